This is an optimization exercise on Yosys and OpenROAD, whose aim is small area, not a production implementation.
At most, simulation tests tie the RTL to the original design; equivalence was not proved.
The runs stand in the order in which they began. Some may have run side by side, so a run need not build on the results above it, and the first need not be the original design.
Some runs may be left out. An edit can pass the tests and still lose a function that they never use.
For runs 3 and 4, only the layout was checked, not whether the RTL still works.
The clock cells of runs 6 to 10 come from the design's own scripts or RTL, not from TritonCTS.
No driver is modelled on the clock port, so clock power and skew are understated where the tree is cut down; a real chip needs a root buffer or a tree.

[design/flow/run.sh]
#!/bin/bash
# synth_recipe.tcl (not shown) runs the flow's synth.tcl, then flattens the netlist and writes it again
# the make line also repeats each setting of config.mk as NAME=value (left out here)
make -C /OpenROAD-flow-scripts/flow DESIGN_CONFIG=/design/flow/config.mk WORK_HOME=/design/flow/orfs CLKGATE_MAP_FILE= SYNTH_SCRIPT=/design/flow/synth_recipe.tcl finish
[design/flow/config.mk]
export PLATFORM = sky130hd
export DESIGN_NAME = dds_bridge
export DESIGN_NICKNAME = dds_bridge
export VERILOG_FILES = /design/flow/design.v
export SDC_FILE = /design/flow/constraint.sdc
export NUM_CORES = 4
export LEC_CHECK = 0
export CAP_MARGIN = 20
export CORE_MARGIN = 2
export CORE_UTILIZATION = 40
export SLEW_MARGIN = 20
[design/flow/constraint.sdc]
create_clock -name core_clock -period 10.0 [get_ports {clk}]
set_input_delay 2.0000 -clock core_clock [delete_from_list [all_inputs] [get_ports {clk}]]
set_output_delay 2.0000 -clock core_clock [all_outputs]
set_load 0.01 [all_outputs]
[design/flow/design.v]
module dds_parser (
    input  wire         clk,
    input  wire         rst,
    input  wire         byte_valid,     
    input  wire [7:0]   byte_in,
    output reg          resolve,        
    output reg  [3:0]   resolve_op,     
    output reg  [2:0]   slot,
    output reg  [7:0]   addrc0,         
    output reg  [7:0]   addrc1,
    output reg  [3:0]   nlen,
    output reg  [143:0] pay             
);
    localparam OP_TEST = 4'd1, OP_IDN = 4'd2, OP_RESET = 4'd3, OP_PRES = 4'd4,
               OP_WR = 4'd5, OP_RD = 4'd6, OP_SETF = 4'd7, OP_SETA = 4'd8,
               OP_SETP = 4'd9;
    localparam P_IDLE = 4'd0, P_INDEX = 4'd1, P_ADDR = 4'd2, P_DLEN = 4'd3,
               P_DATA = 4'd4, P_FREQ = 4'd5, P_AMP = 4'd6, P_PHASE = 4'd7,
               P_IDN = 4'd8;
    reg [3:0] pstate;
    reg [4:0] pos;
    wire is_hex = (byte_in >= "0" && byte_in <= "9") || (byte_in >= "a" && byte_in <= "f");
    reg [7:0] idn_expect;
    always @(*) begin
        case (pos[2:0])
            3'd1:    idn_expect = "I";
            3'd2:    idn_expect = "D";
            3'd3:    idn_expect = "N";
            default: idn_expect = "?";
        endcase
    end
    always @(*) begin
        resolve    = 1'b0;
        resolve_op = 4'd0;
        if (byte_valid && byte_in != "/") begin
            case (pstate)
                P_IDLE: begin
                    if (byte_in == "X") begin resolve = 1'b1; resolve_op = OP_RESET; end
                    else if (byte_in == "?") begin resolve = 1'b1; resolve_op = OP_PRES; end
                end
                P_IDN:
                    if (byte_in == idn_expect && pos == 5'd4) begin
                        resolve = 1'b1; resolve_op = OP_IDN;
                    end
                P_INDEX:
                    if (pos == 5'd1 && byte_in == "T") begin
                        resolve = 1'b1; resolve_op = OP_TEST;
                    end
                P_ADDR:
                    if (pos == 5'd2 && byte_in != "L") begin
                        resolve = 1'b1; resolve_op = OP_RD;
                    end
                P_DATA:
                    if (is_hex && pos + 5'd1 == {nlen, 1'b0}) begin
                        resolve = 1'b1; resolve_op = OP_WR;
                    end
                P_FREQ:
                    if (is_hex && pos == 5'd7) begin
                        resolve = 1'b1; resolve_op = OP_SETF;
                    end
                P_AMP:
                    if (is_hex && pos == 5'd3) begin
                        resolve = 1'b1; resolve_op = OP_SETA;
                    end
                P_PHASE:
                    if (is_hex && pos == 5'd3) begin
                        resolve = 1'b1; resolve_op = OP_SETP;
                    end
                default: ;
            endcase
        end
    end
    always @(posedge clk) begin
        if (rst) begin
            pstate <= P_IDLE;
            pos    <= 5'd0;
            slot   <= 3'd0;
            addrc0 <= "0";
            addrc1 <= "0";
            nlen   <= 4'd0;
            pay    <= 144'd0;
        end else if (byte_valid) begin
            if (byte_in == "/") begin
                pstate <= P_IDLE;
                pos    <= 5'd0;
            end else begin
                case (pstate)
                    P_IDLE: begin
                        if (byte_in == "I") begin
                            pstate <= P_INDEX;
                            pos    <= 5'd0;
                        end else if (byte_in == "*") begin
                            pstate <= P_IDN;
                            pos    <= 5'd1;
                        end
                    end
                    P_IDN: begin
                        if (byte_in == idn_expect && pos != 5'd4)
                            pos <= pos + 5'd1;
                        else
                            pstate <= P_IDLE;
                    end
                    P_INDEX: begin
                        if (pos == 5'd0) begin
                            if (byte_in >= "1" && byte_in <= "8") begin
                                slot <= byte_in[2:0] - 3'd1;
                                pos  <= 5'd1;
                            end else
                                pstate <= P_IDLE;
                        end else begin
                            pos <= 5'd0;
                            case (byte_in)
                                "R":     pstate <= P_ADDR;
                                "F":     pstate <= P_FREQ;
                                "A":     pstate <= P_AMP;
                                "P":     pstate <= P_PHASE;
                                default: pstate <= P_IDLE;    
                            endcase
                        end
                    end
                    P_ADDR: begin
                        if (pos == 5'd2) begin
                            if (byte_in == "L") begin
                                pstate <= P_DLEN;
                                pos    <= 5'd0;
                            end else
                                pstate <= P_IDLE;         
                        end else if (is_hex) begin
                            if (pos == 5'd0) addrc0 <= byte_in;
                            else             addrc1 <= byte_in;
                            pos <= pos + 5'd1;
                        end else
                            pstate <= P_IDLE;
                    end
                    P_DLEN: begin
                        if (pos == 5'd0) begin
                            if (byte_in >= "1" && byte_in <= "9") begin
                                nlen <= byte_in[3:0];
                                pos  <= 5'd1;
                            end else
                                pstate <= P_IDLE;
                        end else begin
                            if (byte_in == "D") begin
                                pstate <= P_DATA;
                                pos    <= 5'd0;
                            end else
                                pstate <= P_IDLE;
                        end
                    end
                    P_DATA, P_FREQ, P_AMP, P_PHASE: begin
                        if (is_hex) begin
                            pay[8*pos +: 8] <= byte_in;
                            pos <= pos + 5'd1;
                            if (resolve)
                                pstate <= P_IDLE;
                        end else
                            pstate <= P_IDLE;
                    end
                    default: pstate <= P_IDLE;
                endcase
            end
        end
    end
endmodule
module dds_spi_byte #(
    parameter HALF = 2
) (
    input  wire       clk,
    input  wire       rst,
    input  wire       start,
    input  wire [7:0] din,
    output reg  [7:0] dout,
    output reg        done,
    output reg        sclk,
    output wire       mosi,
    input  wire       miso
);
    localparam S_IDLE = 2'd0, S_LOW = 2'd1, S_HIGH = 2'd2;
    reg [1:0] state;
    reg [7:0] sh;
    reg [2:0] bitcnt;
    reg [3:0] cnt;
    assign mosi = sh[7];
    always @(posedge clk) begin
        if (rst) begin
            state  <= S_IDLE;
            sh     <= 8'd0;
            bitcnt <= 3'd0;
            cnt    <= 4'd0;
            dout   <= 8'd0;
            done   <= 1'b0;
            sclk   <= 1'b0;
        end else begin
            done <= 1'b0;
            case (state)
                S_IDLE: begin
                    if (start) begin
                        sh     <= din;
                        bitcnt <= 3'd7;
                        cnt    <= 4'd0;
                        state  <= S_LOW;
                    end
                end
                S_LOW: begin
                    if (cnt == HALF - 1) begin
                        sclk  <= 1'b1;
                        cnt   <= 4'd0;
                        state <= S_HIGH;
                    end else
                        cnt <= cnt + 4'd1;
                end
                S_HIGH: begin
                    if (cnt == 4'd0)
                        dout <= {dout[6:0], miso};
                    if (cnt == HALF - 1) begin
                        sclk <= 1'b0;
                        cnt  <= 4'd0;
                        if (bitcnt == 3'd0) begin
                            done  <= 1'b1;
                            state <= S_IDLE;
                        end else begin
                            sh     <= {sh[6:0], 1'b0};
                            bitcnt <= bitcnt - 3'd1;
                            state  <= S_LOW;
                        end
                    end else
                        cnt <= cnt + 4'd1;
                end
                default: state <= S_IDLE;
            endcase
        end
    end
endmodule
module dds_xfer #(
    parameter SETTLE = 4
) (
    input  wire        clk,
    input  wire        rst,
    input  wire        start,
    input  wire [1:0]  kind,        
    input  wire [1:0]  slot,
    input  wire [7:0]  addr,
    input  wire [3:0]  len,         
    input  wire [63:0] wdata,       
    output reg         done,        
    output reg  [63:0] rrb,         
    output reg         dds_rst,
    output reg         io_update,
    output reg  [3:0]  cs_n,
    output wire        sclk,
    output wire        mosi,
    input  wire        miso
);
    localparam K_STROBE = 2'd0, K_WRITE = 2'd1, K_READ = 2'd2;
    localparam S_IDLE = 4'd0, S_RSTH = 4'd1, S_RSTL = 4'd2, S_CS = 4'd3,
               S_SHIFT = 4'd4, S_SHWAIT = 4'd5, S_CSD = 4'd6, S_IOH = 4'd7,
               S_IOL = 4'd8, S_SETTLE = 4'd9, S_DONE = 4'd10;
    reg [3:0]  state;
    reg [3:0]  ret;           
    reg [3:0]  cnt;
    reg [3:0]  bidx;          
    reg [1:0]  r_kind;
    reg [1:0]  r_slot;
    reg [7:0]  r_addr;
    reg [3:0]  r_len;
    reg [63:0] r_wdata;
    wire       spi_start = (state == S_SHIFT);
    reg  [7:0] spi_din;
    wire [7:0] spi_dout;
    wire       spi_done;
    always @(*) begin
        if (bidx == 4'd0)
            spi_din = (r_kind == K_READ) ? (r_addr | 8'h80) : r_addr;
        else if (r_kind == K_READ)
            spi_din = 8'h00;
        else
            spi_din = r_wdata[8*(bidx - 4'd1) +: 8];
    end
    dds_spi_byte u_spi (
        .clk  (clk),
        .rst  (rst),
        .start(spi_start),
        .din  (spi_din),
        .dout (spi_dout),
        .done (spi_done),
        .sclk (sclk),
        .mosi (mosi),
        .miso (miso)
    );
    always @(posedge clk) begin
        if (rst) begin
            state     <= S_IDLE;
            ret       <= S_IDLE;
            cnt       <= 4'd0;
            bidx      <= 4'd0;
            r_kind    <= K_STROBE;
            r_slot    <= 2'd0;
            r_addr    <= 8'd0;
            r_len     <= 4'd0;
            r_wdata   <= 64'd0;
            done      <= 1'b0;
            rrb       <= 64'd0;
            dds_rst   <= 1'b0;
            io_update <= 1'b0;
            cs_n      <= 4'hf;
        end else begin
            done <= 1'b0;
            case (state)
                S_IDLE: begin
                    if (start) begin
                        r_kind  <= kind;
                        r_slot  <= slot;
                        r_addr  <= addr;
                        r_len   <= len;
                        r_wdata <= wdata;
                        state   <= (kind == K_READ) ? S_CS : S_RSTH;
                    end
                end
                S_RSTH: begin
                    dds_rst <= 1'b1;
                    ret     <= S_RSTL;
                    cnt     <= 4'd0;
                    state   <= S_SETTLE;
                end
                S_RSTL: begin
                    dds_rst <= 1'b0;
                    ret     <= (r_kind == K_STROBE) ? S_DONE : S_CS;
                    cnt     <= 4'd0;
                    state   <= S_SETTLE;
                end
                S_CS: begin
                    cs_n[r_slot] <= 1'b0;
                    bidx  <= 4'd0;
                    ret   <= S_SHIFT;
                    cnt   <= 4'd0;
                    state <= S_SETTLE;
                end
                S_SHIFT: state <= S_SHWAIT;
                S_SHWAIT: begin
                    if (spi_done) begin
                        if (r_kind == K_READ && bidx != 4'd0)
                            rrb[8*(bidx - 4'd1) +: 8] <= spi_dout;
                        bidx  <= bidx + 4'd1;
                        ret   <= (bidx == r_len) ? S_CSD : S_SHIFT;
                        cnt   <= 4'd0;
                        state <= S_SETTLE;
                    end
                end
                S_CSD: begin
                    cs_n  <= 4'hf;
                    ret   <= (r_kind == K_READ) ? S_DONE : S_IOH;
                    cnt   <= 4'd0;
                    state <= S_SETTLE;
                end
                S_IOH: begin
                    io_update <= 1'b1;
                    ret       <= S_IOL;
                    cnt       <= 4'd0;
                    state     <= S_SETTLE;
                end
                S_IOL: begin
                    io_update <= 1'b0;
                    ret       <= S_DONE;
                    cnt       <= 4'd0;
                    state     <= S_SETTLE;
                end
                S_SETTLE: begin
                    if (cnt == SETTLE - 1)
                        state <= ret;
                    else
                        cnt <= cnt + 4'd1;
                end
                S_DONE: begin
                    done  <= 1'b1;
                    state <= S_IDLE;
                end
                default: state <= S_IDLE;
            endcase
        end
    end
endmodule
module dds_bridge (
    input  wire       clk,
    input  wire       rst,           
    input  wire       rx_valid,
    input  wire [7:0] rx_data,
    output wire       rx_ready,      
    output reg        tx_valid,
    output reg  [7:0] tx_data,
    input  wire       tx_ready,
    output wire       dds_rst,
    output wire       io_update,
    output wire [3:0] cs_n,
    output wire       sclk,
    output wire       mosi,
    input  wire       miso
);
    localparam OP_IDLE = 4'd0, OP_TEST = 4'd1, OP_IDN = 4'd2, OP_RESET = 4'd3,
               OP_PRES = 4'd4, OP_WR = 4'd5, OP_RD = 4'd6, OP_SETF = 4'd7,
               OP_SETA = 4'd8, OP_SETP = 4'd9;
    localparam K_STROBE = 2'd0, K_WRITE = 2'd1, K_READ = 2'd2;
    localparam [7:0]  ADDR_PROBE    = 8'h00;
    localparam [7:0]  ADDR_3WIRE    = 8'h00;
    localparam [7:0]  ADDR_AMPCTL   = 8'h01;
    localparam [7:0]  ADDR_REFDIV   = 8'h02;
    localparam [7:0]  ADDR_TEST     = 8'h08;
    localparam [7:0]  ADDR_PROFILE0 = 8'h0f;
    localparam [63:0] DATA_REFDIV   = 64'h00000000_00c03f1f;    
    localparam [63:0] DATA_3WIRE    = 64'h00000000_02000000;    
    localparam [63:0] DATA_AMPCTL   = 64'h00000000_00000001;    
    localparam M_DONE = 3'd0, M_ERR_SLOT = 3'd1, M_ERR_REG = 3'd2,
               M_ERR_LEN = 3'd3, M_UNIMPL = 3'd4, M_IDN = 3'd5;
    localparam D_RA_ISSUE = 4'd0, D_RA_WAIT = 4'd1, D_IDLE = 4'd2, D_CMD = 4'd3,
               D_WR_WAIT = 4'd4, D_RD_WAIT = 4'd5, D_PR_ISSUE = 4'd6,
               D_PR_WAIT = 4'd7, D_RMW_WAIT = 4'd8, D_RMW_WRITE = 4'd9,
               D_PSTR = 4'd10, D_PHEX = 4'd11, D_PLIST = 4'd12;
    function [3:0] reg_len(input [7:0] a);
        begin
            case (a)
                8'h00, 8'h01, 8'h02, 8'h03, 8'h04: reg_len = 4'd4;
                8'h05:                             reg_len = 4'd2;
                8'h06:                             reg_len = 4'd0;
                8'h07:                             reg_len = 4'd4;
                8'h08:                             reg_len = 4'd2;
                8'h09, 8'h0a:                      reg_len = 4'd4;
                8'h0b, 8'h0c:                      reg_len = 4'd8;
                8'h0d:                             reg_len = 4'd4;
                8'h0e:                             reg_len = 4'd2;
                8'h0f:                             reg_len = 4'd8;
                default:                           reg_len = 4'd0;
            endcase
        end
    endfunction
    function [3:0] hex_val(input [7:0] c);
        begin
            hex_val = (c <= "9") ? c[3:0] : c[3:0] + 4'd9;
        end
    endfunction
    function [7:0] hex_char(input [3:0] n);
        begin
            hex_char = (n < 4'd10) ? ("0" + {4'd0, n}) : ("a" + {4'd0, n} - 8'd10);
        end
    endfunction
    function [8:0] msg_char(input [2:0] m, input [3:0] i);
        reg [111:0] s;
        reg [3:0]   n;
        begin
            case (m)
                M_DONE:     begin s = "Done\n";          n = 4'd5;  end
                M_ERR_SLOT: begin s = "ERR slot\n";      n = 4'd9;  end
                M_ERR_REG:  begin s = "ERR register\n";  n = 4'd13; end
                M_ERR_LEN:  begin s = "ERR length\n";    n = 4'd11; end
                M_UNIMPL:   begin s = "Unimplemented\n"; n = 4'd14; end
                default:    begin s = "CG-DDS-BRIDGE\n"; n = 4'd14; end
            endcase
            msg_char = {i == n - 4'd1, s[8*(n - 4'd1 - i) +: 8]};
        end
    endfunction
    reg  [3:0]   op;                
    wire         p_resolve;
    wire [3:0]   p_resolve_op;
    wire [2:0]   slot;
    wire [7:0]   addrc0, addrc1;
    wire [3:0]   nlen;
    wire [143:0] pay;
    assign rx_ready = (op == OP_IDLE);
    dds_parser u_parser (
        .clk       (clk),
        .rst       (rst),
        .byte_valid(rx_valid && rx_ready),
        .byte_in   (rx_data),
        .resolve   (p_resolve),
        .resolve_op(p_resolve_op),
        .slot      (slot),
        .addrc0    (addrc0),
        .addrc1    (addrc1),
        .nlen      (nlen),
        .pay       (pay)
    );
    wire [7:0] addr = {hex_val(addrc0), hex_val(addrc1)};
    wire [3:0] alen = reg_len(addr);
    function [7:0] pay_byte(input [143:0] p, input integer k);
        begin
            pay_byte = {hex_val(p[16*k +: 8]), hex_val(p[16*k + 8 +: 8])};
        end
    endfunction
    reg         x_start;
    reg  [1:0]  x_kind;
    reg  [1:0]  x_slot;
    reg  [7:0]  x_addr;
    reg  [3:0]  x_len;
    reg  [63:0] buf_r;              
    wire        x_done;
    wire [63:0] rrb;
    dds_xfer u_xfer (
        .clk      (clk),
        .rst      (rst),
        .start    (x_start),
        .kind     (x_kind),
        .slot     (x_slot),
        .addr     (x_addr),
        .len      (x_len),
        .wdata    (buf_r),
        .done     (x_done),
        .rrb      (rrb),
        .dds_rst  (dds_rst),
        .io_update(io_update),
        .cs_n     (cs_n),
        .sclk     (sclk),
        .mosi     (mosi),
        .miso     (miso)
    );
    reg  [3:0] dstate;
    reg        booting;             
    reg  [1:0] ra_slot;             
    reg  [1:0] ra_step;             
    reg        test_bit;
    reg  [3:0] present;
    reg  [2:0] msg;
    reg  [3:0] idx;                 
    reg  [1:0] ph;                  
    reg  [2:0] ls;                  
    reg  [3:0] plen;                
    wire [8:0] mc = msg_char(msg, idx);
    wire [7:0] rrb_byte = rrb[8*idx[2:0] +: 8];
    always @(*) begin
        tx_valid = 1'b0;
        tx_data  = 8'h00;
        case (dstate)
            D_PSTR: begin
                tx_valid = 1'b1;
                tx_data  = mc[7:0];
            end
            D_PHEX: begin
                tx_valid = 1'b1;
                case (ph)
                    2'd0:    tx_data = hex_char(rrb_byte[7:4]);
                    2'd1:    tx_data = hex_char(rrb_byte[3:0]);
                    default: tx_data = (idx == plen - 4'd1) ? 8'h0a : " ";
                endcase
            end
            D_PLIST: begin
                if (ls == 3'd4) begin
                    tx_valid = 1'b1;
                    tx_data  = 8'h0a;
                end else if (present[ls[1:0]]) begin
                    tx_valid = 1'b1;
                    case (ph)
                        2'd0:    tx_data = "I";
                        2'd1:    tx_data = "1" + {6'd0, ls[1:0]};
                        default: tx_data = " ";
                    endcase
                end
            end
            default: ;
        endcase
    end
    wire tx_fire = tx_valid && tx_ready;
    always @(posedge clk) begin
        if (rst) begin
            op       <= OP_IDLE;
            dstate   <= D_RA_ISSUE;
            booting  <= 1'b1;
            ra_slot  <= 2'd0;
            ra_step  <= 2'd0;
            test_bit <= 1'b0;
            present  <= 4'd0;
            msg      <= M_DONE;
            idx      <= 4'd0;
            ph       <= 2'd0;
            ls       <= 3'd0;
            plen     <= 4'd0;
            x_start  <= 1'b0;
            x_kind   <= K_STROBE;
            x_slot   <= 2'd0;
            x_addr   <= 8'd0;
            x_len    <= 4'd0;
            buf_r    <= 64'd0;
        end else begin
            x_start <= 1'b0;
            if (p_resolve)
                op <= p_resolve_op;
            case (dstate)
                D_RA_ISSUE: begin
                    x_start <= 1'b1;
                    x_slot  <= ra_slot;
                    case (ra_step)
                        2'd0: x_kind <= K_STROBE;
                        2'd1: begin x_kind <= K_WRITE; x_addr <= ADDR_REFDIV; x_len <= 4'd4; buf_r <= DATA_REFDIV; end
                        2'd2: begin x_kind <= K_WRITE; x_addr <= ADDR_3WIRE;  x_len <= 4'd4; buf_r <= DATA_3WIRE;  end
                        default: begin x_kind <= K_WRITE; x_addr <= ADDR_AMPCTL; x_len <= 4'd4; buf_r <= DATA_AMPCTL; end
                    endcase
                    dstate <= D_RA_WAIT;
                end
                D_RA_WAIT: begin
                    if (x_done) begin
                        ra_step <= ra_step + 2'd1;
                        if (ra_step == 2'd3) begin
                            ra_slot <= ra_slot + 2'd1;
                            if (ra_slot == 2'd3) begin
                                if (booting) begin
                                    booting <= 1'b0;
                                    dstate  <= D_IDLE;
                                end else begin
                                    msg    <= M_DONE;
                                    idx    <= 4'd0;
                                    dstate <= D_PSTR;
                                end
                            end else
                                dstate <= D_RA_ISSUE;
                        end else
                            dstate <= D_RA_ISSUE;
                    end
                end
                D_IDLE: begin
                    if (op != OP_IDLE)
                        dstate <= D_CMD;
                end
                D_CMD: begin
                    idx <= 4'd0;
                    ph  <= 2'd0;
                    case (op)
                        OP_TEST: begin
                            if (slot[2]) begin
                                msg <= M_ERR_SLOT; dstate <= D_PSTR;
                            end else begin
                                test_bit <= ~test_bit;
                                x_start  <= 1'b1;
                                x_kind   <= K_WRITE;
                                x_slot   <= slot[1:0];
                                x_addr   <= ADDR_TEST;
                                x_len    <= 4'd2;
                                buf_r    <= {48'd0, 7'd0, ~test_bit, 8'h00};
                                dstate   <= D_WR_WAIT;
                            end
                        end
                        OP_IDN: begin
                            msg <= M_IDN; dstate <= D_PSTR;
                        end
                        OP_RESET: begin
                            ra_slot <= 2'd0;
                            ra_step <= 2'd0;
                            dstate  <= D_RA_ISSUE;
                        end
                        OP_PRES: begin
                            ra_slot <= 2'd0;
                            dstate  <= D_PR_ISSUE;
                        end
                        OP_WR: begin
                            if (slot[2]) begin
                                msg <= M_ERR_SLOT; dstate <= D_PSTR;
                            end else if (alen == 4'd0) begin
                                msg <= M_ERR_REG; dstate <= D_PSTR;
                            end else if (nlen < alen) begin
                                msg <= M_ERR_LEN; dstate <= D_PSTR;
                            end else begin
                                x_start <= 1'b1;
                                x_kind  <= K_WRITE;
                                x_slot  <= slot[1:0];
                                x_addr  <= addr;
                                x_len   <= alen;
                                buf_r   <= {pay_byte(pay, 7), pay_byte(pay, 6), pay_byte(pay, 5), pay_byte(pay, 4),
                                            pay_byte(pay, 3), pay_byte(pay, 2), pay_byte(pay, 1), pay_byte(pay, 0)};
                                dstate  <= D_WR_WAIT;
                            end
                        end
                        OP_RD: begin
                            if (slot[2]) begin
                                msg <= M_ERR_SLOT; dstate <= D_PSTR;
                            end else if (alen == 4'd0) begin
                                msg <= M_ERR_REG; dstate <= D_PSTR;
                            end else begin
                                x_start <= 1'b1;
                                x_kind  <= K_READ;
                                x_slot  <= slot[1:0];
                                x_addr  <= addr;
                                x_len   <= alen;
                                plen    <= alen;
                                dstate  <= D_RD_WAIT;
                            end
                        end
                        OP_SETF, OP_SETA: begin
                            if (slot[2]) begin
                                msg <= M_ERR_SLOT; dstate <= D_PSTR;
                            end else begin
                                x_start <= 1'b1;
                                x_kind  <= K_READ;
                                x_slot  <= slot[1:0];
                                x_addr  <= ADDR_PROFILE0;
                                x_len   <= 4'd8;
                                dstate  <= D_RMW_WAIT;
                            end
                        end
                        OP_SETP: begin
                            msg <= M_UNIMPL; dstate <= D_PSTR;
                        end
                        default: begin
                            msg <= M_DONE; dstate <= D_PSTR;
                        end
                    endcase
                end
                D_WR_WAIT: begin
                    if (x_done) begin
                        msg    <= M_DONE;
                        idx    <= 4'd0;
                        dstate <= D_PSTR;
                    end
                end
                D_RD_WAIT: begin
                    if (x_done) begin
                        idx    <= 4'd0;
                        ph     <= 2'd0;
                        dstate <= D_PHEX;
                    end
                end
                D_PR_ISSUE: begin
                    x_start <= 1'b1;
                    x_kind  <= K_READ;
                    x_slot  <= ra_slot;
                    x_addr  <= ADDR_PROBE;
                    x_len   <= 4'd4;
                    dstate  <= D_PR_WAIT;
                end
                D_PR_WAIT: begin
                    if (x_done) begin
                        present[ra_slot] <= (rrb[23:16] != 8'h00);
                        ra_slot <= ra_slot + 2'd1;
                        if (ra_slot == 2'd3) begin
                            ls     <= 3'd0;
                            ph     <= 2'd0;
                            dstate <= D_PLIST;
                        end else
                            dstate <= D_PR_ISSUE;
                    end
                end
                D_RMW_WAIT: begin
                    if (x_done) begin
                        if (op == OP_SETF)
                            buf_r <= {pay_byte(pay, 3), pay_byte(pay, 2), pay_byte(pay, 1), pay_byte(pay, 0),
                                      rrb[31:0]};
                        else
                            buf_r <= {rrb[63:16], pay_byte(pay, 1), pay_byte(pay, 0)};
                        dstate <= D_RMW_WRITE;
                    end
                end
                D_RMW_WRITE: begin
                    x_start <= 1'b1;
                    x_kind  <= K_WRITE;
                    x_addr  <= ADDR_PROFILE0;
                    x_len   <= 4'd8;
                    dstate  <= D_WR_WAIT;
                end
                D_PSTR: begin
                    if (tx_fire) begin
                        if (mc[8]) begin
                            idx <= 4'd0;
                            if (msg == M_DONE) begin
                                op     <= OP_IDLE;
                                dstate <= D_IDLE;
                            end else
                                msg <= M_DONE;
                        end else
                            idx <= idx + 4'd1;
                    end
                end
                D_PHEX: begin
                    if (tx_fire) begin
                        if (ph == 2'd2) begin
                            ph <= 2'd0;
                            if (idx == plen - 4'd1) begin
                                idx    <= 4'd0;
                                msg    <= M_DONE;
                                dstate <= D_PSTR;
                            end else
                                idx <= idx + 4'd1;
                        end else
                            ph <= ph + 2'd1;
                    end
                end
                D_PLIST: begin
                    if (ls == 3'd4) begin
                        if (tx_fire) begin
                            idx    <= 4'd0;
                            msg    <= M_DONE;
                            dstate <= D_PSTR;
                        end
                    end else if (!present[ls[1:0]]) begin
                        ls <= ls + 3'd1;
                    end else if (tx_fire) begin
                        if (ph == 2'd2) begin
                            ph <= 2'd0;
                            ls <= ls + 3'd1;
                        end else
                            ph <= ph + 2'd1;
                    end
                end
                default: dstate <= D_IDLE;
            endcase
        end
    end
endmodule
==> reports/results.txt, run 1 <==
The startpoint identified for the worst register-to-register timing path is u_parser.addrc1[0]. The boundary pin count is 31. Later-pin clock latency in the skew report: 0.62 ns. Subtracting the final worst setup slack from the clock period gives 7.38 ns.

The proportion of synthesized area in mux cells is 0.0880. Among all flip-flop cells after synthesis, the most frequent one is dfxtp_1. The max-slew headroom at the worst pin is 0.165, and the number of buffers inserted to repair setup after CTS is 0.

The logs give 0 for the number of endpoints with negative hold slack in the final report and 0 for the final antenna diode count. The accumulated negative setup slack was 0 ns; the maximum fanout along the worst path was 30. The detailed-routing iteration count for the pre-antenna-repair pass was 8; the CTS clock-pin slew for the worst setup and hold paths was 0.06 ns.

Data arrives at the worst endpoint at 5.38 ns. Library cell contributing the largest single delay on the critical path: fa_1. Initial core utilization: 0.402. The run finished with no timing, DRC or antenna violations. Setup violations remaining at the end of the flow were counted as 0.

Terminating pin of the worst hold path: u_xfer.r_wdata[43]. The top-area cell type share of the netlist area is 0.362. The number of gates resized after CTS was 0.

Data on the critical path is required at its endpoint by 8.00 ns. Across the run, the number of max-cap violations was 0. The final layout contains 3213 nets. The cell count after synthesis came out at 3192. The floorplan step set the die height to 258 um. The tightest min-delay check is of the reg2reg type.

The tools report the number of max-slew violations in the final report as 0. The capture instance of the worst register-to-register path is buf_r[45]. After detailed routing, the number of remaining DRC violations is 0.

The tools report the number of nets with antenna violations after routing as 0. The buffer cell driving the clock tree root is clkbuf_16. The count of buffers from port buffering works out to 29. The horizontal extent of the die works out to 258 um. Mean routed wirelength per cell: 18.7 um. The region available for standard cell placement spans 64100 um^2.

Summed over all nets, the half-perimeter wirelength after detailed placement is 50.5 mm. TritonCTS built the clock tree. The clock arrives with 0.0301 ns of skew. The placer congestion estimate came out at 0.907.

After synthesis, the cell types taking the most area are dfxtp_1 36%, nor2_1 7.3%, nand2_1 5.5%. The fraction of the mapped netlist area in compound gates came out at 0.192. The internal reg-to-reg setup slack is 4.33 ns, and the stage delay of the slowest cell on the critical path is 1.06 ns. Yosys mapped the design onto 96 distinct sky130hd cell types. The biggest area contributor in the post-synthesis netlist is dfxtp_1.

After detailed routing, the total wire length is 74.2 mm. The area enclosed by the die boundary was 66500 um^2. Static timing analysis puts the maximum clock frequency at 136 MHz.

For the overall track demand over capacity in global routing, the log shows 0.218. The startpoint identified for the worst hold timing path is buf_r[43]. The fraction of the mapped netlist area in simple logic gates was 0.222. Walking the worst path, the cells encountered are nor2b_1 > inv_1 > nor2_1 > inv_1 > fa_1 > nor2_1 > a21oi_1 > nor2_1 > a2111oi_0 > a21oi_1 > o31ai_1 > a221o_1 > clkdlybuf4s50_1. For the pin with the worst max-slew slack, the measured transition is 1.24 ns. The longest clock path from root to sink contains 3 buffers. In this run the mean area of a mapped cell was 8.08 um^2.

The sequential-to-total area share from yosys stat was 0.362. The worst setup path is launched from a flop. The worst setup path category is reg2out.

The adder and majority cell fraction of the synthesized area works out to 0.0571. The dominant combinational cell family by area after synthesis is simple AND/OR/NAND/NOR gates. The via count of the first global-routing pass is 20.2k, and the number of antenna violations at the first check in global routing is 1. For this run the aggregate overflow at the end of global routing stands at 0.

The number of register bits inferred by synthesis was 466; the hold-fix buffer count after cts was 0. Measured in cells, the most critical reg-to-reg path has a length of 20. The nature of the critical path endpoint is an output pin. For the pin count of the biggest net entering global routing, the log shows 109. Synthesized netlist net count: 3319. The first global-routing pass estimated 117 mm of wire.

Counting instances, the worst hold path has a depth of 2. The post-synthesis xor/xnor area fraction was 0.0280. The most numerous cell type found on the critical path is nor2_1. The cell area after technology mapping was 25800 um^2; the final cycle utilization of the critical path was 0.738. The fraction of layout instances using a drive strength above 1 came out at 0.0676. Setup repair after global routing left no endpoint under its margin.

Async set-or-reset flop fraction in the synthesized netlist: 0. The routed layout has 22.5k vias. After detailed routing, the number of vias per cell comes to 5.64. The violation count after the first detailed-route iteration was 2166.

Number of enable-type register cells in the synthesized netlist: 0. In this run, CTS created clock tree buffers numbering 51. The number of sinks on the clock net came out at 466.

Compared with the post-synthesis result, the final layout area differs by 9.23%. During synthesis, Yosys emitted a total of 4 warnings. The run gives 93 as the total number of placement rows. The H-tree generated during clock tree synthesis spans 2 levels.
-- cell usage in the layout, fill, tap and decap left out, types with 28 or more instances in the layout --
| master | instances |
|---|---|
| nor3_1 | 55 |
| a211oi_1 | 74 |
| nor2_1 | 503 |
| clkdlybuf4s50_1 | 28 |
| clkbuf_16 | 51 |
| buf_4 | 42 |
| mux2i_1 | 142 |
| a22oi_1 | 65 |
| inv_1 | 93 |
| nand2b_1 | 41 |
| nand2_1 | 379 |
| mux4_2 | 33 |
| a21oi_1 | 270 |
| nand3_1 | 49 |
| dfxtp_1 | 466 |
| xnor2_1 | 55 |
| o21ai_0 | 117 |
| ha_1 | 113 |
-- cells in the mapped netlist, drive strengths merged, types with 57 or more instances --
master,count
nor2,516
a211oi,75
inv,94
a22oi,65
o21ai,119
a21oi,272
mux2i,142
clkbuf,183
dfxtp,466
nand2,379
nor3,57
ha,113
-- kinds of logic (layout without fill, tap and decap cells) --
group / count (synthesis) / after routing
adders and majority gates: 118 / 118
other: 1 / 1
buffers and inverters: 327 / 258
DFF: 466 / 466
and+or+nand+nor: 1255 / 1255
AOI/OAI and AO/OA: 760 / 760
xor gates and xnor gates: 81 / 81
muxes: 184 / 184
-- flip-flops by register name (all words and copies together) (netlist names), 5 cells and up --
name,count
u_parser.addrc1,8
buf_r,64
u_xfer.u_spi.dout,8
u_parser.addrc0,8
u_xfer.r_addr,8
u_xfer.rrb,64
u_parser.pos,5
u_xfer.r_wdata,64
u_xfer.u_spi.sh,8
x_addr,8
u_parser.pay,128
-- cell type report --
type	count	area, um^2
tap	855	1070
clock inverter	17	170
multi-input combinational	2399	15200
sequential	466	9330
inverter	97	364
timing repair buffer	71	611
fill	6488	35900
clock buffer	73	1460
-- how the worst max path moves through the flow --
stage / slack (ns) / to / cells after the start / start
6_report: 2.62 / tx_data[1] / 13 / msg[0]
4_1_cts: 2.65 / tx_data[1] / 13 / msg[0]
2_1_floorplan: 4.75 / tx_data[2] / 13 / msg[2]
5_1_grt: 2.16 / tx_data[2] / 13 / msg[0]
3_5_place_dp: 3.32 / tx_data[1] / 13 / msg[0]
3_3_place_gp: 3.34 / tx_data[1] / 13 / msg[0]
-- layer usage --
metal,part of all wire,GRT usage,vias to the layer above
met5,0.00018,0,-
met4,0.028,0.0689,2
met3,0.062,0.0362,112
met2,0.43,0.325,614
met1,0.48,0.318,10637
li1,-,-,11085
-- worst max-delay path, delay by kind of cell, from the launching register on --
| kind | cells | cell delay, ns |
|---|---|---|
| flip-flops | 1 | 0.96 |
| AND/OR/NAND/NOR | 4 | 0.72 |
| adder cells (fa/ha/maj) | 1 | 1.06 |
| AO/OA/AOI/OAI | 5 | 1.33 |
| buffers and inverters | 3 | 0.70 |
-- metrics by stage --
step | hold slack (ns) | util | instance area (um^2) | std cells | worst slack, ns
5_1_grt | 0.454 | 0.439 | 28200 | 3978 | 2.16
3_3_place_gp | 0.429 | 0.414 | 26500 | 3888 | 3.34
4_1_cts | 0.431 | 0.439 | 28200 | 3978 | 2.65
2_1_floorplan | 0.407 | - | 25800 | 3192 | 4.75
6_report | 0.440 | 0.439 | 28200 | 3978 | 2.62
3_5_place_dp | 0.427 | 0.414 | 26500 | 3888 | 3.32
Power of run 1 is not shown: the default activity estimate is doubtful for this run.
==> run 2: changes to the inputs <==
==> design/flow/design.v (replaced) <==
module dds_bridge (
    input  wire       clk,
    input  wire       rst,           
    input  wire       rx_valid,
    input  wire [7:0] rx_data,
    output wire       rx_ready,      
    output reg        tx_valid,
    output reg  [7:0] tx_data,
    input  wire       tx_ready,
    output wire       dds_rst,
    output wire       io_update,
    output wire [3:0] cs_n,
    output wire       sclk,
    output wire       mosi,
    input  wire       miso
);
    localparam OP_NONE = 4'd0, OP_TEST = 4'd1, OP_IDN = 4'd2, OP_RESET = 4'd3,
               OP_PRES = 4'd4, OP_WR = 4'd5, OP_RD = 4'd6, OP_SETF = 4'd7,
               OP_SETA = 4'd8, OP_SETP = 4'd9;
    localparam P_IDLE = 4'd0, P_INDEX = 4'd1, P_ADDR = 4'd2, P_DLEN = 4'd3,
               P_DATA = 4'd4, P_FREQ = 4'd5, P_AMP = 4'd6, P_PHASE = 4'd7,
               P_IDN = 4'd8;
    localparam ST_GO = 4'd0, ST_RST = 4'd1, ST_PRST = 4'd2, ST_BYTES = 4'd3,
               ST_PCS = 4'd4, ST_IO = 4'd5, ST_PIO = 4'd6, ST_PSTR = 4'd7,
               ST_HEX = 4'd8;
    localparam M_DONE = 3'd0, M_ERR_SLOT = 3'd1, M_ERR_REG = 3'd2,
               M_ERR_LEN = 3'd3, M_UNIMPL = 3'd4, M_IDN = 3'd5,
               M_PITEM = 3'd6, M_NL = 3'd7;
    reg  [3:0]  op;
    reg  [3:0]  ps;
    reg  [4:0]  pos;
    reg  [2:0]  slot;
    reg  [7:0]  A;
    reg  [3:0]  nlen;
    reg  [63:0] B;
    reg  [3:0]  S;
    reg  [1:0]  c;
    reg  [3:0]  st;
    reg  [7:0]  V;                  
    reg         booting;
    reg  [1:0]  ra_slot;
    reg  [1:0]  ra_step;
    reg         tflag;
    reg         nz;
    reg  [2:0]  msg;
    reg  [3:0]  idx;
    assign rx_ready = (op == OP_NONE);
    wire [3:0] vbyte = V[7:4];
    wire [2:0] vbit  = V[3:1];
    wire       vhalf = V[0];
    wire       tick  = (c == 2'd3);
    wire       bv     = rx_valid && rx_ready;
    wire [7:0] b      = rx_data;
    wire       is_dig = (b >= "0" && b <= "9");
    wire       is_af  = (b >= "a" && b <= "f");
    wire       is_hex = is_dig || is_af;
    wire [3:0] nib    = is_dig ? b[3:0] : b[3:0] + 4'd9;
    wire l0 = (A[7:4] != 4'h0) || (A[3:0] == 4'h6);
    wire l2 = (A == 8'h05) || (A == 8'h08) || (A == 8'h0e);
    wire l8 = (A == 8'h0b) || (A == 8'h0c) || (A == 8'h0f);
    wire l4 = !l0 && !l2 && !l8;
    wire [3:0] alen = l8 ? 4'd8 : l4 ? 4'd4 : l2 ? 4'd2 : 4'd0;
    reg [7:0] idn_expect;
    always @(*) begin
        case (pos[2:0])
            3'd1:    idn_expect = "I";
            3'd2:    idn_expect = "D";
            3'd3:    idn_expect = "N";
            default: idn_expect = "?";
        endcase
    end
    reg       resolve;
    reg [3:0] resolve_op;
    always @(*) begin
        resolve    = 1'b0;
        resolve_op = OP_NONE;
        if (bv && b != "/") begin
            case (ps)
                P_IDLE: begin
                    if (b == "X") begin resolve = 1'b1; resolve_op = OP_RESET; end
                    else if (b == "?") begin resolve = 1'b1; resolve_op = OP_PRES; end
                end
                P_IDN:
                    if (b == idn_expect && pos == 5'd4) begin
                        resolve = 1'b1; resolve_op = OP_IDN;
                    end
                P_INDEX:
                    if (pos == 5'd1 && b == "T") begin
                        resolve = 1'b1; resolve_op = OP_TEST;
                    end
                P_ADDR:
                    if (pos == 5'd2 && b != "L") begin
                        resolve = 1'b1; resolve_op = OP_RD;
                    end
                P_DATA:
                    if (is_hex && pos + 5'd1 == {nlen, 1'b0}) begin
                        resolve = 1'b1; resolve_op = OP_WR;
                    end
                P_FREQ:
                    if (is_hex && pos == 5'd7) begin
                        resolve = 1'b1; resolve_op = OP_SETF;
                    end
                P_AMP:
                    if (is_hex && pos == 5'd3) begin
                        resolve = 1'b1; resolve_op = OP_SETA;
                    end
                P_PHASE:
                    if (is_hex && pos == 5'd3) begin
                        resolve = 1'b1; resolve_op = OP_SETP;
                    end
                default: ;
            endcase
        end
    end
    wire in_data = bv && is_hex && (ps == P_DATA);
    wire cap_ok  = l8 ? !pos[4] : l4 ? (pos[4:3] == 2'd0) : (pos[4:2] == 3'd0);
    wire push_d  = in_data && !l0 && cap_ok;
    wire push_f  = bv && is_hex && (ps == P_FREQ);
    wire push_a  = bv && is_hex && (ps == P_AMP);
    wire push_g0 = push_a || (push_d && !l0);
    wire push_g1 = push_d && (l4 || l8);
    wire push_g2 = push_f || (push_d && l8);
    wire ins3    = push_a || (push_d && l2);
    wire ins7    = push_d && l4;
    wire [3:0] cmd    = booting ? OP_RESET : op;
    wire m_ra   = (cmd == OP_RESET);
    wire m_pres = (cmd == OP_PRES);
    wire m_test = (cmd == OP_TEST);
    wire m_wr   = (cmd == OP_WR);
    wire m_rd   = (cmd == OP_RD);
    wire m_rmw  = (cmd == OP_SETF) || (cmd == OP_SETA);
    wire is_strobe = m_ra && (ra_step == 2'd0);
    wire is_read   = m_pres || m_rd || (m_rmw && !ra_step[0]);
    wire [3:0] nb = (m_ra || m_pres) ? 4'd5 :
                    m_test           ? 4'd3 :
                    m_rmw            ? 4'd9 : (alen + 4'd1);
    reg [7:0] cb;
    always @(*) begin
        cb = 8'h00;
        if (m_ra) begin
            case ({ra_step, vbyte[2:0]})
                {2'd1, 3'd0}: cb = 8'h02;
                {2'd1, 3'd1}: cb = 8'h1f;
                {2'd1, 3'd2}: cb = 8'h3f;
                {2'd1, 3'd3}: cb = 8'hc0;
                {2'd2, 3'd4}: cb = 8'h02;
                {2'd3, 3'd0}: cb = 8'h01;
                {2'd3, 3'd1}: cb = 8'h01;
                default:      cb = 8'h00;
            endcase
        end else if (vbyte == 4'd0) begin
            if (m_pres)      cb = 8'h80;
            else if (m_test) cb = 8'h08;
            else if (m_rmw)  cb = {!ra_step[0], 7'h0f};
            else             cb = {m_rd | A[7], A[6:0]};
        end else if (m_test) begin
            cb = {7'd0, tflag && vbyte == 4'd2};
        end
    end
    wire use_s = (vbyte != 4'd0) && (m_wr || (m_rmw && ra_step[0]));
    assign mosi = use_s ? S[3] : cb[~vbit];
    wire keep = m_rmw && !ra_step[0] &&
                ((op == OP_SETF) ? (vbyte >= 4'd5) : (vbyte <= 4'd2));
    wire capture = (st == ST_BYTES) && vhalf && (c == 2'd0);
    wire cs_act = (st == ST_BYTES) || (st == ST_HEX);
    wire [1:0] csidx = (m_ra || m_pres) ? ra_slot : slot[1:0];
    assign cs_n[0] = !(cs_act && csidx == 2'd0);
    assign cs_n[1] = !(cs_act && csidx == 2'd1);
    assign cs_n[2] = !(cs_act && csidx == 2'd2);
    assign cs_n[3] = !(cs_act && csidx == 2'd3);
    assign dds_rst   = (st == ST_RST);
    assign io_update = (st == ST_IO);
    assign sclk      = vhalf;
    function [7:0] hex_char(input [3:0] n);
        hex_char = (n < 4'd10) ? ("0" + {4'd0, n}) : ("a" + {4'd0, n} - 8'd10);
    endfunction
    function [8:0] msg_char(input [2:0] m, input [3:0] i, input [1:0] rs);
        reg [111:0] s;
        reg [3:0]   n;
        begin
            case (m)
                M_DONE:     begin s = "Done\n";          n = 4'd5;  end
                M_ERR_SLOT: begin s = "ERR slot\n";      n = 4'd9;  end
                M_ERR_REG:  begin s = "ERR register\n";  n = 4'd13; end
                M_ERR_LEN:  begin s = "ERR length\n";    n = 4'd11; end
                M_UNIMPL:   begin s = "Unimplemented\n"; n = 4'd14; end
                M_IDN:      begin s = "CG-DDS-BRIDGE\n"; n = 4'd14; end
                M_PITEM:    begin s = {"I", "1" + {6'd0, rs}, " "}; n = 4'd3; end
                default:    begin s = "\n";              n = 4'd1;  end
            endcase
            msg_char = {i == n - 4'd1, s[8*(n - 4'd1 - i) +: 8]};
        end
    endfunction
    wire [8:0] mc = msg_char(msg, idx, ra_slot);
    wire       hex_last = (idx != 4'd0) || vbit[2];
    always @(*) begin
        tx_valid = (st == ST_PSTR) || (st == ST_HEX);
        if (st == ST_HEX)
            tx_data = (idx == 4'd0) ? hex_char(S) : ((vbyte == nb) ? 8'h0a : " ");
        else
            tx_data = mc[7:0];
    end
    wire tx_fire = tx_valid && tx_ready;
    reg rot;
    always @(*) begin
        rot = 1'b0;
        if (st == ST_BYTES && tick && !booting) begin
            if (V == {nb, 4'd0})
                rot = 1'b1;
            else if (vbyte != 4'd0 && vbit[1:0] == 2'd0 && !vhalf)
                rot = 1'b1;
        end
    end
    always @(posedge clk) begin
        if (rot) begin
            B <= {B[59:0], S};
            S <= B[63:60];
        end else begin
            if (push_g0) B[63:48] <= {B[59:48], ins3 ? nib : B[47:44]};
            if (push_g1) B[47:32] <= {B[43:32], ins7 ? nib : B[31:28]};
            if (push_g2) B[31:0]  <= {B[27:0], nib};
            if (capture && !keep) S <= {S[2:0], miso};
        end
        if (capture && vbyte == 4'd3)
            nz <= nz | miso;
        if (rst) begin
            op      <= OP_NONE;
            ps      <= P_IDLE;
            pos     <= 5'd0;
            c       <= 2'd0;
            st      <= ST_GO;
            V       <= 8'd0;
            booting <= 1'b1;
            ra_slot <= 2'd0;
            ra_step <= 2'd0;
            tflag   <= 1'b0;
            msg     <= M_DONE;
            idx     <= 4'd0;
        end else begin
            c <= c + 2'd1;
            if (resolve)
                op <= resolve_op;
            if (bv) begin
                if (b == "/") begin
                    ps  <= P_IDLE;
                    pos <= 5'd0;
                end else begin
                    case (ps)
                        P_IDLE: begin
                            if (b == "I") begin
                                ps  <= P_INDEX;
                                pos <= 5'd0;
                            end else if (b == "*") begin
                                ps  <= P_IDN;
                                pos <= 5'd1;
                            end
                        end
                        P_IDN: begin
                            if (b == idn_expect && pos != 5'd4)
                                pos <= pos + 5'd1;
                            else
                                ps <= P_IDLE;
                        end
                        P_INDEX: begin
                            if (pos == 5'd0) begin
                                if (b >= "1" && b <= "8") begin
                                    slot <= b[2:0] - 3'd1;
                                    pos  <= 5'd1;
                                end else
                                    ps <= P_IDLE;
                            end else begin
                                pos <= 5'd0;
                                case (b)
                                    "R":     ps <= P_ADDR;
                                    "F":     ps <= P_FREQ;
                                    "A":     ps <= P_AMP;
                                    "P":     ps <= P_PHASE;
                                    default: ps <= P_IDLE;
                                endcase
                            end
                        end
                        P_ADDR: begin
                            if (pos == 5'd2) begin
                                if (b == "L") begin
                                    ps  <= P_DLEN;
                                    pos <= 5'd0;
                                end else
                                    ps <= P_IDLE;
                            end else if (is_hex) begin
                                A   <= {A[3:0], nib};
                                pos <= pos + 5'd1;
                            end else
                                ps <= P_IDLE;
                        end
                        P_DLEN: begin
                            if (pos == 5'd0) begin
                                if (b >= "1" && b <= "9") begin
                                    nlen <= b[3:0];
                                    pos  <= 5'd1;
                                end else
                                    ps <= P_IDLE;
                            end else begin
                                if (b == "D") begin
                                    ps  <= P_DATA;
                                    pos <= 5'd0;
                                end else
                                    ps <= P_IDLE;
                            end
                        end
                        P_DATA, P_FREQ, P_AMP, P_PHASE: begin
                            if (is_hex) begin
                                pos <= pos + 5'd1;
                                if (resolve)
                                    ps <= P_IDLE;
                            end else
                                ps <= P_IDLE;
                        end
                        default: ps <= P_IDLE;
                    endcase
                end
            end
            case (st)
                ST_GO: begin
                    if (tick && (booting || op != OP_NONE)) begin
                        if (m_ra)
                            st <= ST_RST;
                        else if (m_pres) begin
                            st <= ST_BYTES; V <= 8'd0; nz <= 1'b0;
                        end else if (op == OP_IDN) begin
                            st <= ST_PSTR; msg <= M_IDN;
                        end else if (op == OP_SETP) begin
                            st <= ST_PSTR; msg <= M_UNIMPL;
                        end else if (slot[2]) begin
                            st <= ST_PSTR; msg <= M_ERR_SLOT;
                        end else if (m_test) begin
                            tflag <= !tflag;
                            st    <= ST_RST;
                        end else if (m_wr) begin
                            if (l0) begin
                                st <= ST_PSTR; msg <= M_ERR_REG;
                            end else if (nlen < alen) begin
                                st <= ST_PSTR; msg <= M_ERR_LEN;
                            end else
                                st <= ST_RST;
                        end else if (m_rd) begin
                            if (l0) begin
                                st <= ST_PSTR; msg <= M_ERR_REG;
                            end else begin
                                st <= ST_BYTES; V <= 8'd0;
                            end
                        end else begin
                            if (!ra_step[0]) begin
                                st <= ST_BYTES; V <= 8'd0;
                            end else
                                st <= ST_RST;
                        end
                    end
                end
                ST_RST: if (tick) st <= ST_PRST;
                ST_PRST: begin
                    if (tick) begin
                        if (is_strobe) begin
                            ra_step <= ra_step + 2'd1;
                            st      <= ST_GO;
                        end else begin
                            st <= ST_BYTES; V <= 8'd0;
                        end
                    end
                end
                ST_BYTES: begin
                    if (tick) begin
                        if (V == {nb, 4'd0})
                            st <= ST_PCS;
                        else begin
                            V <= V + 8'd1;
                            if (m_rd && vbyte != 4'd0 && vbit[1:0] == 2'd3 && vhalf)
                                st <= ST_HEX;
                        end
                    end
                end
                ST_HEX: begin
                    if (tx_fire) begin
                        if (hex_last) begin
                            idx <= 4'd0;
                            st  <= ST_BYTES;
                        end else
                            idx <= 4'd1;
                    end
                end
                ST_PCS: begin
                    if (tick) begin
                        if (!is_read)
                            st <= ST_IO;
                        else if (m_pres) begin
                            if (nz) begin
                                st <= ST_PSTR; msg <= M_PITEM;
                            end else begin
                                ra_slot <= ra_slot + 2'd1;
                                if (ra_slot == 2'd3) begin
                                    st <= ST_PSTR; msg <= M_NL;
                                end else
                                    st <= ST_GO;
                            end
                        end else if (m_rmw) begin
                            ra_step <= 2'd1;
                            st      <= ST_GO;
                        end else begin
                            st <= ST_PSTR; msg <= M_DONE;
                        end
                    end
                end
                ST_IO: if (tick) st <= ST_PIO;
                ST_PIO: begin
                    if (tick) begin
                        if (m_ra) begin
                            ra_step <= ra_step + 2'd1;
                            if (ra_step == 2'd3) begin
                                ra_slot <= ra_slot + 2'd1;
                                if (ra_slot == 2'd3) begin
                                    if (booting) begin
                                        booting <= 1'b0;
                                        st      <= ST_GO;
                                    end else begin
                                        st <= ST_PSTR; msg <= M_DONE;
                                    end
                                end else
                                    st <= ST_GO;
                            end else
                                st <= ST_GO;
                        end else begin
                            st <= ST_PSTR; msg <= M_DONE;
                        end
                    end
                end
                ST_PSTR: begin
                    if (tx_fire) begin
                        if (mc[8]) begin
                            idx <= 4'd0;
                            case (msg)
                                M_DONE: begin
                                    op      <= OP_NONE;
                                    ra_step <= 2'd0;
                                    ra_slot <= 2'd0;
                                    st      <= ST_GO;
                                end
                                M_PITEM: begin
                                    ra_slot <= ra_slot + 2'd1;
                                    if (ra_slot == 2'd3)
                                        msg <= M_NL;
                                    else
                                        st <= ST_GO;
                                end
                                default: msg <= M_DONE;
                            endcase
                        end else
                            idx <= idx + 4'd1;
                    end
                end
                default: st <= ST_GO;
            endcase
        end
    end
endmodule
==> run 2 against run 1 <==
  * Cell area is 64% lower
  * Critical endpoint unchanged
  * Worst hold slack worse by 0.027 ns
  * Still clean
  * Highest routed layer is now met4
  * Non-clock buffer count is 28 lower
==> reports/results.txt, run 2 <==
The boundary pin count is 31 (unchanged), and the overall track demand over capacity in global routing is 0.216 (was 0.218). The tools report the number of endpoints with negative hold slack in the final report as 0 (unchanged). The via density per instance is 6.24 (was 5.64). The area taken by flip-flops and latches was 3310 um^2 (was 9330 um^2). The tools report the final-layout fill cell count as 2193 (was 6488).

The count of nets after finishing is 1079 (was 3213). The later-pin clock latency in the skew report was 0.43 ns (was 0.62 ns); the internal reg-to-reg setup slack was 6.00 ns (was 4.33 ns). The tools report the number of sinks on the clock net as 124 (was 466). Buffer cell driving the clock tree root: clkbuf_16 (unchanged). The library cell contributing the largest single delay on the critical path is clkdlybuf4s50_1 (was fa_1). The logs give 0.413 ns (was 0.440 ns) for the tightest hold margin and 4 (was 2) for the H-tree depth. For the worst endpoint data arrival time, the log shows 4.68 ns (was 5.38 ns). The type of the tightest min-delay check is reg2reg (unchanged). The total number of placement rows is 55 (was 93), and the routed length on met1 is 12.3 mm (was 35.7 mm). The highest routed metal layer is met4 (was met5). The worst hold path stage count came out at 0 (was 2). Height of the die: 156 um (was 258 um). Global-route wire length before repair: 41.7 mm (was 117 mm). The final cycle utilization of the critical path came out at 0.668 (was 0.738). The run gives 1 (was 4) as the number of warning messages in the yosys log.

The sequential-to-total area share from yosys stat is 0.359 (was 0.362). The startpoint of the worst hold path was B[4] (was buf_r[43]). The aggregate routed wire length came out at 26.2 mm (was 74.2 mm). Most instantiated cells after synthesis: 87 x nor2_1, 83 x edfxtp_1, 71 x nand2_1, 63 x a21oi_1, 63 x clkbuf_1 (was 504 x nor2_1, 466 x dfxtp_1, 379 x nand2_1, 270 x a21oi_1, 183 x clkbuf_1). The fmax came out at 150 MHz (was 136 MHz).

The count of buffers from port buffering was 29 (unchanged); the worst-case clock buffer depth was 2 (was 3). The logs give 0 (unchanged) for the count of maximum capacitance violations and 0 (was 1) for the number of antenna violations at the first check in global routing. The number of buffers inserted to repair setup after CTS came out at 0 (unchanged). The tools report the max-slew headroom at the worst pin as 0.343 (was 0.165).

Main area contributors after synthesis: edfxtp_1 27%, dfxtp_1 8.9%, ha_1 4.3% (was dfxtp_1 36%, nor2_1 7.3%, nand2_1 5.5%). The tools report the placer congestion estimate as 0.930 (was 0.907). Cell taking the most area after synthesis: edfxtp_1 (was dfxtp_1). The minimum clock period after layout works out to 6.68 ns (was 7.38 ns). The tools report the number of remaining DRC errors as 0 (unchanged). For the violation count after the first detailed-route iteration, the log shows 919 (was 2166). The top-area cell type share of the netlist area was 0.270 (was 0.362); the number of buffer and inverter stages on the critical path was 5 (was 3). The number of max-slew violations in the final report is 0 (unchanged), and the via count of the first global-routing pass is 7651 (was 20.2k).

For the area of placed instances, the log shows 9660 um^2 (was 26500 um^2). The post-synthesis area per instance came out at 8.79 um^2 (was 8.08 um^2). The stage delay of the slowest cell on the critical path is 0.56 ns (was 1.06 ns). The worst setup path category is reg2out (unchanged). The total via count after detailed routing is 8306 (was 22.5k).

For the final-report setup violation count, the log shows 0 (unchanged). Sequence of cells on the critical path: buf_4 > inv_1 > nand2_1 > o21ai_0 > and3_1 > inv_1 > fa_1 > buf_4 > nor2b_1 > a21o_1 > a32oi_1 > o22ai_1 > a21oi_1 > mux2_2 > o22ai_1 > clkdlybuf4s50_1 (was nor2b_1 > inv_1 > nor2_1 > inv_1 > fa_1 > nor2_1 > a21oi_1 > nor2_1 > a2111oi_0 > a21oi_1 > o31ai_1 > a221o_1 > clkdlybuf4s50_1). The most common library cell in the layout ignoring fill and taps was nor2_1 (unchanged). For the end-of-flow core utilization, the log shows 0.453 (was 0.439). The layout-stage area growth over the synthesis result was 11.0% (was 9.23%). The most frequently used flop master after synthesis is edfxtp_1 (was dfxtp_1). TritonCTS built the clock tree. The actual slew at the worst max-slew pin was 0.978 ns (was 1.24 ns); the detailed-routing iteration count for the pre-antenna-repair pass was 5 (was 8). The run gives 5430 um^2 (was 15200 um^2) as the multi-input logic area.

Met2 routed wirelength: 11.7 mm (was 31.8 mm). The synthesized netlist net count was 1097 (was 3319); the maximum fanout along the worst path was 39 (was 30). In the final layout, the registers with the most flip-flops are B x64, A x8, V x8. The horizontal extent of the die is 156 um (was 258 um).

The flow ran to the end and the layout has no timing, DRC or antenna violations. The tools report the wire length on met3 as 1.65 mm (was 4.61 mm). The run gives 22600 um^2 (was 64100 um^2) as the total core area. The async set-or-reset flop fraction in the synthesized netlist was 0 (unchanged).

The final instance area was 10300 um^2 (was 28200 um^2); the CTS clock-pin slew for the worst setup and hold paths was 0.07 ns (was 0.06 ns). The kind of start point of the critical path was a flop (unchanged). Largest register by flop count: B (was u_parser.pay). Count of cells along the worst register-to-register path: 7 (was 20). The run gives 0 ns (unchanged) as the accumulated negative setup slack.

For the initial core utilization, the log shows 0.408 (was 0.402). The number of buffers created by CTS was 17 (was 51). The tools report the origin of the critical flop-to-flop path as op[3] (was u_parser.addrc1[0]). The tools report the residual overflow from global routing as 0 (unchanged). Family with the most delay on the worst path: buffers and inverters (was compound AO/OA/AOI/OAI gates). The number of register bits inferred by synthesis is 124 (was 466), and the HPWL after detailed placement is 18.7 mm (was 50.5 mm).

The capture instance of the worst register-to-register path is B[58] (was buf_r[45]). The run gives 0 (unchanged) as the hold-fix buffer count after cts. The run gives 24300 um^2 (was 66500 um^2) as the area enclosed by the die boundary.

The mean routed wirelength per cell was 19.7 um (was 18.7 um); the flip-flop count of the largest register after layout was 64 (was 128). The final antenna diode count was 0 (unchanged); the cell area after technology mapping was 9240 um^2 (was 25800 um^2). Number of enable-type register cells in the synthesized netlist: 83 (was 0). Terminating pin of the worst hold path: B[8] (was u_xfer.r_wdata[43]).

For the pin count of the biggest net entering global routing, the log shows 46 (was 109). The final clock skew came out at 0.0199 ns (was 0.0301 ns). Fraction of layout instances using a drive strength above 1: 0.0784 (was 0.0676).

The logs give 1051 (was 3192) for the synthesized instance count and 8.00 ns (about the same) for the required time of the critical path. Leading cell types in the layout, fill and taps excluded: 87 x nor2_1, 83 x edfxtp_1, 71 x nand2_1, 63 x a21oi_1, 46 x o21ai_0 (was 503 x nor2_1, 466 x dfxtp_1, 379 x nand2_1, 270 x a21oi_1, 142 x mux2i_1). The tools report the post-cts resize count as 0 (unchanged). The tools report the nature of the critical path endpoint as an output pin (unchanged). Setup repair after global routing left no endpoint under its margin. The number of nets with antenna violations after routing is 0 (unchanged). Most numerous cell in the Yosys netlist: nor2_1 (unchanged). The post-synthesis cell type count is 95 (was 96).
run 2: cell count changes after synthesis, moves of 120 or more:
| cell | delta |
|---|---|
| a21oi_1 | -207 |
| mux2i_1 | -131 |
| dfxtp_1 | -425 |
| nor2_1 | -417 |
| clkbuf_1 | -120 |
| nand2_1 | -308 |
run 2: kinds of logic (layout without fill, tap and decap cells):
logic type / count (synthesis) / after routing / synth area share
AO/OA/AOI/OAI: 309 / 309 / 0.237
XOR/XNOR: 28 / 28 / 0.0266
adder cells (fa/ha/maj): 33 / 33 / 0.0455
buffers and inverters: 124 / 119 / 0.0534
flip-flops: 124 / 124 / 0.359
multiplexers: 28 / 28 / 0.0343
other: 1 / 1 / 0.000406
AND/OR/NAND/NOR: 404 / 404 / 0.245
run 2: how the worst max path moves through the flow:
stage / endpoint / from / cells past startpoint
CTS: tx_data[1] / msg[0] / 15
finish: tx_data[1] / msg[0] / 16
floorplan: tx_data[1] / msg[1] / 14
detailed placement: tx_data[1] / msg[0] / 15
global route: tx_data[1] / msg[0] / 15
global placement: tx_data[1] / msg[0] / 15
run 2: area by class of cell:
cell class / count / area share
Clock buffer: 17 / 0.0415
Sequential cell: 124 / 0.323
Clock inverter: 15 / 0.0166
Timing Repair Buffer: 43 / 0.0383
Inverter: 44 / 0.0161
Multi-Input combinational cell: 803 / 0.530
Tap cell: 285 / 0.0348
run 2: metrics by stage:
| step | worst slack (ns) | cells |
|---|---|---|
| final | 3.32 | 1331 |
| after global routing | 3.04 | 1331 |
| after floorplan | 4.55 | 1051 |
| after detailed placement | 3.82 | 1299 |
| after CTS | 3.37 | 1331 |
| after global placement | 3.81 | 1298 |
run 2: worst reg2reg max path, stage by stage, from the launching register on:
cell      delay [ns]
dfxtp_1         0.70
or4b_1          0.56
a21o_1          0.27
a211oi_2        0.34
xnor2_1         0.30
nand4_4         0.23
a21oi_2         0.66
a211o_1         0.58
run 2: metal layers:
metal,GRT usage,up-vias
li1,-,3991
met1,0.309,3955
met2,0.334,320
met3,0.0367,40
met4,0.0647,0
met5,0,-
Power of run 2 is not shown: the default activity estimate is doubtful for this run.
==> run 3: changes to the inputs <==
--- a/design/flow/design.v
+++ b/design/flow/design.v
@@ -177,16 +177,78 @@
     function [8:0] msg_char(input [2:0] m, input [3:0] i, input [1:0] rs);
-        reg [111:0] s;
-        reg [3:0]   n;
+        reg [8:0] r;
         begin
-            case (m)
-                M_DONE:     begin s = "Done\n";          n = 4'd5;  end
-                M_ERR_SLOT: begin s = "ERR slot\n";      n = 4'd9;  end
-                M_ERR_REG:  begin s = "ERR register\n";  n = 4'd13; end
-                M_ERR_LEN:  begin s = "ERR length\n";    n = 4'd11; end
-                M_UNIMPL:   begin s = "Unimplemented\n"; n = 4'd14; end
-                M_IDN:      begin s = "CG-DDS-BRIDGE\n"; n = 4'd14; end
-                M_PITEM:    begin s = {"I", "1" + {6'd0, rs}, " "}; n = 4'd3; end
-                default:    begin s = "\n";              n = 4'd1;  end
+            case ({m, i})
+            {3'd0, 4'd0}: r = {1'b0, 8'h44};
+            {3'd0, 4'd1}: r = {1'b0, 8'h6f};
+            {3'd0, 4'd2}: r = {1'b0, 8'h6e};
+            {3'd0, 4'd3}: r = {1'b0, 8'h65};
+            {3'd0, 4'd4}: r = {1'b1, 8'h0a};
+            {3'd1, 4'd0}: r = {1'b0, 8'h45};
+            {3'd1, 4'd1}: r = {1'b0, 8'h52};
+            {3'd1, 4'd2}: r = {1'b0, 8'h52};
+            {3'd1, 4'd3}: r = {1'b0, 8'h20};
+            {3'd1, 4'd4}: r = {1'b0, 8'h73};
+            {3'd1, 4'd5}: r = {1'b0, 8'h6c};
+            {3'd1, 4'd6}: r = {1'b0, 8'h6f};
+            {3'd1, 4'd7}: r = {1'b0, 8'h74};
+            {3'd1, 4'd8}: r = {1'b1, 8'h0a};
+            {3'd2, 4'd0}: r = {1'b0, 8'h45};
+            {3'd2, 4'd1}: r = {1'b0, 8'h52};
+            {3'd2, 4'd2}: r = {1'b0, 8'h52};
+            {3'd2, 4'd3}: r = {1'b0, 8'h20};
+            {3'd2, 4'd4}: r = {1'b0, 8'h72};
+            {3'd2, 4'd5}: r = {1'b0, 8'h65};
+            {3'd2, 4'd6}: r = {1'b0, 8'h67};
+            {3'd2, 4'd7}: r = {1'b0, 8'h69};
+            {3'd2, 4'd8}: r = {1'b0, 8'h73};
+            {3'd2, 4'd9}: r = {1'b0, 8'h74};
+            {3'd2, 4'd10}: r = {1'b0, 8'h65};
+            {3'd2, 4'd11}: r = {1'b0, 8'h72};
+            {3'd2, 4'd12}: r = {1'b1, 8'h0a};
+            {3'd3, 4'd0}: r = {1'b0, 8'h45};
+            {3'd3, 4'd1}: r = {1'b0, 8'h52};
+            {3'd3, 4'd2}: r = {1'b0, 8'h52};
+            {3'd3, 4'd3}: r = {1'b0, 8'h20};
+            {3'd3, 4'd4}: r = {1'b0, 8'h6c};
+            {3'd3, 4'd5}: r = {1'b0, 8'h65};
+            {3'd3, 4'd6}: r = {1'b0, 8'h6e};
+            {3'd3, 4'd7}: r = {1'b0, 8'h67};
+            {3'd3, 4'd8}: r = {1'b0, 8'h74};
+            {3'd3, 4'd9}: r = {1'b0, 8'h68};
+            {3'd3, 4'd10}: r = {1'b1, 8'h0a};
+            {3'd4, 4'd0}: r = {1'b0, 8'h55};
+            {3'd4, 4'd1}: r = {1'b0, 8'h6e};
+            {3'd4, 4'd2}: r = {1'b0, 8'h69};
+            {3'd4, 4'd3}: r = {1'b0, 8'h6d};
+            {3'd4, 4'd4}: r = {1'b0, 8'h70};
+            {3'd4, 4'd5}: r = {1'b0, 8'h6c};
+            {3'd4, 4'd6}: r = {1'b0, 8'h65};
+            {3'd4, 4'd7}: r = {1'b0, 8'h6d};
+            {3'd4, 4'd8}: r = {1'b0, 8'h65};
+            {3'd4, 4'd9}: r = {1'b0, 8'h6e};
+            {3'd4, 4'd10}: r = {1'b0, 8'h74};
+            {3'd4, 4'd11}: r = {1'b0, 8'h65};
+            {3'd4, 4'd12}: r = {1'b0, 8'h64};
+            {3'd4, 4'd13}: r = {1'b1, 8'h0a};
+            {3'd5, 4'd0}: r = {1'b0, 8'h43};
+            {3'd5, 4'd1}: r = {1'b0, 8'h47};
+            {3'd5, 4'd2}: r = {1'b0, 8'h2d};
+            {3'd5, 4'd3}: r = {1'b0, 8'h44};
+            {3'd5, 4'd4}: r = {1'b0, 8'h44};
+            {3'd5, 4'd5}: r = {1'b0, 8'h53};
+            {3'd5, 4'd6}: r = {1'b0, 8'h2d};
+            {3'd5, 4'd7}: r = {1'b0, 8'h42};
+            {3'd5, 4'd8}: r = {1'b0, 8'h52};
+            {3'd5, 4'd9}: r = {1'b0, 8'h49};
+            {3'd5, 4'd10}: r = {1'b0, 8'h44};
+            {3'd5, 4'd11}: r = {1'b0, 8'h47};
+            {3'd5, 4'd12}: r = {1'b0, 8'h45};
+            {3'd5, 4'd13}: r = {1'b1, 8'h0a};
+            {3'd7, 4'd0}: r = {1'b1, 8'h0a};
+            {3'd6, 4'd0}: r = {1'b0, "I"};
+            {3'd6, 4'd1}: r = {1'b0, 8'h31 + {6'd0, rs}};
+            {3'd6, 4'd2}: r = {1'b1, " "};
+            default:      r = 9'bx;
             endcase
-            msg_char = {i == n - 4'd1, s[8*(n - 4'd1 - i) +: 8]};
+            msg_char = r;
         end
--- a/design/flow/config.mk
+++ b/design/flow/config.mk
@@ -10,2 +10,5 @@
 export CORE_UTILIZATION = 40
+export CTS_BUF_LIST = sky130_fd_sc_hd__clkbuf_8
+export CTS_CLUSTER_DIAMETER = 60
+export CTS_CLUSTER_SIZE = 30
 export SLEW_MARGIN = 20
==> run 3 against run 2 <==
  * Still clean on timing, DRC and antenna
  * Via count shrank 9.3%
  * Non-clock buffer count shrank 8
  * Maximum frequency grew 14%
  * Die area shrank 6.5%
  * Cell area shrank 7.8%
  * Flip-flop and latch count is the same
  * Wire length shrank 9.4%
  * Synthesized cell count shrank 9.0%
  * Clock skew shrank 0.0068 ns
  * Cell count shrank 6.8%
  * Worst setup slack gained 0.81 ns
==> reports/results.txt, run 3 <==
The run finished with no timing, DRC or antenna violations. The type of the tightest min-delay check was reg2reg (unchanged). The accumulated negative setup slack came out at 0 ns (unchanged).

The cell area after technology mapping came out at 8620 um^2 (was 9240 um^2). Total core area: 21100 um^2 (was 22600 um^2). The H-tree depth was 4 (unchanged); the final clock skew was 0.0131 ns (was 0.0199 ns).

The mean routed wirelength per cell is 19.1 um (was 19.7 um), and the number of buffers created by CTS is 17 (unchanged). The post-synthesis area per instance came out at 9.01 um^2 (was 8.79 um^2). Number of sinks on the clock net: 124 (unchanged).

The boundary pin count is 31 (unchanged). The logs give 0 (unchanged) for the number of max-slew violations in the final report and 1 (unchanged) for the number of warning messages in the yosys log. The count of maximum capacitance violations is 0 (unchanged). The cell taking the most area after synthesis is edfxtp_1 (unchanged). Leading cell types in the layout, fill and taps excluded: 86 x nand2_1, 83 x edfxtp_1, 78 x nor2_1, 58 x a21oi_1, 41 x dfxtp_1 (was 87 x nor2_1, 83 x edfxtp_1, 71 x nand2_1, 63 x a21oi_1, 46 x o21ai_0).

The flip-flop count of the largest register after layout is 64 (unchanged), and the number of register bits inferred by synthesis is 124 (unchanged). The maximum fanout along the worst path was 29 (was 39); the total number of placement rows was 53 (was 55). The async set-or-reset flop fraction in the synthesized netlist works out to 0 (unchanged).

Largest registers: B x64, A x8, V x8 (unchanged). The startpoint of the worst hold path is B[56] (was B[4]). The number of enable-type register cells in the synthesized netlist is 83 (unchanged), and the area enclosed by the die boundary is 22700 um^2 (was 24300 um^2).

The hold-fix buffer count after cts was 0 (unchanged). The tools report the synthesized instance count as 956 (was 1051). The most common library cell in the layout ignoring fill and taps is nand2_1 (was nor2_1). Most frequently used flop master after synthesis: edfxtp_1 (unchanged). Later-pin clock latency in the skew report: 0.44 ns (was 0.43 ns). The terminating pin of the worst hold path is B[60] (was B[8]). The count of nets after finishing came out at 988 (was 1079).

The global-route wire length before repair came out at 38.0 mm (was 41.7 mm). The nature of the critical path endpoint was an output pin (unchanged). The residual overflow from global routing was 0 (unchanged); the minimum clock period after layout was 5.86 ns (was 6.68 ns). For the worst endpoint data arrival time, the log shows 3.86 ns (was 4.68 ns). The tools report the capture instance of the worst register-to-register path as B[57] (was B[58]).

The height of the die was 151 um (was 156 um). The largest register by flop count was B (unchanged). The synthesized netlist net count came out at 993 (was 1097). For the number of endpoints with negative hold slack in the final report, the log shows 0 (unchanged). The run gives 44 (was 46) as the pin count of the biggest net entering global routing. Main area contributors after synthesis: edfxtp_1 29%, dfxtp_1 9.5%, nand2_1 3.7% (was edfxtp_1 27%, dfxtp_1 8.9%, ha_1 4.3%). Via density per instance: 6.07 (was 6.24). The tools report the violation count after the first detailed-route iteration as 571 (was 919). Most numerous cell in the Yosys netlist: nand2_1 (was nor2_1).

The tools report the number of nets with antenna violations after routing as 0 (unchanged). The via count of the first global-routing pass is 7067 (was 7651), and the placer congestion estimate is 0.932 (was 0.930). Overall track demand over capacity in global routing: 0.213 (was 0.216).

The post-cts resize count came out at 0 (unchanged). For the number of antenna violations at the first check in global routing, the log shows 1 (was 0). The detailed-routing iteration count for the pre-antenna-repair pass is 7 (was 5), and the post-synthesis cell type count is 105 (was 95). CTS clock-pin slew for the worst setup and hold paths: 0.09 ns (was 0.07 ns). The tools report the kind of start point of the critical path as a flop (unchanged). The run gives 17.3 mm (was 18.7 mm) as the HPWL after detailed placement. For the fmax, the log shows 171 MHz (was 150 MHz). Max-slew headroom at the worst pin: 0.394 (was 0.343). The run gives 8.00 ns (about the same) as the required time of the critical path.

Worst setup path category: reg2out (unchanged). The internal reg-to-reg setup slack came out at 6.29 ns (was 6.00 ns). The buffer cell driving the clock tree root is clkbuf_8 (was clkbuf_16). The sequential-to-total area share from yosys stat came out at 0.384 (was 0.359). The initial core utilization was 0.409 (was 0.408). Most instantiated cells after synthesis: 86 x nand2_1, 83 x edfxtp_1, 78 x nor2_1, 58 x a21oi_1, 43 x clkbuf_1 (was 87 x nor2_1, 83 x edfxtp_1, 71 x nand2_1, 63 x a21oi_1, 63 x clkbuf_1).

The fraction of layout instances using a drive strength above 1 is 0.0934 (was 0.0784). The top-area cell type share of the netlist area came out at 0.289 (was 0.270). The aggregate routed wire length is 23.7 mm (was 26.2 mm), and the final cycle utilization of the critical path is 0.586 (was 0.668). The total via count after detailed routing is 7531 (was 8306). TritonCTS built the clock tree. The layout-stage area growth over the synthesis result is 9.71% (was 11.0%). The number of buffers inserted to repair setup after CTS came out at 0 (unchanged). Setup repair after global routing left no endpoint under its margin.

Origin of the critical flop-to-flop path: op[3] (unchanged). The horizontal extent of the die came out at 151 um (was 156 um). The worst hold path stage count was 0 (unchanged). The count of cells along the worst register-to-register path was 8 (was 7); the number of remaining DRC errors was 0 (unchanged). The run gives 2 (unchanged) as the worst-case clock buffer depth.

Count of buffers from port buffering: 29 (unchanged). The final-report setup violation count is 0 (unchanged). The actual slew at the worst max-slew pin was 0.908 ns (was 0.978 ns).
-- run 3: cell count changes after synthesis, moves of 8 or more --
cell / before / now
clkbuf_1: 63 / 43
nand2_1: 71 / 86
a21o_1: 16 / 7
a22oi_1: 9 / 0
nor2_1: 87 / 78
ha_1: 32 / 24
mux2_1: 12 / 4
-- run 3: cell families (layout without fill, tap and decap cells) --
group                    after synthesis  in the layout  share of synthesized area
AND/OR/NAND/NOR                      400            400                      0.255
AO/OA/AOI/OAI                        256            256                      0.214
flip-flops                           124            124                      0.384
buffers and inverters                100            108                     0.0478
multiplexers                          27             27                     0.0385
adder cells (fa/ha/maj)               24             24                     0.0348
XOR/XNOR                              24             24                     0.0244
other                                  1              2                   0.000435
-- run 3: critical path, cell delays in order (launching register included) --
cell	delay, ns
dfxtp_1	0.93
nor2_1	0.26
a32oi_1	0.26
o32ai_1	0.17
a2111oi_2	0.47
o211a_1	0.22
a31oi_1	0.13
and2_1	0.18
a32oi_1	0.21
clkdlybuf4s50_1	0.57
-- run 3: layout make-up --
| type | count | area, um^2 |
|---|---|---|
| sequential | 124 | 3310 |
| multi-input combinational | 732 | 4900 |
| tap | 275 | 344 |
| fill | 2099 | 11600 |
| timing repair buffer | 35 | 335 |
| clock inverter | 15 | 173 |
| antenna | 1 | 2.50 |
| clock buffer | 17 | 234 |
| inverter | 41 | 154 |
-- run 3: metrics by stage --
step / util / instances / setup slack [ns] / area, um^2 / hold slack [ns]
finish: 0.448 / 1240 / 4.14 / 9460 / 0.416
detailed placement: 0.429 / 1207 / 4.38 / 9050 / 0.405
floorplan: - / 956 / 4.31 / 8620 / 0.400
CTS: 0.448 / 1239 / 4.17 / 9450 / 0.415
global placement: 0.429 / 1207 / 4.46 / 9050 / 0.402
global route: 0.448 / 1239 / 3.79 / 9450 / 0.421
-- run 3: worst max path at each step --
stage | startpoint | end | depth (start not counted)
floorplan | rx_data[0] | B[0] | 9
global placement | rx_data[0] | B[60] | 9
detailed placement | rx_data[0] | B[60] | 9
CTS | op[3] | mosi | 8
global route | op[1] | mosi | 8
finish | idx[2] | tx_data[1] | 9
-- run 3: per-layer routing --
layer	part of all wire	wire [um]	global-route usage	up-vias
met5	0	0	0	-
met4	0.022	511	0.0701	0
met3	0.061	1450	0.0404	41
met2	0.46	10900	0.340	288
met1	0.46	10800	0.291	3591
li1	-	-	-	3611
Power of run 3 is not shown: the default activity estimate is doubtful for this run.
==> run 4: changes to the inputs <==
==> design/flow/config.mk (replaced) <==
export PLATFORM = sky130hd
export DESIGN_NAME = dds_bridge
export DESIGN_NICKNAME = dds_bridge
export VERILOG_FILES = /design/flow/design.v
export SDC_FILE = /design/flow/constraint.sdc
export NUM_CORES = 4
export LEC_CHECK = 0
export CAP_MARGIN = 0
export CORE_MARGIN = 2
export CORE_UTILIZATION = 40
export CTS_BUF_LIST = sky130_fd_sc_hd__clkbuf_4 sky130_fd_sc_hd__clkbuf_8
export SLEW_MARGIN = 0
==> run 4 against run 3 <==
  * Die area stayed put
  * Clock-buffer cell count is the same
  * Clock skew unchanged
  * Worst setup slack did not move
  * Via count is the same
  * First-iteration DRC count unchanged
  * Global-route usage unchanged
  * Synthesized area unchanged
  * Utilization stayed put
  * Wire length did not move
  * Critical path type unchanged
  * Critical endpoint unchanged
==> reports/results.txt, run 4 <==
The final clock skew is 0.0131 ns (unchanged). The fmax came out at 171 MHz (unchanged). The tools report the placer congestion estimate as 0.932 (unchanged). Leading cell types in the layout, fill and taps excluded: 86 x nand2_1, 83 x edfxtp_1, 78 x nor2_1, 58 x a21oi_1, 41 x dfxtp_1 (unchanged). Synthesized netlist net count: 993 (unchanged).

Most frequently used flop master after synthesis: edfxtp_1 (unchanged). The largest register by flop count was B (unchanged). The count of buffers from port buffering is 29 (unchanged), and the mean routed wirelength per cell is 19.1 um (unchanged). The number of register bits inferred by synthesis is 124 (unchanged). The cell area after technology mapping was 8620 um^2 (unchanged); the via density per instance was 6.07 (unchanged). The synthesized instance count was 956 (unchanged); the final cycle utilization of the critical path was 0.586 (unchanged).

The number of antenna violations at the first check in global routing came out at 1 (unchanged). For the total instance count after detailed placement, the log shows 1207 (unchanged). The height of the die was 151 um (unchanged). Number of buffers inserted to repair setup after CTS: 0 (unchanged).

The cell taking the most area after synthesis was edfxtp_1 (unchanged). The total via count after detailed routing was 7531 (unchanged). The most common library cell in the layout ignoring fill and taps is nand2_1 (unchanged). Setup repair after global routing left no endpoint under its margin. The layer carrying the most global-route usage is met2 (unchanged).

The startpoint of the worst hold path was B[56] (unchanged). Nature of the critical path endpoint: an output pin (unchanged). The overall track demand over capacity in global routing was 0.213 (unchanged); the number of enable-type register cells in the synthesized netlist was 83 (unchanged).

The H-tree depth was 4 (unchanged); the top-area cell type share of the netlist area was 0.289 (unchanged). The run gives 0 (unchanged) as the residual overflow from global routing. The most numerous cell in the Yosys netlist was nand2_1 (unchanged). The number of buffers created by CTS was 17 (unchanged); the via count of the first global-routing pass was 7067 (unchanged). The worst setup path category was reg2out (unchanged). Met1 usage in global routing: 0.291 (unchanged). TritonCTS built the clock tree.

Post-synthesis area per instance: 9.01 um^2 (unchanged). The run gives 17.3 mm (unchanged) as the HPWL after detailed placement. The type of the tightest min-delay check was reg2reg (unchanged). The kind of start point of the critical path was a flop (unchanged). The async set-or-reset flop fraction in the synthesized netlist was 0 (unchanged); the post-cts resize count was 0 (unchanged). The logs give 0.44 ns (about the same) for the later-pin clock latency in the skew report and 31 (unchanged) for the boundary pin count.

Largest registers: B x64, A x8, V x8 (unchanged). The horizontal extent of the die is 151 um (unchanged), and the accumulated negative setup slack is 0 ns (unchanged). The logs give 571 (unchanged) for the violation count after the first detailed-route iteration and 8.00 ns (about the same) for the required time of the critical path. The logs give 53 (unchanged) for the total number of placement rows and 105 (unchanged) for the post-synthesis cell type count. The run gives 38.0 mm (unchanged) as the global-route wire length before repair. The actual slew at the worst max-slew pin was 0.908 ns (unchanged); the total core area was 21100 um^2 (unchanged). The met2 demand-to-capacity share in global routing is 0.340 (unchanged).

The origin of the critical flop-to-flop path is op[3] (unchanged). The initial core utilization came out at 0.409 (unchanged). The number of max-slew violations in the final report is 0 (unchanged), and the final standard cell count with taps included and fillers excluded is 1240 (unchanged).

The maximum fanout along the worst path is 29 (unchanged), and the count of nets after finishing is 988 (unchanged). For the area enclosed by the die boundary, the log shows 22700 um^2 (unchanged). Detailed-routing iteration count for the pre-antenna-repair pass: 7 (unchanged). The number of warning messages in the yosys log is 1 (unchanged), and the global-route met3 utilization is 0.0404 (unchanged). The worst-case clock buffer depth was 2 (unchanged); the aggregate routed wire length was 23.7 mm (unchanged). The minimum clock period after layout came out at 5.86 ns (unchanged). Most instantiated cells after synthesis: 86 x nand2_1, 83 x edfxtp_1, 78 x nor2_1, 58 x a21oi_1, 43 x clkbuf_1 (unchanged). The tools report the beginning of the critical path as idx[2] (unchanged).

The tightest hold margin was 0.416 ns (unchanged). The max-slew headroom at the worst pin is 0.394 (unchanged). The flip-flop count of the largest register after layout was 64 (unchanged). The count of maximum capacitance violations was 0 (unchanged).

Main area contributors after synthesis: edfxtp_1 29%, dfxtp_1 9.5%, nand2_1 3.7% (unchanged). The worst endpoint data arrival time was 3.86 ns (about the same); the fraction of layout instances using a drive strength above 1 was 0.0934 (unchanged). Final-report setup violation count: 0 (unchanged). For the pin count of the biggest net entering global routing, the log shows 44 (unchanged). Layout-stage area growth over the synthesis result: 9.71% (unchanged). The hold-fix buffer count after cts was 0 (unchanged); the number of endpoints with negative hold slack in the final report was 0 (unchanged). The number of remaining DRC errors was 0 (unchanged); the sequential-to-total area share from yosys stat was 0.384 (unchanged). The CTS clock-pin slew for the worst setup and hold paths came out at 0.09 ns (about the same). The tools report the buffer cell driving the clock tree root as clkbuf_8 (unchanged). The tools report the number of nets with antenna violations after routing as 0 (unchanged). The run gives 124 (unchanged) as the number of sinks on the clock net. The run finished with no timing, DRC or antenna violations.
==> run 4: cell counts after synthesis <==
No cell type changed its count.
==> run 4: area by class of cell <==
| class | count | area (um^2) |
|---|---|---|
| clock inverters | 15 | 173 |
| diodes | 1 | 2.50 |
| multi-input cells | 732 | 4900 |
| fillers | 2099 | 11600 |
| clock buffers | 17 | 234 |
| well taps | 275 | 344 |
| flip-flops and latches | 124 | 3310 |
| inverters | 41 | 154 |
| repair buffers | 35 | 335 |
==> run 4: worst max-delay path, cell delays in order (launching register included) <==
cell             delay, ns
dfxtp_1               0.93
nor2_1                0.26
a32oi_1               0.26
o32ai_1               0.17
a2111oi_2             0.47
o211a_1               0.22
a31oi_1               0.13
and2_1                0.18
a32oi_1               0.21
clkdlybuf4s50_1       0.57
==> run 4: per-layer routing <==
metal  wire, um  vias up
met4        511        0
li1           -     3611
met5          0        -
met3       1450       41
met1      10800     3591
met2      10900      288
==> run 4: metrics by stage <==
step | util | instance area, um^2 | setup slack, ns
6_report | 0.448 | 9460 | 4.14
4_1_cts | 0.448 | 9450 | 4.17
3_5_place_dp | 0.429 | 9050 | 4.38
3_3_place_gp | 0.429 | 9050 | 4.46
2_1_floorplan | - | 8620 | 4.31
5_1_grt | 0.448 | 9450 | 3.79
==> run 4: final timing paths <==
path	end	cells after the start	slack (ns)
worst min register to register	B[60]	0	0.42
worst max register to register	B[57]	8	6.29
worst max-delay path	tx_data[1]	9	4.14
worst min-delay path	B[60]	0	0.42
==> run 4: cells by family (layout without fill, tap and decap cells) <==
logic type                 after synthesis  in the layout  share of synthesized area
xor gates and xnor gates                24             24                     0.0244
and+or+nand+nor                        400            400                      0.255
muxes                                   27             27                     0.0385
DFF                                    124            124                      0.384
buffers and inverters                  100            108                     0.0478
other                                    1              2                   0.000435
AOI/OAI and AO/OA                      256            256                      0.214
adders and majority gates               24             24                     0.0348
Power of run 4 is not shown: the default activity estimate is doubtful for this run.
==> run 5: changes to the inputs <==
--- a/design/flow/design.v
+++ b/design/flow/design.v
@@ -28,3 +28,3 @@
                M_PITEM = 3'd6, M_NL = 3'd7;
-    reg  [3:0]  op;
+    reg         pend;               
     reg  [3:0]  ps;
@@ -45,4 +45,3 @@
     reg  [2:0]  msg;
-    reg  [3:0]  idx;
-    assign rx_ready = (op == OP_NONE);
+    assign rx_ready = !pend;
     wire [3:0] vbyte = V[7:4];
@@ -124,9 +123,9 @@
     wire ins7    = push_d && l4;
-    wire [3:0] cmd    = booting ? OP_RESET : op;
-    wire m_ra   = (cmd == OP_RESET);
-    wire m_pres = (cmd == OP_PRES);
-    wire m_test = (cmd == OP_TEST);
-    wire m_wr   = (cmd == OP_WR);
-    wire m_rd   = (cmd == OP_RD);
-    wire m_rmw  = (cmd == OP_SETF) || (cmd == OP_SETA);
+    wire run    = pend && !booting;
+    wire m_ra   = booting || (run && ps == P_IDLE && pos[0]);
+    wire m_pres = run && ps == P_IDLE && !pos[0];
+    wire m_test = run && ps == P_INDEX;
+    wire m_wr   = run && ps == P_DATA;
+    wire m_rd   = run && ps == P_ADDR;
+    wire m_rmw  = run && (ps == P_FREQ || ps == P_AMP);
     wire is_strobe = m_ra && (ra_step == 2'd0);
@@ -162,3 +161,3 @@
     wire keep = m_rmw && !ra_step[0] &&
-                ((op == OP_SETF) ? (vbyte >= 4'd5) : (vbyte <= 4'd2));
+                ((ps == P_FREQ) ? (vbyte >= 4'd5) : (vbyte <= 4'd2));
     wire capture = (st == ST_BYTES) && vhalf && (c == 2'd0);
@@ -172,3 +171,3 @@
     assign io_update = (st == ST_IO);
-    assign sclk      = vhalf;
+    assign sclk      = vhalf && (st == ST_BYTES);
     function [7:0] hex_char(input [3:0] n);
@@ -255,4 +254,4 @@
     endfunction
-    wire [8:0] mc = msg_char(msg, idx, ra_slot);
-    wire       hex_last = (idx != 4'd0) || vbit[2];
+    wire [8:0] mc = msg_char(msg, V[3:0], ra_slot);
+    wire       hex_last = msg[0] || vbit[2];
     always @(*) begin
@@ -260,3 +259,3 @@
         if (st == ST_HEX)
-            tx_data = (idx == 4'd0) ? hex_char(S) : ((vbyte == nb) ? 8'h0a : " ");
+            tx_data = !msg[0] ? hex_char(S) : ((vbyte == nb) ? 8'h0a : " ");
         else
@@ -288,3 +287,3 @@
         if (rst) begin
-            op      <= OP_NONE;
+            pend    <= 1'b0;
             ps      <= P_IDLE;
@@ -299,3 +298,2 @@
             msg     <= M_DONE;
-            idx     <= 4'd0;
         end else begin
@@ -303,4 +301,6 @@
             if (resolve)
-                op <= resolve_op;
-            if (bv) begin
+                pend <= 1'b1;
+            if (resolve && ps == P_IDLE)
+                pos[0] <= (b == "X");
+            if (bv && !resolve) begin
                 if (b == "/") begin
@@ -385,3 +385,3 @@
                 ST_GO: begin
-                    if (tick && (booting || op != OP_NONE)) begin
+                    if (tick && (booting || pend)) begin
                         if (m_ra)
@@ -390,8 +390,8 @@
                             st <= ST_BYTES; V <= 8'd0; nz <= 1'b0;
-                        end else if (op == OP_IDN) begin
-                            st <= ST_PSTR; msg <= M_IDN;
-                        end else if (op == OP_SETP) begin
-                            st <= ST_PSTR; msg <= M_UNIMPL;
+                        end else if (ps == P_IDN) begin
+                            st <= ST_PSTR; V <= 8'd0; msg <= M_IDN;
+                        end else if (ps == P_PHASE) begin
+                            st <= ST_PSTR; V <= 8'd0; msg <= M_UNIMPL;
                         end else if (slot[2]) begin
-                            st <= ST_PSTR; msg <= M_ERR_SLOT;
+                            st <= ST_PSTR; V <= 8'd0; msg <= M_ERR_SLOT;
                         end else if (m_test) begin
@@ -401,5 +401,5 @@
                             if (l0) begin
-                                st <= ST_PSTR; msg <= M_ERR_REG;
+                                st <= ST_PSTR; V <= 8'd0; msg <= M_ERR_REG;
                             end else if (nlen < alen) begin
-                                st <= ST_PSTR; msg <= M_ERR_LEN;
+                                st <= ST_PSTR; V <= 8'd0; msg <= M_ERR_LEN;
                             end else
@@ -408,3 +408,3 @@
                             if (l0) begin
-                                st <= ST_PSTR; msg <= M_ERR_REG;
+                                st <= ST_PSTR; V <= 8'd0; msg <= M_ERR_REG;
                             end else begin
@@ -437,4 +437,6 @@
                             V <= V + 8'd1;
-                            if (m_rd && vbyte != 4'd0 && vbit[1:0] == 2'd3 && vhalf)
-                                st <= ST_HEX;
+                            if (m_rd && vbyte != 4'd0 && vbit[1:0] == 2'd3 && vhalf) begin
+                                st     <= ST_HEX;
+                                msg[0] <= 1'b0;
+                            end
                         end
@@ -444,7 +446,6 @@
                     if (tx_fire) begin
-                        if (hex_last) begin
-                            idx <= 4'd0;
-                            st  <= ST_BYTES;
-                        end else
-                            idx <= 4'd1;
+                        if (hex_last)
+                            st <= ST_BYTES;
+                        else
+                            msg[0] <= 1'b1;
                     end
@@ -457,3 +458,3 @@
                             if (nz) begin
-                                st <= ST_PSTR; msg <= M_PITEM;
+                                st <= ST_PSTR; V <= 8'd0; msg <= M_PITEM;
                             end else begin
@@ -461,3 +462,3 @@
                                 if (ra_slot == 2'd3) begin
-                                    st <= ST_PSTR; msg <= M_NL;
+                                    st <= ST_PSTR; V <= 8'd0; msg <= M_NL;
                                 end else
@@ -469,3 +470,3 @@
                         end else begin
-                            st <= ST_PSTR; msg <= M_DONE;
+                            st <= ST_PSTR; V <= 8'd0; msg <= M_DONE;
                         end
@@ -485,3 +486,3 @@
                                     end else begin
-                                        st <= ST_PSTR; msg <= M_DONE;
+                                        st <= ST_PSTR; V <= 8'd0; msg <= M_DONE;
                                     end
@@ -492,3 +493,3 @@
                         end else begin
-                            st <= ST_PSTR; msg <= M_DONE;
+                            st <= ST_PSTR; V <= 8'd0; msg <= M_DONE;
                         end
@@ -499,6 +500,7 @@
                         if (mc[8]) begin
-                            idx <= 4'd0;
+                            V <= 8'd0;
                             case (msg)
                                 M_DONE: begin
-                                    op      <= OP_NONE;
+                                    pend    <= 1'b0;
+                                    ps      <= P_IDLE;
                                     ra_step <= 2'd0;
@@ -517,3 +519,3 @@
                         end else
-                            idx <= idx + 4'd1;
+                            V <= V + 8'd1;
                     end
==> design/flow/flow/run.sh (new file) <==
#!/bin/bash
# Own layout flow. The standard synthesis (synth_recipe.tcl, ORFS's synth.tcl)
# is run a few times, each with ORFS's ABC area script replaced by a deeper
# one (ABC &deepsyn with a different seed); registers and their names come out
# the same every time, since only the combinational mapping changes. The
# smallest result is kept and the standard layout steps run on it, with 1x
# port buffers. Every tool's output goes to a log file in this folder.
set -uo pipefail
W=$PWD
N=${NUM_CORES:-4}
RES=results/sky130hd/dds_bridge/base
for k in $(seq 1 "$N"); do
  rm -rf "scripts_$k" "orfs_$k"
  cp -r "$FLOW_HOME/scripts" "scripts_$k"
  sed "s/@SEED@/$((k * 7))/" flow/abc_deep.script > "scripts_$k/abc_area.script"
done
for k in $(seq 1 "$N"); do
  make -C "$FLOW_HOME" DESIGN_CONFIG="$W/config.mk" WORK_HOME="$W/orfs_$k" CLKGATE_MAP_FILE= \
    SYNTH_SCRIPT="$W/synth_recipe.tcl" SCRIPTS_DIR="$W/scripts_$k" ABC_AREA=1 NUM_CORES=1 \
    synth > "synth_$k.log" 2>&1 &
done
wait
best=""; barea=""
for k in $(seq 1 "$N"); do
  f="orfs_$k/reports/sky130hd/dds_bridge/base/synth_stat.txt"
  [[ -f "orfs_$k/$RES/1_synth.odb" && -f "$f" ]] || continue
  a=$(grep "Chip area for module" "$f" | awk '{print $NF}')
  echo "synthesis $k: area $a" | tee -a synth_pick.log
  if [[ -z "$best" ]] || awk -v a="$a" -v b="$barea" 'BEGIN{exit !(a < b)}'; then
    best=$k; barea=$a
  fi
done
if [[ -z "$best" ]]; then
  echo "no synthesis finished; standard flow" | tee -a synth_pick.log
  bash standard.sh finish > standard.log 2>&1
  exit $?
fi
echo "kept synthesis $best ($barea)" | tee -a synth_pick.log
rm -rf orfs
mv "orfs_$best" orfs
bash standard.sh SCRIPTS_DIR="$W/scripts_$best" ABC_AREA=1 \
  "BUFFER_PORTS_ARGS=-buffer_cell sky130_fd_sc_hd__buf_1" finish > standard.log 2>&1
==> design/flow/flow/abc_deep.script (new file) <==
strash
&get -n
&deepsyn -T 30 -S @SEED@
&put
dch -f
amap
topo
dnsize -c
==> design/flow/standard.sh (new file) <==
#!/bin/bash
# synth_recipe.tcl (not shown) runs the flow's synth.tcl, then flattens the netlist and writes it again
# the make line also repeats each setting of config.mk as NAME=value (left out here)
make -C /OpenROAD-flow-scripts/flow DESIGN_CONFIG=/design/flow/config.mk WORK_HOME=/design/flow/orfs CLKGATE_MAP_FILE= SYNTH_SCRIPT=/design/flow/synth_recipe.tcl "${@:-finish}"
--- a/design/flow/config.mk
+++ b/design/flow/config.mk
@@ -7,6 +7,7 @@
 export LEC_CHECK = 0
-export CAP_MARGIN = 0
+export ABC_AREA = 1
+export CAP_MARGIN = 20
 export CORE_MARGIN = 2
 export CORE_UTILIZATION = 40
-export CTS_BUF_LIST = sky130_fd_sc_hd__clkbuf_4 sky130_fd_sc_hd__clkbuf_8
-export SLEW_MARGIN = 0
+export CTS_BUF_LIST = sky130_fd_sc_hd__clkbuf_8
+export SLEW_MARGIN = 20
removed: design/flow/run.sh
==> run 5 against run 4 <==
  * Flip-flop and latch count decreased by 7
  * Register-to-register slack got worse by 1.2 ns
  * Via count decreased by 18%
  * Clock-buffer cell count unchanged
  * Synthesized cell count decreased by 17%
  * Synthesized area decreased by 22%
  * Utilization increased by 0.33 points
  * Maximum frequency decreased by 6.4%
  * Wire length decreased by 17%
  * Cell area decreased by 21%
  * Cell count decreased by 13%
  * Largest cell class is now sequential cells
==> reports/results.txt, run 5 <==
Most numerous cell in the Yosys netlist: nor2_1 (was nand2_1). The number of antenna violations at the first check in global routing is 0 (was 1), and the number of max-slew violations in the final report is 0 (unchanged). The family with the most delay on the worst path was compound AO/OA/AOI/OAI gates (unchanged). The violation count after the first detailed-route iteration was 527 (was 571). The number of enable-type register cells in the synthesized netlist was 83 (unchanged).

Leading cell types in the layout, fill and taps excluded: 166 x nor2_1, 111 x clkinv_1, 83 x edfxtp_1, 58 x nand2_1, 51 x o21ai_0 (was 86 x nand2_1, 83 x edfxtp_1, 78 x nor2_1, 58 x a21oi_1, 41 x dfxtp_1). Worst setup path category: reg2out (unchanged). Most common library cell in the layout ignoring fill and taps: nor2_1 (was nand2_1). The sequential-to-total area share from yosys stat came out at 0.472 (was 0.384). The minimum clock period after layout is 6.26 ns (was 5.86 ns).

The count of nets after finishing is 877 (was 988). The run gives 19.6 mm (was 23.7 mm) as the aggregate routed wire length. The maximum fanout along the worst path was 11 (was 29); the number of remaining DRC errors was 0 (unchanged). The run gives 0.0127 ns (was 0.0131 ns) as the final clock skew. The CTS clock-pin slew for the worst setup and hold paths works out to 0.07 ns (was 0.09 ns). The cell taking the most area after synthesis was edfxtp_1 (unchanged).

The kind of start point of the critical path is a flop (unchanged). The number of warning messages in the yosys log is 1 (unchanged). The run gives 6720 um^2 (was 8620 um^2) as the cell area after technology mapping. Detailed-routing iteration count for the pre-antenna-repair pass: 5 (was 7). The nature of the critical path endpoint is an output pin (unchanged).

Setup repair after global routing left no endpoint under its margin. The post-synthesis area per instance works out to 8.47 um^2 (was 9.01 um^2). The run gives 5816 (was 7067) as the via count of the first global-routing pass. The most frequently used flop master after synthesis is edfxtp_1 (unchanged).

Post-synthesis cell type count: 50 (was 105). Largest register by flop count: B (unchanged). The type of the tightest min-delay check is reg2reg (unchanged). The run gives 8.00 ns (about the same) as the required time of the critical path. Sequence of cells on the critical path: clkinv_1 > nand2_1 > nor2_1 > nand2_1 > nor2_1 > nor2_1 > clkinv_1 > nor2_1 > o21ai_0 > a21oi_1 > o21ai_0 > a211oi_1 > o211ai_1 > o21ai_0 > clkinv_1 > a32oi_1 > buf_1 (was nor2_1 > a32oi_1 > o32ai_1 > a2111oi_2 > o211a_1 > a31oi_1 > and2_1 > a32oi_1 > clkdlybuf4s50_1). The final critical-path setup slack came out at 3.74 ns (was 4.14 ns).

The flip-flop count of the largest register after layout works out to 64 (unchanged). Post-cts resize count: 0 (unchanged). TritonCTS built the clock tree. The stage delay of the slowest cell on the critical path works out to 0.43 ns (was 0.93 ns).

Most instantiated cells after synthesis: 166 x nor2_1, 111 x clkinv_1, 83 x edfxtp_1, 58 x nand2_1, 51 x o21ai_0 (was 86 x nand2_1, 83 x edfxtp_1, 78 x nor2_1, 58 x a21oi_1, 43 x clkbuf_1). The height of the die is 134 um (was 151 um), and the total core area is 16500 um^2 (was 21100 um^2). The mean routed wirelength per cell is 18.2 um (was 19.1 um), and the overall track demand over capacity in global routing is 0.227 (was 0.213).

The final-report setup violation count came out at 0 (unchanged). The number of endpoints with negative hold slack in the final report was 0 (unchanged); the final antenna diode count was 0 (was 1). Count of buffers from port buffering: 29 (unchanged). The pre-CTS setup slack is 3.45 ns (was 4.38 ns), and the total via count after detailed routing is 6174 (was 7531). The initial core utilization was 0.407 (was 0.409); the final cycle utilization of the critical path was 0.626 (was 0.586). Top-area cell type share of the netlist area: 0.371 (was 0.289).

The total number of placement rows was 47 (was 53). For the area enclosed by the die boundary, the log shows 17800 um^2 (was 22700 um^2). The global-route wire length before repair is 31.5 mm (was 38.0 mm), and the async set-or-reset flop fraction in the synthesized netlist is 0 (unchanged). Worst-case clock buffer depth: 2 (unchanged). The count of maximum capacitance violations was 0 (unchanged). The number of register bits inferred by synthesis works out to 117 (was 124).

The layout-stage area growth over the synthesis result was 11.1% (was 9.71%); the accumulated negative setup slack was 0 ns (unchanged). The final standard cell count with taps included and fillers excluded was 1074 (was 1240); the number of sinks on the clock net was 117 (was 124). For the hold-fix buffer count after cts, the log shows 0 (unchanged). The tools report the H-tree depth as 4 (unchanged).

Library cell contributing the largest single delay on the critical path: o21ai_0 (was dfxtp_1). For the pin count of the biggest net entering global routing, the log shows 33 (was 44). Max-slew headroom at the worst pin: 0.283 (was 0.394). The later-pin clock latency in the skew report is 0.44 ns (about the same), and the fraction of layout instances using a drive strength above 1 is 0.0375 (was 0.0934).

The number of buffers created by CTS is 17 (unchanged), and the synthesized netlist net count is 827 (was 993). Largest registers: B x64, A x8, V x8 (unchanged). The synthesized instance count was 793 (was 956); the fmax was 160 MHz (was 171 MHz). Main area contributors after synthesis: edfxtp_1 37%, dfxtp_1 10%, nor2_1 9.3% (was edfxtp_1 29%, dfxtp_1 9.5%, nand2_1 3.7%). The logs give 0 (unchanged) for the residual overflow from global routing and 0.982 (was 0.932) for the placer congestion estimate. The actual slew at the worst max-slew pin came out at 1.07 ns (was 0.908 ns). The number of buffers inserted to repair setup after CTS was 0 (unchanged). The flow ran to the end and the layout has no timing, DRC or antenna violations.

The number of buffer and inverter stages on the critical path was 4 (was 1); the horizontal extent of the die was 134 um (was 151 um). The number of nets with antenna violations after routing is 0 (unchanged), and the boundary pin count is 31 (unchanged). The via density per instance is 5.75 (was 6.07). The tools report the HPWL after detailed placement as 15.2 mm (was 17.3 mm). Buffer cell driving the clock tree root: clkbuf_8 (unchanged). For the total instance count after detailed placement, the log shows 1044 (was 1207). Most frequent cell on the critical path: nor2_1 (was a32oi_1). The run gives 4.26 ns (was 3.86 ns) as the worst endpoint data arrival time.
==> run 5: cell type report <==
cell class	instances	area (um^2)
flip-flops and latches	117	3170
well taps	220	275
fillers	1618	9060
clock inverters	13	113
repair buffers	32	131
inverters	111	417
multi-input cells	564	3120
clock buffers	17	234
==> run 5: worst reg2reg max path, stage by stage, from the launching register on <==
cell	delay, ns
dfxtp_1	0.37
clkinv_1	0.31
nand2_1	0.29
nor2_1	0.16
nand2_1	0.19
nor2_1	0.09
nor2_1	0.22
clkinv_1	0.21
nor2_1	0.20
o21ai_0	0.15
a21oi_1	0.16
o21ai_0	0.09
a211oi_1	0.22
o211ai_1	0.26
nor2_1	0.23
o211ai_1	0.13
buf_4	0.22
o21ai_0	0.17
or2_0	0.83
==> run 5: cells by family (layout without fill, tap and decap cells) <==
logic type | after synthesis | after routing | share of synthesized area
buffers and inverters | 112 | 173 | 0.0631
flip-flops | 117 | 117 | 0.472
other | 1 | 1 | 0.000558
AO/OA/AOI/OAI | 215 | 215 | 0.212
adder cells (fa/ha/maj) | 21 | 21 | 0.0391
AND/OR/NAND/NOR | 327 | 327 | 0.213
==> run 5: final timing paths <==
path / startpoint / endpoint / slack (ns) / depth (start not counted)
setup / recovery: ps[1] / tx_data[1] / 3.74 / 17
hold reg to reg: B[15] / B[19] / 0.42 / 0
hold / removal: B[15] / B[19] / 0.42 / 0
setup reg to reg: ps[1] / B[44] / 5.11 / 18
==> run 5: metal layers <==
metal,GRT usage,wire length [um],vias up
met5,0,0,-
met4,0.0928,635,0
met3,0.0388,1120,51
met2,0.373,9160,262
met1,0.299,8670,2857
li1,-,-,3004
==> run 5: per-stage QoR <==
stage                      util  hold WS, ns  instance area [um^2]
after floorplan               -        0.400                  6720
after global placement    0.431        0.401                  7120
after detailed placement  0.431        0.405                  7120
after CTS                 0.452        0.417                  7460
after global routing      0.452        0.423                  7460
final                     0.452        0.418                  7460
Power of run 5 is not shown: the default activity estimate is doubtful for this run.
==> run 6: changes to the inputs <==
--- a/design/flow/flow/run.sh
+++ b/design/flow/flow/run.sh
@@ -6,3 +6,4 @@
 # smallest result is kept and the standard layout steps run on it, with 1x
-# port buffers. Every tool's output goes to a log file in this folder.
+# port buffers and the small clock tree of flow/clock_tree.tcl in place of
+# TritonCTS. Every tool's output goes to a log file in this folder.
 set -uo pipefail
@@ -41,2 +42,3 @@
 bash standard.sh SCRIPTS_DIR="$W/scripts_$best" ABC_AREA=1 \
-  "BUFFER_PORTS_ARGS=-buffer_cell sky130_fd_sc_hd__buf_1" finish > standard.log 2>&1
+  "BUFFER_PORTS_ARGS=-buffer_cell sky130_fd_sc_hd__buf_1" \
+  PRE_CTS_TCL="$W/flow/clock_tree.tcl" finish > standard.log 2>&1
==> design/flow/flow/clock_tree.tcl (new file) <==
proc my_split {sinks depth axis} {
  if {$depth == 0} { return [list $sinks] }
  set idx [expr {$axis == 0 ? 1 : 2}]
  set sorted [lsort -integer -index $idx $sinks]
  set h [expr {[llength $sorted] / 2}]
  set a [lrange $sorted 0 [expr {$h - 1}]]
  set b [lrange $sorted $h end]
  return [concat [my_split $a [expr {$depth - 1}] [expr {1 - $axis}]] \
                 [my_split $b [expr {$depth - 1}] [expr {1 - $axis}]]]
}
proc my_centre {g} {
  set sx 0; set sy 0
  foreach s $g { set sx [expr {$sx + [lindex $s 1]}]; set sy [expr {$sy + [lindex $s 2]}] }
  return [list [expr {$sx / [llength $g]}] [expr {$sy / [llength $g]}]]
}
proc my_buffer {name master innet c} {
  set block [ord::get_db_block]
  set inst [odb::dbInst_create $block $master "clkbuf_$name"]
  set net [odb::dbNet_create $block "clknet_$name"]
  $net setSigType CLOCK
  [$inst findITerm A] connect $innet
  [$inst findITerm X] connect $net
  $inst setLocation [lindex $c 0] [lindex $c 1]
  $inst setPlacementStatus PLACED
  return $net
}
proc my_clock_tree {leafbuf midbuf depth} {
  set block [ord::get_db_block]
  set db [ord::get_db]
  set clknet [$block findNet clk]
  set sinks {}
  foreach it [$clknet getITerms] {
    set box [[$it getInst] getBBox]
    lappend sinks [list $it [expr {([$box xMin] + [$box xMax]) / 2}] \
                            [expr {([$box yMin] + [$box yMax]) / 2}]]
  }
  set groups [my_split $sinks $depth 0]
  set lm [$db findMaster $leafbuf]
  set mm [$db findMaster $midbuf]
  set nleaf [llength $groups]
  set k 0
  for {set m 0} {$m * 4 < $nleaf} {incr m} {
    set mine [lrange $groups [expr {$m * 4}] [expr {$m * 4 + 3}]]
    if {$nleaf > 4} {
      set all {}
      foreach g $mine { set all [concat $all $g] }
      set drv [my_buffer "mid_$m" $mm $clknet [my_centre $all]]
    } else {
      set drv $clknet
    }
    foreach g $mine {
      set c [my_centre $g]
      foreach s $g { [lindex $s 0] disconnect }
      set net [my_buffer "leaf_$k" $lm $drv $c]
      foreach s $g { [lindex $s 0] connect $net }
      puts "clock leaf $k: [llength $g] sinks at $c"
      incr k
    }
  }
}

# Run from PRE_CTS_TCL: build the tree now and make the flow's own
# clock_tree_synthesis call only switch the clock to propagated timing.
my_clock_tree sky130_fd_sc_hd__clkbuf_8 sky130_fd_sc_hd__clkbuf_8 3
proc clock_tree_synthesis {args} {
  puts "clock tree already built by clock_tree.tcl"
  set_propagated_clock [all_clocks]
}
==> run 6 against run 5 <==
  * Global-route usage fell by 0.76 points
  * Sequential share of layout area rose by 1.3 points
  * Clock skew rose by 0.035 ns
  * Worst hold slack lost 0.0020 ns
  * Synthesized cell count down 1.8%
  * Utilization decreased by 1.2 points
  * First-iteration DRC count up 34%
  * Critical path depth is 4 lower
  * Die area is 0.36% lower
  * Maximum frequency increased by 2.6%
  * Worst setup slack better by 0.16 ns
==> reports/results.txt, run 6 <==
Startpoint of the worst hold path: B[22] (was B[15]). The mean routed wirelength per cell was 18.9 um (was 18.2 um). The tools report the number of endpoints with negative hold slack in the final report as 0 (unchanged). The run gives 3.89 ns (was 3.74 ns) as the final critical-path setup slack.

The top-area cell type share of the netlist area is 0.372 (was 0.371). Largest registers: B x64, A x8, V x8 (unchanged). Main area contributors after synthesis: edfxtp_1 37%, dfxtp_1 10%, nor2_1 8.9% (was edfxtp_1 37%, dfxtp_1 10%, nor2_1 9.3%). Residual overflow from global routing: 0 (unchanged). The tools report the capture instance of the worst register-to-register path as V[7] (was B[44]). The flip-flop count of the largest register after layout was 64 (unchanged); the number of nets with antenna violations after routing was 0 (unchanged). The fraction of layout instances using a drive strength above 1 is 0.0171 (was 0.0375), and the worst endpoint data arrival time is 4.11 ns (was 4.26 ns). The run gives 5834 (was 5816) as the via count of the first global-routing pass. Most instantiated cells after synthesis: 159 x nor2_1, 103 x clkinv_1, 83 x edfxtp_1, 54 x nand2_1, 45 x o21ai_0 (was 166 x nor2_1, 111 x clkinv_1, 83 x edfxtp_1, 58 x nand2_1, 51 x o21ai_0). The horizontal extent of the die was 133 um (was 134 um).

For the area taken by flip-flops and latches, the log shows 3170 um^2 (unchanged). Number of antenna violations at the first check in global routing: 1 (was 0). The via density per instance works out to 5.87 (was 5.75).

The async set-or-reset flop fraction in the synthesized netlist was 0 (unchanged). The actual slew at the worst max-slew pin came out at 1.07 ns (about the same). The most frequently used flop master after synthesis is edfxtp_1 (unchanged).

The synthesized instance count is 779 (was 793). The area of placed instances is 7100 um^2 (was 7120 um^2), and the CTS clock-pin slew for the worst setup and hold paths is 0.10 ns (was 0.07 ns). The tools report the sequential-to-total area share from yosys stat as 0.474 (was 0.472). The maximum fanout along the worst path works out to 8 (was 11). The run finished with no timing, DRC or antenna violations. For the area enclosed by the die boundary, the log shows 17800 um^2 (about the same).

The tools report the accumulated negative setup slack as 0 ns (unchanged). The boundary pin count came out at 31 (unchanged). Leading cell types in the layout, fill and taps excluded: 159 x nor2_1, 103 x clkinv_1, 83 x edfxtp_1, 54 x nand2_1, 45 x o21ai_0 (was 166 x nor2_1, 111 x clkinv_1, 83 x edfxtp_1, 58 x nand2_1, 51 x o21ai_0). Post-synthesis area per instance: 8.59 um^2 (was 8.47 um^2). The number of enable-type register cells in the synthesized netlist works out to 83 (unchanged). The hold-fix buffer count after cts is 0 (unchanged), and the number of max-slew violations in the final report is 0 (unchanged). The final cycle utilization of the critical path is 0.611 (was 0.626). The tools report the final antenna diode count as 0 (unchanged). The tools report the number of remaining DRC errors as 0 (unchanged). The logs give 1 (unchanged) for the number of warning messages in the yosys log and 0.955 (was 0.982) for the placer congestion estimate. Nature of the critical path endpoint: an output pin (unchanged). The number of register bits inferred by synthesis was 117 (unchanged); the aggregate routed wire length was 19.7 mm (was 19.6 mm). The tools report the cell area after technology mapping as 6690 um^2 (was 6720 um^2). Kind of start point of the critical path: a flop (unchanged). The number of buffers inserted to repair setup after CTS is 0 (unchanged). Most common library cell in the layout ignoring fill and taps: nor2_1 (unchanged).

The total via count after detailed routing is 6112 (was 6174), and the pre-CTS setup slack is 3.71 ns (was 3.45 ns). The global-route wire length before repair is 31.6 mm (was 31.5 mm). The multi-input logic area is 3130 um^2 (was 3120 um^2).

Initial core utilization: 0.406 (was 0.407). The post-synthesis cell type count was 52 (was 50). The total number of placement rows is 47 (unchanged).

The layout-stage area growth over the synthesis result is 8.13% (was 11.1%). Setup repair after global routing left no endpoint under its margin. For the later-pin clock latency in the skew report, the log shows 0.34 ns (was 0.44 ns). The height of the die is 133 um (was 134 um). The post-cts resize count is 0 (unchanged). The terminating pin of the worst hold path is B[26] (was B[19]). The fmax was 164 MHz (was 160 MHz). Total core area: 16500 um^2 (about the same).

The worst setup path category is reg2out (unchanged). The violation count after the first detailed-route iteration is 705 (was 527). The origin of the critical flop-to-flop path was ps[1] (unchanged). The count of buffers from port buffering was 29 (unchanged); the detailed-routing iteration count for the pre-antenna-repair pass was 5 (unchanged). The logs give 8.00 ns (about the same) for the required time of the critical path and 15.4 mm (was 15.2 mm) for the HPWL after detailed placement. Internal reg-to-reg setup slack: 5.29 ns (was 5.11 ns). The count of cells along the worst register-to-register path is 17 (was 18), and the max-slew headroom at the worst pin is 0.276 (was 0.283). For the final-layout fill cell count, the log shows 1654 (was 1618).

The logs give 0.220 (was 0.227) for the overall track demand over capacity in global routing and 0.0479 ns (was 0.0127 ns) for the final clock skew. The tools report the count of maximum capacitance violations as 0 (unchanged). Type of the tightest min-delay check: reg2reg (unchanged). The largest register by flop count was B (unchanged). The tightest hold margin is 0.416 ns (was 0.418 ns). The worst hold path stage count came out at 0 (unchanged).

The run gives 7240 um^2 (was 7460 um^2) as the final instance area. The minimum clock period after layout works out to 6.11 ns (was 6.26 ns). The cell taking the most area after synthesis was edfxtp_1 (unchanged).

The pin count of the biggest net entering global routing is 33 (unchanged), and the final-report setup violation count is 0 (unchanged). The tools report the count of nets after finishing as 857 (was 877). The most numerous cell in the Yosys netlist is nor2_1 (unchanged). The synthesized netlist net count came out at 813 (was 827).
run 6: critical path: stages (launching register included):
cell and delay [ns]:
dfxtp_1 0.49, clkinv_1 0.30, ha_1 0.39, clkinv_1 0.14, o22ai_1 0.11, a221oi_1 0.31, o31ai_1 0.13, or4_1 0.49
or4_1 0.54, nor4_1 0.33, or3_1 0.18, nor2_1 0.04, o21ai_0 0.14, buf_1 0.18
run 6: layout make-up:
type	count	area share
sequential	117	0.438
multi-input combinational	558	0.432
inverter	103	0.0534
tap	220	0.0380
timing repair buffer	33	0.0192
buffer	10	0.0190
run 6: how the worst max path moves through the flow:
stage,to,cells past startpoint,slack (ns),start
global route,tx_data[5],13,3.50,V[1]
finish,tx_data[5],13,3.89,V[1]
CTS,tx_data[5],13,3.89,V[1]
global placement,A[0],15,3.91,rx_data[0]
detailed placement,A[0],15,3.71,rx_data[0]
floorplan,tx_data[5],12,4.80,V[1]
run 6: stage by stage:
stage | utilization | cells
2_1_floorplan | - | 779
3_3_place_gp | 0.431 | 1031
3_5_place_dp | 0.431 | 1031
4_1_cts | 0.440 | 1041
5_1_grt | 0.440 | 1041
6_report | 0.440 | 1041
run 6: routing by layer:
layer  routed length [um]  share of wire  GRT usage
met2                 9310           0.47      0.382
met5                    0              0          0
met3                 1150          0.058     0.0160
met1                 8570           0.43      0.297
met4                  693          0.035     0.0609
run 6: logic make-up (layout without fill, tap and decap cells):
kind of cell | Yosys count | in the layout | synth area share
AND/OR/NAND/NOR | 326 | 326 | 0.218
AO/OA/AOI/OAI | 210 | 210 | 0.209
flip-flops | 117 | 117 | 0.474
buffers and inverters | 104 | 146 | 0.0589
adder cells (fa/ha/maj) | 21 | 21 | 0.0393
other | 1 | 1 | 0.000560
Power of run 6 is not shown: the default activity estimate is doubtful for this run.
==> run 7: changes to the inputs <==
--- a/design/flow/flow/run.sh
+++ b/design/flow/flow/run.sh
@@ -2,4 +2,4 @@
 # Own layout flow. The standard synthesis (synth_recipe.tcl, ORFS's synth.tcl)
-# is run a few times, each with ORFS's ABC area script replaced by a deeper
-# one (ABC &deepsyn with a different seed); registers and their names come out
+# is run eight times (four at once), each with ORFS's ABC area script replaced by a deeper
+# one (ABC &deepsyn with a different seed, two mapping variants); registers and their names come out
 # the same every time, since only the combinational mapping changes. The
@@ -10,3 +10,4 @@
 W=$PWD
-N=${NUM_CORES:-4}
+N=8
+P=${NUM_CORES:-4}
 RES=results/sky130hd/dds_bridge/base
@@ -15,5 +16,6 @@
   cp -r "$FLOW_HOME/scripts" "scripts_$k"
-  sed "s/@SEED@/$((k * 7))/" flow/abc_deep.script > "scripts_$k/abc_area.script"
+  sed "s/@SEED@/$((k * 7 % 101))/" "flow/abc_deep$((k % 2)).script" > "scripts_$k/abc_area.script"
 done
 for k in $(seq 1 "$N"); do
+  if (( k > P )); then wait -n; fi
   make -C "$FLOW_HOME" DESIGN_CONFIG="$W/config.mk" WORK_HOME="$W/orfs_$k" CLKGATE_MAP_FILE= \
==> design/flow/flow/abc_deep0.script (new file) <==
strash
&get -n
&deepsyn -T 30 -S @SEED@
&put
dch -f
amap
topo
dnsize -c
==> design/flow/flow/abc_deep1.script (new file) <==
strash
&get -n
&deepsyn -T 30 -S @SEED@
&put
dch -f
amap
strash
dch -f
amap
topo
dnsize -c
removed: design/flow/flow/abc_deep.script
==> run 7 against run 6 <==
  * Largest cell class unchanged
  * Via count rose by 1.2%
  * Highest routed layer unchanged
  * Maximum frequency fell by 4.0%
  * Utilization rose by 0.066 points
  * Critical path type unchanged
  * Global-route usage fell by 1.1 points
  * Synthesized cell count rose by 0.90%
  * Still clean on timing, DRC and antenna
  * Cell area fell by 0.21%
==> reports/results.txt, run 7 <==
Main area contributors after synthesis: edfxtp_1 37%, dfxtp_1 10%, nor2_1 7.6% (was edfxtp_1 37%, dfxtp_1 10%, nor2_1 8.9%). The post-synthesis area per instance came out at 8.48 um^2 (was 8.59 um^2). The tools report the via count of the first global-routing pass as 5783 (was 5834).

The maximum fanout along the worst path came out at 10 (was 8). The number of register bits inferred by synthesis was 117 (unchanged). The tools report the fmax as 157 MHz (was 164 MHz).

Most instantiated cells after synthesis: 135 x nor2_1, 111 x clkinv_1, 83 x edfxtp_1, 58 x nor3_1, 55 x nand2_1 (was 159 x nor2_1, 103 x clkinv_1, 83 x edfxtp_1, 54 x nand2_1, 45 x o21ai_0). The residual overflow from global routing is 0 (unchanged). Most numerous cell in the Yosys netlist: nor2_1 (unchanged).

The count of buffers from port buffering is 29 (unchanged), and the violation count after the first detailed-route iteration is 595 (was 705). Horizontal extent of the die: 133 um (about the same). The async set-or-reset flop fraction in the synthesized netlist is 0 (unchanged), and the worst endpoint data arrival time is 4.36 ns (was 4.11 ns). The type of the tightest min-delay check is reg2reg (unchanged).

For the number of nets with antenna violations after routing, the log shows 0 (unchanged). The boundary pin count is 31 (unchanged), and the mean routed wirelength per cell is 17.9 um (was 18.9 um). For the later-pin clock latency in the skew report, the log shows 0.33 ns (was 0.34 ns). The logs give 786 (was 779) for the synthesized instance count and 0 (unchanged) for the number of max-slew violations in the final report. The required time of the critical path is 8.00 ns (about the same). The global-route wire length before repair was 30.2 mm (was 31.6 mm); the height of the die was 133 um (about the same). Leading cell types in the layout, fill and taps excluded: 135 x nor2_1, 111 x clkinv_1, 83 x edfxtp_1, 57 x nor3_1, 55 x nand2_1 (was 159 x nor2_1, 103 x clkinv_1, 83 x edfxtp_1, 54 x nand2_1, 45 x o21ai_0). Pin count of the biggest net entering global routing: 33 (unchanged). Largest registers: B x64, A x8, V x8 (unchanged). For the total core area, the log shows 16400 um^2 (was 16500 um^2).

The final-report setup violation count was 0 (unchanged); the detailed-routing iteration count for the pre-antenna-repair pass was 5 (unchanged). Most common library cell in the layout ignoring fill and taps: nor2_1 (unchanged). The number of buffers inserted to repair setup after CTS is 0 (unchanged). The largest register by flop count is B (unchanged).

The logs give 0 (unchanged) for the hold-fix buffer count after cts and 0.302 (was 0.276) for the max-slew headroom at the worst pin. For the HPWL after detailed placement, the log shows 14.4 mm (was 15.4 mm). The worst setup path category was reg2out (unchanged). The accumulated negative setup slack was 0 ns (unchanged); the layout-stage area growth over the synthesis result was 8.39% (was 8.13%). Kind of start point of the critical path: a flop (unchanged). Initial core utilization: 0.406 (about the same). The count of maximum capacitance violations is 0 (unchanged).

The fraction of layout instances using a drive strength above 1 is 0.0205 (was 0.0171), and the post-cts resize count is 0 (unchanged). Count of nets after finishing: 864 (was 857). The logs give 1 (unchanged) for the number of warning messages in the yosys log and 0 (unchanged) for the number of remaining DRC errors. The post-synthesis cell type count was 47 (was 52); the number of enable-type register cells in the synthesized netlist was 83 (unchanged). The run gives 18.8 mm (was 19.7 mm) as the aggregate routed wire length. The CTS clock-pin slew for the worst setup and hold paths works out to 0.11 ns (was 0.10 ns). The final clock skew is 0.0313 ns (was 0.0479 ns), and the minimum clock period after layout is 6.36 ns (was 6.11 ns). The tools report the synthesized netlist net count as 820 (was 813). The area enclosed by the die boundary was 17700 um^2 (was 17800 um^2). The number of antenna violations at the first check in global routing came out at 0 (was 1). For the overall track demand over capacity in global routing, the log shows 0.209 (was 0.220). The most frequently used flop master after synthesis was edfxtp_1 (unchanged). Setup repair after global routing left no endpoint under its margin. Cell taking the most area after synthesis: edfxtp_1 (unchanged).

The flow ran to the end and the layout has no timing, DRC or antenna violations. The placer congestion estimate is 1.03 (was 0.955), and the via density per instance is 5.90 (was 5.87). The nature of the critical path endpoint was an output pin (unchanged). The top-area cell type share of the netlist area came out at 0.374 (was 0.372). The final cycle utilization of the critical path was 0.636 (was 0.611); the sequential-to-total area share from yosys stat was 0.476 (was 0.474). Cell area after technology mapping: 6660 um^2 (was 6690 um^2).

The flip-flop count of the largest register after layout is 64 (unchanged). The actual slew at the worst max-slew pin works out to 1.04 ns (was 1.07 ns). The final antenna diode count came out at 0 (unchanged). The total number of placement rows was 47 (unchanged).

The run gives 6186 (was 6112) as the total via count after detailed routing. The number of endpoints with negative hold slack in the final report was 0 (unchanged).
run 7: cell count changes in the layout (fill, tap and decap cells not counted), moves of 6 or more:
cell | previous run | this run
o21a_1 | 12 | 6
or2_0 | 14 | 3
or3_1 | 9 | 18
nor3_1 | 31 | 57
nor4_1 | 18 | 11
nand3_1 | 19 | 33
nor2_1 | 159 | 135
clkinv_1 | 103 | 111
run 7: layout make-up:
cell class | instances | area (um^2)
sequential | 117 | 3170
fill | 1654 | 9190
buffer | 10 | 138
tap | 220 | 275
multi-input combinational | 557 | 3080
timing repair buffer | 33 | 139
inverter | 111 | 417
run 7: path summary, 6_finish.rpt:
check / startpoint / slack [ns] / cells past startpoint / end
worst max-delay path: V[1] / 3.64 / 14 / tx_data[0]
worst min-delay path: B[33] / 0.41 / 0 / B[37]
worst max register to register: ps[1] / 4.70 / 23 / V[6]
worst min register to register: B[33] / 0.41 / 0 / B[37]
run 7: kinds of logic after synthesis:
kind of cell | Yosys count | share of synthesized area
and+or+nand+nor | 338 | 0.231
AOI/OAI and AO/OA | 197 | 0.189
DFF | 117 | 0.476
buffers and inverters | 112 | 0.0637
adders and majority gates | 21 | 0.0394
other | 1 | 0.000563
run 7: routing by layer:
layer  share of wire  global-route usage
met1            0.44               0.291
met2            0.46               0.350
met3           0.061              0.0157
met4           0.035              0.0585
met5               0                   0
run 7: worst max-delay path, cell delays in order, from the launching register on:
cell and delay (ns):
dfxtp_1 0.56, clkinv_1 0.34, ha_1 0.38, nand3_1 0.21, nand3_1 0.10, nand3_1 0.09, o221ai_1 0.15, or4_1 0.49
a221o_1 0.33, or3_1 0.42, o31ai_1 0.37, or3_1 0.19, nor4_1 0.05, a31oi_1 0.17, buf_1 0.17
run 7: stage by stage:
| step | instance area [um^2] | utilization | cells | hold WS [ns] | setup slack, ns |
|---|---|---|---|---|---|
| 2_1_floorplan | 6660 | - | 786 | 0.400 | 3.99 |
| 3_3_place_gp | 7080 | 0.431 | 1038 | 0.401 | 3.66 |
| 3_5_place_dp | 7080 | 0.431 | 1038 | 0.405 | 3.45 |
| 4_1_cts | 7220 | 0.440 | 1048 | 0.418 | 3.68 |
| 5_1_grt | 7220 | 0.440 | 1048 | 0.420 | 3.28 |
| 6_report | 7220 | 0.440 | 1048 | 0.412 | 3.64 |
Power of run 7 is not shown: the default activity estimate is doubtful for this run.
==> run 8: changes to the inputs <==
--- a/design/flow/design.v
+++ b/design/flow/design.v
@@ -43,4 +43,4 @@
     reg         tflag;
-    reg         nz;
-    reg  [2:0]  msg;
+    reg         nz;                 
+    reg         d;                  
     assign rx_ready = !pend;
@@ -131,3 +131,3 @@
     wire is_strobe = m_ra && (ra_step == 2'd0);
-    wire is_read   = m_pres || m_rd || (m_rmw && !ra_step[0]);
+    wire is_read   = m_pres || m_rd || (m_rmw && !nz);
     wire [3:0] nb = (m_ra || m_pres) ? 4'd5 :
@@ -152,3 +152,3 @@
             else if (m_test) cb = 8'h08;
-            else if (m_rmw)  cb = {!ra_step[0], 7'h0f};
+            else if (m_rmw)  cb = {!nz, 7'h0f};
             else             cb = {m_rd | A[7], A[6:0]};
@@ -158,5 +158,5 @@
     end
-    wire use_s = (vbyte != 4'd0) && (m_wr || (m_rmw && ra_step[0]));
+    wire use_s = (vbyte != 4'd0) && (m_wr || (m_rmw && nz));
     assign mosi = use_s ? S[3] : cb[~vbit];
-    wire keep = m_rmw && !ra_step[0] &&
+    wire keep = m_rmw && !nz &&
                 ((ps == P_FREQ) ? (vbyte >= 4'd5) : (vbyte <= 4'd2));
@@ -254,4 +254,15 @@
     endfunction
+    reg [2:0] msg;
+    always @(*) begin
+        if (d || m_ra)                     msg = M_DONE;
+        else if (m_pres)                   msg = nz ? M_PITEM : M_NL;
+        else if (ps == P_IDN)              msg = M_IDN;
+        else if (ps == P_PHASE)            msg = M_UNIMPL;
+        else if (slot[2])                  msg = M_ERR_SLOT;
+        else if ((m_wr || m_rd) && l0)     msg = M_ERR_REG;
+        else if (m_wr && nlen < alen)      msg = M_ERR_LEN;
+        else                               msg = M_DONE;
+    end
     wire [8:0] mc = msg_char(msg, V[3:0], ra_slot);
-    wire       hex_last = msg[0] || vbit[2];
+    wire       hex_last = d || vbit[2];
     always @(*) begin
@@ -259,3 +270,3 @@
         if (st == ST_HEX)
-            tx_data = !msg[0] ? hex_char(S) : ((vbyte == nb) ? 8'h0a : " ");
+            tx_data = !d ? hex_char(S) : ((vbyte == nb) ? 8'h0a : " ");
         else
@@ -284,3 +295,3 @@
         end
-        if (capture && vbyte == 4'd3)
+        if (capture && vbyte == 4'd3 && m_pres)
             nz <= nz | miso;
@@ -297,3 +308,4 @@
             tflag   <= 1'b0;
-            msg     <= M_DONE;
+            d       <= 1'b0;
+            nz      <= 1'b0;
         end else begin
@@ -389,31 +401,12 @@
                         else if (m_pres) begin
-                            st <= ST_BYTES; V <= 8'd0; nz <= 1'b0;
-                        end else if (ps == P_IDN) begin
-                            st <= ST_PSTR; V <= 8'd0; msg <= M_IDN;
-                        end else if (ps == P_PHASE) begin
-                            st <= ST_PSTR; V <= 8'd0; msg <= M_UNIMPL;
-                        end else if (slot[2]) begin
-                            st <= ST_PSTR; V <= 8'd0; msg <= M_ERR_SLOT;
-                        end else if (m_test) begin
+                            st <= ST_BYTES; nz <= 1'b0;
+                        end else if (msg != M_DONE)
+                            st <= ST_PSTR;         
+                        else if (m_test) begin
                             tflag <= !tflag;
                             st    <= ST_RST;
-                        end else if (m_wr) begin
-                            if (l0) begin
-                                st <= ST_PSTR; V <= 8'd0; msg <= M_ERR_REG;
-                            end else if (nlen < alen) begin
-                                st <= ST_PSTR; V <= 8'd0; msg <= M_ERR_LEN;
-                            end else
-                                st <= ST_RST;
-                        end else if (m_rd) begin
-                            if (l0) begin
-                                st <= ST_PSTR; V <= 8'd0; msg <= M_ERR_REG;
-                            end else begin
-                                st <= ST_BYTES; V <= 8'd0;
-                            end
-                        end else begin
-                            if (!ra_step[0]) begin
-                                st <= ST_BYTES; V <= 8'd0;
-                            end else
-                                st <= ST_RST;
-                        end
+                        end else if (is_read)
+                            st <= ST_BYTES;
+                        else
+                            st <= ST_RST;
                     end
@@ -427,3 +420,3 @@
                         end else begin
-                            st <= ST_BYTES; V <= 8'd0;
+                            st <= ST_BYTES;
                         end
@@ -433,4 +426,6 @@
                     if (tick) begin
-                        if (V == {nb, 4'd0})
+                        if (V == {nb, 4'd0}) begin
                             st <= ST_PCS;
+                            V  <= 8'd0;
+                        end
                         else begin
@@ -439,3 +434,2 @@
                                 st     <= ST_HEX;
-                                msg[0] <= 1'b0;
                             end
@@ -446,6 +440,7 @@
                     if (tx_fire) begin
-                        if (hex_last)
+                        if (hex_last) begin
                             st <= ST_BYTES;
-                        else
-                            msg[0] <= 1'b1;
+                            d  <= 1'b0;
+                        end else
+                            d <= 1'b1;
                     end
@@ -458,3 +453,3 @@
                             if (nz) begin
-                                st <= ST_PSTR; V <= 8'd0; msg <= M_PITEM;
+                                st <= ST_PSTR;
                             end else begin
@@ -462,3 +457,3 @@
                                 if (ra_slot == 2'd3) begin
-                                    st <= ST_PSTR; V <= 8'd0; msg <= M_NL;
+                                    st <= ST_PSTR;
                                 end else
@@ -467,6 +462,6 @@
                         end else if (m_rmw) begin
-                            ra_step <= 2'd1;
+                            nz      <= 1'b1;       
                             st      <= ST_GO;
                         end else begin
-                            st <= ST_PSTR; V <= 8'd0; msg <= M_DONE;
+                            st <= ST_PSTR;
                         end
@@ -486,3 +481,3 @@
                                     end else begin
-                                        st <= ST_PSTR; V <= 8'd0; msg <= M_DONE;
+                                        st <= ST_PSTR;
                                     end
@@ -493,3 +488,3 @@
                         end else begin
-                            st <= ST_PSTR; V <= 8'd0; msg <= M_DONE;
+                            st <= ST_PSTR;
                         end
@@ -503,6 +498,6 @@
                                 M_DONE: begin
+                                    d       <= 1'b0;
                                     pend    <= 1'b0;
                                     ps      <= P_IDLE;
-                                    ra_step <= 2'd0;
-                                    ra_slot <= 2'd0;
+                                    nz      <= 1'b0;
                                     st      <= ST_GO;
@@ -510,9 +505,8 @@
                                 M_PITEM: begin
+                                    nz      <= 1'b0;
                                     ra_slot <= ra_slot + 2'd1;
-                                    if (ra_slot == 2'd3)
-                                        msg <= M_NL;
-                                    else
+                                    if (ra_slot != 2'd3)
                                         st <= ST_GO;
                                 end
-                                default: msg <= M_DONE;
+                                default: d <= 1'b1;
                             endcase
==> run 8 against run 7 <==
  * Flip-flop and latch count down 2
  * Via count down 5.4%
  * Still clean on timing, DRC and antenna
  * Clock skew up 0.0091 ns
  * Cell area down 2.5%
  * Utilization up 0.47 points
  * First-iteration DRC count down 31%
  * Synthesized area down 3.0%
  * Sequential share of layout area up 0.56 points
  * Global-route usage up 0.79 points
  * Synthesized cell count down 5.9%
  * Die area down 2.9%
  * Worst setup slack worse by 1.9 ns
==> reports/results.txt, run 8 <==
The flow ran to the end and the layout has no timing, DRC or antenna violations. The async set-or-reset flop fraction in the synthesized netlist works out to 0 (unchanged). Library cell contributing the largest single delay on the critical path: edfxtp_1 (was dfxtp_1). For the boundary pin count, the log shows 31 (unchanged). Main area contributors after synthesis: edfxtp_1 39%, dfxtp_1 9.9%, nor2_1 7.7% (was edfxtp_1 37%, dfxtp_1 10%, nor2_1 7.6%).

The initial core utilization came out at 0.408 (was 0.406). The multi-input logic area is 2960 um^2 (was 3080 um^2). The worst hold path stage count is 0 (unchanged), and the number of nets with antenna violations after routing is 0 (unchanged). The number of register bits inferred by synthesis works out to 115 (was 117). Hold-fix buffer count after cts: 0 (unchanged). The tools report the terminating pin of the worst hold path as B[45] (was B[37]). The violation count after the first detailed-route iteration was 413 (was 595). The synthesized netlist net count was 775 (was 820); the global-route wire length before repair was 30.3 mm (was 30.2 mm). The kind of start point of the critical path was a flop (unchanged). Worst endpoint data arrival time: 6.27 ns (was 4.36 ns). The pin count of the biggest net entering global routing was 33 (unchanged); the max-slew headroom at the worst pin was 0.306 (was 0.302). The flip-flop count of the largest register after layout is 64 (unchanged), and the final cycle utilization of the critical path is 0.827 (was 0.636).

For the detailed-routing iteration count for the pre-antenna-repair pass, the log shows 5 (unchanged). The layout-stage area growth over the synthesis result works out to 8.94% (was 8.39%). The top-area cell type share of the netlist area is 0.386 (was 0.374), and the number of warning messages in the yosys log is 1 (unchanged). The aggregate routed wire length is 19.1 mm (was 18.8 mm), and the height of the die is 131 um (was 133 um).

The run gives 0.34 ns (was 0.33 ns) as the later-pin clock latency in the skew report. Leading cell types in the layout, fill and taps excluded: 132 x nor2_1, 103 x clkinv_1, 83 x edfxtp_1, 57 x nand2_1, 46 x o21ai_0 (was 135 x nor2_1, 111 x clkinv_1, 83 x edfxtp_1, 57 x nor3_1, 55 x nand2_1). The total number of placement rows is 46 (was 47). For the number of antenna violations at the first check in global routing, the log shows 0 (unchanged). The fmax was 121 MHz (was 157 MHz); the post-synthesis area per instance was 8.73 um^2 (was 8.48 um^2). Via density per instance: 5.85 (was 5.90).

Largest registers: B x64, A x8, V x8 (unchanged). Actual slew at the worst max-slew pin: 1.03 ns (was 1.04 ns). The placer congestion estimate is 0.984 (was 1.03), and the total via count after detailed routing is 5854 (was 6186).

Capture instance of the worst register-to-register path: st[2] (was V[6]). The HPWL after detailed placement came out at 15.0 mm (was 14.4 mm). The run gives 49 (was 47) as the post-synthesis cell type count. The origin of the critical flop-to-flop path is A[0] (was ps[1]).

The synthesized instance count was 740 (was 786). The startpoint of the worst hold path was B[41] (was B[33]). The most numerous cell in the Yosys netlist was nor2_1 (unchanged). The nature of the critical path endpoint is an output pin (unchanged). The number of endpoints with negative hold slack in the final report is 0 (unchanged), and the post-cts resize count is 0 (unchanged). The mean routed wirelength per cell is 19.1 um (was 17.9 um), and the total core area is 15800 um^2 (was 16400 um^2). Via count of the first global-routing pass: 5629 (was 5783). The required time of the critical path was 8.00 ns (about the same).

The fraction of layout instances using a drive strength above 1 is 0.0255 (was 0.0205). The run gives 0 (unchanged) as the number of buffers inserted to repair setup after CTS. The horizontal extent of the die was 131 um (was 133 um); the accumulated negative setup slack was 0 ns (unchanged). The worst setup path category is reg2out (unchanged).

The number of remaining DRC errors came out at 0 (unchanged). The cell taking the most area after synthesis was edfxtp_1 (unchanged). The most frequently used flop master after synthesis was edfxtp_1 (unchanged). For the internal reg-to-reg setup slack, the log shows 4.82 ns (was 4.70 ns). The tools report the final-layout fill cell count as 1603 (was 1654).

The area enclosed by the die boundary came out at 17200 um^2 (was 17700 um^2). The largest register by flop count was B (unchanged). The minimum clock period after layout is 8.27 ns (was 6.36 ns). The tools report the sequential-to-total area share from yosys stat as 0.485 (was 0.476). The number of enable-type register cells in the synthesized netlist was 83 (unchanged). Most instantiated cells after synthesis: 132 x nor2_1, 103 x clkinv_1, 83 x edfxtp_1, 57 x nand2_1, 46 x o21ai_0 (was 135 x nor2_1, 111 x clkinv_1, 83 x edfxtp_1, 58 x nor3_1, 55 x nand2_1). The tools report the count of maximum capacitance violations as 0 (unchanged). The final-report setup violation count is 0 (unchanged).

The overall track demand over capacity in global routing was 0.217 (was 0.209); the stage delay of the slowest cell on the critical path was 0.48 ns (was 0.56 ns). The number of max-slew violations in the final report was 0 (unchanged). The tools report the cell area after technology mapping as 6460 um^2 (was 6660 um^2). The final clock skew is 0.0404 ns (was 0.0313 ns).

The count of buffers from port buffering was 29 (unchanged). The maximum fanout along the worst path is 6 (was 10), and the area taken by flip-flops and latches is 3130 um^2 (was 3170 um^2). The type of the tightest min-delay check is reg2reg (unchanged). Setup repair after global routing left no endpoint under its margin. The CTS clock-pin slew for the worst setup and hold paths is 0.10 ns (was 0.11 ns). The residual overflow from global routing is 0 (unchanged). The most common library cell in the layout ignoring fill and taps was nor2_1 (unchanged).

The logs give 821 (was 864) for the count of nets after finishing and 0 (unchanged) for the final antenna diode count. The count of cells along the worst register-to-register path came out at 24 (was 23).
-- run 8: cell count changes in the layout (fill, tap and decap cells not counted), moves of 5 or more --
cell | previous run | this run
a21oi_1 | 44 | 32
or3_1 | 18 | 7
or4_1 | 8 | 3
clkinv_1 | 111 | 103
or2_0 | 3 | 10
nand3_1 | 33 | 19
nor3_1 | 57 | 34
-- run 8: kinds of logic (layout without fill, tap and decap cells) --
kind of cell    after synthesis  in the layout  share of synthesized area
other cells                   1              1                   0.000580
flops                       115            115                      0.485
compound gates              195            195                      0.200
fa+ha+maj                    22             22                     0.0426
xor+xnor                      1              1                    0.00136
buf+inv                     104            148                     0.0610
simple gates                302            302                      0.210
-- run 8: per-stage QoR --
stage	hold WS (ns)	area, um^2	std cells	util	setup slack [ns]
3_5_place_dp	0.405	6890	990	0.435	2.25
5_1_grt	0.415	7040	1000	0.445	1.07
4_1_cts	0.409	7030	1000	0.444	1.87
2_1_floorplan	0.400	6460	740	-	3.04
3_3_place_gp	0.400	6890	990	0.435	2.48
6_report	0.409	7040	1000	0.445	1.73
-- run 8: critical path: cells and delay by family, from the launching register on --
family | cells | cell delay [ns]
adders and majority gates | 1 | 0.28
buffers and inverters | 5 | 0.72
and+or+nand+nor | 8 | 1.54
AOI/OAI and AO/OA | 14 | 2.90
DFF | 1 | 0.48
-- run 8: worst max path at each step --
stage	from	endpoint	cells after the start
global placement	A[0]	tx_data[0]	28
detailed placement	A[0]	tx_data[0]	28
finish	A[0]	tx_data[0]	28
CTS	A[1]	tx_data[0]	29
floorplan	A[0]	tx_data[0]	27
global route	A[1]	tx_data[0]	29
-- run 8: layer usage --
layer  vias to the layer above  routed length, um  global-route usage  part of all wire
met1                      2773               8170               0.284              0.43
li1                       2810                  -                   -                 -
met2                       220               9110               0.374              0.48
met5                         -                  0                   0                 0
met3                        51               1060              0.0216             0.056
met4                         0                727              0.0773             0.038
-- run 8: area by class of cell --
cell class,instances,area share
flip-flops and latches,115,0.445
multi-input cells,521,0.420
inverters,103,0.0549
well taps,216,0.0384
repair buffers,35,0.0219
plain buffers,10,0.0195
Power of run 8 is not shown: the default activity estimate is doubtful for this run.
==> run 9: changes to the inputs <==
--- a/design/flow/design.v
+++ b/design/flow/design.v
@@ -19,5 +19,6 @@
                OP_SETA = 4'd8, OP_SETP = 4'd9;
-    localparam P_IDLE = 4'd0, P_INDEX = 4'd1, P_ADDR = 4'd2, P_DLEN = 4'd3,
-               P_DATA = 4'd4, P_FREQ = 4'd5, P_AMP = 4'd6, P_PHASE = 4'd7,
-               P_IDN = 4'd8;
+    localparam P_IDLE = 4'd0, P_IDN1 = 4'd1, P_IDN2 = 4'd2, P_IDN3 = 4'd3,
+               P_IDN4 = 4'd4, P_INDEX0 = 4'd5, P_INDEX1 = 4'd6, P_ADDR0 = 4'd7,
+               P_ADDR1 = 4'd8, P_ADDR2 = 4'd9, P_DLEN0 = 4'd10, P_DLEN1 = 4'd11,
+               P_DATA = 4'd12, P_FREQ = 4'd13, P_AMP = 4'd14, P_PHASE = 4'd15;
     localparam ST_GO = 4'd0, ST_RST = 4'd1, ST_PRST = 4'd2, ST_BYTES = 4'd3,
@@ -63,6 +64,6 @@
     always @(*) begin
-        case (pos[2:0])
-            3'd1:    idn_expect = "I";
-            3'd2:    idn_expect = "D";
-            3'd3:    idn_expect = "N";
+        case (ps[1:0])
+            2'd1:    idn_expect = "I";
+            2'd2:    idn_expect = "D";
+            2'd3:    idn_expect = "N";
             default: idn_expect = "?";
@@ -70,42 +71,16 @@
     end
-    reg       resolve;
-    reg [3:0] resolve_op;
+    reg resolve;
     always @(*) begin
-        resolve    = 1'b0;
-        resolve_op = OP_NONE;
+        resolve = 1'b0;
         if (bv && b != "/") begin
             case (ps)
-                P_IDLE: begin
-                    if (b == "X") begin resolve = 1'b1; resolve_op = OP_RESET; end
-                    else if (b == "?") begin resolve = 1'b1; resolve_op = OP_PRES; end
-                end
-                P_IDN:
-                    if (b == idn_expect && pos == 5'd4) begin
-                        resolve = 1'b1; resolve_op = OP_IDN;
-                    end
-                P_INDEX:
-                    if (pos == 5'd1 && b == "T") begin
-                        resolve = 1'b1; resolve_op = OP_TEST;
-                    end
-                P_ADDR:
-                    if (pos == 5'd2 && b != "L") begin
-                        resolve = 1'b1; resolve_op = OP_RD;
-                    end
-                P_DATA:
-                    if (is_hex && pos + 5'd1 == {nlen, 1'b0}) begin
-                        resolve = 1'b1; resolve_op = OP_WR;
-                    end
-                P_FREQ:
-                    if (is_hex && pos == 5'd7) begin
-                        resolve = 1'b1; resolve_op = OP_SETF;
-                    end
-                P_AMP:
-                    if (is_hex && pos == 5'd3) begin
-                        resolve = 1'b1; resolve_op = OP_SETA;
-                    end
-                P_PHASE:
-                    if (is_hex && pos == 5'd3) begin
-                        resolve = 1'b1; resolve_op = OP_SETP;
-                    end
-                default: ;
+                P_IDLE:   resolve = (b == "X") || (b == "?");
+                P_IDN4:   resolve = (b == "?");
+                P_INDEX1: resolve = (b == "T");
+                P_ADDR2:  resolve = (b != "L");
+                P_DATA:   resolve = is_hex && pos + 5'd1 == {nlen, 1'b0};
+                P_FREQ:   resolve = is_hex && pos == 5'd7;
+                P_AMP,
+                P_PHASE:  resolve = is_hex && pos == 5'd3;
+                default:  ;
             endcase
@@ -126,5 +101,5 @@
     wire m_pres = run && ps == P_IDLE && !pos[0];
-    wire m_test = run && ps == P_INDEX;
+    wire m_test = run && ps == P_INDEX1;
     wire m_wr   = run && ps == P_DATA;
-    wire m_rd   = run && ps == P_ADDR;
+    wire m_rd   = run && ps == P_ADDR2;
     wire m_rmw  = run && (ps == P_FREQ || ps == P_AMP);
@@ -256,10 +231,9 @@
     always @(*) begin
-        if (d || m_ra)                     msg = M_DONE;
+        if (d)                             msg = M_DONE;
         else if (m_pres)                   msg = nz ? M_PITEM : M_NL;
-        else if (ps == P_IDN)              msg = M_IDN;
+        else if (ps == P_IDN4)             msg = M_IDN;
         else if (ps == P_PHASE)            msg = M_UNIMPL;
         else if (slot[2])                  msg = M_ERR_SLOT;
-        else if ((m_wr || m_rd) && l0)     msg = M_ERR_REG;
-        else if (m_wr && nlen < alen)      msg = M_ERR_LEN;
-        else                               msg = M_DONE;
+        else if (l0)                       msg = M_ERR_REG;
+        else                               msg = M_ERR_LEN;
     end
@@ -317,79 +291,51 @@
             if (bv && !resolve) begin
-                if (b == "/") begin
-                    ps  <= P_IDLE;
-                    pos <= 5'd0;
-                end else begin
-                    case (ps)
-                        P_IDLE: begin
-                            if (b == "I") begin
-                                ps  <= P_INDEX;
-                                pos <= 5'd0;
-                            end else if (b == "*") begin
-                                ps  <= P_IDN;
-                                pos <= 5'd1;
-                            end
-                        end
-                        P_IDN: begin
-                            if (b == idn_expect && pos != 5'd4)
-                                pos <= pos + 5'd1;
-                            else
-                                ps <= P_IDLE;
-                        end
-                        P_INDEX: begin
-                            if (pos == 5'd0) begin
-                                if (b >= "1" && b <= "8") begin
-                                    slot <= b[2:0] - 3'd1;
-                                    pos  <= 5'd1;
-                                end else
-                                    ps <= P_IDLE;
-                            end else begin
-                                pos <= 5'd0;
-                                case (b)
-                                    "R":     ps <= P_ADDR;
-                                    "F":     ps <= P_FREQ;
-                                    "A":     ps <= P_AMP;
-                                    "P":     ps <= P_PHASE;
-                                    default: ps <= P_IDLE;
-                                endcase
-                            end
-                        end
-                        P_ADDR: begin
-                            if (pos == 5'd2) begin
-                                if (b == "L") begin
-                                    ps  <= P_DLEN;
-                                    pos <= 5'd0;
-                                end else
-                                    ps <= P_IDLE;
-                            end else if (is_hex) begin
-                                A   <= {A[3:0], nib};
-                                pos <= pos + 5'd1;
-                            end else
-                                ps <= P_IDLE;
-                        end
-                        P_DLEN: begin
-                            if (pos == 5'd0) begin
-                                if (b >= "1" && b <= "9") begin
-                                    nlen <= b[3:0];
-                                    pos  <= 5'd1;
-                                end else
-                                    ps <= P_IDLE;
-                            end else begin
-                                if (b == "D") begin
-                                    ps  <= P_DATA;
-                                    pos <= 5'd0;
-                                end else
-                                    ps <= P_IDLE;
-                            end
-                        end
-                        P_DATA, P_FREQ, P_AMP, P_PHASE: begin
-                            if (is_hex) begin
-                                pos <= pos + 5'd1;
-                                if (resolve)
-                                    ps <= P_IDLE;
-                            end else
-                                ps <= P_IDLE;
-                        end
-                        default: ps <= P_IDLE;
-                    endcase
-                end
+                ps <= P_IDLE;                   
+                case (ps)
+                    P_IDLE: begin
+                        if (b == "I")      ps <= P_INDEX0;
+                        else if (b == "*") ps <= P_IDN1;
+                    end
+                    P_IDN1, P_IDN2, P_IDN3:
+                        if (b == idn_expect) ps <= ps + 4'd1;
+                    P_INDEX0:
+                        if (b >= "1" && b <= "8") begin
+                            slot <= b[2:0] - 3'd1;
+                            ps   <= P_INDEX1;
+                        end
+                    P_INDEX1: begin
+                        pos <= 5'd0;
+                        case (b)
+                            "R": ps <= P_ADDR0;
+                            "F": ps <= P_FREQ;
+                            "A": ps <= P_AMP;
+                            "P": ps <= P_PHASE;
+                            default: ;
+                        endcase
+                    end
+                    P_ADDR0, P_ADDR1:
+                        if (is_hex) begin
+                            A  <= {A[3:0], nib};
+                            ps <= ps + 4'd1;
+                        end
+                    P_ADDR2:
+                        if (b == "L") ps <= P_DLEN0;
+                    P_DLEN0:
+                        if (b >= "1" && b <= "9") begin
+                            nlen <= b[3:0];
+                            ps   <= P_DLEN1;
+                        end
+                    P_DLEN1:
+                        if (b == "D") begin
+                            ps  <= P_DATA;
+                            pos <= 5'd0;
+                        end
+                    P_DATA, P_FREQ, P_AMP, P_PHASE:
+                        if (is_hex) begin
+                            pos <= pos + 5'd1;
+                            ps  <= ps;
+                        end
+                    default: ;                  
+                endcase
+                if (b == "/")
+                    ps <= P_IDLE;
             end
@@ -402,3 +348,4 @@
                             st <= ST_BYTES; nz <= 1'b0;
-                        end else if (msg != M_DONE)
+                        end else if (ps == P_IDN4 || ps == P_PHASE || slot[2] ||
+                                     ((m_wr || m_rd) && l0) || (m_wr && nlen < alen))
                             st <= ST_PSTR;         
@@ -466,2 +413,3 @@
                             st <= ST_PSTR;
+                            d  <= 1'b1;
                         end
@@ -482,2 +430,3 @@
                                         st <= ST_PSTR;
+                                        d  <= 1'b1;
                                     end
@@ -489,2 +438,3 @@
                             st <= ST_PSTR;
+                            d  <= 1'b1;
                         end
==> run 9 against run 8 <==
  * First-iteration DRC count increased by 26%
  * Synthesized area decreased by 0.64%
  * Worst setup slack improved by 0.31 ns
  * Synthesized cell count decreased by 2.4%
  * Utilization decreased by 0.28 points
  * Via count decreased by 0.41%
  * Clock skew increased by 0.0095 ns
  * Cell count decreased by 2.0%
  * Global-route usage increased by 0.31 points
  * Die area decreased by 0.62%
  * Maximum frequency increased by 3.9%
  * Worst hold slack improved by 0.0057 ns
  * Critical path type unchanged
  * Largest cell class unchanged
==> reports/results.txt, run 9 <==
The flow ran to the end and the layout has no timing, DRC or antenna violations. Most instantiated cells after synthesis: 111 x nor2_1, 97 x clkinv_1, 83 x edfxtp_1, 64 x nand2_1, 51 x o21ai_0 (was 132 x nor2_1, 103 x clkinv_1, 83 x edfxtp_1, 57 x nand2_1, 46 x o21ai_0). The actual slew at the worst max-slew pin was 0.921 ns (was 1.03 ns); the boundary pin count was 31 (unchanged).

The final clock skew was 0.0498 ns (was 0.0404 ns); the number of endpoints with negative hold slack in the final report was 0 (unchanged). The nature of the critical path endpoint is an output pin (unchanged). The horizontal extent of the die is 131 um (about the same), and the worst hold path stage count is 0 (unchanged). The total via count after detailed routing was 5830 (was 5854). The violation count after the first detailed-route iteration was 521 (was 413); the via density per instance was 5.95 (was 5.85). The number of enable-type register cells in the synthesized netlist works out to 83 (unchanged). The number of nets with antenna violations after routing was 0 (unchanged). The number of buffers inserted to repair setup after CTS is 0 (unchanged), and the post-synthesis area per instance is 8.90 um^2 (was 8.73 um^2).

Leading cell types in the layout, fill and taps excluded: 111 x nor2_1, 97 x clkinv_1, 83 x edfxtp_1, 64 x nand2_1, 49 x o21ai_0 (was 132 x nor2_1, 103 x clkinv_1, 83 x edfxtp_1, 57 x nand2_1, 46 x o21ai_0). Residual overflow from global routing: 0 (unchanged). The count of maximum capacitance violations came out at 0 (unchanged).

The accumulated negative setup slack was 0 ns (unchanged); the placer congestion estimate was 0.984 (about the same). The fraction of layout instances using a drive strength above 1 came out at 0.0209 (was 0.0255). The run gives 8.00 ns (about the same) as the required time of the critical path. For the pre-CTS setup slack, the log shows 2.56 ns (was 2.25 ns). For the synthesized netlist net count, the log shows 758 (was 775).

For the area enclosed by the die boundary, the log shows 17100 um^2 (was 17200 um^2). The kind of start point of the critical path was a flop (unchanged). The count of buffers from port buffering is 29 (unchanged), and the post-cts resize count is 0 (unchanged). The mean routed wirelength per cell is 19.1 um (about the same), and the number of antenna violations at the first check in global routing is 0 (unchanged).

The tools report the total number of placement rows as 46 (unchanged). The worst setup path category is reg2out (unchanged). Largest registers: B x64, A x8, V x8 (unchanged). The final-report setup violation count is 0 (unchanged).

The logs give 0.488 (was 0.485) for the sequential-to-total area share from yosys stat and 0 (unchanged) for the final antenna diode count. The via count of the first global-routing pass was 5501 (was 5629); the maximum fanout along the worst path was 7 (was 6). The number of warning messages in the yosys log is 1 (unchanged). The total core area came out at 15800 um^2 (about the same). The most numerous cell in the Yosys netlist was nor2_1 (unchanged). Aggregate routed wire length: 18.8 mm (was 19.1 mm). Main area contributors after synthesis: edfxtp_1 39%, dfxtp_1 10%, nor2_1 6.5% (was edfxtp_1 39%, dfxtp_1 9.9%, nor2_1 7.7%).

The max-slew headroom at the worst pin was 0.379 (was 0.306); the layout-stage area growth over the synthesis result was 8.55% (was 8.94%). The top-area cell type share of the netlist area is 0.388 (was 0.386), and the later-pin clock latency in the skew report is 0.35 ns (was 0.34 ns). The fmax was 126 MHz (was 121 MHz).

Async set-or-reset flop fraction in the synthesized netlist: 0 (unchanged). The global-route wire length before repair is 29.6 mm (was 30.3 mm). Cell taking the most area after synthesis: edfxtp_1 (unchanged). The number of max-slew violations in the final report was 0 (unchanged); the post-synthesis cell type count was 51 (was 49).

For the cell area after technology mapping, the log shows 6420 um^2 (was 6460 um^2). Minimum clock period after layout: 7.95 ns (was 8.27 ns). The number of register bits inferred by synthesis is 115 (unchanged), and the HPWL after detailed placement is 14.5 mm (was 15.0 mm). The CTS clock-pin slew for the worst setup and hold paths is 0.10 ns (about the same). The final cycle utilization of the critical path works out to 0.795 (was 0.827).

The count of nets after finishing came out at 802 (was 821). The logs give 0 (unchanged) for the hold-fix buffer count after cts and 0 (unchanged) for the number of remaining DRC errors. The height of the die is 131 um (about the same).

The most frequently used flop master after synthesis was edfxtp_1 (unchanged). The overall track demand over capacity in global routing was 0.220 (was 0.217). The most common library cell in the layout ignoring fill and taps was nor2_1 (unchanged). Detailed-routing iteration count for the pre-antenna-repair pass: 7 (was 5). The type of the tightest min-delay check was reg2reg (unchanged).

The logs give 2.05 ns (was 1.73 ns) for the final critical-path setup slack and 0.407 (was 0.408) for the initial core utilization. Largest register by flop count: B (unchanged). Setup repair after global routing left no endpoint under its margin.

The run gives 722 (was 740) as the synthesized instance count. The logs give 5.95 ns (was 6.27 ns) for the worst endpoint data arrival time and 33 (unchanged) for the pin count of the biggest net entering global routing. The count of cells along the worst register-to-register path came out at 21 (was 24).

The flip-flop count of the largest register after layout is 64 (unchanged).
## run 9: cell types whose count changed after synthesis, moves of 4 or more
cell and change:
nand3_1 +6, nand2_1 +7, clkinv_1 -6, o32ai_1 +4, nor2_1 -21, o211ai_1 -4, nor4_1 -5, nand4_1 -6
o22a_1 +6, or2_0 +5, o21ai_0 +5
## run 9: logic make-up (layout without fill, tap and decap cells)
kind of cell               after synthesis  count (layout)  share of synthesized area
AOI/OAI and AO/OA                      199             199                      0.207
other                                    1               1                   0.000584
and+or+nand+nor                        286             286                      0.202
DFF                                    115             115                      0.488
adders and majority gates               23              23                     0.0448
buffers and inverters                   98             140                     0.0579
## run 9: path summary, 6_finish.rpt
check             startpoint         end  slack (ns)
hold reg to reg        B[50]       B[54]        0.41
hold / removal         B[50]       B[54]        0.41
setup reg to reg       ps[0]       B[56]        4.55
setup / recovery       ps[0]  tx_data[1]        2.05
## run 9: critical path, cell delays in order (launching register included)
cell and delay (ns):
dfxtp_1 0.37, clkinv_1 0.13, ha_1 0.33, clkinv_1 0.27, nor3_1 0.37, clkinv_1 0.15
nor3_1 0.38, nor2_1 0.11, nand2_1 0.15, clkinv_1 0.11, nand2_1 0.12, o22ai_1 0.11
a222oi_1 0.49, o21ai_0 0.14, or4_1 0.50, or4_1 0.42, or4_1 0.43, nor4_1 0.39
or4b_1 0.22, a2111oi_0 0.08, a31oi_1 0.19, buf_1 0.17
## run 9: stage by stage
stage	instance area (um^2)	hold slack [ns]	utilization	instances
6_report	6970	0.415	0.442	980
5_1_grt	6970	0.423	0.442	980
2_1_floorplan	6420	0.400	-	722
3_5_place_dp	6830	0.405	0.433	970
4_1_cts	6970	0.417	0.442	980
3_3_place_gp	6830	0.400	0.433	970
## run 9: area by class of cell
| type | count | area (um^2) |
|---|---|---|
| fill | 1547 | 8800 |
| multi-input combinational | 509 | 2930 |
| inverter | 97 | 364 |
| sequential | 115 | 3130 |
| tap | 216 | 270 |
| buffer | 10 | 138 |
| timing repair buffer | 33 | 139 |
## run 9: per-layer routing
layer	wire (um)	share of wire	vias up	GRT usage
met1	8220	0.44	2749	0.305
met4	604	0.032	0	0.0651
met5	0	0	-	0
li1	-	-	2755	-
met2	8590	0.46	289	0.363
met3	1340	0.071	37	0.0257
Power of run 9 is not shown: the default activity estimate is doubtful for this run.
==> run 10: changes to the inputs <==
--- a/design/flow/flow/clock_tree.tcl
+++ b/design/flow/flow/clock_tree.tcl
@@ -2,2 +2,5 @@
   if {$depth == 0} { return [list $sinks] }
+  set xs [lsort -integer [lmap s $sinks {lindex $s 1}]]
+  set ys [lsort -integer [lmap s $sinks {lindex $s 2}]]
+  set axis [expr {[lindex $xs end] - [lindex $xs 0] >= [lindex $ys end] - [lindex $ys 0] ? 0 : 1}]
   set idx [expr {$axis == 0 ? 1 : 2}]
@@ -26,3 +29,23 @@
 }
+proc my_upsize_leaves {bigbuf limit} {
+  set_propagated_clock [all_clocks]
+  estimate_parasitics -placement
+  set m [[ord::get_db] findMaster $bigbuf]
+  set block [ord::get_db_block]
+  foreach name $::my_leaves {
+    set worst 0
+    foreach pin [get_pins -of_objects [get_nets "clknet_[string range $name 7 end]"] -filter "direction==input"] {
+      foreach p {slew_max_rise slew_max_fall} {
+        set v [get_property $pin $p]
+        if {$v > $worst} { set worst $v }
+      }
+    }
+    if {$worst > $limit} {
+      [$block findInst $name] swapMaster $m
+      puts "clock leaf $name: slew [format %.3f $worst] ns, now $bigbuf"
+    }
+  }
+}
 proc my_clock_tree {leafbuf midbuf depth} {
+  set ::my_leaves {}
   set block [ord::get_db_block]
@@ -56,2 +79,3 @@
       puts "clock leaf $k: [llength $g] sinks at $c"
+      lappend ::my_leaves "clkbuf_leaf_$k"
       incr k
@@ -64,2 +88,3 @@
 my_clock_tree sky130_fd_sc_hd__clkbuf_8 sky130_fd_sc_hd__clkbuf_8 3
+my_upsize_leaves sky130_fd_sc_hd__clkbuf_16 0.095
 proc clock_tree_synthesis {args} {
==> run 10 against run 9 <==
  * Sequential share of layout area fell by 0.22 points
  * Largest cell class unchanged
  * Register-to-register slack improved by 0.02 ns
  * Maximum frequency up 0.11%
  * Wire length fell by 0.58%
  * Utilization rose by 0.21 points
  * Highest routed layer unchanged
  * Synthesized area is the same
  * Cell count unchanged
  * Clock skew up 0.0015 ns
  * Synthesized cell count unchanged
==> reports/results.txt, run 10 <==
Final standard cell count with taps included and fillers excluded: 980 (unchanged). Main area contributors after synthesis: edfxtp_1 39%, dfxtp_1 10%, nor2_1 6.5% (unchanged). Count of buffers from port buffering: 29 (unchanged). The logs give 0 (unchanged) for the final-report setup violation count and 126 MHz (about the same) for the fmax. Overall track demand over capacity in global routing: 0.218 (was 0.220). The most frequently used flop master after synthesis was edfxtp_1 (unchanged). The final instance area was 7010 um^2 (was 6970 um^2).

The pin count of the biggest net entering global routing is 33 (unchanged). Family with the most delay on the worst path: simple AND/OR/NAND/NOR gates (unchanged). The total core area is 15800 um^2 (unchanged), and the required time of the critical path is 8.00 ns (about the same). The type of the tightest min-delay check is reg2reg (unchanged).

The initial core utilization was 0.407 (unchanged). The tools report the cell area after technology mapping as 6420 um^2 (unchanged). Most instantiated cells after synthesis: 111 x nor2_1, 97 x clkinv_1, 83 x edfxtp_1, 64 x nand2_1, 51 x o21ai_0 (unchanged). Minimum clock period after layout: 7.95 ns (about the same). The tools report the placer congestion estimate as 0.984 (unchanged). The number of enable-type register cells in the synthesized netlist was 83 (unchanged). The top-area cell type share of the netlist area was 0.388 (unchanged). The count of nets after finishing is 802 (unchanged).

The post-synthesis area per instance is 8.90 um^2 (unchanged), and the later-pin clock latency in the skew report is 0.35 ns (about the same). The synthesized instance count was 722 (unchanged). Sequence of cells on the critical path: clkinv_1 > ha_1 > clkinv_1 > nor3_1 > clkinv_1 > nor3_1 > nor2_1 > nand2_1 > clkinv_1 > nand2_1 > o22ai_1 > a222oi_1 > o21ai_0 > or4_1 > or4_1 > or4_1 > nor4_1 > or4b_1 > a2111oi_0 > a31oi_1 > buf_1 (unchanged). The cell taking the most area after synthesis was edfxtp_1 (unchanged). The flip-flop count of the largest register after layout works out to 64 (unchanged). The most common library cell in the layout ignoring fill and taps is nor2_1 (unchanged). Nature of the critical path endpoint: an output pin (unchanged). Library cell contributing the largest single delay on the critical path: a222oi_1 (was or4_1).

The HPWL after detailed placement came out at 14.5 mm (unchanged). The number of remaining DRC errors was 0 (unchanged). The number of max-slew violations in the final report is 0 (unchanged). The global-route wire length before repair is 29.4 mm (was 29.6 mm), and the fraction of layout instances using a drive strength above 1 is 0.0209 (unchanged). The count of maximum capacitance violations came out at 0 (unchanged). The adder and majority cell fraction of the synthesized area is 0.0448 (unchanged).

The logs give 46 (unchanged) for the total number of placement rows and 0 (unchanged) for the post-cts resize count. Setup repair after global routing left no endpoint under its margin. The number of buffer and inverter stages on the critical path was 5 (unchanged); the final-layout fill cell count was 1549 (was 1547).

The async set-or-reset flop fraction in the synthesized netlist works out to 0 (unchanged). Detailed-routing iteration count for the pre-antenna-repair pass: 5 (was 7). Total via count after detailed routing: 5841 (was 5830).

The number of register bits inferred by synthesis came out at 115 (unchanged). The mean routed wirelength per cell is 19.0 um (was 19.1 um), and the final cycle utilization of the critical path is 0.795 (about the same). The residual overflow from global routing was 0 (unchanged). The maximum fanout along the worst path was 7 (unchanged); the area enclosed by the die boundary was 17100 um^2 (unchanged).

The number of buffers inserted to repair setup after CTS was 0 (unchanged); the aggregate routed wire length was 18.6 mm (was 18.8 mm). The max-slew headroom at the worst pin was 0.407 (was 0.379); the via density per instance was 5.96 (was 5.95). Largest registers: B x64, A x8, V x8 (unchanged). The total instance count after detailed placement is 970 (unchanged). The worst setup path category was reg2out (unchanged). The final antenna diode count is 0 (unchanged), and the proportion of synthesized area in mux cells is 0 (unchanged). The height of the die works out to 131 um (unchanged). The synthesized netlist net count is 758 (unchanged). Largest register by flop count: B (unchanged).

The actual slew at the worst max-slew pin is 0.880 ns (was 0.921 ns). For the number of warning messages in the yosys log, the log shows 1 (unchanged). The worst endpoint data arrival time was 5.95 ns (about the same); the number of antenna violations at the first check in global routing was 0 (unchanged).

The post-synthesis cell type count is 51 (unchanged). The most numerous cell in the Yosys netlist was nor2_1 (unchanged). The layout-stage area growth over the synthesis result was 9.08% (was 8.55%). The most frequent cell on the critical path was clkinv_1 (unchanged).

The final clock skew was 0.0514 ns (was 0.0498 ns); the number of nets with antenna violations after routing was 0 (unchanged). The kind of start point of the critical path was a flop (unchanged). The hold-fix buffer count after cts is 0 (unchanged), and the stage delay of the slowest cell on the critical path is 0.51 ns (was 0.50 ns).

The via count of the first global-routing pass is 5463 (was 5501). Number of endpoints with negative hold slack in the final report: 0 (unchanged). Violation count after the first detailed-route iteration: 408 (was 521). The accumulated negative setup slack was 0 ns (unchanged); the horizontal extent of the die was 131 um (unchanged). The fraction of the mapped netlist area in compound gates was 0.207 (unchanged); the area of placed instances was 6830 um^2 (unchanged). The run gives 31 (unchanged) as the boundary pin count. The dominant combinational cell family by area after synthesis is compound AO/OA/AOI/OAI gates (unchanged). The CTS clock-pin slew for the worst setup and hold paths is 0.08 ns (was 0.10 ns), and the post-synthesis xor/xnor area fraction is 0 (unchanged).

The flow ran to the end and the layout has no timing, DRC or antenna violations. The sequential-to-total area share from yosys stat is 0.488 (unchanged). Leading cell types in the layout, fill and taps excluded: 111 x nor2_1, 97 x clkinv_1, 83 x edfxtp_1, 64 x nand2_1, 49 x o21ai_0 (unchanged). The fraction of the mapped netlist area in simple logic gates was 0.202 (unchanged).
[run 10: logic make-up (layout without fill, tap and decap cells)]
family	after synthesis	after routing
fa+ha+maj	23	23
compound gates	199	199
other cells	1	1
simple gates	286	286
buf+inv	98	140
flops	115	115
[run 10: metrics by stage]
stage                     hold WS (ns)  utilization  setup WS (ns)
after floorplan                  0.400            -           3.51
after global placement           0.400        0.433           2.69
after detailed placement         0.405        0.433           2.56
after CTS                        0.388        0.444           2.18
after global routing             0.404        0.444           1.60
final                            0.388        0.444           2.05
[run 10: layout make-up]
class	instances	area, um^2	share of cell area
Buffer	10	171	0.0245
Inverter	97	364	0.0520
Multi-Input combinational cell	509	2930	0.418
Sequential cell	115	3130	0.447
Tap cell	216	270	0.0386
Timing Repair Buffer	33	139	0.0198
[run 10: path summary, 6_finish.rpt]
kind,startpoint,to,slack [ns],cells past startpoint
setup / recovery,ps[0],tx_data[1],2.05,21
hold / removal,B[58],B[62],0.39,0
setup reg to reg,ps[0],B[57],4.57,21
hold reg to reg,B[58],B[62],0.39,0
[run 10: routing by layer]
layer  vias up  GRT usage  part of all wire
met5         -          0                 0
met4         0     0.0626             0.034
met3        39     0.0269             0.072
met2       279      0.356              0.45
met1      2758      0.306              0.44
li1       2765          -                 -
Power of run 10 is not shown: the default activity estimate is doubtful for this run.

[port drivers added, routing unchanged]
In the flow no input, the clock included, has a driving cell. The finished layouts below were timed again as built, in two steps. Step 1 assumes that a clkbuf_16 drives the clock port and a buf_2 every other input. Step 2, shift: input delay + t, output delay - t, t = (earliest + latest rising clock arrival at the registers) / 2. This alone moves slack from input paths to output paths. Three values: ideal, step 1, step 2; two values: the first two.
| run | shift t [ns] | setup WS [ns] | slew at the worst register clock pin (ns) | cell pins on the clock port's net |
|---|---|---|---|---|
| run 1 | 0.665 | 2.623 / 2.561 / 3.225 | 0.07 / 0.07 | 1 |
| run 2 | 0.465 | 3.325 / 3.276 / 3.741 | 0.07 / 0.07 | 1 |
| run 3 | 0.477 | 4.139 / 4.099 / 4.407 | 0.09 / 0.09 | 1 |
| run 4 | 0.477 | 4.139 / 4.099 / 4.407 | 0.09 / 0.09 | 1 |
| run 5 | 0.472 | 3.737 / 3.700 / 3.340 | 0.07 / 0.07 | 1 |
| run 6 | 0.360 | 3.893 / 3.846 / 3.596 | 0.10 / 0.10 | 2 |
| run 7 | 0.361 | 3.640 / 3.594 / 3.387 | 0.11 / 0.11 | 2 |
| run 8 | 0.364 | 1.734 / 1.687 / 2.052 | 0.11 / 0.11 | 2 |
| run 9 | 0.368 | 2.046 / 2.001 / 2.370 | 0.12 / 0.12 | 2 |
| run 10 | 0.365 | 2.054 / 2.010 / 2.375 | 0.09 / 0.09 | 2 |
After both steps every run listed still meets setup and hold. For run 5, which loses most, drivers alone change the setup slack by -0.037 ns; drivers and shift together by -0.397 ns.
